Context: an optimization exercise on an open-source flow, tuned for small area. The choices shown serve that exercise and are no tape-out recipe. Where RTL was checked, it was by simulation tests only, not by an equivalence proof against the original. The runs stand in the order in which they began. Some may have run side by side, so a run need not build on the results above it, and the first need not be the original design. The series may have gaps, and a smaller design here may also do less where the tests do not look. Function not checked in runs 14 and 17: the RTL went through the layout flow alone. Power is estimated from default activity; no workload was simulated.

==> run.sh <==
#!/bin/bash
# synth_recipe.tcl (not shown) runs the flow's synth.tcl, then flattens the netlist and writes it again
# the make line also repeats each setting of config.mk as NAME=value (left out here)
make -C /OpenROAD-flow-scripts/flow DESIGN_CONFIG=/design/flow/config.mk WORK_HOME=/design/flow/orfs CLKGATE_MAP_FILE= SYNTH_SCRIPT=/design/flow/synth_recipe.tcl finish
==> config.mk <==
export PLATFORM = sky130hd
export DESIGN_NAME = fuzix_glue
export DESIGN_NICKNAME = fuzix_glue
export VERILOG_FILES = /design/flow/design.v
export SDC_FILE = /design/flow/constraint.sdc
export NUM_CORES = 4
export LEC_CHECK = 0
export CAP_MARGIN = 20
export CORE_MARGIN = 2
export CORE_UTILIZATION = 40
export SLEW_MARGIN = 20
==> constraint.sdc <==
create_clock -name core_clock -period 10.0 [get_ports {clk}]
set_input_delay 2.0000 -clock core_clock [delete_from_list [all_inputs] [get_ports {clk}]]
set_output_delay 2.0000 -clock core_clock [all_outputs]
set_load 0.01 [all_outputs]
==> design.v <==
module glue_timer (
    input  wire       clk,
    input  wire       rst,         
    input  wire       wr_en,       
    input  wire [2:0] wr_off,      
    input  wire [7:0] wr_data,
    input  wire       tick,
    output wire [7:0] count,       
    output wire       irq
);
    localparam [1:0] RUNNING   = 2'd0;
    localparam [1:0] TRIGGERED = 2'd1;
    localparam [1:0] PAUSED    = 2'd2;
    localparam [2:0] OFF_TARGET = 3'd0;
    localparam [2:0] OFF_COUNT  = 3'd1;
    localparam [2:0] OFF_RESET  = 3'd2;
    localparam [2:0] OFF_TRIG   = 3'd3;
    localparam [2:0] OFF_PAUSE  = 3'd4;
    localparam [2:0] OFF_CONT   = 3'd5;
    reg signed [15:0] ticks;
    reg        [7:0]  target;
    reg        [1:0]  mode;
    reg               irq_q;
    reg signed [15:0] n_ticks;
    reg        [7:0]  n_target;
    reg        [1:0]  n_mode;
    reg               n_irq;
    reg signed [15:0] t;
    always @(*) begin
        n_ticks  = ticks;
        n_target = target;
        n_mode   = mode;
        n_irq    = irq_q;
        if (wr_en) begin
            case (wr_off)
                OFF_TARGET: begin
                    n_target = wr_data;
                    n_ticks  = 16'sd0;
                    n_mode   = RUNNING;
                    n_irq    = 1'b0;
                end
                OFF_RESET: begin
                    n_ticks  = 16'sd0;
                    n_mode   = RUNNING;
                    n_irq    = 1'b0;
                end
                OFF_TRIG: begin
                    n_ticks  = 16'sd0;
                    n_mode   = TRIGGERED;
                    n_irq    = 1'b1;
                end
                OFF_PAUSE: begin
                    n_mode   = PAUSED;
                end
                OFF_CONT: begin
                    n_mode   = RUNNING;
                    n_irq    = 1'b0;
                end
                default: ;  
            endcase
        end
        t = n_ticks + 16'sd1;
        if (tick && n_mode != PAUSED) begin
            if (t >= $signed({8'd0, n_target})) begin
                n_ticks = t - $signed({8'd0, n_target});
                n_mode  = TRIGGERED;
                n_irq   = 1'b1;
            end else begin
                n_ticks = t;
            end
        end
    end
    always @(posedge clk) begin
        if (rst) begin
            ticks  <= 16'sd0;
            target <= 8'd255;
            mode   <= PAUSED;
            irq_q  <= 1'b0;
        end else begin
            ticks  <= n_ticks;
            target <= n_target;
            mode   <= n_mode;
            irq_q  <= n_irq;
        end
    end
    assign count = ticks[7:0];
    assign irq   = irq_q;
endmodule
module glue_disk (
    input  wire        clk,
    input  wire        rst,              
    input  wire        store_open,
    input  wire        store_writable,
    input  wire [40:0] store_size,
    input  wire        wr_en,            
    input  wire        rd_en,            
    input  wire [2:0]  off,              
    input  wire [7:0]  wr_data,
    output reg  [7:0]  rd_data,          
    output wire [40:0] st_addr,
    output wire        st_re,
    output wire        st_we,
    output wire [7:0]  st_wdata,
    input  wire [7:0]  st_rdata
);
    localparam [2:0] OFF_CMD    = 3'd0;
    localparam [2:0] OFF_DATA   = 3'd5;
    localparam [2:0] OFF_STATUS = 3'd6;
    localparam OK  = 1'b0;
    localparam NOK = 1'b1;
    localparam [7:0] CMD_SELECT = 8'h00;
    localparam [7:0] CMD_SEEK   = 8'h01;
    reg        status;
    reg [7:0]  param [0:3];
    reg [40:0] pos;
    wire        is_param  = (off >= 3'd1) && (off <= 3'd4);
    wire [1:0]  param_idx = off[1:0] - 2'd1;
    wire [31:0] block     = {param[3], param[2], param[1], param[0]};
    wire [40:0] seek_off  = {block, 9'd0};
    wire        pos_in    = pos < store_size;
    wire data_rd = rd_en && off == OFF_DATA;
    wire data_wr = wr_en && off == OFF_DATA;
    assign st_addr  = pos;
    assign st_re    = store_open && data_rd && pos_in;
    assign st_we    = store_open && data_wr && store_writable && pos_in;
    assign st_wdata = wr_data;
    always @(*) begin
        rd_data = 8'h00;
        if (rd_en) begin
            if (off == OFF_STATUS)
                rd_data = {7'd0, status};
            else if (off == OFF_DATA && st_re)
                rd_data = st_rdata;
        end
    end
    always @(posedge clk) begin
        if (rst) begin
            status   <= store_open ? OK : NOK;
            param[0] <= 8'h00;
            param[1] <= 8'h00;
            param[2] <= 8'h00;
            param[3] <= 8'h00;
            pos      <= 41'd0;
        end else if (!store_open) begin
            if ((wr_en && off != OFF_STATUS) || data_rd)
                status <= NOK;
        end else begin
            if (wr_en) begin
                if (off == OFF_CMD) begin
                    if (wr_data == CMD_SELECT) begin
                        status <= OK;
                    end else if (wr_data == CMD_SEEK) begin
                        pos    <= seek_off;
                        status <= (seek_off <= store_size) ? OK : NOK;
                    end
                end else if (is_param) begin
                    param[param_idx] <= wr_data;
                end else if (off == OFF_DATA) begin
                    if (st_we) begin
                        pos    <= pos + 41'd1;
                        status <= OK;
                    end else begin
                        status <= NOK;
                    end
                end
            end else if (data_rd) begin
                if (st_re) begin
                    pos    <= pos + 41'd1;
                    status <= OK;
                end else begin
                    status <= NOK;
                end
            end
        end
    end
endmodule
module fuzix_glue (
    input  wire        clk,
    input  wire        rst,              
    input  wire        store_open,
    input  wire        store_writable,
    input  wire [40:0] store_size,
    input  wire        bus_valid,
    input  wire        bus_rd,           
    input  wire        bus_sync,         
    input  wire [15:0] bus_addr,
    input  wire [7:0]  bus_wdata,
    output reg         data_drive,       
    output reg  [7:0]  data_out,         
    input  wire        tick,
    output wire        irq,
    output wire        mem_re,
    output wire        mem_we,
    output wire [15:0] mem_addr,
    output wire [7:0]  mem_wdata,
    input  wire [7:0]  mem_rdata,
    output wire        st_re,
    output wire        st_we,
    output wire [40:0] st_addr,
    output wire [7:0]  st_wdata,
    input  wire [7:0]  st_rdata
);
    wire in_disk  = (bus_addr >= 16'hFE60) && (bus_addr <= 16'hFE66);
    wire in_timer = (bus_addr >= 16'hFE80) && (bus_addr <= 16'hFE85);
    wire in_mem   = !in_disk && !in_timer;
    wire [2:0] disk_off  = bus_addr[2:0];
    wire [2:0] timer_off = bus_addr[2:0];
    wire cyc = bus_valid && !rst;
    wire rd  = cyc && bus_rd;
    wire wr  = cyc && !bus_rd;
    assign mem_re    = rd && in_mem;
    assign mem_we    = wr && in_mem;
    assign mem_addr  = bus_addr;
    assign mem_wdata = bus_wdata;
    wire [7:0] timer_count;
    glue_timer u_timer (
        .clk     (clk),
        .rst     (rst),
        .wr_en   (wr && in_timer),
        .wr_off  (timer_off),
        .wr_data (bus_wdata),
        .tick    (tick && !rst),
        .count   (timer_count),
        .irq     (irq)
    );
    wire [7:0] disk_rdata;
    glue_disk u_disk (
        .clk            (clk),
        .rst            (rst),
        .store_open     (store_open),
        .store_writable (store_writable),
        .store_size     (store_size),
        .wr_en          (wr && in_disk),
        .rd_en          (rd && in_disk),
        .off            (disk_off),
        .wr_data        (bus_wdata),
        .rd_data        (disk_rdata),
        .st_addr        (st_addr),
        .st_re          (st_re),
        .st_we          (st_we),
        .st_wdata       (st_wdata),
        .st_rdata       (st_rdata)
    );
    reg [7:0] rdata;
    always @(*) begin
        if (in_disk)
            rdata = disk_rdata;
        else if (in_timer)
            rdata = (timer_off == 3'd1) ? timer_count : 8'h00;
        else
            rdata = mem_rdata;
    end
    always @(posedge clk) begin
        if (rst) begin
            data_drive <= 1'b0;
            data_out   <= 8'h00;
        end else if (cyc) begin
            data_drive <= bus_rd;
            if (bus_rd)
                data_out <= rdata;
        end
    end
endmodule
==> metrics.cfg, run 1 <==
[synth]
synth_fp_nets = 1278
ys_seq_area_frac = 0.285
synth_warnings = 3
synth.distinct_cells = 85
ys.flop_type = dfxtp_1
syn_inst = 1102
syn_area_per_cell_um2 = 8.07
synth-seq-cells = 110
syn_area_um2 = 8900
synth_edf_count = 33
ys_async_sr_fraction = 0

[placed_design]
dpl_worst_slack_ps = 2650
dp_cells = 1479
place.gp.congestion = 0.887
portBuffers = 174
hpwlAfterDp_mm = 21.1
dpl-instance-area_um2 = 10600

[power_and_ir_drop]
cellPowerDensity_nw_per_um2 = 95.8
vdd_drop_max_v = 0.0000856
p_leak_nw = 4.27

[sta]
worst_pin_slew_ps = 1110
finalCritPeriodShare = 0.712
holdWs_ps = 495
maxSlewHeadroom = 0.259
fin_skew_ps = 14.1
hold_viol_final = 0
setup_violations = 0
finalSetupTns_ps = 0
min_period_ps = 7120
fin_ws_ps = 2880
rsz0062_at_grt = false
drv_slew = 0
clock.fmax_ghz = 0.140

[routing]
viasPerCell = 5.78
dr.first_iter.drc_count = 498
first_pass_iters = 5
num_vias = 8652
wl_mm = 27.6
wire_per_inst_um = 18.5
ant_nets = 0
drc_errors = 0

[cts]
ctsHoldBuffers = 0
cts_buffers = 9
clk_latency_ps = 360
cts_tree = done
cts_resized = 0
path_clk_slew_ps = 70
post_cts_buffers = 0
cts_buffer_depth = 2
h-tree-depth = 3
cts.sinks = 110
cts-root-buf = clkbuf_16

[finish]
design_area_um2 = 10900
fin_nets = 1387
syn_to_final_growth_pct = 22.5
layout-drive-gt1-share = 0.0452
insertedDiodeCount = 0
finalNonFillerCells = 1496

[floorplan]
initial_core_util = 0.408
fp-row-count = 54
dieArea_um2 = 23400
core_area_um2 = 21800
num_io_pins = 176
die_h_um = 153
fp.dieW_um = 153

[status]
status = finished clean

[global_routing]
grt_max_degree = 57
antenna_found_initial = 0
overflow = 0
grt_pass1_wl_mm = 44.0
grtUsageTotal = 0.233
grt_pass1_vias = 8418

[worst_setup_path]
crit_fanout = 3
arrival_ps = 5120
reg2reg_slack_ps = 5780
startpoint_type = input pin
crit_type = in -> out
worstPathRequired_ps = 8000
end_kind = output pin

[min_path]
worstHoldPathType = reg -> reg

[job]
cap_violations = 0

## flip-flops by register name, indices dropped and copies added, names as in the netlist
register and flops:
u_disk.status 1, u_disk.pos 41, u_timer.ticks 16, u_disk.param 32, data_drive 1, data_out 8, u_timer.irq_q 1, u_timer.mode 2
u_timer.target 8
## cell type report
cell class	instances	area, um^2
clock buffers	12	268
clock inverters	4	26.3
fillers	2166	10900
inverters	53	199
multi-input cells	853	5710
flip-flops and latches	110	2530
well taps	280	350
repair buffers	184	1810
## report_power, final
part	internal (mW)	total, mW	switching (mW)	leakage [nW]
Sequential	0.470	0.480	0.0106	0.936
Combinational	0.0975	0.199	0.102	3.19
Clock	0.192	0.365	0.173	0.144
## worst max-delay path: stages
cell	delay (ps)
clkdlybuf4s50_1	460
inv_1	60
ha_1	330
a2111oi_0	380
o21ai_1	160
a221oi_2	390
a21oi_1	260
nor4_1	460
clkdlybuf4s50_1	620
## cell usage in the layout, fill, tap and decap left out, types with 13 or more instances in the layout
cell type,Yosys,routed
mux2i_1,16,16
nand2_1,86,86
o21ai_0,35,34
o31ai_1,15,15
o211ai_1,17,17
and2_1,34,34
dfxtp_1,77,77
edfxtp_1,33,33
ha_1,86,86
nand2b_1,14,14
o21a_1,13,13
a21oi_1,103,103
and3_1,28,27
nand4_1,35,35
inv_1,53,53
nand3_1,47,47
nor2_1,89,89
nor3_1,29,29
clkdlybuf4s50_1,0,173
a21o_1,16,16
## layer usage
metal | up-vias | part of all wire | track usage
li1 | 4285 | - | -
met1 | 4027 | 0.42 | 0.291
met2 | 278 | 0.49 | 0.412
met3 | 62 | 0.054 | 0.0235
met4 | 0 | 0.030 | 0.0908
met5 | - | 0 | 0
## per-stage QoR
step	total power, mW	util
global route	1.09	0.499
finish	1.04	0.499
floorplan	0.609	-
detailed placement	0.689	0.486
global placement	0.687	0.486
CTS	1.05	0.499
## Yosys cell counts, types with 7 or more instances
cell type / number / area share
buf_2: 12 / 0.0068
o21a_1: 13 / 0.011
nand4_1: 35 / 0.025
a31oi_1: 7 / 0.0049
a21oi_1: 103 / 0.058
clkbuf_1: 38 / 0.016
o21ai_1: 10 / 0.0056
xnor2_1: 8 / 0.0079
and3_1: 28 / 0.020
nor2_1: 89 / 0.038
a221oi_1: 7 / 0.0069
edfxtp_1: 33 / 0.11
buf_4: 32 / 0.027
or3_1: 9 / 0.0063
o21ai_0: 35 / 0.020
ha_1: 86 / 0.12
nand2_1: 86 / 0.036
o32ai_1: 12 / 0.012
dfxtp_1: 77 / 0.17
o31ai_1: 15 / 0.013
and2_1: 34 / 0.024
o211ai_1: 17 / 0.014
mux2i_1: 16 / 0.018
inv_1: 53 / 0.022
nand3_1: 47 / 0.026
nor3_1: 29 / 0.016
nand2b_1: 14 / 0.0098
nor4_1: 12 / 0.0084
nor2b_1: 7 / 0.0049
o22ai_1: 9 / 0.0063
mux2_1: 7 / 0.0089
a21o_1: 16 / 0.014
or4_1: 7 / 0.0059
## cells by family (layout without fill, tap and decap cells)
kind of cell	count (synthesis)	count (layout)	synth area share
multiplexers	25	25	0.0294
AND/OR/NAND/NOR	435	435	0.261
buffers and inverters	139	253	0.0748
adder cells (fa/ha/maj)	87	87	0.123
AO/OA/AOI/OAI	292	292	0.213
XOR/XNOR	14	14	0.0138
flip-flops	110	110	0.285
## worst paths after layout
check / endpoint / depth (start not counted) / start
setup / recovery: st_re / 9 / store_size[20]
hold / removal: u_timer.target[3] / 2 / u_timer.target[3]
setup reg to reg: u_timer.ticks[13] / 13 / u_timer.ticks[0]
hold reg to reg: u_timer.target[3] / 2 / u_timer.target[3]
==> run 2, diff against run 1 <==
==> design.v (replaced) <==
module glue_timer (
    input  wire       clk,
    input  wire       rst,         
    input  wire       wr_en,       
    input  wire [2:0] wr_off,      
    input  wire [7:0] wr_data,
    input  wire       tick,
    output wire [7:0] count,       
    output wire       irq
);
    reg [15:0] ticks;
    reg [7:0]  target;
    reg        paused;
    reg        irq_q;
    wire w_tgt   = wr_en && wr_off == 3'd0;
    wire w_rst   = wr_en && wr_off == 3'd2;
    wire w_trig  = wr_en && wr_off == 3'd3;
    wire w_pause = wr_en && wr_off == 3'd4;
    wire w_cont  = wr_en && wr_off == 3'd5;
    wire clr = w_tgt || w_rst || w_trig;
    wire [15:0] n_ticks  = clr ? 16'd0 : ticks;
    wire [7:0]  n_target = w_tgt ? wr_data : target;
    wire        n_paused = w_pause || (paused && !clr && !w_cont);
    wire        n_irq    = w_trig || (irq_q && !(w_tgt || w_rst || w_cont));
    wire [15:0] t   = n_ticks + 16'd1;
    wire [8:0]  lo  = {1'b0, t[7:0]} - {1'b0, n_target};
    wire        bor = lo[8];
    wire [7:0]  hi  = t[15:8] - {7'd0, bor};
    wire        fire = !t[15] && (t[14:8] != 7'd0 || !bor);
    wire        go   = tick && !n_paused;
    always @(posedge clk) begin
        if (rst) begin
            ticks  <= 16'd0;
            target <= 8'd255;
            paused <= 1'b1;
            irq_q  <= 1'b0;
        end else begin
            target <= n_target;
            paused <= n_paused;
            if (go && fire) begin
                ticks <= {hi, lo[7:0]};
                irq_q <= 1'b1;
            end else begin
                ticks <= go ? t : n_ticks;
                irq_q <= n_irq;
            end
        end
    end
    assign count = ticks[7:0];
    assign irq   = irq_q;
endmodule
module glue_disk (
    input  wire        clk,
    input  wire        rst,              
    input  wire        store_open,
    input  wire        store_writable,
    input  wire [40:0] store_size,
    input  wire        wr_en,            
    input  wire        rd_en,            
    input  wire [2:0]  off,              
    input  wire [7:0]  wr_data,
    output wire [7:0]  rd_data,          
    output wire [40:0] st_addr,
    output wire        st_re,
    output wire        st_we,
    output wire [7:0]  st_wdata,
    input  wire [7:0]  st_rdata
);
    reg        status;       
    reg        seeked;
    reg [7:0]  param0, param1, param2, param3;
    reg [40:0] pos;
    wire        le  = off[1];
    wire [41:0] dif = {1'b0, store_size} + {1'b0, ~pos} + {41'd0, le};
    wire        cmp = dif[41];
    wire data_rd = rd_en && off == 3'd5;
    wire data_wr = wr_en && off == 3'd5;
    assign st_addr  = pos;
    assign st_re    = store_open && data_rd && cmp;
    assign st_we    = store_open && data_wr && store_writable && cmp;
    assign st_wdata = wr_data;
    wire data_ok = st_re || st_we;
    wire cmd     = wr_en && off == 3'd0 && store_open;
    wire select  = cmd && wr_data == 8'h00;
    wire seek    = cmd && wr_data == 8'h01;
    wire stat_nok = seeked ? !cmp : status;
    assign rd_data = {7'd0, rd_en && off == 3'd6 && stat_nok} |
                     ((rd_en && off == 3'd5 && st_re) ? st_rdata : 8'h00);
    always @(posedge clk) begin
        if (rst) begin
            status <= !store_open;
            seeked <= 1'b0;
            pos    <= 41'd0;
        end else begin
            if (seek) begin
                seeked <= 1'b1;
                pos    <= {param3, param2, param1, param0, 9'd0};
            end else begin
                if (select || data_rd || data_wr) begin
                    seeked <= 1'b0;
                    status <= !select && !data_ok;
                end
                pos <= pos + {40'd0, data_ok};
            end
        end
        if (rst || (wr_en && off == 3'd1)) param0 <= rst ? 8'd0 : wr_data;
        if (rst || (wr_en && off == 3'd2)) param1 <= rst ? 8'd0 : wr_data;
        if (rst || (wr_en && off == 3'd3)) param2 <= rst ? 8'd0 : wr_data;
        if (rst || (wr_en && off == 3'd4)) param3 <= rst ? 8'd0 : wr_data;
    end
endmodule
module fuzix_glue (
    input  wire        clk,
    input  wire        rst,              
    input  wire        store_open,
    input  wire        store_writable,
    input  wire [40:0] store_size,
    input  wire        bus_valid,
    input  wire        bus_rd,           
    input  wire        bus_sync,         
    input  wire [15:0] bus_addr,
    input  wire [7:0]  bus_wdata,
    output reg         data_drive,       
    output reg  [7:0]  data_out,         
    input  wire        tick,
    output wire        irq,
    output wire        mem_re,
    output wire        mem_we,
    output wire [15:0] mem_addr,
    output wire [7:0]  mem_wdata,
    input  wire [7:0]  mem_rdata,
    output wire        st_re,
    output wire        st_we,
    output wire [40:0] st_addr,
    output wire [7:0]  st_wdata,
    input  wire [7:0]  st_rdata
);
    wire page_fe   = bus_addr[15:8] == 8'hFE && !bus_addr[4] && !bus_addr[3];
    wire in_disk   = page_fe && bus_addr[7:5] == 3'b011 && bus_addr[2:0] != 3'd7;
    wire in_timer  = page_fe && bus_addr[7:5] == 3'b100 &&
                     !(bus_addr[2] && bus_addr[1]);
    wire in_mem    = !in_disk && !in_timer;
    wire [2:0] off = bus_addr[2:0];
    wire cyc = bus_valid && !rst;
    wire rd  = cyc && bus_rd;
    wire wr  = cyc && !bus_rd;
    assign mem_re    = rd && in_mem;
    assign mem_we    = wr && in_mem;
    assign mem_addr  = bus_addr;
    assign mem_wdata = bus_wdata;
    wire [7:0] timer_count;
    glue_timer u_timer (
        .clk     (clk),
        .rst     (rst),
        .wr_en   (wr && in_timer),
        .wr_off  (off),
        .wr_data (bus_wdata),
        .tick    (tick),
        .count   (timer_count),
        .irq     (irq)
    );
    wire [7:0] disk_rdata;
    glue_disk u_disk (
        .clk            (clk),
        .rst            (rst),
        .store_open     (store_open),
        .store_writable (store_writable),
        .store_size     (store_size),
        .wr_en          (wr && in_disk),
        .rd_en          (rd && in_disk),
        .off            (off),
        .wr_data        (bus_wdata),
        .rd_data        (disk_rdata),
        .st_addr        (st_addr),
        .st_re          (st_re),
        .st_we          (st_we),
        .st_wdata       (st_wdata),
        .st_rdata       (st_rdata)
    );
    wire [7:0] rdata = in_disk  ? disk_rdata :
                       in_timer ? (off == 3'd1 ? timer_count : 8'h00) :
                                  mem_rdata;
    always @(posedge clk) begin
        if (rst)
            data_drive <= 1'b0;
        else if (bus_valid)
            data_drive <= bus_rd;
        if (bus_valid)
            data_out <= rdata;
    end
endmodule
==> run 2 against run 1 <==
  * Sequential cell count is the same
  * Fmax fell by 5.6%
  * Final cell count is 21% lower
  * Hold slack got worse by 17 ps
  * Critical path type unchanged
  * Largest cell class unchanged
==> metrics.cfg, run 2 <==
[finish]
design_area_um2 = 9290  ; was 10900 um^2
fin_nets = 1088  ; was 1387
top_register = u_disk.pos  ; unchanged
reg.largest.list = u_disk.pos x41, u_timer.ticks x16  ; was u_disk.pos x41, u_disk.param x32, u_timer.ticks x16
final_common_cell = clkdlybuf4s50_1  ; unchanged
insertedDiodeCount = 0  ; unchanged
largest_register_ffs = 41  ; unchanged
syn_to_final_growth_pct = 27.2  ; was 22.5%
layout-drive-gt1-share = 0.0485  ; was 0.0452
final_cell_mix = clkdlybuf4s50_1, nor2_1, dfxtp_1  ; was clkdlybuf4s50_1, a21oi_1, nor2_1

[global_routing]
busiest_layer = met2  ; unchanged
grtUsageMet3 = 0.0325  ; was 0.0235
grtUsageTotal = 0.200  ; was 0.233
antenna_found_initial = 0  ; unchanged
grt_max_degree = 82  ; was 57
grt_pass1_vias = 5950  ; was 8418
grt_pass1_wl_mm = 31.4  ; was 44.0 mm
overflow = 0  ; unchanged
use_met2 = 0.320  ; was 0.412
met1_usage = 0.280  ; was 0.291

[cts]
cts-root-buf = clkbuf_16  ; unchanged
cts.sinks = 110  ; unchanged
cts_resized = 0  ; unchanged
clk_latency_ps = 360  ; about the same
h-tree-depth = 3  ; unchanged
cts_tree = done  ; unchanged
cts_buffer_depth = 2  ; unchanged
cts_buffers = 9  ; unchanged
post_cts_buffers = 0  ; unchanged
ctsHoldBuffers = 0  ; unchanged
path_clk_slew_ps = 80  ; was 70 ps

[synth]
synth_top_area_cell = dfxtp_1  ; unchanged
syn_area_per_cell_um2 = 8.91  ; was 8.07 um^2
synth_area_leaders = dfxtp_1, edfxtp_1, ha_1, xnor2_1, nor2_1  ; was dfxtp_1, ha_1, edfxtp_1, a21oi_1, nor2_1
syn_area_um2 = 7300  ; was 8900 um^2
synth_fp_nets = 964  ; was 1278
ys_async_sr_fraction = 0  ; unchanged
synth_top_area_frac = 0.189  ; was 0.173
ys_seq_area_frac = 0.358  ; was 0.285
ys.flop_type = dfxtp_1  ; unchanged
synth-seq-cells = 110  ; unchanged
synth_edf_count = 41  ; was 33
synth_most_common_cell = nor2_1  ; was a21oi_1
synth_warnings = 3  ; unchanged
synth.distinct_cells = 73  ; was 85
synth_commonest_cells = nor2_1, dfxtp_1, inv_1, ha_1  ; was a21oi_1, nor2_1, ha_1, nand2_1, dfxtp_1
syn_inst = 820  ; was 1102

[sta]
finalSetupTns_ps = 0  ; unchanged
finalCritPeriodShare = 0.754  ; was 0.712
drv_slew = 0  ; unchanged
holdWs_ps = 478  ; was 495 ps
fin_skew_ps = 7.37  ; was 14.1 ps
min_period_ps = 7540  ; was 7120 ps
worst_pin_slew_ps = 953  ; was 1110 ps
maxSlewHeadroom = 0.361  ; was 0.259
rsz0062_at_grt = false  ; unchanged
clock.fmax_ghz = 0.133  ; was 0.140 GHz
setup_violations = 0  ; unchanged
hold_viol_final = 0  ; unchanged
fin_ws_ps = 2460  ; was 2880 ps

[routing]
drc_errors = 0  ; unchanged
viasPerCell = 5.32  ; was 5.78
num_vias = 6269  ; was 8652
wl_mm = 19.7  ; was 27.6 mm
wire_per_inst_um = 16.7  ; was 18.5 um
ant_nets = 0  ; unchanged
first_pass_iters = 5  ; unchanged
dr.first_iter.drc_count = 437  ; was 498

[worst_setup_path]
rr_startpoint = u_disk.pos[8]  ; was u_timer.ticks[0]
regToRegEndpoint = u_disk.pos[40]  ; was u_timer.ticks[13]
crit_fanout = 12  ; was 3
worstPathRequired_ps = 8000  ; about the same
reg2reg_depth = 19  ; was 13
startpoint_type = input pin  ; unchanged
arrival_ps = 5540  ; was 5120 ps
crit_type = in -> out  ; unchanged
reg2reg_slack_ps = 4910  ; was 5780 ps
end_kind = output pin  ; unchanged

[floorplan]
dieArea_um2 = 19400  ; was 23400 um^2
initial_core_util = 0.407  ; was 0.408
fp-row-count = 49  ; was 54
num_io_pins = 176  ; unchanged
fp.dieW_um = 139  ; was 153 um
core_area_um2 = 18000  ; was 21800 um^2
die_h_um = 139  ; was 153 um

[placed_design]
dpl-instance-area_um2 = 8990  ; was 10600 um^2
portBuffers = 174  ; unchanged
hpwlAfterDp_mm = 15.0  ; was 21.1 mm
dpl_worst_slack_ps = 2510  ; was 2650 ps
place.gp.congestion = 0.885  ; was 0.887

[min_path]
worstHoldPathType = reg -> reg  ; unchanged
timing.hold.worst_path_depth = 2  ; unchanged
min-delay-start = data_drive  ; was u_timer.target[3]
hold_path_end = data_drive  ; was u_timer.target[3]

[power_and_ir_drop]
vdd_drop_max_v = 0.0000930  ; was 0.0000856 V
p_leak_nw = 3.37  ; was 4.27 nW
cellPowerDensity_nw_per_um2 = 103  ; was 95.8 nW/um^2

[job]
cap_violations = 0  ; unchanged

[status]
status = finished clean  ; unchanged

## run 2: cell count changes in the layout (fill, tap and decap cells not counted), sizes merged, moves of 19 or more
| cell | before | now |
|---|---|---|
| and3 | 28 | 9 |
| nand2 | 86 | 51 |
| a21oi | 104 | 31 |
| and2 | 34 | 6 |
| xnor2 | 8 | 51 |
| o21ai | 45 | 20 |
| a211oi | 5 | 36 |
| ha | 86 | 54 |
## run 2: worst max path at each step
stage                start           endpoint  slack, ps  depth (start not counted)
6_report       bus_addr[1]              st_re       2460                         10
5_1_grt        bus_addr[1]              st_re       2360                         10
3_5_place_dp   bus_addr[1]              st_re       2510                         10
2_1_floorplan  bus_addr[4]  u_timer.ticks[12]       3690                         21
3_3_place_gp   bus_addr[1]              st_re       2500                         10
4_1_cts        bus_addr[1]              st_re       2480                         10
## run 2: metrics by stage
| step | power, mW | cells | utilization |
|---|---|---|---|
| floorplan | 0.541 | 820 | - |
| global placement | 0.603 | 1162 | 0.500 |
| detailed placement | 0.603 | 1162 | 0.500 |
| CTS | 0.968 | 1178 | 0.517 |
| global route | 0.994 | 1178 | 0.517 |
| finish | 0.960 | 1178 | 0.517 |
## run 2: layout make-up
class | instances | area, um^2
Timing Repair Buffer | 180 | 1780
Clock buffer | 9 | 225
Tap cell | 229 | 287
Multi-Input combinational cell | 585 | 4090
Sequential cell | 110 | 2610
Fill cell | 1731 | 8670
Inverter | 58 | 218
Clock inverter | 7 | 78.8
## run 2: power breakdown
group / total, mW / switching, mW / internal (mW)
logic: 0.110 / 0.0472 / 0.0628
clock network: 0.368 / 0.190 / 0.178
registers: 0.482 / 0.00370 / 0.479
total: 0.960 / 0.241 / 0.719
## run 2: routing by layer
metal	vias to the layer above	wire (um)
met5	-	0
met4	0	259
met3	14	1030
met2	189	8870
met1	2890	9560
li1	3176	-
## run 2: logic make-up (layout without fill, tap and decap cells)
| logic type | count (synthesis) | after routing | share of synthesized area |
|---|---|---|---|
| mux | 13 | 13 | 0.0188 |
| buf+inv | 125 | 254 | 0.0826 |
| simple gates | 299 | 299 | 0.220 |
| flops | 110 | 110 | 0.358 |
| xor+xnor | 67 | 67 | 0.0803 |
| compound gates | 151 | 151 | 0.145 |
| fa+ha+maj | 55 | 55 | 0.0953 |
## run 2: critical path, cell delays in order
cell and delay (ps):
clkdlybuf4s50_1 660, a21o_1 260, a21oi_1 130, o21ai_0 100, a221oi_1 490, o211ai_1 240
a211oi_1 810, nor3_1 140, buf_4 220, clkdlybuf4s50_1 480
==> run 3, diff against run 2 <==
==> flow/run.sh (new file) <==
#!/bin/bash
# Standard ORFS layout, with the port buffers made from the smallest buffer
# cell instead of the default pick.
set -euo pipefail
export BUFFER_PORTS_ARGS="-buffer_cell sky130_fd_sc_hd__buf_1"
bash standard.sh finish > standard.log 2>&1
==> standard.sh (new file) <==
#!/bin/bash
# synth_recipe.tcl (not shown) runs the flow's synth.tcl, then flattens the netlist and writes it again
# the make line also repeats each setting of config.mk as NAME=value (left out here)
make -C /OpenROAD-flow-scripts/flow DESIGN_CONFIG=/design/flow/config.mk WORK_HOME=/design/flow/orfs CLKGATE_MAP_FILE= SYNTH_SCRIPT=/design/flow/synth_recipe.tcl "${@:-finish}"
removed: run.sh
==> run 3 against run 2 <==
  * Global-route usage fell by 1.1 points
  * Combinational power fell by 32%
  * Register-to-register slack improved by 140 ps
  * Via count fell by 1.0%
  * Clock skew rose by 2.0 ps
  * Sequential cell count did not move
  * Clock power fell by 4%
  * Total power fell by 5.1%
  * Fmax rose by 11%
  * Design area fell by 12%
  * Hold slack improved by 0.71 ps
  * Non-clock buffer count rose by 1
==> metrics.cfg, run 3 <==
[synth]
syn_area_um2 = 7300  ; unchanged
ys_seq_area_frac = 0.358  ; unchanged
synth_warnings = 3  ; unchanged
synth_most_common_cell = nor2_1  ; unchanged
synth.distinct_cells = 73  ; unchanged
ys_async_sr_fraction = 0  ; unchanged
synth_fp_nets = 964  ; unchanged
syn_area_per_cell_um2 = 8.91  ; unchanged
ys.flop_type = dfxtp_1  ; unchanged
synth_area_leaders = dfxtp_1, edfxtp_1, ha_1, xnor2_1, nor2_1  ; unchanged
synth_edf_count = 41  ; unchanged
synth_commonest_cells = nor2_1, dfxtp_1, inv_1, ha_1  ; unchanged
syn_inst = 820  ; unchanged
synth_top_area_cell = dfxtp_1  ; unchanged
synth-seq-cells = 110  ; unchanged
synth_top_area_frac = 0.189  ; unchanged

[routing]
drc_errors = 0  ; unchanged
wire_per_inst_um = 15.8  ; was 16.7 um
dr.first_iter.drc_count = 475  ; was 437
viasPerCell = 5.26  ; was 5.32
num_vias = 6205  ; was 6269
first_pass_iters = 5  ; unchanged
wl_mm = 18.6  ; was 19.7 mm
ant_nets = 0  ; unchanged

[finish]
layout-drive-gt1-share = 0.0484  ; was 0.0485
final_common_cell = buf_1  ; was clkdlybuf4s50_1
post-route-util = 0.457  ; was 0.517
fill_cells = 1805  ; was 1731
reg.largest.list = u_disk.pos x41, u_timer.ticks x16  ; unchanged
finalNonFillerCells = 1179  ; was 1178
syn_to_final_growth_pct = 12.3  ; was 27.2%
regArea_um2 = 2610  ; unchanged
largest_register_ffs = 41  ; unchanged
insertedDiodeCount = 0  ; unchanged
top_register = u_disk.pos  ; unchanged
multi_input_area_um2 = 4090  ; unchanged
final_cell_mix = buf_1, nor2_1, dfxtp_1  ; was clkdlybuf4s50_1, nor2_1, dfxtp_1
fin_nets = 1089  ; was 1088

[global_routing]
grt_max_degree = 81  ; was 82
grt_pass1_wl_mm = 29.6  ; was 31.4 mm
grt_pass1_vias = 5674  ; was 5950
overflow = 0  ; unchanged
grtUsageTotal = 0.189  ; was 0.200
antenna_found_initial = 0  ; unchanged

[power_and_ir_drop]
vdd_drop_max_v = 0.0000748  ; was 0.0000930 V
cellPowerDensity_nw_per_um2 = 111  ; was 103 nW/um^2
finalPower_mw = 0.912  ; was 0.960 mW
p_leak_nw = 2.92  ; was 3.37 nW

[placed_design]
hpwlAfterDp_mm = 14.3  ; was 15.0 mm
dp_cells = 1163  ; was 1162
portBuffers = 174  ; unchanged
place.gp.congestion = 0.872  ; was 0.885
dpl_worst_slack_ps = 2860  ; was 2510 ps

[min_path]
worstHoldPathType = reg -> reg  ; unchanged

[worst_setup_path]
reg2reg_slack_ps = 5050  ; was 4910 ps
critPathSlowestCell = or4_4  ; was a211oi_1
reg2reg_depth = 19  ; unchanged
startpoint = bus_valid  ; was bus_addr[1]
arrival_ps = 7100  ; was 5540 ps
crit_fanout = 24  ; was 12
crit_type = in -> reg  ; was in -> out
endpoint = u_timer.ticks[12]  ; was st_re
cp_common_cell = ha_1  ; was clkdlybuf4s50_1
rr_startpoint = u_disk.pos[4]  ; was u_disk.pos[8]
worstPathRequired_ps = 10290  ; was 8000 ps
worstPathCellList = buf_1, nor4b_1, and4b_1, nand3_1, buf_4, and2_1, ha_1, nand3_1, xor2_1, nor2_1, ha_1, a21o_1, a21oi_1, o21ai_0, a31oi_1, ha_1, ha_1, inv_1, or4_4, mux2_4, a31oi_2  ; was clkdlybuf4s50_1, a21o_1, a21oi_1, o21ai_0, a221oi_1, o211ai_1, a211oi_1, nor3_1, buf_4, clkdlybuf4s50_1
regToRegEndpoint = u_disk.pos[40]  ; unchanged
end_kind = flop  ; was output pin
critPathMaxStageDelay_ps = 540  ; was 810 ps
startpoint_type = input pin  ; unchanged

[status]
status = finished clean  ; unchanged

[sta]
drv_slew = 0  ; unchanged
maxSlewHeadroom = 0.431  ; was 0.361
fin_skew_ps = 9.33  ; was 7.37 ps
rsz0062_at_grt = false  ; unchanged
finalCritPeriodShare = 0.682  ; was 0.754
hold_viol_final = 0  ; unchanged
min_period_ps = 6820  ; was 7540 ps
finalSetupTns_ps = 0  ; unchanged
setup_violations = 0  ; unchanged
worst_pin_slew_ps = 854  ; was 953 ps
clock.fmax_ghz = 0.147  ; was 0.133 GHz
fin_ws_ps = 3180  ; was 2460 ps

[job]
cap_violations = 0  ; unchanged

[floorplan]
fp-row-count = 49  ; unchanged
initial_core_util = 0.407  ; unchanged
num_io_pins = 176  ; unchanged
core_area_um2 = 18000  ; unchanged
dieArea_um2 = 19400  ; unchanged
die_h_um = 139  ; unchanged
fp.dieW_um = 139  ; unchanged

[cts]
cts.sinks = 110  ; unchanged
ctsHoldBuffers = 0  ; unchanged
h-tree-depth = 3  ; unchanged
cts_buffer_depth = 2  ; unchanged
clk_latency_ps = 360  ; about the same
cts_buffers = 9  ; unchanged
path_clk_slew_ps = 80  ; about the same
post_cts_buffers = 0  ; unchanged
cts_resized = 0  ; unchanged
cts-root-buf = clkbuf_16  ; unchanged
cts_tree = done  ; unchanged

==> run 3: cell counts after synthesis <==
Identical to the previous run, type by type.
==> run 3: area by class of cell <==
type                            count  share of cell area
Sequential cell                   110               0.319
Multi-Input combinational cell    585               0.499
Clock buffer                       10              0.0279
Tap cell                          229              0.0349
Inverter                           58              0.0265
Clock inverter                      6             0.00702
Timing Repair Buffer              181              0.0862
==> run 3: power by group <==
part	internal (mW)	switching (mW)
logic	0.0290	0.0462
registers	0.479	0.00399
clock network	0.176	0.178
==> run 3: metal layers <==
layer | track usage | wire length, um | share of wire | vias up
met1 | 0.261 | 8950 | 0.48 | 2837
met4 | 0.0489 | 291 | 0.016 | 0
met5 | 0 | 0 | 0 | -
li1 | - | - | - | 3168
met3 | 0.0369 | 937 | 0.050 | 16
met2 | 0.306 | 8420 | 0.45 | 184
==> run 3: through the flow <==
step / area [um^2] / hold WS [ps]
after floorplan: 7300 / 449
after global placement: 7910 / 460
after detailed placement: 7910 / 467
after CTS: 8200 / 481
after global routing: 8200 / 522
final: 8200 / 479
==> run 3: kinds of logic (layout without fill, tap and decap cells) <==
| logic type | count (synthesis) | after routing | synth area share |
|---|---|---|---|
| XOR/XNOR | 67 | 67 | 0.0803 |
| adder cells (fa/ha/maj) | 55 | 55 | 0.0953 |
| AO/OA/AOI/OAI | 151 | 151 | 0.145 |
| flip-flops | 110 | 110 | 0.358 |
| buffers and inverters | 125 | 255 | 0.0826 |
| multiplexers | 13 | 13 | 0.0188 |
| AND/OR/NAND/NOR | 299 | 299 | 0.220 |
==> run 3: worst max-delay path, delay by kind of cell <==
kind,cells,cell delay [ps]
multiplexers,1,320
adder cells (fa/ha/maj),4,1080
AND/OR/NAND/NOR,7,1640
AO/OA/AOI/OAI,5,1060
XOR/XNOR,1,190
buffers and inverters,3,790
==> run 3: how the worst min path moves through the flow <==
stage	from	to	slack, ps	cells past startpoint
after CTS	data_drive	data_drive	480	2
after global routing	data_drive	data_drive	520	2
after detailed placement	data_drive	data_drive	470	2
final	data_drive	data_drive	480	2
after floorplan	u_timer.target[2]	u_timer.target[2]	450	2
after global placement	data_drive	data_drive	460	2
==> run 4, diff against run 3 <==
--- a/design.v
+++ b/design.v
@@ -22,11 +22,9 @@
     wire [7:0]  n_target = w_tgt ? wr_data : target;
     wire        n_paused = w_pause || (paused && !clr && !w_cont);
     wire        n_irq    = w_trig || (irq_q && !(w_tgt || w_rst || w_cont));
-    wire [15:0] t   = n_ticks + 16'd1;
-    wire [8:0]  lo  = {1'b0, t[7:0]} - {1'b0, n_target};
-    wire        bor = lo[8];
-    wire [7:0]  hi  = t[15:8] - {7'd0, bor};
-    wire        fire = !t[15] && (t[14:8] != 7'd0 || !bor);
+    wire [15:0] t    = n_ticks + 16'd1;
+    wire        tz   = n_target == 8'd0;
+    wire        fire = tz ? !t[15] : (t[7:0] == n_target);
     wire        go   = tick && !n_paused;
     always @(posedge clk) begin
         if (rst) begin
@@ -38,7 +36,7 @@
             target <= n_target;
             paused <= n_paused;
             if (go && fire) begin
-                ticks <= {hi, lo[7:0]};
+                ticks <= tz ? t : 16'd0;
                 irq_q <= 1'b1;
             end else begin
                 ticks <= go ? t : n_ticks;
@@ -71,8 +69,15 @@
     reg [7:0]  param0, param1, param2, param3;
     reg [40:0] pos;
     wire        le  = off[1];
-    wire [41:0] dif = {1'b0, store_size} + {1'b0, ~pos} + {41'd0, le};
-    wire        cmp = dif[41];
+    reg  [41:0] cc;
+    integer     i;
+    always @(*) begin
+        cc[0] = le;
+        for (i = 0; i < 41; i = i + 1)
+            cc[i+1] = (store_size[i] & ~pos[i]) | (store_size[i] & cc[i]) |
+                      (~pos[i] & cc[i]);
+    end
+    wire        cmp = cc[41];
     wire data_rd = rd_en && off == 3'd5;
     wire data_wr = wr_en && off == 3'd5;
     assign st_addr  = pos;
==> flow/run.sh (replaced) <==
#!/bin/bash
# Standard ORFS layout, with the port buffers made from the smallest buffer
# cell instead of the default pick, and a clock tree of small buffers
# without dummy loads.
set -euo pipefail
export BUFFER_PORTS_ARGS="-buffer_cell sky130_fd_sc_hd__buf_1"
export CTS_ARGS="-sink_clustering_enable -repair_clock_nets -dont_use_dummy_load -buf_list {sky130_fd_sc_hd__clkbuf_4 sky130_fd_sc_hd__clkbuf_8}"
bash standard.sh finish > standard.log 2>&1
==> run 4 against run 3 <==
  * Clock power decreased by 37%
  * Clock skew increased by 20 ps
  * Design area decreased by 11%
  * Total power decreased by 15%
  * Sequential power about the same
  * Core utilization about the same
  * Synthesized area decreased by 9.9%
  * Hold slack improved by 10 ps
  * Register-to-register slack got worse by 920 ps
  * Largest power group unchanged
==> metrics.cfg, run 4 <==
[routing]
num_vias = 5966  ; was 6205
drc_errors = 0  ; unchanged
dr.first_iter.drc_count = 377  ; was 475
wl_mm = 18.1  ; was 18.6 mm
first_pass_iters = 5  ; unchanged
wire_per_inst_um = 16.5  ; was 15.8 um
ant_nets = 0  ; unchanged
viasPerCell = 5.44  ; was 5.26

[synth]
synth.distinct_cells = 67  ; was 73
synth_top_area_frac = 0.210  ; was 0.189
synth_edf_count = 41  ; unchanged
synth_top_area_cell = dfxtp_1  ; unchanged
synth_commonest_cells = nor2_1, dfxtp_1, nand2_1, inv_1, edfxtp_1  ; was nor2_1, dfxtp_1, inv_1, ha_1
ys.flop_type = dfxtp_1  ; unchanged
ys_async_sr_fraction = 0  ; unchanged
syn_area_per_cell_um2 = 8.70  ; was 8.91 um^2
synth-seq-cells = 110  ; unchanged
ys_seq_area_frac = 0.397  ; was 0.358
syn_area_um2 = 6580  ; was 7300 um^2
synth_fp_nets = 849  ; was 964
synth_area_leaders = dfxtp_1, edfxtp_1, nor2_1, xnor2_1, a211oi_1  ; was dfxtp_1, edfxtp_1, ha_1, xnor2_1, nor2_1
synth_warnings = 3  ; unchanged
synth_most_common_cell = nor2_1  ; unchanged
syn_inst = 757  ; was 820

[power_and_ir_drop]
switching_share = 0.248  ; was 0.250
vdd_drop_max_v = 0.0000575  ; was 0.0000748 V
p_leak_nw = 2.31  ; was 2.92 nW
p_switching_mw = 0.193  ; was 0.228 mW
seq_power_share = 0.623  ; was 0.530
p_int_mw = 0.585  ; was 0.684 mW
pwr-share-clk = 0.285  ; was 0.388
cellPowerDensity_nw_per_um2 = 107  ; was 111 nW/um^2
combPwrFrac = 0.092  ; was 0.082

[worst_setup_path]
startpoint = bus_addr[4]  ; was bus_valid
end_kind = flop  ; unchanged
crit_fanout = 13  ; was 24
endpoint = u_disk.pos[36]  ; was u_timer.ticks[12]
rr_startpoint = u_disk.pos[36]  ; was u_disk.pos[4]
crit_type = in -> reg  ; unchanged
arrival_ps = 7870  ; was 7100 ps
reg2reg_slack_ps = 4130  ; was 5050 ps
reg2reg_depth = 16  ; was 19
startpoint_type = input pin  ; unchanged
regToRegEndpoint = u_disk.pos[36]  ; was u_disk.pos[40]
worstPathRequired_ps = 10310  ; was 10290 ps

[finish]
fin_nets = 974  ; was 1089
post-route-util = 0.456  ; was 0.457
top_register = u_disk.pos  ; unchanged
regArea_um2 = 2610  ; unchanged
fill_cells = 1657  ; was 1805
layout-drive-gt1-share = 0.0364  ; was 0.0484
multi_input_area_um2 = 3390  ; was 4090 um^2
insertedDiodeCount = 0  ; unchanged
syn_to_final_growth_pct = 10.9  ; was 12.3%
final_common_cell = buf_1  ; unchanged
reg.largest.list = u_disk.pos x41, u_timer.ticks x16  ; unchanged
largest_register_ffs = 41  ; unchanged
final_cell_mix = buf_1, nor2_1, dfxtp_1  ; unchanged

[sta]
hold_viol_final = 0  ; unchanged
setup_violations = 0  ; unchanged
min_period_ps = 7550  ; was 6820 ps
finalSetupTns_ps = 0  ; unchanged
drv_slew = 0  ; unchanged
rsz0062_at_grt = false  ; unchanged
finalCritPeriodShare = 0.755  ; was 0.682
maxSlewHeadroom = 0.277  ; was 0.431
fin_skew_ps = 29.5  ; was 9.33 ps
clock.fmax_ghz = 0.132  ; was 0.147 GHz
worst_pin_slew_ps = 1060  ; was 854 ps

[floorplan]
fp.dieW_um = 132  ; was 139 um
die_h_um = 132  ; was 139 um
fp-row-count = 46  ; was 49
core_area_um2 = 16000  ; was 18000 um^2
num_io_pins = 176  ; unchanged
dieArea_um2 = 17500  ; was 19400 um^2
initial_core_util = 0.411  ; was 0.407

[cts]
cts.sinks = 110  ; unchanged
path_clk_slew_ps = 110  ; was 80 ps
cts_tree = done  ; unchanged
ctsHoldBuffers = 0  ; unchanged
post_cts_buffers = 0  ; unchanged
clk_latency_ps = 400  ; was 360 ps
cts_buffer_depth = 2  ; unchanged
h-tree-depth = 3  ; unchanged
cts-root-buf = clkbuf_8  ; was clkbuf_16
cts_resized = 0  ; unchanged
cts_buffers = 9  ; unchanged

[global_routing]
grt_max_degree = 65  ; was 81
grtUsageMet3 = 0.0365  ; was 0.0369
use_met2 = 0.329  ; was 0.306
antenna_found_initial = 0  ; unchanged
grt_pass1_wl_mm = 28.0  ; was 29.6 mm
grtUsageTotal = 0.200  ; was 0.189
met1_usage = 0.264  ; was 0.261
overflow = 0  ; unchanged
busiest_layer = met2  ; unchanged
grt_pass1_vias = 5357  ; was 5674

[min_path]
worstHoldPathType = reg -> reg  ; unchanged

[status]
status = finished clean  ; unchanged

[placed_design]
portBuffers = 174  ; unchanged
hpwlAfterDp_mm = 13.5  ; was 14.3 mm
place.gp.congestion = 0.896  ; was 0.872

[job]
cap_violations = 0  ; unchanged

## run 4: power by group through the flow
stage          logic (mW)  registers [mW]  clock network, mW
2_1_floorplan      0.0435           0.495                  0
3_3_place_gp       0.0713           0.494                  0
3_5_place_dp       0.0715           0.495                  0
4_1_cts            0.0719           0.484              0.227
5_1_grt            0.0789           0.486              0.244
6_report           0.0719           0.484              0.222
## run 4: cell type report
| type | instances | area share |
|---|---|---|
| multi-input combinational | 526 | 0.464 |
| timing repair buffer | 181 | 0.0968 |
| clock buffer | 9 | 0.0170 |
| inverter | 54 | 0.0278 |
| sequential | 110 | 0.358 |
| tap | 216 | 0.0370 |
## run 4: how the worst min path moves through the flow
stage / start / to / slack, ps / depth (start not counted)
final: u_disk.seeked / u_disk.seeked / 490 / 2
after global routing: u_disk.seeked / u_disk.seeked / 530 / 2
after CTS: u_disk.seeked / u_disk.seeked / 490 / 2
after detailed placement: u_disk.seeked / u_disk.seeked / 470 / 2
after global placement: u_disk.seeked / u_disk.seeked / 470 / 2
after floorplan: u_disk.seeked / u_disk.seeked / 440 / 2
## run 4: worst max-delay path: stages
cell and delay [ps]:
buf_1 80, and4bb_2 340, nand3_1 380, a2111oi_1 960
nand3_1 310, a2111oi_0 1010, ha_1 410, ha_1 270
and3_1 230, nand3_1 230, nor4_1 640, nand2_1 280
nor4_1 360, xnor2_1 110, a211oi_1 230
## run 4: cells by family (layout without fill, tap and decap cells)
group / count (synthesis) / after routing / share of synthesized area
compound gates: 151 / 151 / 0.170
buf+inv: 121 / 244 / 0.0901
flops: 110 / 110 / 0.397
xor+xnor: 42 / 42 / 0.0559
fa+ha+maj: 17 / 17 / 0.0270
simple gates: 308 / 308 / 0.248
mux: 8 / 8 / 0.0122
## run 4: layer usage
metal  up-vias  wire length (um)
li1       2987                 -
met1      2790              8100
met2       161              8560
met3        28               885
met4         0               503
met5         -                 0
## run 4: stage by stage
step                area, um^2  cells  total power [mW]  setup WS, ps  hold WS [ps]
CTS                       7300   1096             0.783          2470           487
floorplan                 6580    757             0.538          3790           442
detailed placement        7170   1087             0.566          2080           474
global route              7300   1096             0.809          1970           527
finish                    7300   1096             0.778          2450           489
global placement          7170   1087             0.566          2170           468
==> run 5, diff against run 4 <==
==> flow/run.sh (replaced) <==
#!/bin/bash
# Standard ORFS layout, with the port buffers made from the smallest buffer
# cell instead of the default pick.
set -euo pipefail
export BUFFER_PORTS_ARGS="-buffer_cell sky130_fd_sc_hd__buf_1"
bash standard.sh finish > standard.log 2>&1
==> run 5 against run 4 <==
  * Total power grew 20%
  * Global-route usage increased by 0.15 points
  * Design area grew 2.5%
  * Highest routed layer unchanged
==> metrics.cfg, run 5 <==
[cts]
ctsHoldBuffers = 0  ; unchanged
h-tree-depth = 3  ; unchanged
cts_tree = done  ; unchanged
cts_buffers = 9  ; unchanged
clk_latency_ps = 360  ; was 400 ps
cts-root-buf = clkbuf_16  ; was clkbuf_8
cts_buffer_depth = 2  ; unchanged
post_cts_buffers = 0  ; unchanged
cts_resized = 0  ; unchanged
cts.sinks = 110  ; unchanged
path_clk_slew_ps = 80  ; was 110 ps

[placed_design]
place.gp.congestion = 0.896  ; unchanged
portBuffers = 174  ; unchanged
hpwlAfterDp_mm = 13.5  ; unchanged
dpl-instance-area_um2 = 7170  ; unchanged

[global_routing]
grtUsageMet3 = 0.0319  ; was 0.0365
grt_pass1_wl_mm = 28.0  ; about the same
use_met2 = 0.330  ; was 0.329
grt_max_degree = 65  ; unchanged
grt_pass1_vias = 5384  ; was 5357
antenna_found_initial = 0  ; unchanged
grtUsageTotal = 0.201  ; was 0.200
busiest_layer = met2  ; unchanged
met1_usage = 0.264  ; about the same
overflow = 0  ; unchanged

[finish]
fin_nets = 974  ; unchanged
fill_cells = 1642  ; was 1657
top_register = u_disk.pos  ; unchanged
insertedDiodeCount = 0  ; unchanged
layout-drive-gt1-share = 0.0440  ; was 0.0364
final_common_cell = buf_1  ; unchanged
final_cell_mix = buf_1, nor2_1, dfxtp_1  ; unchanged
reg.largest.list = u_disk.pos x41, u_timer.ticks x16  ; unchanged
design_area_um2 = 7480  ; was 7300 um^2
syn_to_final_growth_pct = 13.7  ; was 10.9%
largest_register_ffs = 41  ; unchanged

[synth]
synth-seq-cells = 110  ; unchanged
ys_seq_area_frac = 0.397  ; unchanged
synth_edf_count = 41  ; unchanged
syn_area_um2 = 6580  ; unchanged
synth_most_common_cell = nor2_1  ; unchanged
synth_top_area_cell = dfxtp_1  ; unchanged
ys_async_sr_fraction = 0  ; unchanged
ys.flop_type = dfxtp_1  ; unchanged
syn_area_per_cell_um2 = 8.70  ; unchanged
synth_warnings = 3  ; unchanged
syn_inst = 757  ; unchanged
synth_top_area_frac = 0.210  ; unchanged
synth_commonest_cells = nor2_1, dfxtp_1, nand2_1, inv_1, edfxtp_1  ; unchanged
synth_fp_nets = 849  ; unchanged
synth.distinct_cells = 67  ; unchanged
synth_area_leaders = dfxtp_1, edfxtp_1, nor2_1, xnor2_1, a211oi_1  ; unchanged

[worst_setup_path]
reg2reg_slack_ps = 4130  ; about the same
regToRegEndpoint = u_disk.pos[36]  ; unchanged
crit_fanout = 13  ; unchanged
arrival_ps = 7860  ; was 7870 ps
startpoint_type = input pin  ; unchanged
end_kind = flop  ; unchanged
rr_startpoint = u_disk.pos[36]  ; unchanged
reg2reg_depth = 16  ; unchanged
crit_type = in -> reg  ; unchanged
worstPathRequired_ps = 10280  ; was 10310 ps

[sta]
drv_slew = 0  ; unchanged
min_period_ps = 7580  ; was 7550 ps
clock.fmax_ghz = 0.132  ; about the same
rsz0062_at_grt = false  ; unchanged
fin_skew_ps = 10.3  ; was 29.5 ps
worst_pin_slew_ps = 1050  ; was 1060 ps
finalCritPeriodShare = 0.758  ; was 0.755
hold_viol_final = 0  ; unchanged
holdWs_ps = 502  ; was 489 ps
maxSlewHeadroom = 0.283  ; was 0.277
finalSetupTns_ps = 0  ; unchanged
setup_violations = 0  ; unchanged

[min_path]
worstHoldPathType = reg -> reg  ; unchanged
min-delay-start = u_timer.ticks[14]  ; was u_disk.seeked
timing.hold.worst_path_depth = 2  ; unchanged
hold_path_end = u_timer.ticks[14]  ; was u_disk.seeked

[floorplan]
core_area_um2 = 16000  ; unchanged
fp-row-count = 46  ; unchanged
fp.dieW_um = 132  ; unchanged
dieArea_um2 = 17500  ; unchanged
num_io_pins = 176  ; unchanged
die_h_um = 132  ; unchanged
initial_core_util = 0.411  ; unchanged

[power_and_ir_drop]
pwr-share-clk = 0.402  ; was 0.285
p_int_mw = 0.702  ; was 0.585 mW
p_switching_mw = 0.229  ; was 0.193 mW
combPwrFrac = 0.077  ; was 0.092
switching_share = 0.246  ; was 0.248
seq_power_share = 0.520  ; was 0.623
cellPowerDensity_nw_per_um2 = 124  ; was 107 nW/um^2
p_leak_nw = 2.40  ; was 2.31 nW
vdd_drop_max_v = 0.0000751  ; was 0.0000575 V

[routing]
viasPerCell = 5.42  ; was 5.44
first_pass_iters = 5  ; unchanged
wire_per_inst_um = 16.4  ; was 16.5 um
dr.first_iter.drc_count = 398  ; was 377
ant_nets = 0  ; unchanged
drc_errors = 0  ; unchanged
wl_mm = 18.1  ; about the same
num_vias = 5981  ; was 5966

[job]
cap_violations = 0  ; unchanged

[status]
status = finished clean  ; unchanged

-- run 5: cell counts after synthesis --
No cell type changed its count.
-- run 5: how the worst max path moves through the flow --
stage	start	end	slack (ps)
after floorplan	store_size[36]	u_disk.pos[36]	3790
after global placement	bus_addr[4]	u_disk.pos[36]	2170
after detailed placement	bus_addr[4]	u_disk.pos[36]	2080
after CTS	bus_addr[4]	u_disk.pos[36]	2430
after global routing	bus_addr[4]	u_disk.pos[36]	1930
final	bus_addr[4]	u_disk.pos[36]	2420
-- run 5: logic make-up (layout without fill, tap and decap cells) --
family                     count (synthesis)  after routing  share of synthesized area
and+or+nand+nor                          308            308                      0.248
AOI/OAI and AO/OA                        151            151                      0.170
buffers and inverters                    121            251                     0.0901
DFF                                      110            110                      0.397
xor gates and xnor gates                  42             42                     0.0559
adders and majority gates                 17             17                     0.0270
muxes                                      8              8                     0.0122
-- run 5: critical path, stage by stage --
cell       delay, ps
buf_1             80
and4bb_2         340
nand3_1          380
a2111oi_1        970
nand3_1          300
a2111oi_0       1000
ha_1             410
ha_1             280
and3_1           230
nand3_1          230
nor4_1           640
nand2_1          290
nor4_1           360
xnor2_1          110
a211oi_1         240
-- run 5: metal layers --
layer,routed length (um),vias up
li1,-,2999
met1,8080,2795
met2,8600,161
met3,904,26
met4,512,0
met5,0,-
-- run 5: stage by stage --
stage	setup WS, ps	total power [mW]	util	cells
detailed placement	2080	0.566	0.448	1087
global route	1930	0.964	0.468	1103
CTS	2430	0.940	0.467	1103
global placement	2170	0.566	0.448	1087
floorplan	3790	0.538	-	757
finish	2420	0.930	0.468	1103
-- run 5: power by group through the flow --
stage	Combinational (mW)	Clock (mW)	Sequential (mW)
floorplan	0.0435	0	0.495
global placement	0.0713	0	0.494
detailed placement	0.0715	0	0.495
CTS	0.0719	0.384	0.484
global route	0.0789	0.399	0.486
finish	0.0720	0.374	0.484
-- run 5: cell type report --
cell class	instances	area, um^2	area share
Clock inverter	7	77.6	0.0104
Clock buffer	9	225	0.0301
Sequential cell	110	2610	0.349
Tap cell	216	270	0.0361
Multi-Input combinational cell	526	3390	0.453
Timing Repair Buffer	181	707	0.0945
Inverter	54	203	0.0271
==> run 6, diff against run 5 <==
==> flow/run.sh (replaced) <==
#!/bin/bash
# The standard ORFS layout with three changes:
#  - synthesis maps the logic with an area-oriented ABC script
#    (flow/abc_area.script) in place of ORFS's speed script; everything
#    else in synthesis (registers, flattening, renaming) is the standard flow's own;
#  - the port buffers are the smallest buffer cell;
#  - the clock tree uses small clock buffers and no dummy loads.
set -euo pipefail
HERE=$PWD
# ORFS synth.tcl, with the ABC script replaced
sed 's#^source \$::env(SCRIPTS_DIR)/synth_preamble.tcl#&\nset abc_args [lreplace $abc_args 1 1 '"$HERE"'/flow/abc_area.script]#' \
    "$FLOW_HOME/scripts/synth.tcl" > my_synth_body.tcl
grep -q abc_area.script my_synth_body.tcl
# The standard flow's synthesis wrapper, sourcing the copy above
sed 's#source \$::env(SCRIPTS_DIR)/synth.tcl#source '"$HERE"'/my_synth_body.tcl#' synth_recipe.tcl > my_synth_recipe.tcl
grep -q my_synth_body.tcl my_synth_recipe.tcl
# standard.sh, with the synthesis script swapped
sed 's#SYNTH_SCRIPT=[^ ]*#SYNTH_SCRIPT='"$HERE"'/my_synth_recipe.tcl#' standard.sh > my_standard.sh
grep -q my_synth_recipe.tcl my_standard.sh
export BUFFER_PORTS_ARGS="-buffer_cell sky130_fd_sc_hd__buf_1"
export CTS_ARGS="-sink_clustering_enable -repair_clock_nets -dont_use_dummy_load -buf_list {sky130_fd_sc_hd__clkbuf_4 sky130_fd_sc_hd__clkbuf_8}"
bash my_standard.sh finish > standard.log 2>&1
==> flow/abc_area.script (new file) <==
&get -n
&st
&deepsyn -T 120
&dch -f
&nf -R 1000
&put
==> run 6 against run 5 <==
  * The layout now fails its checks (negative setup slack)
  * Worst setup slack got worse by 6500 ps
  * Non-clock buffer count rose by 68
  * Combinational power decreased by 13%
  * Sequential cell count stayed put
  * Core utilization rose by 9.7 points
  * Sequential share of layout area down 0.23 points
  * Largest power group unchanged
  * Highest routed layer unchanged
==> metrics.cfg, run 6 <==
[floorplan]
num_io_pins = 176  ; unchanged
fp-row-count = 42  ; was 46
die_h_um = 121  ; was 132 um
core_area_um2 = 13300  ; was 16000 um^2
fp.dieW_um = 121  ; was 132 um
initial_core_util = 0.413  ; was 0.411
dieArea_um2 = 14700  ; was 17500 um^2

[worst_setup_path]
crit_fanout = 3  ; was 13
critPathSlowestCell = maj3_2  ; was a2111oi_0
reg2reg_depth = 70  ; was 16
critPathMaxStageDelay_ps = 310  ; was 1000 ps
startpoint_type = input pin  ; unchanged
cp_common_cell = maj3_2  ; was nand3_1
arrival_ps = 14340  ; was 7860 ps
end_kind = flop  ; unchanged
reg2reg_slack_ps = -2710  ; was 4130 ps
crit_type = in -> reg  ; unchanged
worstPathRequired_ps = 10300  ; was 10280 ps

[synth]
synth.distinct_cells = 45  ; was 67
synth_area_leaders = dfxtp_1, edfxtp_1, nand2_1, maj3_1, buf_4  ; was dfxtp_1, edfxtp_1, nor2_1, xnor2_1, a211oi_1
synthSimpleGateAreaFrac = 0.222  ; was 0.248
synth_commonest_cells = nand2_1, dfxtp_1, nor2_1, clkinv_1, a21oi_1  ; was nor2_1, dfxtp_1, nand2_1, inv_1, edfxtp_1
synthXorXnorAreaFrac = 0.0127  ; was 0.0559
synth_comb_area_leader = simple AND/OR/NAND/NOR gates  ; unchanged
synth_top_area_frac = 0.251  ; was 0.210
synth_fp_nets = 716  ; was 849
synth_top_area_cell = dfxtp_1  ; unchanged
synth_compound_area_frac = 0.156  ; was 0.170
syn_area_per_cell_um2 = 8.83  ; was 8.70 um^2
ys_async_sr_fraction = 0  ; unchanged
synth_adder_area_share = 0.0522  ; was 0.0270
synth.area.mux_share = 0.00908  ; was 0.0122
ys.flop_type = dfxtp_1  ; unchanged
synth_warnings = 3  ; unchanged
syn_area_um2 = 5510  ; was 6580 um^2
syn_inst = 624  ; was 757
synth-seq-cells = 110  ; unchanged
ys_seq_area_frac = 0.474  ; was 0.397
synth_edf_count = 41  ; unchanged
synth_most_common_cell = nand2_1  ; was nor2_1

[placed_design]
portBuffers = 174  ; unchanged
dpl-instance-area_um2 = 6710  ; was 7170 um^2
place.gp.congestion = 0.884  ; was 0.896
dp_cells = 993  ; was 1087
hpwlAfterDp_mm = 11.4  ; was 13.5 mm

[cts]
h-tree-depth = 3  ; unchanged
cts_buffer_depth = 2  ; unchanged
cts.sinks = 110  ; unchanged
clk_latency_ps = 380  ; was 360 ps
cts_buffers = 9  ; unchanged
path_clk_slew_ps = 90  ; was 80 ps
cts_tree = done  ; unchanged
cts-root-buf = clkbuf_8  ; was clkbuf_16

[finish]
finalNonFillerCells = 1026  ; was 1103
reg.largest.list = u_disk.pos x41, u_timer.ticks x16  ; unchanged
syn_to_final_growth_pct = 36.7  ; was 13.7%
final_common_cell = buf_1  ; unchanged
post-route-util = 0.564  ; was 0.468
insertedDiodeCount = 0  ; unchanged
design_area_um2 = 7530  ; was 7480 um^2
fin_nets = 944  ; was 974
layout-drive-gt1-share = 0.242  ; was 0.0440
final_cell_mix = buf_1, nand2_1, dfxtp_1  ; was buf_1, nor2_1, dfxtp_1
largest_register_ffs = 41  ; unchanged
top_register = u_disk.pos  ; unchanged

[routing]
ant_nets = 0  ; unchanged
first_pass_iters = 5  ; unchanged
dr.first_iter.drc_count = 288  ; was 398
viasPerCell = 5.26  ; was 5.42
drc_errors = 0  ; unchanged
met1_length_mm = 6.81  ; was 8.08 mm
num_vias = 5393  ; was 5981
wire_per_inst_um = 15.2  ; was 16.4 um
wl_met2_mm = 7.67  ; was 8.60 mm
met3WireLength_um = 717  ; was 904 um
routed.top_layer = met4  ; unchanged
wl_mm = 15.6  ; was 18.1 mm

[min_path]
worstHoldPathType = reg -> reg  ; unchanged
timing.hold.worst_path_depth = 2  ; unchanged

[power_and_ir_drop]
cellPowerDensity_nw_per_um2 = 101  ; was 124 nW/um^2
pwr-share-clk = 0.286  ; was 0.402
seq_power_share = 0.633  ; was 0.520
p_switching_mw = 0.181  ; was 0.229 mW
vdd_drop_max_v = 0.0000539  ; was 0.0000751 V
p_leak_nw = 2.50  ; was 2.40 nW
switching_share = 0.237  ; was 0.246
p_int_mw = 0.582  ; was 0.702 mW
combPwrFrac = 0.082  ; was 0.077

[sta]
maxSlewHeadroom = 0.296  ; was 0.283
setup_violations = 52  ; was 0
holdWs_ps = 438  ; was 502 ps
finalCritPeriodShare = 1.40  ; was 0.758
worst_pin_slew_ps = 1050  ; about the same
rsz0062_at_grt = true  ; was false
drv_slew = 0  ; unchanged
clock.fmax_ghz = 0.0712  ; was 0.132 GHz
fin_ws_ps = -4040  ; was 2420 ps
finalSetupTns_ps = -154110  ; was 0 ps
fin_skew_ps = 15.8  ; was 10.3 ps
min_period_ps = 14040  ; was 7580 ps
hold_viol_final = 0  ; unchanged

[status]
violations = negative setup slack
status = finished with violations  ; was finished clean

[global_routing]
grt_max_degree = 38  ; was 65
grt_pass1_wl_mm = 24.4  ; was 28.0 mm
grtUsageTotal = 0.208  ; was 0.201
antenna_found_initial = 0  ; unchanged
overflow = 0  ; unchanged
grt_pass1_vias = 5085  ; was 5384

[job]
cap_violations = 0  ; unchanged

==> run 6: cell types whose count changed after synthesis, sizes merged, moves of 22 or more <==
cell / change
a211oi: -32
a21oi: +34
clkbuf: -30
clkinv: +45
inv: -54
nand2: +32
nand4: -22
nor2: -24
o21ai: +23
xnor2: -25
==> run 6: stage by stage <==
stage | power [mW] | setup slack, ps
finish | 0.763 | -4040
global route | 0.795 | -4590
CTS | 0.768 | -4100
detailed placement | 0.552 | -4870
global placement | 0.551 | -4800
floorplan | 0.524 | -3950
==> run 6: layout make-up <==
cell class                      count  area (um^2)
Timing Repair Buffer              249         1310
Sequential cell                   110         2610
Tap cell                          176          220
Inverter                           45          194
Multi-Input combinational cell    437         3070
Clock buffer                        9          124
Fill cell                        1253         5820
==> run 6: routing by layer <==
metal,GRT usage,vias up
met4,0.0790,0
li1,-,2673
met1,0.270,2531
met2,0.349,158
met5,0,-
met3,0.0305,31
==> run 6: worst paths after layout <==
path,start,endpoint
max reg2reg,u_disk.pos[0],u_disk.pos[39]
min,u_disk.param2[5],u_disk.pos[30]
min reg2reg,u_disk.param2[5],u_disk.pos[30]
max,bus_addr[1],u_disk.pos[39]
==> run 6: kinds of logic after synthesis <==
group                    Yosys count
AO/OA/AOI/OAI                    140
XOR/XNOR                           8
AND/OR/NAND/NOR                  256
multiplexers                       5
adder cells (fa/ha/maj)           28
buffers and inverters             77
flip-flops                       110
==> run 6: critical path, delay by kind of cell <==
family	cells	cell delay [ps]
fa+ha+maj	26	7590
compound gates	15	1770
simple gates	28	2710
buf+inv	3	270
==> run 6: repair_timing <==
item / 4_1_cts / 5_1_grt
setup buffers: 17 / 17
pin swaps: 37 / 37
gates cloned: 0 / 0
hold buffers: 0 / 0
setup endpoints to repair: 52 / 52
resized for setup: 59 / 59
==> run 6: power groups by stage <==
stage               logic, mW  registers, mW  clock network (mW)
floorplan              0.0308          0.493                   0
global placement       0.0584          0.493                   0
detailed placement     0.0591          0.493                   0
CTS                    0.0607          0.483               0.224
global route           0.0688          0.484               0.242
finish                 0.0624          0.483               0.218
==> run 7, diff against run 6 <==
==> flow/abc_area.script (replaced) <==
&get -n
&st
&dch
&nf
&st
&syn2
&if -g -K 6
&synch2
&nf
&st
&syn2
&dch -f
&nf -R 1000
&put
==> run 7 against run 6 <==
  * The run now finishes clean
  * Design area is 12% lower
  * Critical endpoint is now u_disk.pos[38]
  * Combinational power is 4.2% lower
  * Total power is 0.56% lower
  * Sequential cell count stayed put
  * Sequential share of layout area is 4.7 points higher
  * Largest power group unchanged
  * Sequential power hardly changed
  * Clock skew is 6.3 ps higher
  * Synthesized cell count is 5.8% higher
==> metrics.cfg, run 7 <==
[power_and_ir_drop]
cellPowerDensity_nw_per_um2 = 114  ; was 101 nW/um^2
vdd_drop_max_v = 0.0000490  ; was 0.0000539 V
p_switching_mw = 0.178  ; was 0.181 mW
pwr-share-clk = 0.285  ; was 0.286
p_leak_nw = 2.18  ; was 2.50 nW
finalPower_mw = 0.759  ; was 0.763 mW
combPwrFrac = 0.079  ; was 0.082
switching_share = 0.235  ; was 0.237
seq_power_share = 0.637  ; was 0.633
p_int_mw = 0.580  ; was 0.582 mW

[finish]
reg.largest.list = u_disk.pos x41, u_timer.ticks x16  ; unchanged
largest_register_ffs = 41  ; unchanged
final_cell_mix = buf_1, nor2_1, nand2_1  ; was buf_1, nand2_1, dfxtp_1
finalNonFillerCells = 1000  ; was 1026
insertedDiodeCount = 0  ; unchanged
fin_nets = 910  ; was 944
post-route-util = 0.462  ; was 0.564
fill_cells = 1433  ; was 1253
syn_to_final_growth_pct = 14.0  ; was 36.7%
final_common_cell = buf_1  ; unchanged
layout-drive-gt1-share = 0.0208  ; was 0.242
design_area_um2 = 6640  ; was 7530 um^2
top_register = u_disk.pos  ; unchanged

[floorplan]
die_h_um = 125  ; was 121 um
fp.dieW_um = 125  ; was 121 um
core_area_um2 = 14400  ; was 13300 um^2
dieArea_um2 = 15500  ; was 14700 um^2
initial_core_util = 0.405  ; was 0.413
num_io_pins = 176  ; unchanged
fp-row-count = 44  ; was 42

[sta]
rsz0062_at_grt = false  ; was true
hold_viol_final = 0  ; unchanged
clock.fmax_ghz = 0.129  ; was 0.0712 GHz
holdWs_ps = 463  ; was 438 ps
finalCritPeriodShare = 0.776  ; was 1.40
finalSetupTns_ps = 0  ; was -154110 ps
fin_skew_ps = 22.1  ; was 15.8 ps
fin_ws_ps = 2240  ; was -4040 ps
setup_violations = 0  ; was 52
min_period_ps = 7760  ; was 14040 ps
drv_slew = 0  ; unchanged
maxSlewHeadroom = 0.486  ; was 0.296
worst_pin_slew_ps = 766  ; was 1050 ps

[synth]
synth_most_common_cell = nor2_1  ; was nand2_1
synthXorXnorAreaFrac = 0.0887  ; was 0.0127
ys.flop_type = dfxtp_1  ; unchanged
synth_comb_area_leader = simple AND/OR/NAND/NOR gates  ; unchanged
syn_area_per_cell_um2 = 8.82  ; was 8.83 um^2
synthSimpleGateAreaFrac = 0.224  ; was 0.222
synth_edf_count = 41  ; unchanged
synth_commonest_cells = nor2_1, nand2_1, dfxtp_1, clkinv_1  ; was nand2_1, dfxtp_1, nor2_1, clkinv_1, a21oi_1
synth_top_area_frac = 0.237  ; was 0.251
synth_area_leaders = dfxtp_1, edfxtp_1, xnor2_1, nor2_1, nand2_1  ; was dfxtp_1, edfxtp_1, nand2_1, maj3_1, buf_4
synth_compound_area_frac = 0.142  ; was 0.156
synth_top_area_cell = dfxtp_1  ; unchanged
ys_async_sr_fraction = 0  ; unchanged
synth.area.mux_share = 0.0137  ; was 0.00908
synth_fp_nets = 752  ; was 716
synth.distinct_cells = 48  ; was 45
ys_seq_area_frac = 0.449  ; was 0.474
synth-seq-cells = 110  ; unchanged
synth_warnings = 3  ; unchanged
syn_area_um2 = 5820  ; was 5510 um^2
syn_inst = 660  ; was 624
synth_adder_area_share = 0.00816  ; was 0.0522

[worst_setup_path]
critPathSlowestCell = a41oi_1  ; was maj3_2
crit_fanout = 10  ; was 3
reg2reg_slack_ps = 3650  ; was -2710 ps
worstPathRequired_ps = 10280  ; was 10300 ps
startpoint_type = input pin  ; unchanged
crit_type = in -> reg  ; unchanged
regToRegEndpoint = u_disk.pos[38]  ; was u_disk.pos[39]
startpoint = store_size[15]  ; was bus_addr[1]
critPathTopFamily = simple AND/OR/NAND/NOR gates  ; was adder cells
critPathMaxStageDelay_ps = 500  ; was 310 ps
arrival_ps = 8040  ; was 14340 ps
end_kind = flop  ; unchanged
crit_buf_inv = 2  ; was 3
reg2reg_depth = 24  ; was 70
rr_startpoint = u_disk.pos[15]  ; was u_disk.pos[0]

[placed_design]
dpl-instance-area_um2 = 6510  ; was 6710 um^2
place.gp.congestion = 0.874  ; was 0.884
dpl_worst_slack_ps = 1880  ; was -4870 ps
portBuffers = 174  ; unchanged
hpwlAfterDp_mm = 11.3  ; was 11.4 mm
dp_cells = 991  ; was 993

[routing]
num_vias = 5270  ; was 5393
first_pass_iters = 7  ; was 5
ant_nets = 0  ; unchanged
drc_errors = 0  ; unchanged
viasPerCell = 5.27  ; was 5.26
dr.first_iter.drc_count = 314  ; was 288
wl_mm = 14.8  ; was 15.6 mm
wire_per_inst_um = 14.8  ; was 15.2 um

[global_routing]
antenna_found_initial = 0  ; unchanged
grt_pass1_vias = 5062  ; was 5085
grt_max_degree = 69  ; was 38
grt_pass1_wl_mm = 24.2  ; was 24.4 mm
grtUsageTotal = 0.187  ; was 0.208
overflow = 0  ; unchanged

[cts]
post_cts_buffers = 0  ; was 17
cts_buffers = 9  ; unchanged
h-tree-depth = 3  ; unchanged
cts-root-buf = clkbuf_8  ; unchanged
path_clk_slew_ps = 90  ; about the same
clk_latency_ps = 370  ; was 380 ps
ctsHoldBuffers = 0  ; unchanged
cts_buffer_depth = 2  ; unchanged
cts_resized = 0  ; was 59
cts_tree = done  ; unchanged
cts.sinks = 110  ; unchanged

[min_path]
worstHoldPathType = reg -> reg  ; unchanged
min-delay-start = data_drive  ; was u_disk.param2[5]
hold_path_end = data_drive  ; was u_disk.pos[30]
timing.hold.worst_path_depth = 1  ; was 2

[job]
cap_violations = 0  ; unchanged

[status]
status = finished clean  ; was finished with violations

run 7: cell count changes after synthesis, moves of 19 or more:
cell | previous run | this run
maj3_1 | 25 | 1
a21oi_1 | 44 | 10
o21ai_0 | 32 | 13
a211oi_1 | 0 | 34
nor2_1 | 46 | 89
xnor2_1 | 4 | 41
run 7: cell type report:
| class | count | area, um^2 | share of cell area |
|---|---|---|---|
| Timing Repair Buffer | 179 | 692 | 0.104 |
| Multi-Input combinational cell | 467 | 2790 | 0.420 |
| Inverter | 51 | 191 | 0.0288 |
| Sequential cell | 110 | 2610 | 0.394 |
| Tap cell | 184 | 230 | 0.0347 |
| Clock buffer | 9 | 124 | 0.0187 |
run 7: metal layers:
metal	global-route usage	share of wire	up-vias
met3	0.0326	0.055	21
li1	-	-	2638
met5	0	0	-
met1	0.247	0.45	2448
met4	0.0740	0.021	0
met2	0.306	0.48	163
run 7: worst max path at each step:
| stage | cells past startpoint | slack (ps) | to |
|---|---|---|---|
| floorplan | 25 | 3470 | u_disk.pos[36] |
| global placement | 26 | 1970 | u_disk.pos[40] |
| detailed placement | 26 | 1880 | u_disk.pos[38] |
| CTS | 26 | 2220 | u_disk.pos[38] |
| global route | 26 | 1490 | u_disk.pos[34] |
| finish | 26 | 2240 | u_disk.pos[38] |
run 7: power groups by stage:
| stage | logic [mW] | clock network, mW | registers (mW) |
|---|---|---|---|
| floorplan | 0.0309 | 0 | 0.493 |
| global placement | 0.0589 | 0 | 0.493 |
| detailed placement | 0.0597 | 0 | 0.493 |
| CTS | 0.0601 | 0.224 | 0.483 |
| global route | 0.0662 | 0.241 | 0.484 |
| finish | 0.0598 | 0.216 | 0.483 |
run 7: kinds of logic (layout without fill, tap and decap cells):
family	after synthesis	after routing
fa+ha+maj	4	4
flops	110	110
compound gates	114	114
simple gates	282	282
mux	8	8
xor+xnor	59	59
buf+inv	83	239
==> run 8, diff against run 7 <==
--- a/design.v
+++ b/design.v
@@ -18,14 +18,17 @@
     wire w_pause = wr_en && wr_off == 3'd4;
     wire w_cont  = wr_en && wr_off == 3'd5;
     wire clr = w_tgt || w_rst || w_trig;
-    wire [15:0] n_ticks  = clr ? 16'd0 : ticks;
     wire [7:0]  n_target = w_tgt ? wr_data : target;
     wire        n_paused = w_pause || (paused && !clr && !w_cont);
     wire        n_irq    = w_trig || (irq_q && !(w_tgt || w_rst || w_cont));
-    wire [15:0] t    = n_ticks + 16'd1;
+    wire        go   = tick && !n_paused;
+    wire [15:0] inc  = ticks + {15'd0, go};      
+    wire [15:0] t    = clr ? 16'd1 : inc;        
     wire        tz   = n_target == 8'd0;
-    wire        fire = tz ? !t[15] : (t[7:0] == n_target);
-    wire        go   = tick && !n_paused;
+    wire        hit  = !tz && t[7:0] == n_target;    
+    wire        fire = tz ? !t[15] : hit;
+    wire        zero = clr || (go && hit);
+    wire [15:0] n_t  = zero ? {15'd0, clr && go && !hit} : inc;
     always @(posedge clk) begin
         if (rst) begin
             ticks  <= 16'd0;
@@ -35,13 +38,8 @@
         end else begin
             target <= n_target;
             paused <= n_paused;
-            if (go && fire) begin
-                ticks <= tz ? t : 16'd0;
-                irq_q <= 1'b1;
-            end else begin
-                ticks <= go ? t : n_ticks;
-                irq_q <= n_irq;
-            end
+            ticks  <= n_t;
+            irq_q  <= (go && fire) || n_irq;
         end
     end
     assign count = ticks[7:0];
==> flow/abc_area.script (replaced) <==
&get -n
&st
&syn2
&dch -f
&nf -R 1000
&st
&syn2
&dch -f
&nf -R 1000
&put
==> run 8 against run 7 <==
  * Still clean
  * Clock skew rose by 3.9 ps
  * Via count fell by 3.4%
  * Combinational power rose by 6.4%
  * Sequential power barely moved
  * Non-clock buffer count rose by 3
  * Critical endpoint is now st_re
  * Largest power group unchanged
==> metrics.cfg, run 8 <==
[cts]
cts.sinks = 110  ; unchanged
cts_buffer_depth = 2  ; unchanged
clk_latency_ps = 380  ; was 370 ps
path_clk_slew_ps = 80  ; was 90 ps
cts-root-buf = clkbuf_8  ; unchanged
cts_tree = done  ; unchanged
ctsHoldBuffers = 0  ; unchanged
h-tree-depth = 3  ; unchanged
post_cts_buffers = 0  ; unchanged
cts_buffers = 9  ; unchanged
cts_resized = 0  ; unchanged

[synth]
synth_compound_area_frac = 0.174  ; was 0.142
synth_top_area_cell = dfxtp_1  ; unchanged
ys_seq_area_frac = 0.462  ; was 0.449
synthSimpleGateAreaFrac = 0.189  ; was 0.224
synth_fp_nets = 727  ; was 752
synth.distinct_cells = 44  ; was 48
synth_edf_count = 41  ; unchanged
synth_most_common_cell = nor2_1  ; unchanged
synth_area_leaders = dfxtp_1, edfxtp_1, xnor2_1, nor2_1, buf_4  ; was dfxtp_1, edfxtp_1, xnor2_1, nor2_1, nand2_1
synth_commonest_cells = nor2_1, dfxtp_1, nand2_1, clkinv_1, xnor2_1  ; was nor2_1, nand2_1, dfxtp_1, clkinv_1
synth_warnings = 3  ; unchanged
syn_inst = 634  ; was 660
synth_comb_area_leader = simple AND/OR/NAND/NOR gates  ; unchanged
synthXorXnorAreaFrac = 0.0744  ; was 0.0887
ys.flop_type = dfxtp_1  ; unchanged
syn_area_per_cell_um2 = 8.91  ; was 8.82 um^2
synth.area.mux_share = 0.0142  ; was 0.0137
syn_area_um2 = 5650  ; was 5820 um^2
ys_async_sr_fraction = 0  ; unchanged
synth_adder_area_share = 0.00886  ; was 0.00816
synth-seq-cells = 110  ; unchanged
synth_top_area_frac = 0.245  ; was 0.237

[worst_setup_path]
cp_common_cell = a21o_1
critPathMaxStageDelay_ps = 420  ; was 500 ps
startpoint_type = input pin  ; unchanged
critPathTopFamily = compound AO/OA/AOI/OAI gates  ; was simple AND/OR/NAND/NOR gates
critPathSlowestCell = and3_1  ; was a41oi_1
crit_buf_inv = 2  ; unchanged
end_kind = output pin  ; was flop
worstPathRequired_ps = 8000  ; was 10280 ps
regToRegEndpoint = u_disk.pos[18]  ; was u_disk.pos[38]
reg2reg_slack_ps = 3040  ; was 3650 ps
crit_fanout = 10  ; unchanged
arrival_ps = 6790  ; was 8040 ps
reg2reg_depth = 40  ; was 24
cp_num_cells = 29  ; was 26
crit_type = in -> out  ; was in -> reg
rr_startpoint = u_disk.pos[1]  ; was u_disk.pos[15]

[min_path]
min-delay-start = u_disk.seeked  ; was data_drive
hold_path_end = u_disk.seeked  ; was data_drive
worstHoldPathType = reg -> reg  ; unchanged
timing.hold.worst_path_depth = 2  ; was 1

[power_and_ir_drop]
combPwrFrac = 0.083  ; was 0.079
pwr-share-clk = 0.284  ; was 0.285
switching_share = 0.237  ; was 0.235
p_int_mw = 0.582  ; was 0.580 mW
p_leak_nw = 2.14  ; was 2.18 nW
seq_power_share = 0.632  ; was 0.637
finalPower_mw = 0.763  ; was 0.759 mW
cellPowerDensity_nw_per_um2 = 117  ; was 114 nW/um^2
p_switching_mw = 0.181  ; was 0.178 mW
vdd_drop_max_v = 0.0000538  ; was 0.0000490 V

[finish]
fin_nets = 888  ; was 910
insertedDiodeCount = 0  ; unchanged
final_common_cell = buf_1  ; unchanged
layout-drive-gt1-share = 0.0290  ; was 0.0208
top_register = u_disk.pos  ; unchanged
reg.largest.list = u_disk.pos x41, u_timer.ticks x16  ; unchanged
largest_register_ffs = 41  ; unchanged
final_cell_mix = buf_1, nor2_1, dfxtp_1  ; was buf_1, nor2_1, nand2_1
syn_to_final_growth_pct = 15.7  ; was 14.0%

[status]
status = finished clean  ; unchanged

[sta]
fin_skew_ps = 26.0  ; was 22.1 ps
hold_viol_final = 0  ; unchanged
worst_pin_slew_ps = 903  ; was 766 ps
setup_violations = 0  ; unchanged
min_period_ps = 8790  ; was 7760 ps
rsz0062_at_grt = false  ; unchanged
finalCritPeriodShare = 0.879  ; was 0.776
maxSlewHeadroom = 0.397  ; was 0.486
clock.fmax_ghz = 0.114  ; was 0.129 GHz
finalSetupTns_ps = 0  ; unchanged
drv_slew = 0  ; unchanged

[placed_design]
portBuffers = 174  ; unchanged
place.gp.congestion = 0.879  ; was 0.874
hpwlAfterDp_mm = 11.4  ; was 11.3 mm

[routing]
ant_nets = 0  ; unchanged
dr.first_iter.drc_count = 250  ; was 314
met1_length_mm = 6.52  ; was 6.62 mm
wire_per_inst_um = 15.2  ; was 14.8 um
num_vias = 5089  ; was 5270
viasPerCell = 5.23  ; was 5.27
routed.top_layer = met4  ; unchanged
wl_met2_mm = 7.28  ; was 7.05 mm
wl_mm = 14.8  ; about the same
met3WireLength_um = 688  ; was 813 um
first_pass_iters = 8  ; was 7
drc_errors = 0  ; unchanged

[floorplan]
dieArea_um2 = 15100  ; was 15500 um^2
initial_core_util = 0.409  ; was 0.405
die_h_um = 123  ; was 125 um
fp-row-count = 43  ; was 44
num_io_pins = 176  ; unchanged
fp.dieW_um = 123  ; was 125 um
core_area_um2 = 13800  ; was 14400 um^2

[global_routing]
grtUsageTotal = 0.190  ; was 0.187
grt_pass1_vias = 4679  ; was 5062
overflow = 0  ; unchanged
grt_max_degree = 42  ; was 69
antenna_found_initial = 0  ; unchanged
grt_pass1_wl_mm = 22.4  ; was 24.2 mm

[job]
cap_violations = 0  ; unchanged

==> run 8: changes by cell type in the layout (fill, tap and decap cells not counted), moves of 10 or more <==
cell / before / now
a211oi_1: 34 / 10
o21ai_0: 10 / 29
a22oi_1: 7 / 22
xor2_1: 18 / 5
nand2_1: 76 / 57
a21o_1: 2 / 12
nor2_1: 89 / 71
a21oi_1: 10 / 30
o22ai_1: 10 / 22
==> run 8: stage by stage <==
stage | cells | cell area, um^2 | hold slack, ps | util | setup WS (ps)
6_report | 973 | 6540 | 469 | 0.473 | 1210
5_1_grt | 973 | 6540 | 486 | 0.473 | 656
4_1_cts | 971 | 6480 | 465 | 0.468 | 1160
3_5_place_dp | 962 | 6350 | 450 | 0.460 | 1190
3_3_place_gp | 962 | 6350 | 446 | 0.459 | 1160
2_1_floorplan | 634 | 5650 | 432 | - | 2130
==> run 8: worst max path at each step <==
stage / startpoint / endpoint
finish: bus_addr[1] / st_re
global route: bus_addr[1] / st_re
CTS: bus_addr[1] / st_re
detailed placement: bus_addr[1] / st_re
global placement: bus_addr[1] / st_re
floorplan: store_size[0] / u_disk.pos[18]
==> run 8: metal layers <==
layer / vias up / GRT usage
met5: - / 0
met4: 0 / 0.0754
met3: 20 / 0.0339
met2: 128 / 0.323
met1: 2373 / 0.239
li1: 2568 / -
==> run 8: power groups by stage <==
stage | logic [mW] | registers, mW | clock network, mW
6_report | 0.0636 | 0.482 | 0.217
5_1_grt | 0.0705 | 0.484 | 0.239
4_1_cts | 0.0627 | 0.483 | 0.221
3_5_place_dp | 0.0623 | 0.493 | 0
2_1_floorplan | 0.0322 | 0.493 | 0
3_3_place_gp | 0.0616 | 0.493 | 0
==> run 8: cell families (layout without fill, tap and decap cells) <==
family / after synthesis / in the layout
flops: 110 / 110
simple gates: 228 / 228
compound gates: 152 / 152
xor+xnor: 48 / 48
buf+inv: 84 / 243
fa+ha+maj: 4 / 4
mux: 8 / 8
==> run 8: layout make-up <==
type / instances / area, um^2
sequential: 110 / 2610
inverter: 52 / 195
multi-input combinational: 440 / 2640
tap: 180 / 225
timing repair buffer: 182 / 737
fill: 1387 / 7290
clock buffer: 9 / 124
==> run 8: worst reg2reg max path, delay by kind of cell (launching register included) <==
family                   cells  cell delay [ps]
adder cells (fa/ha/maj)      2              370
XOR/XNOR                     1              160
AND/OR/NAND/NOR             11             2220
AO/OA/AOI/OAI               24             3470
buffers and inverters        2              280
flip-flops                   1              350
==> run 9, diff against run 8 <==
==> flow/abc_area.script (replaced) <==
&get -n
&st
&dch
&nf
&st
&syn2
&if -g -K 6
&synch2
&nf
&st
&syn2
&dch -f
&nf -R 20
&put
==> run 9 against run 8 <==
  * Still clean on timing, DRC and antenna
  * Total power fell by 0.70%
  * Combinational power fell by 4.9%
  * Clock power about the same
  * Global-route usage up 0.11 points
  * Critical path depth shrank 5
  * Routed wire length decreased by 0.74%
  * Synthesized cell count rose by 1.9%
  * Sequential power about the same
  * Highest routed layer unchanged
==> metrics.cfg, run 9 <==
[global_routing]
overflow = 0  ; unchanged
grt_pass1_vias = 4819  ; was 4679
grt_max_degree = 47  ; was 42
grtUsageTotal = 0.191  ; was 0.190
grt_pass1_wl_mm = 22.9  ; was 22.4 mm
antenna_found_initial = 0  ; unchanged

[routing]
dr.first_iter.drc_count = 342  ; was 250
wl_mm = 14.7  ; was 14.8 mm
num_vias = 5104  ; was 5089
wire_per_inst_um = 15.0  ; was 15.2 um
ant_nets = 0  ; unchanged
first_pass_iters = 5  ; was 8
drc_errors = 0  ; unchanged
viasPerCell = 5.20  ; was 5.23

[finish]
syn_to_final_growth_pct = 14.1  ; was 15.7%
finalNonFillerCells = 981  ; was 973
insertedDiodeCount = 0  ; unchanged
layout-drive-gt1-share = 0.0187  ; was 0.0290
fin_nets = 896  ; was 888
final_cell_mix = buf_1, nand2_1, nor2_1  ; was buf_1, nor2_1, dfxtp_1
largest_register_ffs = 41  ; unchanged
final_common_cell = buf_1  ; unchanged
reg.largest.list = u_disk.pos x41, u_timer.ticks x16  ; unchanged
post-route-util = 0.471  ; was 0.473
fill_cells = 1396  ; was 1387
design_area_um2 = 6560  ; was 6540 um^2
top_register = u_disk.pos  ; unchanged

[placed_design]
place.gp.congestion = 0.845  ; was 0.879
dpl-instance-area_um2 = 6430  ; was 6350 um^2
dpl_worst_slack_ps = 1570  ; was 1190 ps
hpwlAfterDp_mm = 11.4  ; about the same
portBuffers = 174  ; unchanged
dp_cells = 972  ; was 962

[sta]
fin_skew_ps = 20.5  ; was 26.0 ps
hold_viol_final = 0  ; unchanged
drv_slew = 0  ; unchanged
fin_ws_ps = 2040  ; was 1210 ps
rsz0062_at_grt = false  ; unchanged
clock.fmax_ghz = 0.126  ; was 0.114 GHz
min_period_ps = 7960  ; was 8790 ps
finalCritPeriodShare = 0.796  ; was 0.879
finalSetupTns_ps = 0  ; unchanged
worst_pin_slew_ps = 983  ; was 903 ps
maxSlewHeadroom = 0.344  ; was 0.397
holdWs_ps = 460  ; was 469 ps
setup_violations = 0  ; unchanged

[floorplan]
fp-row-count = 43  ; unchanged
initial_core_util = 0.412  ; was 0.409
num_io_pins = 176  ; unchanged
fp.dieW_um = 124  ; was 123 um
core_area_um2 = 13900  ; was 13800 um^2
die_h_um = 124  ; was 123 um
dieArea_um2 = 15300  ; was 15100 um^2

[worst_setup_path]
rr_startpoint = u_disk.pos[1]  ; unchanged
worstPathRequired_ps = 10260  ; was 8000 ps
reg2reg_slack_ps = 3710  ; was 3040 ps
critPathTopFamily = simple AND/OR/NAND/NOR gates  ; was compound AO/OA/AOI/OAI gates
worstPathCellList = buf_1, nand2_1, a221oi_1, o221ai_1, a222oi_1, o211ai_1, a2111oi_0, o31ai_1, a41oi_1, and3_1, and3_1, or2_0, ha_1, ha_1, and2_0, nand4_1, nor3_1, and3_1, and3_1, nand4_1, nor2_1, nand3_1, xnor2_1, a211oi_1
crit_fanout = 9  ; was 10
startpoint_type = input pin  ; unchanged
arrival_ps = 8220  ; was 6790 ps
reg2reg_depth = 22  ; was 40
critPathMaxStageDelay_ps = 640  ; was 420 ps
regToRegEndpoint = u_disk.pos[40]  ; was u_disk.pos[18]
cp_common_cell = and3_1  ; was a21o_1
crit_type = in -> reg  ; was in -> out
critPathSlowestCell = a2111oi_0  ; was and3_1
crit_buf_inv = 1  ; was 2
end_kind = flop  ; was output pin

[min_path]
hold_path_end = data_drive  ; was u_disk.seeked
timing.hold.worst_path_depth = 2  ; unchanged
min-delay-start = data_drive  ; was u_disk.seeked
worstHoldPathType = reg -> reg  ; unchanged

[job]
cap_violations = 0  ; unchanged

[synth]
synth-seq-cells = 110  ; unchanged
syn_area_per_cell_um2 = 8.90  ; was 8.91 um^2
ys.flop_type = dfxtp_1  ; unchanged
synth_area_leaders = dfxtp_1, edfxtp_1, nand2_1, xnor2_1, nor2_1  ; was dfxtp_1, edfxtp_1, xnor2_1, nor2_1, buf_4
synth.distinct_cells = 50  ; was 44
synth_warnings = 3  ; unchanged
ys_seq_area_frac = 0.455  ; was 0.462
synth_top_area_cell = dfxtp_1  ; unchanged
syn_inst = 646  ; was 634
synth_fp_nets = 739  ; was 727
syn_area_um2 = 5750  ; was 5650 um^2
synth_most_common_cell = nand2_1  ; was nor2_1
synth_edf_count = 41  ; unchanged
ys_async_sr_fraction = 0  ; unchanged
synth_commonest_cells = nand2_1, nor2_1, dfxtp_1, clkinv_1, edfxtp_1  ; was nor2_1, dfxtp_1, nand2_1, clkinv_1, xnor2_1
synth_top_area_frac = 0.240  ; was 0.245

[cts]
ctsHoldBuffers = 0  ; unchanged
cts-root-buf = clkbuf_8  ; unchanged
path_clk_slew_ps = 90  ; was 80 ps
post_cts_buffers = 0  ; unchanged
clk_latency_ps = 380  ; about the same
cts_resized = 0  ; unchanged
cts_buffers = 9  ; unchanged
cts_buffer_depth = 2  ; unchanged
cts.sinks = 110  ; unchanged
h-tree-depth = 3  ; unchanged
cts_tree = done  ; unchanged

[power_and_ir_drop]
cellPowerDensity_nw_per_um2 = 116  ; was 117 nW/um^2
finalPower_mw = 0.757  ; was 0.763 mW
p_leak_nw = 2.18  ; was 2.14 nW
vdd_drop_max_v = 0.0000566  ; was 0.0000538 V

[status]
status = finished clean  ; unchanged

## run 9: cell types whose count changed in the layout (fill, tap and decap cells not counted), moves of 5 or more
cell	change
a22oi_1	-17
o21ai_0	-17
and3_1	+12
a211oi_1	+22
nand3_1	-5
xor2_1	+13
nand4_1	+5
xnor2_1	-9
nor2_1	+8
nand2_1	+24
a21o_1	-10
a21oi_1	-19
o22ai_1	-7
## run 9: final cells by class
cell class                      count  area, um^2  area share
Clock buffer                        9         124      0.0189
Inverter                           49         184      0.0281
Multi-Input combinational cell    455        2710       0.414
Sequential cell                   110        2610       0.398
Tap cell                          180         225      0.0344
Timing Repair Buffer              178         697       0.106
## run 9: worst max path at each step
stage,startpoint,endpoint,slack [ps],cells past startpoint
floorplan,store_size[1],u_disk.pos[38],3270,23
global placement,bus_addr[1],u_disk.pos[38],1600,24
detailed placement,bus_addr[1],u_disk.pos[40],1570,24
CTS,bus_addr[1],u_disk.pos[40],1930,24
global route,bus_addr[1],u_disk.pos[38],1260,24
finish,bus_addr[1],u_disk.pos[40],2040,24
## run 9: kinds of logic after synthesis
logic type | after synthesis | synth area share
buffers and inverters | 81 | 0.0738
muxes | 8 | 0.0139
DFF | 110 | 0.455
adders and majority gates | 5 | 0.0104
xor gates and xnor gates | 52 | 0.0792
AOI/OAI and AO/OA | 115 | 0.142
and+or+nand+nor | 275 | 0.226
## run 9: routing by layer
| layer | global-route usage | share of wire |
|---|---|---|
| met5 | 0 | 0 |
| met4 | 0.0589 | 0.011 |
| met3 | 0.0385 | 0.053 |
| met2 | 0.326 | 0.48 |
| met1 | 0.245 | 0.46 |
## run 9: power breakdown
group / internal (mW) / total, mW / switching, mW
logic: 0.0198 / 0.0605 / 0.0407
clock network: 0.0812 / 0.214 / 0.133
registers: 0.479 / 0.483 / 0.00386
total: 0.580 / 0.757 / 0.177
## run 9: worst min-delay path: stages, from the launching register on
cell and delay (ps):
dfxtp_1 320, nand2_1 60, nand2_1 40
==> run 10, diff against run 9 <==
==> flow/abc_area.script (replaced) <==
&get -n
&st
&syn2
&dch -f
&nf -R 1000
&st
&syn2
&dch -f
&nf -R 1000
&put
--- a/config.mk
+++ b/config.mk
@@ -5,7 +5,8 @@
 export SDC_FILE = /design/flow/constraint.sdc
 export NUM_CORES = 4
 export LEC_CHECK = 0
-export CAP_MARGIN = 20
+export CAP_MARGIN = 0
 export CORE_MARGIN = 2
 export CORE_UTILIZATION = 40
-export SLEW_MARGIN = 20
+export GPL_TIMING_DRIVEN = 0
+export SLEW_MARGIN = 0
==> run 10 against run 9 <==
  * Still clean
  * First-iteration DRC count down 20%
  * Synthesized cell count down 1.9%
  * Combinational power up 16%
  * Largest cell class unchanged
==> metrics.cfg, run 10 <==
[status]
status = finished clean  ; unchanged

[cts]
cts_buffer_depth = 2  ; unchanged
post_cts_buffers = 0  ; unchanged
path_clk_slew_ps = 60  ; was 90 ps
cts_resized = 0  ; unchanged
cts-root-buf = clkbuf_8  ; unchanged
cts.sinks = 110  ; unchanged
cts_buffers = 9  ; unchanged
clk_latency_ps = 380  ; about the same
cts_tree = done  ; unchanged
ctsHoldBuffers = 0  ; unchanged
h-tree-depth = 3  ; unchanged

[finish]
fill_cells = 1385  ; was 1396
insertedDiodeCount = 0  ; unchanged
layout-drive-gt1-share = 0.0562  ; was 0.0187
largest_register_ffs = 41  ; unchanged
design_area_um2 = 6690  ; was 6560 um^2
reg.largest.list = u_disk.pos x41, u_timer.ticks x16  ; unchanged
final_cell_mix = buf_1, nor2_1, dfxtp_1  ; was buf_1, nand2_1, nor2_1
regArea_um2 = 2610  ; unchanged
top_register = u_disk.pos  ; unchanged
multi_input_area_um2 = 2620  ; was 2710 um^2
fin_nets = 914  ; was 896
final_common_cell = buf_1  ; unchanged
finalNonFillerCells = 999  ; was 981
syn_to_final_growth_pct = 18.3  ; was 14.1%

[routing]
ant_nets = 0  ; unchanged
viasPerCell = 5.24  ; was 5.20
first_pass_iters = 4  ; was 5
dr.first_iter.drc_count = 273  ; was 342
wl_mm = 14.9  ; was 14.7 mm
wire_per_inst_um = 14.9  ; was 15.0 um
drc_errors = 0  ; unchanged
num_vias = 5236  ; was 5104

[synth]
syn_inst = 634  ; was 646
syn_area_um2 = 5650  ; was 5750 um^2
synth.distinct_cells = 44  ; was 50
synth_edf_count = 41  ; unchanged
synth_area_leaders = dfxtp_1, edfxtp_1, xnor2_1, nor2_1, buf_4  ; was dfxtp_1, edfxtp_1, nand2_1, xnor2_1, nor2_1
ys_seq_area_frac = 0.462  ; was 0.455
syn_area_per_cell_um2 = 8.91  ; was 8.90 um^2
synth_warnings = 3  ; unchanged
synth_top_area_frac = 0.245  ; was 0.240
ys.flop_type = dfxtp_1  ; unchanged
synth_commonest_cells = nor2_1, dfxtp_1, nand2_1, clkinv_1, xnor2_1  ; was nand2_1, nor2_1, dfxtp_1, clkinv_1, edfxtp_1
synth_most_common_cell = nor2_1  ; was nand2_1
synth_top_area_cell = dfxtp_1  ; unchanged
ys_async_sr_fraction = 0  ; unchanged
synth-seq-cells = 110  ; unchanged
synth_fp_nets = 727  ; was 739

[global_routing]
grtUsageTotal = 0.195  ; was 0.191
grtUsageMet3 = 0.0437  ; was 0.0385
met1_usage = 0.232  ; was 0.245
grt_max_degree = 42  ; was 47
grt_pass1_vias = 4879  ; was 4819
overflow = 0  ; unchanged
use_met2 = 0.341  ; was 0.326
antenna_found_initial = 0  ; unchanged
busiest_layer = met2  ; unchanged
grt_pass1_wl_mm = 23.0  ; was 22.9 mm

[floorplan]
dieArea_um2 = 15100  ; was 15300 um^2
fp.dieW_um = 123  ; was 124 um
initial_core_util = 0.409  ; was 0.412
core_area_um2 = 13800  ; was 13900 um^2
num_io_pins = 176  ; unchanged
die_h_um = 123  ; was 124 um
fp-row-count = 43  ; unchanged

[worst_setup_path]
critPathSlowestCell = buf_1  ; was a2111oi_0
reg2reg_depth = 39  ; was 22
cp_num_cells = 29  ; was 24
crit_fanout = 13  ; was 9
end_kind = output pin  ; was flop
arrival_ps = 7210  ; was 8220 ps
crit_type = in -> out  ; was in -> reg
critPathTopFamily = compound AO/OA/AOI/OAI gates  ; was simple AND/OR/NAND/NOR gates
startpoint_type = input pin  ; unchanged
cp_common_cell = a21o_1  ; was and3_1
crit_buf_inv = 2  ; was 1
worstPathRequired_ps = 8000  ; was 10260 ps
critPathMaxStageDelay_ps = 450  ; was 640 ps

[placed_design]
portBuffers = 174  ; unchanged
place.gp.congestion = 0.935  ; was 0.845
hpwlAfterDp_mm = 11.6  ; was 11.4 mm
dpl-instance-area_um2 = 6560  ; was 6430 um^2
dp_cells = 990  ; was 972

[job]
cap_violations = 0  ; unchanged

[power_and_ir_drop]
p_leak_nw = 2.24  ; was 2.18 nW
cellPowerDensity_nw_per_um2 = 114  ; was 116 nW/um^2
finalPower_mw = 0.765  ; was 0.757 mW
vdd_drop_max_v = 0.0000798  ; was 0.0000566 V

[sta]
fin_skew_ps = 40.2  ; was 20.5 ps
maxSlewHeadroom = 0.131  ; was 0.344
rsz0062_at_grt = false  ; unchanged
clock.fmax_ghz = 0.109  ; was 0.126 GHz
hold_viol_final = 0  ; unchanged
finalCritPeriodShare = 0.921  ; was 0.796
setup_violations = 0  ; unchanged
worst_pin_slew_ps = 1290  ; was 983 ps
min_period_ps = 9210  ; was 7960 ps
drv_slew = 0  ; unchanged

[min_path]
timing.hold.worst_path_depth = 2  ; unchanged
worstHoldPathType = reg -> reg  ; unchanged

[run 10: cell types whose count changed after synthesis, moves of 7 or more]
| cell | delta |
|---|---|
| a21oi_1 | +19 |
| nor2_1 | -8 |
| o21ai_0 | +13 |
| a21o_1 | +10 |
| xnor2_1 | +9 |
| nand2_1 | -24 |
| xor2_1 | -13 |
| a22oi_1 | +17 |
| and3_1 | -12 |
| o22ai_1 | +7 |
| a211oi_1 | -22 |
[run 10: logic make-up (layout without fill, tap and decap cells)]
kind of cell               after synthesis  in the layout  share of synthesized area
and+or+nand+nor                        228            228                      0.189
adders and majority gates                4              4                    0.00886
AOI/OAI and AO/OA                      152            152                      0.174
xor gates and xnor gates                48             48                     0.0744
DFF                                    110            110                      0.462
muxes                                    8              8                     0.0142
buffers and inverters                   84            269                     0.0771
[run 10: worst register-to-register path, delay by kind of cell, from the launching register on]
kind / cells / cell delay (ps)
simple gates: 11 / 2700
fa+ha+maj: 2 / 370
buf+inv: 1 / 70
xor+xnor: 1 / 150
flops: 1 / 340
compound gates: 24 / 3590
[run 10: layout make-up]
type,instances,area share
Multi-Input combinational cell,440,0.392
Sequential cell,110,0.391
Timing Repair Buffer,176,0.0999
Buffer,32,0.0359
Tap cell,180,0.0337
Inverter,52,0.0292
Clock buffer,9,0.0185
[run 10: metrics by stage]
step / TNS, ps / utilization / hold WS [ps] / setup slack [ps]
after floorplan: 0 / - / 432 / 2130
after global placement: -7.60 / 0.472 / 449 / -7.60
after detailed placement: -47.8 / 0.474 / 453 / -47.8
after CTS: 0 / 0.483 / 463 / 331
after global routing: 0 / 0.483 / 484 / 178
final: 0 / 0.483 / 462 / 787
[run 10: worst paths after layout]
kind	start	end	slack (ps)
max reg2reg	u_disk.pos[1]	u_disk.pos[18]	2660
max	bus_addr[1]	st_re	790
min reg2reg	u_disk.seeked	u_disk.seeked	460
min	u_disk.seeked	u_disk.seeked	460
[run 10: per-layer routing]
metal	share of wire	up-vias
met5	0	-
li1	-	2621
met1	0.43	2452
met4	0.019	0
met3	0.056	18
met2	0.50	145
[run 10: report_power, final]
part           leakage, nW  switching, mW  internal (mW)
Clock               0.0647          0.131         0.0812
Sequential           0.953        0.00347          0.479
Combinational         1.23         0.0427         0.0277
Total                 2.24          0.177          0.588
==> run 11, diff against run 10 <==
==> flow/abc_area.script (replaced) <==
&get -n
&st
&deepsyn -T 60
&syn2
&dch -f
&nf -R 1000
&put
--- a/config.mk
+++ b/config.mk
@@ -5,8 +5,7 @@
 export SDC_FILE = /design/flow/constraint.sdc
 export NUM_CORES = 4
 export LEC_CHECK = 0
-export CAP_MARGIN = 0
+export CAP_MARGIN = 20
 export CORE_MARGIN = 2
 export CORE_UTILIZATION = 40
-export GPL_TIMING_DRIVEN = 0
-export SLEW_MARGIN = 0
+export SLEW_MARGIN = 20
==> run 11 against run 10 <==
  * Largest power group unchanged
  * Still clean
  * Fmax grew 2.1%
  * Combinational power shrank 19%
  * Clock-buffer cell count is the same
  * Via count shrank 7.8%
  * Core utilization shrank 2.1 points
  * Synthesized cell count shrank 4.3%
  * Clock power is essentially flat
  * Design area shrank 5.0%
  * Hold slack lost 15 ps
==> metrics.cfg, run 11 <==
[status]
status = finished clean  ; unchanged

[cts]
h-tree-depth = 3  ; unchanged
post_cts_buffers = 0  ; unchanged
cts_resized = 0  ; unchanged
cts.sinks = 110  ; unchanged
cts_buffers = 9  ; unchanged
path_clk_slew_ps = 100  ; was 60 ps
cts-root-buf = clkbuf_8  ; unchanged
cts_tree = done  ; unchanged
cts_buffer_depth = 2  ; unchanged
ctsHoldBuffers = 0  ; unchanged
clk_latency_ps = 380  ; about the same

[synth]
syn_area_per_cell_um2 = 9.13  ; was 8.91 um^2
synth_commonest_cells = nand2_1, dfxtp_1, nor2_1, clkinv_1  ; was nor2_1, dfxtp_1, nand2_1, clkinv_1, xnor2_1
synth_area_leaders = dfxtp_1, edfxtp_1, nand2_1, xnor2_1, buf_4  ; was dfxtp_1, edfxtp_1, xnor2_1, nor2_1, buf_4
synth-seq-cells = 110  ; unchanged
synth_edf_count = 41  ; unchanged
ys_seq_area_frac = 0.471  ; was 0.462
syn_area_um2 = 5540  ; was 5650 um^2
ys.flop_type = dfxtp_1  ; unchanged
synth_warnings = 3  ; unchanged
synth_fp_nets = 700  ; was 727
syn_inst = 607  ; was 634
ys_async_sr_fraction = 0  ; unchanged
synth_top_area_frac = 0.249  ; was 0.245
synth_top_area_cell = dfxtp_1  ; unchanged
synth.distinct_cells = 47  ; was 44
synth_most_common_cell = nand2_1  ; was nor2_1

[routing]
wl_mm = 13.5  ; was 14.9 mm
dr.first_iter.drc_count = 227  ; was 273
first_pass_iters = 5  ; was 4
ant_nets = 0  ; unchanged
wire_per_inst_um = 14.3  ; was 14.9 um
drc_errors = 0  ; unchanged
num_vias = 4830  ; was 5236
viasPerCell = 5.12  ; was 5.24

[worst_setup_path]
worstPathRequired_ps = 8000  ; about the same
reg2reg_depth = 46  ; was 39
crit_fanout = 10  ; was 13
end_kind = output pin  ; unchanged
startpoint_type = input pin  ; unchanged
critPathMaxStageDelay_ps = 370  ; was 450 ps
arrival_ps = 7030  ; was 7210 ps
critPathSlowestCell = a21oi_1  ; was buf_1
crit_type = in -> out  ; unchanged

[global_routing]
grt_pass1_wl_mm = 21.3  ; was 23.0 mm
grt_pass1_vias = 4521  ; was 4879
grtUsageTotal = 0.182  ; was 0.195
overflow = 0  ; unchanged
antenna_found_initial = 0  ; unchanged
grt_max_degree = 36  ; was 42

[sta]
hold_viol_final = 0  ; unchanged
finalCritPeriodShare = 0.903  ; was 0.921
maxSlewHeadroom = 0.331  ; was 0.131
worst_pin_slew_ps = 993  ; was 1290 ps
finalSetupTns_ps = 0  ; unchanged
drv_slew = 0  ; unchanged
min_period_ps = 9030  ; was 9210 ps
setup_violations = 0  ; unchanged
fin_skew_ps = 27.3  ; was 40.2 ps
clock.fmax_ghz = 0.111  ; was 0.109 GHz
rsz0062_at_grt = false  ; unchanged

[floorplan]
fp-row-count = 43  ; unchanged
core_area_um2 = 13700  ; was 13800 um^2
num_io_pins = 176  ; unchanged
fp.dieW_um = 122  ; was 123 um
initial_core_util = 0.404  ; was 0.409
dieArea_um2 = 14800  ; was 15100 um^2
die_h_um = 122  ; was 123 um

[finish]
reg.largest.list = u_disk.pos x41, u_timer.ticks x16  ; unchanged
final_cell_mix = buf_1, nand2_1, dfxtp_1  ; was buf_1, nor2_1, dfxtp_1
insertedDiodeCount = 0  ; unchanged
fin_nets = 859  ; was 914
layout-drive-gt1-share = 0.0196  ; was 0.0562
post-route-util = 0.463  ; was 0.483
syn_to_final_growth_pct = 14.6  ; was 18.3%
top_register = u_disk.pos  ; unchanged
fill_cells = 1346  ; was 1385
largest_register_ffs = 41  ; unchanged
final_common_cell = buf_1  ; unchanged

[min_path]
timing.hold.worst_path_depth = 2  ; unchanged
worstHoldPathType = reg -> reg  ; unchanged

[placed_design]
hpwlAfterDp_mm = 10.3  ; was 11.6 mm
place.gp.congestion = 0.798  ; was 0.935
portBuffers = 174  ; unchanged

[job]
cap_violations = 0  ; unchanged

[power_and_ir_drop]
finalPower_mw = 0.753  ; was 0.765 mW
cellPowerDensity_nw_per_um2 = 119  ; was 114 nW/um^2
vdd_drop_max_v = 0.0000791  ; was 0.0000798 V
p_leak_nw = 2.10  ; was 2.24 nW

run 11: path summary, 6_finish.rpt:
path,from,end,slack (ps)
max,store_size[1],st_re,970
min,u_disk.param3[5],u_disk.pos[38],450
max reg2reg,u_disk.pos[1],u_disk.pos[14],2500
min reg2reg,u_disk.param3[5],u_disk.pos[38],450
run 11: cells by family (layout without fill, tap and decap cells):
logic type / Yosys count / in the layout / share of synthesized area
AO/OA/AOI/OAI: 126 / 126 / 0.154
flip-flops: 110 / 110 / 0.471
buffers and inverters: 75 / 232 / 0.0725
multiplexers: 6 / 6 / 0.0108
AND/OR/NAND/NOR: 234 / 234 / 0.200
XOR/XNOR: 52 / 52 / 0.0822
adder cells (fa/ha/maj): 4 / 4 / 0.00903
run 11: critical path: cells and delay by family:
| kind | cells | cell delay [ps] |
|---|---|---|
| AND/OR/NAND/NOR | 2 | 200 |
| buffers and inverters | 3 | 410 |
| AO/OA/AOI/OAI | 30 | 4390 |
run 11: area by class of cell:
cell class / instances / area, um^2 / area share
inverters: 43 / 161 / 0.0254
flip-flops and latches: 110 / 2610 / 0.411
repair buffers: 180 / 698 / 0.110
multi-input cells: 422 / 2530 / 0.398
well taps: 180 / 225 / 0.0355
clock buffers: 9 / 124 / 0.0195
run 11: routing by layer:
| layer | part of all wire | vias up | wire length, um | global-route usage |
|---|---|---|---|---|
| met4 | 0.0087 | 0 | 118 | 0.0316 |
| met1 | 0.43 | 2265 | 5860 | 0.219 |
| met3 | 0.054 | 12 | 724 | 0.0543 |
| met5 | 0 | - | 0 | 0 |
| li1 | - | 2434 | - | - |
| met2 | 0.50 | 119 | 6790 | 0.325 |
run 11: where the power goes:
part	total, mW	internal (mW)	switching, mW
combinational	0.0573	0.0200	0.0373
sequential	0.483	0.479	0.00383
clock	0.213	0.0812	0.132
total	0.753	0.580	0.173
run 11: through the flow:
step	cell area [um^2]	instances	setup slack, ps	hold slack [ps]
2_1_floorplan	5540	607	1460	418
3_3_place_gp	6230	935	897	425
3_5_place_dp	6230	935	849	432
4_1_cts	6350	944	892	447
5_1_grt	6350	944	389	470
6_report	6350	944	973	447
==> run 12, diff against run 11 <==
==> flow/abc_area.script (replaced) <==
&get -n
&st
&deepsyn -T 60
&dch -f
&nf -R 1000
&put
==> run 12 against run 11 <==
  * First-iteration DRC count grew 63%
  * Synthesized cell count grew 1.5%
  * Via count grew 11%
  * Sequential cell count is the same
  * Die area shrank 1.2%
  * Register-to-register slack lost 990 ps
  * Routed wire length grew 11%
  * Sequential power is essentially flat
  * Combinational power grew 8.7%
  * Synthesized area shrank 1.2%
  * Fmax shrank 7.3%
  * Critical path type is now in -> reg
==> metrics.cfg, run 12 <==
[finish]
layout-drive-gt1-share = 0.176  ; was 0.0196
syn_to_final_growth_pct = 31.3  ; was 14.6%
final_common_cell = buf_1  ; unchanged
fill_cells = 1268  ; was 1346
top_register = u_disk.pos  ; unchanged
final_cell_mix = buf_1, nand2_1, buf_4  ; was buf_1, nand2_1, dfxtp_1
insertedDiodeCount = 0  ; unchanged
design_area_um2 = 7190  ; was 6350 um^2
fin_nets = 945  ; was 859
largest_register_ffs = 41  ; unchanged
reg.largest.list = u_disk.pos x41, u_timer.ticks x16  ; unchanged

[routing]
num_vias = 5372  ; was 4830
wire_per_inst_um = 14.5  ; was 14.3 um
drc_errors = 0  ; unchanged
dr.first_iter.drc_count = 370  ; was 227
ant_nets = 0  ; unchanged
first_pass_iters = 7  ; was 5
viasPerCell = 5.24  ; was 5.12
wl_mm = 14.9  ; was 13.5 mm

[power_and_ir_drop]
cellPowerDensity_nw_per_um2 = 106  ; was 119 nW/um^2
finalPower_mw = 0.762  ; was 0.753 mW
p_leak_nw = 2.64  ; was 2.10 nW
vdd_drop_max_v = 0.0000603  ; was 0.0000791 V

[sta]
hold_viol_final = 0  ; unchanged
rsz0062_at_grt = true  ; was false
drv_slew = 0  ; unchanged
clock.fmax_ghz = 0.103  ; was 0.111 GHz
worst_pin_slew_ps = 825  ; was 993 ps
maxSlewHeadroom = 0.450  ; was 0.331
finalCritPeriodShare = 0.974  ; was 0.903
fin_skew_ps = 26.4  ; was 27.3 ps
setup_violations = 0  ; unchanged
min_period_ps = 9740  ; was 9030 ps

[cts]
cts_buffers = 9  ; unchanged
cts.sinks = 110  ; unchanged
path_clk_slew_ps = 100  ; about the same
cts_buffer_depth = 2  ; unchanged
cts-root-buf = clkbuf_8  ; unchanged
h-tree-depth = 3  ; unchanged
clk_latency_ps = 370  ; was 380 ps
cts_tree = done  ; unchanged

[synth]
syn_area_um2 = 5480  ; was 5540 um^2
synth_warnings = 3  ; unchanged
synth-seq-cells = 110  ; unchanged
synth_top_area_frac = 0.252  ; was 0.249
synth.distinct_cells = 44  ; was 47
synthXorXnorAreaFrac = 0.0160  ; was 0.0822
synth_compound_area_frac = 0.196  ; was 0.154
syn_inst = 616  ; was 607
synth.area.mux_share = 0.0112  ; was 0.0108
synth_top_area_cell = dfxtp_1  ; unchanged
synth_comb_area_leader = simple AND/OR/NAND/NOR gates  ; unchanged
syn_area_per_cell_um2 = 8.89  ; was 9.13 um^2
synth_adder_area_share = 0.00914  ; was 0.00903
ys_seq_area_frac = 0.477  ; was 0.471
synth_area_leaders = dfxtp_1, edfxtp_1, nand2_1, buf_4, a21oi_1  ; was dfxtp_1, edfxtp_1, nand2_1, xnor2_1, buf_4
synthSimpleGateAreaFrac = 0.214  ; was 0.200
synth_fp_nets = 709  ; was 700
synth_most_common_cell = nand2_1  ; unchanged
synth_commonest_cells = nand2_1, dfxtp_1, clkinv_1, edfxtp_1  ; was nand2_1, dfxtp_1, nor2_1, clkinv_1
ys_async_sr_fraction = 0  ; unchanged
ys.flop_type = dfxtp_1  ; unchanged
synth_edf_count = 41  ; unchanged

[worst_setup_path]
rr_startpoint = u_disk.pos[1]  ; unchanged
crit_fanout = 2  ; was 10
arrival_ps = 9950  ; was 7030 ps
startpoint = store_size[1]  ; unchanged
end_kind = flop  ; was output pin
worstPathRequired_ps = 10210  ; was 8000 ps
cp_common_cell = o21ai_1
startpoint_type = input pin  ; unchanged
critPathMaxStageDelay_ps = 240  ; was 370 ps
critPathSlowestCell = and3_4  ; was a21oi_1
crit_type = in -> reg  ; was in -> out

[global_routing]
antenna_found_initial = 0  ; unchanged
grt_max_degree = 36  ; unchanged
grt_pass1_vias = 5026  ; was 4521
overflow = 0  ; unchanged
grt_pass1_wl_mm = 23.5  ; was 21.3 mm
grtUsageTotal = 0.201  ; was 0.182

[floorplan]
num_io_pins = 176  ; unchanged
dieArea_um2 = 14600  ; was 14800 um^2
initial_core_util = 0.412  ; was 0.404
fp-row-count = 42  ; was 43
die_h_um = 121  ; was 122 um
core_area_um2 = 13300  ; was 13700 um^2
fp.dieW_um = 121  ; was 122 um

[placed_design]
hpwlAfterDp_mm = 10.9  ; was 10.3 mm
dpl-instance-area_um2 = 6390  ; was 6230 um^2
place.gp.congestion = 0.909  ; was 0.798
portBuffers = 174  ; unchanged

[job]
cap_violations = 0  ; unchanged

[min_path]
min-delay-start = u_disk.param0[3]  ; was u_disk.param3[5]
worstHoldPathType = reg -> reg  ; unchanged

[status]
status = finished clean  ; unchanged

-- run 12: changes by cell type in the layout (fill, tap and decap cells not counted), moves of 16 or more --
cell,before,now
xor2_1,20,3
nor2_1,56,31
o21ai_0,41,23
a21oi_1,10,37
nand3_1,22,6
xnor2_1,32,6
buf_4,6,80
-- run 12: path summary, 6_finish.rpt --
check                    to  slack, ps  cells after the start
min          u_disk.pos[12]        450                      2
max          u_disk.pos[40]        260                     61
min reg2reg  u_disk.pos[12]        450                      2
max reg2reg  u_disk.pos[40]       1510                     59
-- run 12: logic make-up (layout without fill, tap and decap cells) --
group,after synthesis,count (layout)
AO/OA/AOI/OAI,165,165
XOR/XNOR,10,10
buffers and inverters,81,315
flip-flops,110,110
multiplexers,6,6
adder cells (fa/ha/maj),4,4
AND/OR/NAND/NOR,240,240
-- run 12: layout make-up --
cell class | instances | area (um^2) | area share
Sequential cell | 110 | 2610 | 0.363
Timing Repair Buffer | 257 | 1300 | 0.181
Multi-Input combinational cell | 425 | 2740 | 0.382
Inverter | 49 | 186 | 0.0259
Clock buffer | 9 | 124 | 0.0172
Tap cell | 176 | 220 | 0.0306
-- run 12: metal layers --
metal | track usage | routed length (um)
met4 | 0.0523 | 119
met5 | 0 | 0
met3 | 0.0320 | 728
met2 | 0.343 | 7320
met1 | 0.264 | 6750
-- run 12: critical path, delay by kind of cell --
family / cells / cell delay, ps
and+or+nand+nor: 25 / 3530
adders and majority gates: 2 / 290
xor gates and xnor gates: 1 / 160
buffers and inverters: 3 / 260
AOI/OAI and AO/OA: 30 / 3670
-- run 12: per-stage QoR --
stage	setup TNS [ps]	util	hold slack [ps]	instances	worst slack, ps
4_1_cts	-347	0.518	449	1012	-167
3_3_place_gp	-7820	0.480	423	970	-1090
3_5_place_dp	-7080	0.480	426	970	-1050
2_1_floorplan	0	-	415	616	25.9
5_1_grt	-3720	0.541	460	1026	-608
6_report	0	0.541	448	1026	264
-- run 12: power breakdown --
group | internal [mW] | total, mW | switching, mW
logic | 0.0219 | 0.0623 | 0.0404
clock network | 0.0814 | 0.217 | 0.136
registers | 0.479 | 0.483 | 0.00381
total | 0.582 | 0.762 | 0.180
-- run 12: repair_timing --
action	in CTS	in global routing
setup buffers	34	14
hold buffers	0	0
endpoints found under the setup margin	9	14
resized for setup	47	45
pin swaps	46	42
==> run 13, diff against run 12 <==
--- a/flow/run.sh
+++ b/flow/run.sh
@@ -18,5 +18,5 @@
 sed 's#SYNTH_SCRIPT=[^ ]*#SYNTH_SCRIPT='"$HERE"'/my_synth_recipe.tcl#' standard.sh > my_standard.sh
 grep -q my_synth_recipe.tcl my_standard.sh
 export BUFFER_PORTS_ARGS="-buffer_cell sky130_fd_sc_hd__buf_1"
-export CTS_ARGS="-sink_clustering_enable -repair_clock_nets -dont_use_dummy_load -buf_list {sky130_fd_sc_hd__clkbuf_4 sky130_fd_sc_hd__clkbuf_8}"
+export CTS_ARGS="-sink_clustering_enable -repair_clock_nets -dont_use_dummy_load -buf_list {sky130_fd_sc_hd__clkbuf_8} -sink_clustering_size 30 -sink_clustering_max_diameter 200"
 bash my_standard.sh finish > standard.log 2>&1
==> flow/abc_area.script (replaced) <==
&get -n
&st
&deepsyn -T 60
&syn2
&dch -f
&nf -R 1000
&put
==> run 13 against run 12 <==
  * Synthesized area grew 1.2%
  * Combinational power fell by 8.0%
  * Total power decreased by 1.1%
  * Synthesized cell count down 1.5%
  * Clock-buffer cell count did not move
  * Worst setup slack better by 710 ps
  * Via count is 10% lower
  * Routed wire length shrank 9.6%
  * Clock power decreased by 2%
  * Die area is 1.2% higher
==> metrics.cfg, run 13 <==
[floorplan]
die_h_um = 122  ; was 121 um
fp.dieW_um = 122  ; was 121 um
initial_core_util = 0.404  ; was 0.412
core_area_um2 = 13700  ; was 13300 um^2
dieArea_um2 = 14800  ; was 14600 um^2
num_io_pins = 176  ; unchanged
fp-row-count = 43  ; was 42

[power_and_ir_drop]
seq_power_share = 0.641  ; was 0.633
p_switching_mw = 0.173  ; was 0.180 mW
switching_share = 0.230  ; was 0.236
combPwrFrac = 0.076  ; was 0.082
p_int_mw = 0.580  ; was 0.582 mW
cellPowerDensity_nw_per_um2 = 119  ; was 106 nW/um^2
vdd_drop_max_v = 0.0000791  ; was 0.0000603 V
p_leak_nw = 2.10  ; was 2.64 nW
pwr-share-clk = 0.283  ; was 0.285

[sta]
fin_skew_ps = 27.3  ; was 26.4 ps
hold_viol_final = 0  ; unchanged
worst_pin_slew_ps = 993  ; was 825 ps
holdWs_ps = 447  ; was 448 ps
finalSetupTns_ps = 0  ; unchanged
clock.fmax_ghz = 0.111  ; was 0.103 GHz
maxSlewHeadroom = 0.331  ; was 0.450
min_period_ps = 9030  ; was 9740 ps
fin_ws_ps = 973  ; was 264 ps
finalCritPeriodShare = 0.903  ; was 0.974
drv_slew = 0  ; unchanged
setup_violations = 0  ; unchanged
rsz0062_at_grt = false  ; was true

[cts]
cts-root-buf = clkbuf_8  ; unchanged
ctsHoldBuffers = 0  ; unchanged
cts_buffers = 9  ; unchanged
cts.sinks = 110  ; unchanged
cts_resized = 0  ; was 47
cts_tree = done  ; unchanged
cts_buffer_depth = 2  ; unchanged
h-tree-depth = 3  ; unchanged
path_clk_slew_ps = 100  ; about the same
post_cts_buffers = 0  ; was 34
clk_latency_ps = 380  ; was 370 ps

[global_routing]
overflow = 0  ; unchanged
antenna_found_initial = 0  ; unchanged
grt_max_degree = 36  ; unchanged
grtUsageTotal = 0.182  ; was 0.201
grt_pass1_wl_mm = 21.3  ; was 23.5 mm
grt_pass1_vias = 4521  ; was 5026

[routing]
dr.first_iter.drc_count = 227  ; was 370
drc_errors = 0  ; unchanged
wire_per_inst_um = 14.3  ; was 14.5 um
ant_nets = 0  ; unchanged
num_vias = 4830  ; was 5372
wl_mm = 13.5  ; was 14.9 mm
viasPerCell = 5.12  ; was 5.24
first_pass_iters = 5  ; was 7

[status]
status = finished clean  ; unchanged

[synth]
synth_top_area_cell = dfxtp_1  ; unchanged
synth_top_area_frac = 0.249  ; was 0.252
synth.distinct_cells = 47  ; was 44
synth_area_leaders = dfxtp_1, edfxtp_1, nand2_1, xnor2_1, buf_4  ; was dfxtp_1, edfxtp_1, nand2_1, buf_4, a21oi_1
ys.flop_type = dfxtp_1  ; unchanged
synth-seq-cells = 110  ; unchanged
synth_edf_count = 41  ; unchanged
synth_most_common_cell = nand2_1  ; unchanged
synthSimpleGateAreaFrac = 0.200  ; was 0.214
syn_inst = 607  ; was 616
synthXorXnorAreaFrac = 0.0822  ; was 0.0160
synth_comb_area_leader = simple AND/OR/NAND/NOR gates  ; unchanged
synth.area.mux_share = 0.0108  ; was 0.0112
ys_seq_area_frac = 0.471  ; was 0.477
ys_async_sr_fraction = 0  ; unchanged
synth_adder_area_share = 0.00903  ; was 0.00914
synth_compound_area_frac = 0.154  ; was 0.196
syn_area_per_cell_um2 = 9.13  ; was 8.89 um^2
synth_warnings = 3  ; unchanged
syn_area_um2 = 5540  ; was 5480 um^2
synth_fp_nets = 700  ; was 709
synth_commonest_cells = nand2_1, dfxtp_1, nor2_1, clkinv_1  ; was nand2_1, dfxtp_1, clkinv_1, edfxtp_1

[finish]
final_cell_mix = buf_1, nand2_1, dfxtp_1  ; was buf_1, nand2_1, buf_4
final_common_cell = buf_1  ; unchanged
largest_register_ffs = 41  ; unchanged
insertedDiodeCount = 0  ; unchanged
fill_cells = 1346  ; was 1268
syn_to_final_growth_pct = 14.6  ; was 31.3%
top_register = u_disk.pos  ; unchanged
reg.largest.list = u_disk.pos x41, u_timer.ticks x16  ; unchanged
layout-drive-gt1-share = 0.0196  ; was 0.176
fin_nets = 859  ; was 945

[worst_setup_path]
reg2reg_slack_ps = 2500  ; was 1510 ps
critPathMaxStageDelay_ps = 370  ; was 240 ps
arrival_ps = 7030  ; was 9950 ps
end_kind = output pin  ; was flop
startpoint_type = input pin  ; unchanged
crit_fanout = 10  ; was 2
crit_type = in -> out  ; was in -> reg
worstPathRequired_ps = 8000  ; was 10210 ps
critPathSlowestCell = a21oi_1  ; was and3_4

[job]
cap_violations = 0  ; unchanged

[placed_design]
dpl_worst_slack_ps = 849  ; was -1050 ps
place.gp.congestion = 0.798  ; was 0.909
hpwlAfterDp_mm = 10.3  ; was 10.9 mm
portBuffers = 174  ; unchanged

[min_path]
worstHoldPathType = reg -> reg  ; unchanged

[run 13: layout make-up]
class | count | area [um^2] | area share
repair buffers | 180 | 698 | 0.110
well taps | 180 | 225 | 0.0355
clock buffers | 9 | 124 | 0.0195
flip-flops and latches | 110 | 2610 | 0.411
inverters | 43 | 161 | 0.0254
multi-input cells | 422 | 2530 | 0.398
[run 13: power groups by stage]
stage	Clock [mW]	Sequential (mW)	Combinational (mW)
after global routing	0.238	0.484	0.0640
after detailed placement	0	0.493	0.0578
after floorplan	0	0.493	0.0310
after CTS	0.223	0.483	0.0581
after global placement	0	0.493	0.0567
final	0.213	0.483	0.0573
[run 13: routing by layer]
metal	global-route usage	up-vias	wire (um)
met1	0.219	2265	5860
li1	-	2434	-
met4	0.0316	0	118
met5	0	-	0
met3	0.0543	12	724
met2	0.325	119	6790
[run 13: cells by family (layout without fill, tap and decap cells)]
| kind of cell | after synthesis | count (layout) |
|---|---|---|
| flops | 110 | 110 |
| xor+xnor | 52 | 52 |
| buf+inv | 75 | 232 |
| compound gates | 126 | 126 |
| fa+ha+maj | 4 | 4 |
| simple gates | 234 | 234 |
| mux | 6 | 6 |
[run 13: final timing paths]
path | start | end | cells past startpoint
max | store_size[1] | st_re | 35
min | u_disk.param3[5] | u_disk.pos[38] | 2
max reg2reg | u_disk.pos[1] | u_disk.pos[14] | 46
min reg2reg | u_disk.param3[5] | u_disk.pos[38] | 2
[run 13: worst max-delay path, delay by kind of cell]
family | cells | cell delay (ps)
compound gates | 30 | 4390
buf+inv | 3 | 410
simple gates | 2 | 200
[run 13: through the flow]
step	power [mW]	utilization	instance area (um^2)	std cells
after floorplan	0.524	-	5540	607
after global placement	0.549	0.454	6230	935
after detailed placement	0.551	0.454	6230	935
after CTS	0.764	0.463	6350	944
after global routing	0.786	0.463	6350	944
final	0.753	0.463	6350	944
==> run 14, diff against run 13 <==
--- a/design.v
+++ b/design.v
@@ -87,8 +87,8 @@
     wire select  = cmd && wr_data == 8'h00;
     wire seek    = cmd && wr_data == 8'h01;
     wire stat_nok = seeked ? !cmp : status;
-    assign rd_data = {7'd0, rd_en && off == 3'd6 && stat_nok} |
-                     ((rd_en && off == 3'd5 && st_re) ? st_rdata : 8'h00);
+    assign rd_data = (off == 3'd6) ? {7'd0, stat_nok} :
+                     (off == 3'd5 && store_open && cmp) ? st_rdata : 8'h00;
     always @(posedge clk) begin
         if (rst) begin
             status <= !store_open;
--- a/flow/run.sh
+++ b/flow/run.sh
@@ -18,5 +18,5 @@
 sed 's#SYNTH_SCRIPT=[^ ]*#SYNTH_SCRIPT='"$HERE"'/my_synth_recipe.tcl#' standard.sh > my_standard.sh
 grep -q my_synth_recipe.tcl my_standard.sh
 export BUFFER_PORTS_ARGS="-buffer_cell sky130_fd_sc_hd__buf_1"
-export CTS_ARGS="-sink_clustering_enable -repair_clock_nets -dont_use_dummy_load -buf_list {sky130_fd_sc_hd__clkbuf_8} -sink_clustering_size 30 -sink_clustering_max_diameter 200"
+export CTS_ARGS="-sink_clustering_enable -repair_clock_nets -dont_use_dummy_load -buf_list {sky130_fd_sc_hd__clkbuf_4 sky130_fd_sc_hd__clkbuf_8}"
 bash my_standard.sh finish > standard.log 2>&1
==> run 14 against run 13 <==
  * Clock skew up 13 ps
  * Total power increased by 0.70%
  * Sequential cell count unchanged
  * Synthesized area shrank 0.20%
  * First-iteration DRC count is 30% higher
  * Combinational power up 4.9%
  * Register-to-register slack got worse by 370 ps
  * Clock power about the same
  * Sequential share of layout area shrank 1.0 points
  * Core utilization grew 2.5 points
  * Highest routed layer unchanged
==> metrics.cfg, run 14 <==
[global_routing]
grtUsageTotal = 0.193  ; was 0.182
grt_pass1_wl_mm = 22.6  ; was 21.3 mm
overflow = 0  ; unchanged
grt_max_degree = 39  ; was 36
antenna_found_initial = 0  ; unchanged
grt_pass1_vias = 4762  ; was 4521

[worst_setup_path]
crit_fanout = 2  ; was 10
worstPathRequired_ps = 8000  ; about the same
crit_type = in -> out  ; unchanged
arrival_ps = 7630  ; was 7030 ps
reg2reg_depth = 48  ; was 46
cp_common_cell = maj3_2
startpoint_type = input pin  ; unchanged
critPathSlowestCell = maj3_2  ; was a21oi_1
end_kind = output pin  ; unchanged
critPathMaxStageDelay_ps = 360  ; was 370 ps

[sta]
clock.fmax_ghz = 0.104  ; was 0.111 GHz
hold_viol_final = 0  ; unchanged
fin_skew_ps = 40.4  ; was 27.3 ps
finalCritPeriodShare = 0.963  ; was 0.903
maxSlewHeadroom = 0.413  ; was 0.331
setup_violations = 0  ; unchanged
drv_slew = 0  ; unchanged
rsz0062_at_grt = true  ; was false
fin_ws_ps = 374  ; was 973 ps
worst_pin_slew_ps = 874  ; was 993 ps
min_period_ps = 9630  ; was 9030 ps

[finish]
top_register = u_disk.pos  ; unchanged
reg.largest.list = u_disk.pos x41, u_timer.ticks x16  ; unchanged
finalNonFillerCells = 959  ; was 944
insertedDiodeCount = 0  ; unchanged
largest_register_ffs = 41  ; unchanged
fin_nets = 878  ; was 859
syn_to_final_growth_pct = 17.8  ; was 14.6%
final_common_cell = buf_1  ; unchanged
layout-drive-gt1-share = 0.0600  ; was 0.0196
post-route-util = 0.488  ; was 0.463
fill_cells = 1379  ; was 1346
final_cell_mix = buf_1, nand2_1, dfxtp_1  ; unchanged

[routing]
wire_per_inst_um = 14.7  ; was 14.3 um
num_vias = 4939  ; was 4830
dr.first_iter.drc_count = 294  ; was 227
drc_errors = 0  ; unchanged
viasPerCell = 5.15  ; was 5.12
ant_nets = 0  ; unchanged
first_pass_iters = 5  ; unchanged
wl_mm = 14.1  ; was 13.5 mm

[job]
cap_violations = 0  ; unchanged

[synth]
syn_area_per_cell_um2 = 8.94  ; was 9.13 um^2
synth.distinct_cells = 45  ; was 47
synth_most_common_cell = nand2_1  ; unchanged
syn_inst = 619  ; was 607
synth_fp_nets = 712  ; was 700
ys.flop_type = dfxtp_1  ; unchanged
syn_area_um2 = 5530  ; was 5540 um^2
synth_warnings = 3  ; unchanged
synth_top_area_cell = dfxtp_1  ; unchanged
ys_seq_area_frac = 0.472  ; was 0.471
ys_async_sr_fraction = 0  ; unchanged
synth_area_leaders = dfxtp_1, edfxtp_1, xnor2_1, nand2_1, buf_4  ; was dfxtp_1, edfxtp_1, nand2_1, xnor2_1, buf_4
synth_edf_count = 41  ; unchanged
synth_commonest_cells = nand2_1, dfxtp_1, nor2_1, clkinv_1, xnor2_1  ; was nand2_1, dfxtp_1, nor2_1, clkinv_1
synth_top_area_frac = 0.250  ; was 0.249
synth-seq-cells = 110  ; unchanged

[floorplan]
core_area_um2 = 13300  ; was 13700 um^2
initial_core_util = 0.414  ; was 0.404
die_h_um = 122  ; about the same
num_io_pins = 176  ; unchanged
fp.dieW_um = 122  ; about the same
dieArea_um2 = 14800  ; about the same
fp-row-count = 42  ; was 43

[cts]
cts_buffer_depth = 2  ; unchanged
cts.sinks = 110  ; unchanged
ctsHoldBuffers = 0  ; unchanged
path_clk_slew_ps = 110  ; was 100 ps
cts_buffers = 9  ; unchanged
clk_latency_ps = 380  ; about the same
h-tree-depth = 3  ; unchanged
cts_tree = done  ; unchanged
cts-root-buf = clkbuf_8  ; unchanged

[placed_design]
place.gp.congestion = 0.781  ; was 0.798
dp_cells = 948  ; was 935
portBuffers = 174  ; unchanged
dpl_worst_slack_ps = -333  ; was 849 ps
hpwlAfterDp_mm = 10.7  ; was 10.3 mm

[power_and_ir_drop]
finalPower_mw = 0.758  ; was 0.753 mW
vdd_drop_max_v = 0.0000837  ; was 0.0000791 V
p_leak_nw = 2.23  ; was 2.10 nW
cellPowerDensity_nw_per_um2 = 116  ; was 119 nW/um^2

[min_path]
worstHoldPathType = reg -> reg  ; unchanged
timing.hold.worst_path_depth = 2  ; unchanged

[status]
status = finished clean  ; unchanged

[run 14: cell types whose count changed after synthesis, moves of 4 or more]
cell	delta
a22o_1	-4
nand3_1	+4
xor2_1	-11
a2bb2oi_1	-4
and3_1	+4
nand2b_1	-4
maj3_1	+6
a222oi_1	-4
nand2_1	+15
nor2_1	+4
xnor2_1	+11
[run 14: report_power, final]
group / total [mW] / internal [mW] / switching, mW
Sequential: 0.483 / 0.479 / 0.00391
Clock: 0.216 / 0.0813 / 0.134
Combinational: 0.0601 / 0.0206 / 0.0395
[run 14: layout make-up]
type | count | area, um^2 | area share
multi-input combinational | 432 | 2590 | 0.397
inverter | 45 | 171 | 0.0263
clock buffer | 9 | 124 | 0.0190
timing repair buffer | 187 | 800 | 0.123
sequential | 110 | 2610 | 0.401
tap | 176 | 220 | 0.0338
[run 14: final timing paths]
| check | startpoint | endpoint | slack (ps) |
|---|---|---|---|
| worst max register to register | u_disk.pos[1] | u_disk.pos[40] | 2130 |
| worst min register to register | u_disk.param0[3] | u_disk.pos[12] | 440 |
| worst max-delay path | store_size[1] | st_we | 370 |
| worst min-delay path | u_disk.param0[3] | u_disk.pos[12] | 440 |
[run 14: critical path, delay by kind of cell]
family | cells | cell delay, ps
compound gates | 25 | 2970
fa+ha+maj | 6 | 1860
buf+inv | 3 | 270
simple gates | 4 | 530
[run 14: kinds of logic (layout without fill, tap and decap cells)]
family / count (synthesis) / in the layout / share of synthesized area
multiplexers: 5 / 5 / 0.00905
adder cells (fa/ha/maj): 10 / 10 / 0.0199
buffers and inverters: 77 / 241 / 0.0740
AND/OR/NAND/NOR: 251 / 251 / 0.210
flip-flops: 110 / 110 / 0.472
AO/OA/AOI/OAI: 114 / 114 / 0.133
XOR/XNOR: 52 / 52 / 0.0823
[run 14: metrics by stage]
step	TNS, ps	hold slack (ps)	area (um^2)
floorplan	0	418	5530
global placement	-3120	428	6280
detailed placement	-3810	427	6280
CTS	0	445	6450
global route	0	464	6520
finish	0	443	6520
[run 14: timing repair]
| item | in CTS | in global routing |
|---|---|---|
| setup buffers | 2 | 0 |
| gates resized for setup | 11 | 23 |
| endpoints found under the hold margin | 0 | 0 |
| setup endpoints to repair | 2 | 5 |
| pin swaps | 12 | 28 |
| gates cloned | 0 | 0 |
[run 14: per-layer routing]
layer,wire [um],up-vias,track usage
met4,158,0,0.0481
met1,6170,2320,0.238
met3,734,11,0.0393
met5,0,-,0
met2,7020,134,0.344
li1,-,2474,-
==> run 15, diff against run 14 <==
--- a/design.v
+++ b/design.v
@@ -87,8 +87,8 @@
     wire select  = cmd && wr_data == 8'h00;
     wire seek    = cmd && wr_data == 8'h01;
     wire stat_nok = seeked ? !cmp : status;
-    assign rd_data = (off == 3'd6) ? {7'd0, stat_nok} :
-                     (off == 3'd5 && store_open && cmp) ? st_rdata : 8'h00;
+    assign rd_data = {7'd0, rd_en && off == 3'd6 && stat_nok} |
+                     ((rd_en && off == 3'd5 && st_re) ? st_rdata : 8'h00);
     always @(posedge clk) begin
         if (rst) begin
             status <= !store_open;
==> flow/abc_area.script (replaced) <==
&get -n
&st
&deepsyn -T 60
&b
&dch -f
&nf -R 1000
&put
==> run 15 against run 14 <==
  * Die area is 0.68% higher
  * Fmax is 6.6% higher
  * Clock skew is 18 ps lower
  * Clock-buffer cell count stayed put
  * Critical endpoint is now st_re
==> metrics.cfg, run 15 <==
[cts]
cts_resized = 0  ; was 11
h-tree-depth = 3  ; unchanged
cts_buffers = 9  ; unchanged
cts.sinks = 110  ; unchanged
cts-root-buf = clkbuf_8  ; unchanged
cts_tree = done  ; unchanged
clk_latency_ps = 380  ; about the same
post_cts_buffers = 0  ; was 2
cts_buffer_depth = 2  ; unchanged
ctsHoldBuffers = 0  ; unchanged
path_clk_slew_ps = 100  ; was 110 ps

[finish]
fin_nets = 881  ; was 878
reg.largest.list = u_disk.pos x41, u_timer.ticks x16  ; unchanged
fill_cells = 1395  ; was 1379
finalNonFillerCells = 966  ; was 959
top_register = u_disk.pos  ; unchanged
insertedDiodeCount = 0  ; unchanged
layout-drive-gt1-share = 0.0280  ; was 0.0600
design_area_um2 = 6420  ; was 6520 um^2
syn_to_final_growth_pct = 15.3  ; was 17.8%
final_cell_mix = buf_1, nand2_1, dfxtp_1  ; unchanged
final_common_cell = buf_1  ; unchanged
largest_register_ffs = 41  ; unchanged

[worst_setup_path]
end_kind = output pin  ; unchanged
reg2reg_slack_ps = 2600  ; was 2130 ps
critPathMaxStageDelay_ps = 360  ; about the same
startpoint_type = input pin  ; unchanged
crit_type = in -> out  ; unchanged
crit_fanout = 9  ; was 2
cp_common_cell = o21ai_0  ; was maj3_2
critPathSlowestCell = o2bb2ai_1  ; was maj3_2
regToRegEndpoint = u_disk.pos[40]  ; unchanged
arrival_ps = 7030  ; was 7630 ps
worstPathRequired_ps = 8000  ; about the same
reg2reg_depth = 45  ; was 48
rr_startpoint = u_disk.pos[0]  ; was u_disk.pos[1]

[synth]
synth-seq-cells = 110  ; unchanged
synth_fp_nets = 717  ; was 712
synth.area.mux_share = 0.0108  ; was 0.00905
synth_warnings = 3  ; unchanged
synth_compound_area_frac = 0.190  ; was 0.133
synth_top_area_frac = 0.248  ; was 0.250
synth_adder_area_share = 0.00898  ; was 0.0199
synthSimpleGateAreaFrac = 0.208  ; was 0.210
ys.flop_type = dfxtp_1  ; unchanged
synth_top_area_cell = dfxtp_1  ; unchanged
ys_async_sr_fraction = 0  ; unchanged
synth_commonest_cells = nand2_1, dfxtp_1, nor2_1, clkinv_1, edfxtp_1  ; was nand2_1, dfxtp_1, nor2_1, clkinv_1, xnor2_1
synth_area_leaders = dfxtp_1, edfxtp_1, nand2_1, buf_4, nor2_1  ; was dfxtp_1, edfxtp_1, xnor2_1, nand2_1, buf_4
synth.distinct_cells = 49  ; was 45
synth_comb_area_leader = simple AND/OR/NAND/NOR gates  ; unchanged
syn_area_um2 = 5570  ; was 5530 um^2
synth_edf_count = 41  ; unchanged
ys_seq_area_frac = 0.469  ; was 0.472
syn_area_per_cell_um2 = 8.93  ; was 8.94 um^2
syn_inst = 624  ; was 619
synth_most_common_cell = nand2_1  ; unchanged
synthXorXnorAreaFrac = 0.0377  ; was 0.0823

[routing]
wl_mm = 14.0  ; was 14.1 mm
drc_errors = 0  ; unchanged
dr.first_iter.drc_count = 354  ; was 294
num_vias = 5029  ; was 4939
first_pass_iters = 4  ; was 5
wire_per_inst_um = 14.5  ; was 14.7 um
viasPerCell = 5.21  ; was 5.15
ant_nets = 0  ; unchanged

[sta]
min_period_ps = 9030  ; was 9630 ps
drv_slew = 0  ; unchanged
fin_skew_ps = 22.4  ; was 40.4 ps
finalCritPeriodShare = 0.903  ; was 0.963
setup_violations = 0  ; unchanged
finalSetupTns_ps = 0  ; unchanged
clock.fmax_ghz = 0.111  ; was 0.104 GHz
worst_pin_slew_ps = 994  ; was 874 ps
maxSlewHeadroom = 0.330  ; was 0.413
rsz0062_at_grt = false  ; was true
hold_viol_final = 0  ; unchanged

[global_routing]
grtUsageTotal = 0.191  ; was 0.193
overflow = 0  ; unchanged
grt_pass1_vias = 4725  ; was 4762
antenna_found_initial = 0  ; unchanged
grt_pass1_wl_mm = 22.3  ; was 22.6 mm
grt_max_degree = 34  ; was 39

[floorplan]
num_io_pins = 176  ; unchanged
fp-row-count = 43  ; was 42
core_area_um2 = 13700  ; was 13300 um^2
dieArea_um2 = 14900  ; was 14800 um^2
fp.dieW_um = 122  ; about the same
die_h_um = 122  ; about the same
initial_core_util = 0.406  ; was 0.414

[placed_design]
hpwlAfterDp_mm = 10.7  ; about the same
place.gp.congestion = 0.952  ; was 0.781
dp_cells = 957  ; was 948
dpl-instance-area_um2 = 6300  ; was 6280 um^2
portBuffers = 174  ; unchanged

[power_and_ir_drop]
cellPowerDensity_nw_per_um2 = 118  ; was 116 nW/um^2
p_leak_nw = 2.29  ; was 2.23 nW
vdd_drop_max_v = 0.0000737  ; was 0.0000837 V

[status]
status = finished clean  ; unchanged

[min_path]
timing.hold.worst_path_depth = 1  ; was 2
worstHoldPathType = reg -> reg  ; unchanged
hold_path_end = u_disk.pos[13]  ; was u_disk.pos[12]
min-delay-start = u_disk.param0[4]  ; was u_disk.param0[3]

[job]
cap_violations = 0  ; unchanged

[run 15: layout make-up]
| type | instances | area, um^2 | share of cell area |
|---|---|---|---|
| sequential | 110 | 2610 | 0.407 |
| multi-input combinational | 434 | 2540 | 0.396 |
| inverter | 48 | 180 | 0.0281 |
| timing repair buffer | 185 | 736 | 0.115 |
| clock buffer | 9 | 124 | 0.0193 |
| tap | 180 | 225 | 0.0351 |
[run 15: cell families (layout without fill, tap and decap cells)]
logic type,count (synthesis),count (layout)
xor+xnor,24,24
compound gates,156,156
buf+inv,80,242
flops,110,110
fa+ha+maj,4,4
simple gates,244,244
mux,6,6
[run 15: power by group]
group          leakage [nW]  switching, mW  internal [mW]
combinational          1.27         0.0394         0.0195
sequential            0.953        0.00443          0.479
clock                0.0647          0.135         0.0813
[run 15: per-stage QoR]
step	util	power (mW)	setup slack, ps	hold WS [ps]
2_1_floorplan	-	0.525	1360	415
5_1_grt	0.468	0.786	205	466
6_report	0.468	0.758	970	451
4_1_cts	0.468	0.766	863	455
3_3_place_gp	0.459	0.551	795	428
3_5_place_dp	0.459	0.553	722	436
[run 15: critical path, delay by kind of cell]
kind / cells / cell delay (ps)
simple gates: 2 / 520
compound gates: 29 / 3910
buf+inv: 5 / 590
[run 15: worst max path at each step]
stage                             start        endpoint  cells past startpoint
after detailed placement  store_size[1]  u_disk.pos[40]                     45
after CTS                 store_size[1]           st_re                     36
after global placement    store_size[1]  u_disk.pos[40]                     45
after floorplan           store_size[1]  u_disk.pos[40]                     44
final                     store_size[1]           st_re                     36
after global routing      store_size[1]  u_disk.pos[40]                     45
[run 15: routing by layer]
layer	global-route usage	wire length (um)	vias to the layer above
met5	0	0	-
met3	0.0552	769	20
met1	0.232	6210	2319
met2	0.327	6820	131
met4	0.0603	238	0
li1	-	-	2559
==> run 16, diff against run 15 <==
==> flow/abc_area.script (replaced) <==
&get -n
&st
&deepsyn -T 60
&syn2
&dch -f
&nf -R 1000
&st
&syn2
&dch -f
&nf -R 1000
&put
==> run 16 against run 15 <==
  * Register-to-register slack worse by 280 ps
  * Sequential cell count unchanged
  * Sequential power about the same
  * First-iteration DRC count down 12%
  * Synthesized cell count down 1.3%
  * Combinational power down 3%
  * Via count down 4.4%
  * Sequential share of layout area up 0.63 points
  * Global-route usage down 1.2 points
  * Routed wire length down 6.2%
  * Design area down 1.5%
==> metrics.cfg, run 16 <==
[worst_setup_path]
arrival_ps = 7170  ; was 7030 ps
crit_type = in -> out  ; unchanged
critPathMaxStageDelay_ps = 430  ; was 360 ps
worstPathRequired_ps = 8000  ; about the same
startpoint_type = input pin  ; unchanged
critPathSlowestCell = a21oi_1  ; was o2bb2ai_1
end_kind = output pin  ; unchanged
crit_fanout = 9  ; unchanged

[floorplan]
num_io_pins = 176  ; unchanged
core_area_um2 = 13300  ; was 13700 um^2
dieArea_um2 = 14800  ; was 14900 um^2
fp.dieW_um = 122  ; about the same
fp-row-count = 42  ; was 43
initial_core_util = 0.414  ; was 0.406
die_h_um = 122  ; about the same

[global_routing]
grtUsageTotal = 0.179  ; was 0.191
antenna_found_initial = 0  ; unchanged
grt_max_degree = 39  ; was 34
grt_pass1_vias = 4504  ; was 4725
grt_pass1_wl_mm = 21.1  ; was 22.3 mm
overflow = 0  ; unchanged

[finish]
final_common_cell = buf_1  ; unchanged
syn_to_final_growth_pct = 14.5  ; was 15.3%
largest_register_ffs = 41  ; unchanged
layout-drive-gt1-share = 0.0194  ; was 0.0280
fin_nets = 867  ; was 881
insertedDiodeCount = 0  ; unchanged
reg.largest.list = u_disk.pos x41, u_timer.ticks x16  ; unchanged
final_cell_mix = buf_1, nand2_1, dfxtp_1  ; unchanged
design_area_um2 = 6320  ; was 6420 um^2
fill_cells = 1340  ; was 1395
top_register = u_disk.pos  ; unchanged

[synth]
synth_top_area_cell = dfxtp_1  ; unchanged
syn_area_um2 = 5520  ; was 5570 um^2
synth_area_leaders = dfxtp_1, edfxtp_1, nand2_1, xnor2_1, buf_4  ; was dfxtp_1, edfxtp_1, nand2_1, buf_4, nor2_1
synth-seq-cells = 110  ; unchanged
synth.distinct_cells = 46  ; was 49
synth_fp_nets = 709  ; was 717
ys.flop_type = dfxtp_1  ; unchanged
synth_warnings = 3  ; unchanged
syn_inst = 616  ; was 624
synth_top_area_frac = 0.250  ; was 0.248
ys_seq_area_frac = 0.473  ; was 0.469
ys_async_sr_fraction = 0  ; unchanged
syn_area_per_cell_um2 = 8.97  ; was 8.93 um^2
synth_most_common_cell = nand2_1  ; unchanged
synth_edf_count = 41  ; unchanged
synth_commonest_cells = nand2_1, dfxtp_1, nor2_1, o21ai_0, clkinv_1  ; was nand2_1, dfxtp_1, nor2_1, clkinv_1, edfxtp_1

[placed_design]
portBuffers = 174  ; unchanged
hpwlAfterDp_mm = 10.1  ; was 10.7 mm
place.gp.congestion = 0.836  ; was 0.952
dpl-instance-area_um2 = 6190  ; was 6300 um^2
dpl_worst_slack_ps = 622  ; was 722 ps

[sta]
maxSlewHeadroom = 0.300  ; was 0.330
setup_violations = 0  ; unchanged
fin_ws_ps = 831  ; was 970 ps
drv_slew = 0  ; unchanged
rsz0062_at_grt = false  ; unchanged
hold_viol_final = 0  ; unchanged
holdWs_ps = 448  ; was 451 ps
fin_skew_ps = 32.0  ; was 22.4 ps
finalCritPeriodShare = 0.917  ; was 0.903
finalSetupTns_ps = 0  ; unchanged
min_period_ps = 9170  ; was 9030 ps
clock.fmax_ghz = 0.109  ; was 0.111 GHz
worst_pin_slew_ps = 1040  ; was 994 ps

[cts]
cts_buffer_depth = 2  ; unchanged
cts-root-buf = clkbuf_8  ; unchanged
post_cts_buffers = 0  ; unchanged
cts_tree = done  ; unchanged
cts_buffers = 9  ; unchanged
h-tree-depth = 3  ; unchanged
path_clk_slew_ps = 80  ; was 100 ps
cts.sinks = 110  ; unchanged
ctsHoldBuffers = 0  ; unchanged
clk_latency_ps = 370  ; was 380 ps

[routing]
first_pass_iters = 6  ; was 4
wire_per_inst_um = 13.9  ; was 14.5 um
wl_mm = 13.2  ; was 14.0 mm
drc_errors = 0  ; unchanged
dr.first_iter.drc_count = 313  ; was 354
viasPerCell = 5.07  ; was 5.21
ant_nets = 0  ; unchanged
num_vias = 4809  ; was 5029

[job]
cap_violations = 0  ; unchanged

[min_path]
worstHoldPathType = reg -> reg  ; unchanged

[power_and_ir_drop]
cellPowerDensity_nw_per_um2 = 119  ; was 118 nW/um^2
vdd_drop_max_v = 0.0000957  ; was 0.0000737 V
p_leak_nw = 2.03  ; was 2.29 nW

[status]
status = finished clean  ; unchanged

-- run 16: cell count changes after synthesis, moves of 6 or more --
cell and delta:
xnor2_1 +11, xor2_1 +13, nand2_1 +13, nor3_1 -13
o21ai_0 +22, a21oi_1 -20, nand2b_1 +8, a211oi_1 -6
and3_1 -7, a21o_1 -13
-- run 16: path summary, 6_finish.rpt --
check / start / end / slack [ps] / cells past startpoint
setup / recovery: store_size[1] / st_re / 830 / 35
hold / removal: data_drive / data_drive / 450 / 2
setup reg to reg: u_disk.pos[1] / u_disk.pos[40] / 2320 / 46
hold reg to reg: data_drive / data_drive / 450 / 2
-- run 16: where the power goes --
group | leakage [nW] | internal (mW) | switching, mW | total [mW]
clock network | 0.0647 | 0.0813 | 0.134 | 0.215
logic | 1.02 | 0.0201 | 0.0371 | 0.0572
registers | 0.953 | 0.479 | 0.00375 | 0.483
total | 2.03 | 0.580 | 0.175 | 0.755
-- run 16: metal layers --
metal  up-vias  global-route usage  part of all wire
li1       2452                   -                 -
met1      2230               0.218              0.44
met2       112               0.313              0.49
met3        15              0.0414             0.052
met4         0              0.0568             0.020
met5         -                   0                 0
-- run 16: worst max-delay path: cells and delay by family --
family	cells	cell delay, ps
compound gates	30	4500
buf+inv	3	410
simple gates	2	270
-- run 16: repair_timing --
action	4_1_cts	5_1_grt
endpoints found under the hold margin	0	0
setup endpoints to repair	0	4
gates resized for setup	0	1
-- run 16: cell type report --
| type | count | area, um^2 | area share |
|---|---|---|---|
| clock buffer | 9 | 124 | 0.0196 |
| inverter | 45 | 169 | 0.0267 |
| tap | 176 | 220 | 0.0348 |
| timing repair buffer | 179 | 691 | 0.109 |
| sequential | 110 | 2610 | 0.413 |
| multi-input combinational | 429 | 2510 | 0.397 |
-- run 16: cells by family after synthesis --
logic type	count (synthesis)	synth area share
and+or+nand+nor	244	0.205
AOI/OAI and AO/OA	128	0.153
DFF	110	0.473
buffers and inverters	77	0.0741
xor gates and xnor gates	48	0.0761
muxes	5	0.00906
adders and majority gates	4	0.00906
-- run 16: metrics by stage --
step	instances	utilization	power [mW]
after floorplan	616	-	0.525
after global placement	939	0.464	0.549
after detailed placement	939	0.464	0.550
after CTS	948	0.473	0.763
after global routing	948	0.474	0.787
final	948	0.474	0.755
==> run 17, diff against run 16 <==
--- a/design.v
+++ b/design.v
@@ -9,7 +9,7 @@
     output wire       irq
 );
     reg [15:0] ticks;
-    reg [7:0]  target;
+    reg [7:0]  target_n;    
     reg        paused;
     reg        irq_q;
     wire w_tgt   = wr_en && wr_off == 3'd0;
@@ -18,7 +18,7 @@
     wire w_pause = wr_en && wr_off == 3'd4;
     wire w_cont  = wr_en && wr_off == 3'd5;
     wire clr = w_tgt || w_rst || w_trig;
-    wire [7:0]  n_target = w_tgt ? wr_data : target;
+    wire [7:0]  n_target = w_tgt ? wr_data : ~target_n;
     wire        n_paused = w_pause || (paused && !clr && !w_cont);
     wire        n_irq    = w_trig || (irq_q && !(w_tgt || w_rst || w_cont));
     wire        go   = tick && !n_paused;
@@ -32,11 +32,11 @@
     always @(posedge clk) begin
         if (rst) begin
             ticks  <= 16'd0;
-            target <= 8'd255;
+            target_n <= 8'd0;
             paused <= 1'b1;
             irq_q  <= 1'b0;
         end else begin
-            target <= n_target;
+            target_n <= ~n_target;
             paused <= n_paused;
             ticks  <= n_t;
             irq_q  <= (go && fire) || n_irq;
==> run 17 against run 16 <==
  * Via count grew 3.3%
  * Combinational power is 2% higher
  * First-iteration DRC count is 12% lower
  * Clock skew grew 7.3 ps
  * Total power is 0.44% higher
  * Sequential power about the same
  * Synthesized cell count increased by 2.4%
  * Critical path depth up 5
  * Fmax decreased by 2.9%
  * Largest cell class unchanged
  * Largest power group unchanged
==> metrics.cfg, run 17 <==
[power_and_ir_drop]
pwr-share-clk = 0.287  ; was 0.285
cellPowerDensity_nw_per_um2 = 119  ; about the same
seq_power_share = 0.636  ; was 0.639
vdd_drop_max_v = 0.0000648  ; was 0.0000957 V
finalPower_mw = 0.758  ; was 0.755 mW
combPwrFrac = 0.077  ; was 0.076
switching_share = 0.236  ; was 0.232
p_leak_nw = 2.07  ; was 2.03 nW
p_int_mw = 0.579  ; was 0.580 mW
p_switching_mw = 0.179  ; was 0.175 mW

[finish]
reg.largest.list = u_disk.pos x41, u_timer.ticks x16  ; unchanged
final_cell_mix = buf_1, nand2_1, dfxtp_1  ; unchanged
post-route-util = 0.478  ; was 0.474
finalNonFillerCells = 968  ; was 948
final_common_cell = buf_1  ; unchanged
layout-drive-gt1-share = 0.0328  ; was 0.0194
design_area_um2 = 6370  ; was 6320 um^2
fill_cells = 1353  ; was 1340
insertedDiodeCount = 0  ; unchanged
top_register = u_disk.pos  ; unchanged
syn_to_final_growth_pct = 15.4  ; was 14.5%
fin_nets = 887  ; was 867
largest_register_ffs = 41  ; unchanged

[routing]
viasPerCell = 5.13  ; was 5.07
dr.first_iter.drc_count = 274  ; was 313
wl_mm = 14.0  ; was 13.2 mm
drc_errors = 0  ; unchanged
first_pass_iters = 7  ; was 6
wire_per_inst_um = 14.4  ; was 13.9 um
ant_nets = 0  ; unchanged
num_vias = 4969  ; was 4809

[sta]
holdWs_ps = 419  ; was 448 ps
min_period_ps = 9450  ; was 9170 ps
fin_skew_ps = 39.3  ; was 32.0 ps
clock.fmax_ghz = 0.106  ; was 0.109 GHz
worst_pin_slew_ps = 819  ; was 1040 ps
fin_ws_ps = 553  ; was 831 ps
maxSlewHeadroom = 0.454  ; was 0.300
finalCritPeriodShare = 0.945  ; was 0.917
drv_slew = 0  ; unchanged
setup_violations = 0  ; unchanged
finalSetupTns_ps = 0  ; unchanged
hold_viol_final = 0  ; unchanged

[global_routing]
grt_max_degree = 35  ; was 39
antenna_found_initial = 0  ; unchanged
met1_usage = 0.246  ; was 0.218
grtUsageTotal = 0.187  ; was 0.179
grt_pass1_wl_mm = 21.8  ; was 21.1 mm
use_met2 = 0.316  ; was 0.313
overflow = 0  ; unchanged
grtUsageMet3 = 0.0385  ; was 0.0414
busiest_layer = met2  ; unchanged
grt_pass1_vias = 4526  ; was 4504

[synth]
syn_inst = 631  ; was 616
synth_compound_area_frac = 0.149  ; was 0.153
synth_comb_area_leader = simple AND/OR/NAND/NOR gates  ; unchanged
synth_top_area_cell = dfxtp_1  ; unchanged
synth_area_leaders = dfxtp_1, edfxtp_1, nand2_1, xnor2_1, o21ai_0  ; was dfxtp_1, edfxtp_1, nand2_1, xnor2_1, buf_4
synth_commonest_cells = nand2_1, dfxtp_1, nor2_1, o21ai_0, clkinv_1  ; unchanged
ys_async_sr_fraction = 0  ; unchanged
synth_most_common_cell = nand2_1  ; unchanged
synth_warnings = 3  ; unchanged
synth.area.mux_share = 0.00181  ; was 0.00906
synth_fp_nets = 724  ; was 709
ys_seq_area_frac = 0.473  ; unchanged
synth_adder_area_share = 0.0109  ; was 0.00906
syn_area_um2 = 5520  ; unchanged
synth-seq-cells = 110  ; unchanged
ys.flop_type = dfxtp_1  ; unchanged
synthSimpleGateAreaFrac = 0.210  ; was 0.205
synth.distinct_cells = 45  ; was 46
synth_edf_count = 41  ; unchanged
syn_area_per_cell_um2 = 8.75  ; was 8.97 um^2
synth_top_area_frac = 0.250  ; unchanged
synthXorXnorAreaFrac = 0.0777  ; was 0.0761

[placed_design]
portBuffers = 174  ; unchanged
dp_cells = 959  ; was 939
dpl_worst_slack_ps = 160  ; was 622 ps
place.gp.congestion = 0.962  ; was 0.836
hpwlAfterDp_mm = 10.8  ; was 10.1 mm
dpl-instance-area_um2 = 6240  ; was 6190 um^2

[floorplan]
fp.dieW_um = 122  ; unchanged
die_h_um = 122  ; unchanged
num_io_pins = 176  ; unchanged
core_area_um2 = 13300  ; unchanged
fp-row-count = 42  ; unchanged
dieArea_um2 = 14800  ; unchanged
initial_core_util = 0.414  ; unchanged

[worst_setup_path]
worstPathRequired_ps = 8000  ; about the same
critPathSlowestCell = maj3_2  ; was a21oi_1
startpoint = bus_addr[1]  ; was store_size[1]
regToRegEndpoint = u_disk.pos[24]  ; was u_disk.pos[40]
crit_type = in -> out  ; unchanged
reg2reg_slack_ps = 2350  ; was 2320 ps
reg2reg_depth = 49  ; was 46
endpoint = st_we  ; was st_re
critPathMaxStageDelay_ps = 350  ; was 430 ps
rr_startpoint = u_disk.pos[2]  ; was u_disk.pos[1]
crit_fanout = 4  ; was 9
end_kind = output pin  ; unchanged
arrival_ps = 7450  ; was 7170 ps
startpoint_type = input pin  ; unchanged

[min_path]
worstHoldPathType = reg -> reg  ; unchanged

[cts]
post_cts_buffers = 0  ; unchanged
cts_buffer_depth = 2  ; unchanged
cts.sinks = 110  ; unchanged
clk_latency_ps = 390  ; was 370 ps
h-tree-depth = 3  ; unchanged
cts_tree = done  ; unchanged
path_clk_slew_ps = 120  ; was 80 ps
ctsHoldBuffers = 0  ; unchanged
cts-root-buf = clkbuf_8  ; unchanged
cts_buffers = 9  ; unchanged

[job]
cap_violations = 0  ; unchanged

[status]
status = finished clean  ; unchanged

[run 17: changes by cell type after synthesis, sizes merged, moves of 6 or more]
cell / previous run / this run
nand3: 23 / 30
a21oi: 10 / 17
nand2: 87 / 97
o21ai: 46 / 57
xnor2: 28 / 34
nand2b: 10 / 4
[run 17: critical path, delay by kind of cell]
kind,cells,cell delay (ps)
AO/OA/AOI/OAI,34,4340
adder cells (fa/ha/maj),1,350
buffers and inverters,2,240
AND/OR/NAND/NOR,3,520
[run 17: how the worst min path moves through the flow]
| stage | end | slack [ps] | cells past startpoint | from |
|---|---|---|---|---|
| 3_3_place_gp | data_drive | 430 | 2 | data_drive |
| 3_5_place_dp | u_disk.pos[31] | 440 | 2 | u_disk.param2[6] |
| 5_1_grt | u_disk.pos[11] | 460 | 2 | u_disk.param0[2] |
| 6_report | u_disk.pos[11] | 420 | 2 | u_disk.param0[2] |
| 4_1_cts | u_disk.pos[11] | 430 | 2 | u_disk.param0[2] |
| 2_1_floorplan | u_disk.pos[17] | 420 | 2 | u_disk.param1[0] |
[run 17: timing repair]
| action | 4_1_cts | 5_1_grt |
|---|---|---|
| endpoints found under the hold margin | 0 | 0 |
| resized for setup | 0 | 17 |
| setup endpoints to repair | 0 | 21 |
[run 17: cells by family after synthesis]
logic type,after synthesis
xor+xnor,49
buf+inv,82
flops,110
fa+ha+maj,5
mux,1
compound gates,131
simple gates,253
[run 17: power by group through the flow]
stage,sequential [mW],combinational (mW),clock (mW)
3_5_place_dp,0.493,0.0582,0
4_1_cts,0.483,0.0585,0.224
2_1_floorplan,0.493,0.0301,0
3_3_place_gp,0.493,0.0572,0
5_1_grt,0.484,0.0641,0.239
6_report,0.483,0.0582,0.218
[run 17: layer usage]
metal / up-vias / routed length, um
met4: 0 / 189
met5: - / 0
li1: 2515 / -
met2: 162 / 6730
met3: 17 / 739
met1: 2275 / 6310
[run 17: layout make-up]
type	count	area, um^2	share of cell area
clock buffers	9	124	0.0194
repair buffers	184	732	0.115
well taps	176	220	0.0346
inverters	50	188	0.0294
flip-flops and latches	110	2610	0.410
multi-input cells	439	2500	0.392

afterwards: timing with drivers on the ports:
The flow's constraints put no driver on any port. The routed layouts listed below were extracted and timed again, unchanged, in two steps. Step 1 (the two cells are an assumption about what drives the block):
set clk [get_ports {clk}]
set_driving_cell -lib_cell sky130_fd_sc_hd__clkbuf_16 $clk
set_driving_cell -lib_cell sky130_fd_sc_hd__buf_2 [delete_from_list [all_inputs] $clk]
Step 2 also shifts input and output timing later by t, the mid clock arrival at the registers, as if the neighbouring blocks saw the same clock. a / b / c = ideal ports / drivers / drivers and shift; a / b = the first two.
| run | t, ns | setup slack, ns | worst register clock-pin slew, ns |
|---|---|---|---|
| run 1 | 0.399 | 2.879 / 2.853 / 2.578 | 0.08 / 0.08 |
| run 2 | 0.403 | 2.456 / 2.435 / 2.435 | 0.08 / 0.08 |
| run 3 | 0.399 | 3.181 / 3.201 / 2.802 | 0.08 / 0.08 |
| run 4 | 0.416 | 2.446 / 2.460 / 2.044 | 0.11 / 0.11 |
| run 5 | 0.400 | 2.416 / 2.439 / 2.039 | 0.08 / 0.08 |
| run 6 | 0.394 | -4.038 / -4.053 / -4.447 | 0.10 / 0.10 |
| run 7 | 0.403 | 2.238 / 2.253 / 1.850 | 0.11 / 0.11 |
| run 8 | 0.399 | 1.210 / 1.180 / 1.180 | 0.11 / 0.11 |
| run 9 | 0.405 | 2.037 / 2.048 / 1.642 | 0.11 / 0.11 |
| run 10 | 0.396 | 0.787 / 0.754 / 0.513 | 0.11 / 0.11 |
| run 11 | 0.396 | 0.973 / 0.952 / 0.897 | 0.10 / 0.10 |
| run 12 | 0.393 | 0.264 / 0.262 / -0.131 | 0.11 / 0.11 |
| run 13 | 0.396 | 0.973 / 0.952 / 0.897 | 0.10 / 0.10 |
| run 14 | 0.397 | 0.374 / 0.340 / 0.340 | 0.11 / 0.11 |
| run 15 | 0.401 | 0.970 / 0.947 / 0.784 | 0.10 / 0.10 |
| run 16 | 0.389 | 0.831 / 0.806 / 0.606 | 0.11 / 0.11 |
| run 17 | 0.399 | 0.553 / 0.530 / 0.530 | 0.12 / 0.12 |
Met with ideal ports but missed after step 2: setup timing in run 12. For run 6, which loses most, drivers alone change the setup slack by -0.015 ns; drivers and shift together by -0.409 ns.
